From an optimization exercise on the open Yosys and OpenROAD flow, aimed at small area, a short achievable clock period and few clock cycles; shortcuts taken in it are not production practice. Where RTL was checked, it was by simulation tests only, not by an equivalence proof against the original. Order is by start time. A run may have started before the one above it ended, and the first run may already hold edits. Not every run is shown, and edits may drop behaviour that the tests do not exercise. Function not checked in runs 2 to 9, 11, 12 and 21: the RTL went through the layout flow alone.

## design/flow/constraint.sdc

```tcl
create_clock -name core_clock -period 12.0 [get_ports {clk}]
set_input_delay 2.4000 -clock core_clock [delete_from_list [all_inputs] [get_ports {clk}]]
set_output_delay 2.4000 -clock core_clock [all_outputs]
set_load 0.01 [all_outputs]
```

## design/flow/run.sh

```bash
#!/bin/bash
# synth_recipe.tcl (not shown) runs the flow's synth.tcl, then flattens the netlist and writes it again
# the make line also repeats each setting of config.mk as NAME=value (left out here)
make -C /OpenROAD-flow-scripts/flow DESIGN_CONFIG=/design/flow/config.mk WORK_HOME=/design/flow/orfs CLKGATE_MAP_FILE= SYNTH_SCRIPT=/design/flow/synth_recipe.tcl finish
```

## design/flow/design.v

```verilog
module oac_core (
    input  wire        clk,
    input  wire        rst,           
    input  wire [31:0] stack_init,    
    output reg         mem_req,
    output reg         mem_we,
    output reg  [6:0]  mem_addr,
    output reg  [31:0] mem_wdata,
    input  wire        mem_ready,
    input  wire [31:0] mem_rdata,
    output wire        halted,
    output wire        faulted,
    output reg  [2:0]  fault_kind,
    output reg  [31:0] fault_value,
    output reg  [31:0] fault_addr,
    input  wire [3:0]  dbg_idx,
    output wire [31:0] dbg_data
);
    localparam [4:0] OP_ADD_RR = 5'd1,  OP_ADD_MR = 5'd2,  OP_ADD_RM = 5'd3,  OP_ADD_IR = 5'd4;
    localparam [4:0] OP_SUB_RR = 5'd5,  OP_SUB_MR = 5'd6,  OP_SUB_RM = 5'd7,  OP_SUB_IR = 5'd8;
    localparam [4:0] OP_MOV_RR = 5'd9,  OP_MOV_MR = 5'd10, OP_MOV_RM = 5'd11, OP_MOV_IR = 5'd12;
    localparam [4:0] OP_INC    = 5'd13, OP_JMP    = 5'd14, OP_JZ     = 5'd15, OP_JN     = 5'd16;
    localparam [4:0] OP_JEQ    = 5'd17, OP_JNEQ   = 5'd18, OP_JGT    = 5'd19, OP_JLW    = 5'd20;
    localparam [4:0] OP_CALL   = 5'd21, OP_RET    = 5'd22;
    localparam [2:0] K_OOB = 3'd2, K_OVERFLOW = 3'd3, K_UNDERFLOW = 3'd4, K_BADREG = 3'd5;
    localparam [3:0] S_FETCH   = 4'd0,  S_DECODE  = 4'd1,  S_OP1     = 4'd2,  S_OP2 = 4'd3;
    localparam [3:0] S_OP3     = 4'd4,  S_SAVE    = 4'd5,  S_MADDR   = 4'd6,  S_MRD = 4'd7;
    localparam [3:0] S_MWR     = 4'd8,  S_RESTORE = 4'd9,  S_EXEC    = 4'd10, S_PUSH = 4'd11;
    localparam [3:0] S_POP     = 4'd12, S_HALT    = 4'd13, S_FAULT   = 4'd14;
    reg [3:0]  state;
    reg [31:0] regs [0:8];       
    reg [31:0] a;                
    reg [31:0] op1, op2, op3;    
    reg [31:0] u;                
    reg [31:0] v;                
    wire [31:0] pc    = regs[4];
    wire [31:0] ir    = regs[5];
    wire [31:0] flags = regs[6];
    wire [31:0] sb    = regs[7];
    wire [31:0] st    = regs[8];
    wire [4:0]  opc   = ir[4:0];
    assign halted   = (state == S_HALT);
    assign faulted  = (state == S_FAULT);
    assign dbg_data = (dbg_idx <= 4'd8) ? regs[dbg_idx] : 32'd0;
    wire valid_op = (ir >= 32'd1) && (ir <= 32'd22);
    wire is_add   = (opc >= OP_ADD_RR) && (opc <= OP_ADD_IR);
    wire is_sub   = (opc >= OP_SUB_RR) && (opc <= OP_SUB_IR);
    wire is_mov   = (opc >= OP_MOV_RR) && (opc <= OP_MOV_IR);
    wire is_alu3  = is_add || is_sub || is_mov;
    wire is_rr    = is_alu3 && (opc[1:0] == 2'd1);
    wire is_mr    = is_alu3 && (opc[1:0] == 2'd2);
    wire is_rm    = is_alu3 && (opc[1:0] == 2'd3);
    wire is_ir    = is_alu3 && (opc[1:0] == 2'd0);
    wire is_jcmp  = (opc >= OP_JEQ) && (opc <= OP_JLW);
    function oob;                      
        input [31:0] addr;
        oob = (addr[31:7] != 25'd0);
    endfunction
    function badreg;                   
        input [31:0] r;
        badreg = (r > 32'd8);
    endfunction
    reg  [31:0] ex_dst_idx;
    reg  [31:0] ex_dst_val;
    reg  [31:0] ex_src_val;
    reg  [31:0] ex_res;
    always @(*) begin
        ex_dst_idx = op2;
        ex_src_val = regs[op1[3:0]];
        if (opc == OP_INC) begin
            ex_dst_idx = op1;
            ex_src_val = 32'd1;
        end else if (is_ir) begin
            ex_src_val = op1;
        end else if (is_mr) begin
            ex_src_val = v;
        end else if (is_jcmp) begin
            ex_dst_idx = op1;
            ex_src_val = regs[op2[3:0]];
        end
        ex_dst_val = regs[ex_dst_idx[3:0]];
        if (is_sub || is_jcmp)
            ex_res = ex_dst_val - ex_src_val;
        else if (is_mov)
            ex_res = ex_src_val;
        else
            ex_res = ex_dst_val + ex_src_val;
    end
    wire [31:0] rm_res = is_add ? (v + u) : is_sub ? (v - u) : u;
    function [31:0] set_flags;
        input [31:0] f;
        input [31:0] x;
        set_flags = {f[31:2], x[31], (x == 32'd0)};
    endfunction
    wire [31:0] ex_flags = set_flags(flags, ex_res);
    wire        cond_taken =
        (opc == OP_JEQ)  ?  ex_flags[0] :
        (opc == OP_JNEQ) ? !ex_flags[0] :
        (opc == OP_JGT)  ? (!ex_flags[0] && !ex_flags[1]) :
                            ex_flags[1];                       
    reg       fault_now;
    reg [2:0] fault_kind_now;
    reg [31:0] fault_value_now;
    always @(*) begin
        mem_req         = 1'b0;
        mem_we          = 1'b0;
        mem_addr        = pc[6:0];
        mem_wdata       = 32'd0;
        fault_now       = 1'b0;
        fault_kind_now  = K_OOB;
        fault_value_now = pc;
        case (state)
            S_FETCH, S_OP1, S_OP2, S_OP3, S_MADDR, S_MRD: begin
                if (oob(pc)) fault_now = 1'b1;
                else         mem_req   = 1'b1;
            end
            S_SAVE: begin
                mem_addr  = st[6:0];
                mem_wdata = pc;
                mem_we    = 1'b1;
                fault_value_now = st;
                if (oob(st)) fault_now = 1'b1;
                else         mem_req   = 1'b1;
            end
            S_MWR: begin
                mem_wdata = rm_res;
                mem_we    = 1'b1;
                if (oob(pc)) fault_now = 1'b1;
                else         mem_req   = 1'b1;
            end
            S_RESTORE: begin
                mem_addr = st[6:0];
                fault_value_now = st;
                if (oob(st)) fault_now = 1'b1;
                else         mem_req   = 1'b1;
            end
            S_PUSH: begin
                mem_addr  = st[6:0];
                mem_wdata = pc + 32'd1;
                mem_we    = 1'b1;
                fault_value_now = st;
                if (st[31]) begin
                    fault_now      = 1'b1;
                    fault_kind_now = K_OVERFLOW;
                end else if (oob(st)) begin
                    fault_now = 1'b1;
                end else begin
                    mem_req = 1'b1;
                end
            end
            S_POP: begin
                mem_addr = st[6:0] + 7'd1;
                if ($signed(st) >= $signed(sb)) begin
                    fault_now       = 1'b1;
                    fault_kind_now  = K_UNDERFLOW;
                    fault_value_now = st;
                end else if (oob(st + 32'd1)) begin
                    fault_now       = 1'b1;
                    fault_value_now = st + 32'd1;
                end else begin
                    mem_req = 1'b1;
                end
            end
            default: ;
        endcase
    end
    wire done = mem_req && mem_ready;    
    integer i;
    always @(posedge clk) begin
        if (rst) begin
            state <= S_FETCH;
            for (i = 0; i < 7; i = i + 1)
                regs[i] <= 32'd0;
            regs[7]     <= stack_init;
            regs[8]     <= stack_init;
            a           <= 32'd0;
            op1         <= 32'd0;
            op2         <= 32'd0;
            op3         <= 32'd0;
            u           <= 32'd0;
            v           <= 32'd0;
            fault_kind  <= 3'd0;
            fault_value <= 32'd0;
            fault_addr  <= 32'd0;
        end else if (fault_now) begin
            state       <= S_FAULT;
            fault_kind  <= fault_kind_now;
            fault_value <= fault_value_now;
            fault_addr  <= (state == S_FETCH) ? pc : a;
        end else begin
            case (state)
                S_FETCH: begin
                    a <= pc;
                    if (done) begin
                        regs[5] <= mem_rdata;
                        state   <= S_DECODE;
                    end
                end
                S_DECODE: begin
                    if (!valid_op) begin
                        state <= S_HALT;
                    end else begin
                        regs[4] <= pc + 32'd1;
                        if (opc == OP_RET)  state <= S_POP;
                        else if (is_mr)     state <= S_SAVE;
                        else                state <= S_OP1;
                    end
                end
                S_OP1: if (done) begin
                    op1 <= mem_rdata;
                    if ((is_rr || is_rm || opc == OP_INC || is_jcmp) && badreg(mem_rdata)) begin
                        state       <= S_FAULT;
                        fault_kind  <= K_BADREG;
                        fault_value <= mem_rdata;
                        fault_addr  <= a;
                    end else if (opc == OP_JMP) begin
                        regs[4] <= mem_rdata;
                        state   <= S_FETCH;
                    end else if (opc == OP_JZ) begin
                        regs[4] <= flags[0] ? mem_rdata : pc + 32'd1;
                        state   <= S_FETCH;
                    end else if (opc == OP_JN) begin
                        regs[4] <= flags[1] ? mem_rdata : pc + 32'd1;
                        state   <= S_FETCH;
                    end else if (opc == OP_CALL) begin
                        op3   <= mem_rdata;
                        state <= S_PUSH;
                    end else if (opc == OP_INC) begin
                        state <= S_EXEC;
                    end else if (is_rm) begin
                        regs[4] <= pc + 32'd1;
                        state   <= S_SAVE;
                    end else begin             
                        regs[4] <= pc + 32'd1;
                        state   <= S_OP2;
                    end
                end
                S_OP2: if (done) begin
                    op2 <= mem_rdata;
                    if (badreg(mem_rdata)) begin
                        state       <= S_FAULT;
                        fault_kind  <= K_BADREG;
                        fault_value <= mem_rdata;
                        fault_addr  <= a;
                    end else if (is_jcmp) begin
                        regs[4] <= pc + 32'd1;
                        state   <= S_OP3;
                    end else begin
                        state <= S_EXEC;
                    end
                end
                S_OP3: if (done) begin
                    op3   <= mem_rdata;
                    state <= S_EXEC;
                end
                S_SAVE: begin
                    u <= regs[op1[3:0]];        
                    if (done) state <= S_MADDR;
                end
                S_MADDR: if (done) begin
                    regs[4] <= mem_rdata;       
                    state   <= (opc == OP_MOV_RM) ? S_MWR : S_MRD;
                end
                S_MRD: if (done) begin
                    v     <= mem_rdata;
                    state <= is_rm ? S_MWR : S_RESTORE;
                end
                S_MWR: if (done) begin
                    if (!is_mov)
                        regs[6] <= set_flags(flags, rm_res);
                    state <= S_RESTORE;
                end
                S_RESTORE: if (done) begin
                    regs[4] <= mem_rdata + 32'd1;    
                    state   <= is_mr ? S_OP2 : S_FETCH;
                end
                S_EXEC: begin
                    if (is_jcmp) begin
                        regs[6] <= ex_flags;
                        regs[4] <= cond_taken ? op3 : pc + 32'd1;
                    end else begin
                        if (!is_mov)
                            regs[6] <= ex_flags;
                        regs[ex_dst_idx[3:0]] <= ex_res;
                        if (ex_dst_idx[3:0] == 4'd4)
                            regs[4] <= ex_res + 32'd1;
                        else
                            regs[4] <= pc + 32'd1;
                    end
                    state <= S_FETCH;
                end
                S_PUSH: if (done) begin
                    regs[8] <= st - 32'd1;
                    regs[4] <= op3;
                    state   <= S_FETCH;
                end
                S_POP: if (done) begin
                    regs[8] <= st + 32'd1;
                    regs[4] <= mem_rdata;
                    state   <= S_FETCH;
                end
                default: ;                     
            endcase
        end
    end
endmodule
```

## design/flow/config.mk

```make
export PLATFORM = sky130hd
export DESIGN_NAME = oac_core
export DESIGN_NICKNAME = oac_core
export VERILOG_FILES = /design/flow/design.v
export SDC_FILE = /design/flow/constraint.sdc
export NUM_CORES = 4
export LEC_CHECK = 0
export CAP_MARGIN = 20
export CORE_MARGIN = 2
export CORE_UTILIZATION = 40
export SLEW_MARGIN = 20
```

==> flow_metrics.env, run 1 <==
export IMPL_outcome="finished clean"
export IMPL_ys_ff_latch=755
export IMPL_h_tree_depth=3
export IMPL_grt_pass1_wl_um=486000
export IMPL_synth_top_flop_cell="edfxtp_1"
export IMPL_ant_nets=0
export IMPL_gp_congestion=1.07
export IMPL_cp_max_fo=35
export IMPL_grt_pass1_vias=59000
export IMPL_fin_area_um2=68300
export IMPL_grt_overflow=0
export IMPL_grt_total_usage_pct=45.2
export IMPL_topRoutingLayerUsed="met5"
export IMPL_setup_viol=0
export IMPL_fin_skew_ns=0.0539
export IMPL_grt_antenna_before_repair=41
export IMPL_cts_root_buf="clkbuf_16"
export IMPL_postCtsSetupRepairBufs=0
export IMPL_start_util_pct=40.3
export IMPL_vias_per_cell=7.12
export IMPL_seq_area_frac_synth_pct=33.5
export IMPL_multiInputGateArea_um2=36900
export IMPL_pre_cts_ws_ns=1.94
export IMPL_cts_reportedPaths_clkPinSlew_ns=0.07
export IMPL_cp_startpoint="regs[5][4]$_DFFE_PP_"
export IMPL_worstHoldStart="op1[28]$_SDFFE_PP0P_"
export IMPL_totalWireLength_um=358000
export IMPL_nets=7266
export IMPL_period_share_pct=87.6
export IMPL_drive_above_1_share_pct=12.9
export IMPL_ios=213
export IMPL_clockBufferDepth=3
export IMPL_hold_viol=0
export IMPL_max_freq_ghz=0.0951
export IMPL_slowest_stage="a21oi_1"
export IMPL_cts_sink_count=755
export IMPL_area_growth_pct=13.0
export IMPL_route_met2_wl_um=143000
export IMPL_start_kind="register"
export IMPL_maxCapViolCount=0
export IMPL_grt_max_degree=129
export IMPL_syn_inst=7079
export IMPL_critPathMaxStageDelay_ns=1.05
export IMPL_die_y_um=393
export IMPL_cts_tree="built"
export IMPL_crit_required_ns=12.51
export IMPL_seqCellArea_um2=20300
export IMPL_fin_tns_setup_ns=0
export IMPL_port_buffers=212
export IMPL_holdCritPathClass="reg -> reg"
export IMPL_cts_made_buffers=91
export IMPL_drtIter0Drc=11100
export IMPL_n_fill_cell=14700
export IMPL_route_detailed_drc=0
export IMPL_cp_end_kind="register"
export IMPL_worst_pin_slew_ns=1.34
export IMPL_yosysWarnings=1
export IMPL_final_cells=9143
export IMPL_synth_edff_count=512
export IMPL_dr_wl_met3_um=54500
export IMPL_synth_cell_types=117
export IMPL_row_count=142
export IMPL_drt_met1_wl_um=127000
export IMPL_timing_rr_start="regs[5][4]$_DFFE_PP_"
export IMPL_die_w_um=393
export IMPL_rsz0062_at_grt="no"
export IMPL_min_period_ns=10.51
export IMPL_post_dp_cell_area_um2=64900
export IMPL_timing_final_max_slew_violations=0
export IMPL_dp_hpwl_um=257000
export IMPL_num_vias=65100
export IMPL_cp_arrival_ns=11.02
export IMPL_dieArea_um2=154000
export IMPL_syn_area_per_cell_um2=8.54
export IMPL_ctsHoldBuffers=0
export IMPL_setup_slack_ns=1.49
export IMPL_crit_type="reg -> reg"
export IMPL_core_area_um2=150000
export IMPL_clkLatencyLatePin_ns=0.76
export IMPL_dr_pass1_iters=7
export IMPL_async_flop_share_pct=0
export IMPL_synth_cell_area_um2=60500
export IMPL_slew_headroom_pct=10.7
export IMPL_dp_cells=8950
export IMPL_wl_per_cell_um=39.2
export IMPL_cts_resized=0
export IMPL_synthesis_nets=7317
cells by family (layout without fill, tap and decap cells):
family	Yosys count	in the layout	share of synthesized area, %
AO/OA/AOI/OAI	1922	1922	21.3
XOR/XNOR	97	97	1.41
adder cells (fa/ha/maj)	167	167	3.51
buffers and inverters	892	918	6.12
flip-flops	755	755	33.5
multiplexers	482	482	13.4
other	0	22	0
AND/OR/NAND/NOR	2764	2764	20.8
metal layers:
layer / global-route usage, % / up-vias
li1: - / 26300
met1: 55.7 / 31800
met2: 63.1 / 5590
met3: 18.4 / 1326
met4: 33.2 / 44
met5: 0.0957 / -
synth_stat cells, types with 23 or more instances:
master | count | area, um2
mux2i_1 | 165 | 1650
or3_1 | 36 | 225
xnor2_1 | 62 | 543
mux4_2 | 256 | 5770
nand3_1 | 260 | 1300
a221oi_1 | 38 | 333
nor4_1 | 61 | 382
a22o_1 | 26 | 228
o21a_1 | 33 | 248
nor2b_1 | 59 | 369
a211oi_1 | 127 | 953
a31oi_1 | 71 | 444
buf_2 | 73 | 365
o221ai_1 | 63 | 552
nor2_1 | 626 | 2350
a22oi_1 | 82 | 616
nor3_1 | 140 | 701
o22ai_1 | 136 | 851
buf_6 | 24 | 270
buf_1 | 61 | 229
dfxtp_1 | 243 | 4860
and3_1 | 79 | 494
nand2b_1 | 83 | 519
xor2_1 | 35 | 307
or2_2 | 29 | 181
inv_1 | 270 | 1010
nand2_1 | 1177 | 4420
nand4_1 | 52 | 325
ha_1 | 163 | 2040
o21bai_1 | 30 | 225
edfxtp_1 | 512 | 15400
o21ai_0 | 328 | 1640
mux2_2 | 59 | 664
o211ai_1 | 44 | 330
a311oi_1 | 148 | 1300
and2_1 | 58 | 363
a21o_1 | 35 | 263
o31ai_1 | 23 | 173
clkbuf_1 | 439 | 1650
a21oi_1 | 499 | 2500
sequential cells by signal, indices dropped and copies added (netlist names), named ones only:
| register | count |
|---|---|
| fault_kind | 3 |
| op2 | 4 |
| u | 32 |
| fault_addr | 32 |
| fault_value | 32 |
| a | 32 |
| regs | 512 |
| op3 | 32 |
| v | 32 |
| op1 | 32 |
| state | 4 |
cell type report:
| cell class | count | share of cell area (%) |
|---|---|---|
| clock inverter | 60 | 1.21 |
| tap | 2016 | 3.69 |
| sequential | 755 | 29.7 |
| inverter | 272 | 1.49 |
| multi-input combinational | 5432 | 54.0 |
| timing repair buffer | 476 | 6.14 |
| clock buffer | 110 | 3.68 |
| antenna | 22 | 0.0806 |
path summary, 6_finish.rpt:
check             cells after the start  slack, ns                     to
setup reg to reg                     25       1.49  regs[4][25]$_DFFE_PP_
hold / removal                        2       0.45   op1[28]$_SDFFE_PP0P_
setup / recovery                     25       1.49  regs[4][25]$_DFFE_PP_
hold reg to reg                       2       0.45   op1[28]$_SDFFE_PP0P_
through the flow:
stage | hold slack (ns) | util (%)
floorplan | 0.423 | -
global placement | 0.435 | 43.2
detailed placement | 0.437 | 43.3
CTS | 0.454 | 45.5
global route | 0.467 | 45.5
finish | 0.452 | 45.6
critical path, delay by kind of cell, from the launching register on:
family / cells / cell delay, ns
muxes: 1 / 0.93
AOI/OAI and AO/OA: 13 / 4.88
adders and majority gates: 1 / 0.56
DFF: 1 / 0.79
buffers and inverters: 1 / 0.49
and+or+nand+nor: 9 / 2.58
placed cells by master (no fill, tap or decap), types with 163 or more instances in the layout:
cell type | Yosys | routed
a21oi_1 | 499 | 490
edfxtp_1 | 512 | 512
ha_1 | 163 | 163
o21ai_0 | 328 | 326
nor2_1 | 626 | 608
inv_1 | 270 | 270
buf_4 | 21 | 256
clkdlybuf4s50_1 | 0 | 208
dfxtp_1 | 243 | 235
mux4_2 | 256 | 256
nand2_1 | 1177 | 1169
nand3_1 | 260 | 258
Testbench counts, summed over its fixed seeds: cycles 63,617.
Power of run 1 is not shown: the default activity estimate is doubtful for this run.
==> inputs of run 2 (changes only) <==
==> design/flow/design.v (replaced) <==
module oac_core (
    input  wire        clk,
    input  wire        rst,           
    input  wire [31:0] stack_init,    
    output reg         mem_req,
    output reg         mem_we,
    output reg  [6:0]  mem_addr,
    output wire [31:0] mem_wdata,
    input  wire        mem_ready,
    input  wire [31:0] mem_rdata,
    output wire        halted,
    output wire        faulted,
    output reg  [2:0]  fault_kind,
    output wire [31:0] fault_value,
    output wire [31:0] fault_addr,
    input  wire [3:0]  dbg_idx,
    output wire [31:0] dbg_data
);
    localparam [2:0] K_OOB = 3'd2, K_OVERFLOW = 3'd3, K_UNDERFLOW = 3'd4, K_BADREG = 3'd5;
    localparam [3:0] S_F    = 4'd0,  S_O1   = 4'd1,  S_O2   = 4'd2,  S_O3   = 4'd3;
    localparam [3:0] S_SAVE = 4'd4,  S_M1   = 4'd5,  S_MRD  = 4'd6,  S_MWR  = 4'd7;
    localparam [3:0] S_PUSH = 4'd8,  S_POP1 = 4'd9,  S_POP2 = 4'd10, S_POPF = 4'd11;
    localparam [3:0] S_FIX  = 4'd12, S_HALT = 4'd13, S_FAULT = 4'd14;
    reg [3:0]  state;
    reg [31:0] r0, r1, r2, r3, pc, fl, sb, st;
    reg [31:0] t;
    reg [6:0]  a;           
    reg [6:0]  m7;          
    reg [4:0]  opc;         
    reg [3:0]  ridx;        
    reg [3:0]  fvidx;       
    reg        ffetch;      
    reg        pend;        
    reg        pdec;        
    wire [31:0] w = mem_rdata;
    wire is_rr  = (opc == 5'd1) | (opc == 5'd5) | (opc == 5'd9);
    wire is_mr  = (opc == 5'd2) | (opc == 5'd6) | (opc == 5'd10);
    wire is_rm  = (opc == 5'd3) | (opc == 5'd7);
    wire is_mrm = (opc == 5'd11);
    wire is_ir  = (opc == 5'd4) | (opc == 5'd8) | (opc == 5'd12);
    wire is_inc = (opc == 5'd13);
    wire is_jmp = (opc == 5'd14) | (opc == 5'd15) | (opc == 5'd16);
    wire is_jc  = (opc >= 5'd17) & (opc <= 5'd20);
    wire is_call = (opc == 5'd21);
    wire op_sub = (opc >= 5'd5) & (opc <= 5'd8);
    wire op_mov = (opc >= 5'd9) & (opc <= 5'd12);
    wire w_bad    = (w[31:4] != 28'd0) | (w[3] & (w[2:0] != 3'd0));
    wire w_oob    = (w[31:7] != 25'd0);
    wire pc_oob   = (pc[31:7] != 25'd0);
    wire st_oob   = (st[31:7] != 25'd0);
    wire p_ok     = (&st) | (~st_oob & ~(&st[6:0]));    
    wire [7:0] pc1 = pc[7:0] + 8'd1;
    wire [7:0] pc2 = pc[7:0] + 8'd2;
    reg  [3:0]  ridx_c;
    wire        hf = (state == S_HALT) | (state == S_FAULT);
    wire [3:0]  pidx = (state == S_HALT) ? dbg_idx : ridx_c;
    reg  [31:0] pv;
    always @(*) begin
        case (pidx)
            4'd0: pv = r0;
            4'd1: pv = r1;
            4'd2: pv = r2;
            4'd3: pv = r3;
            4'd4: pv = pc;
            4'd5: pv = hf ? t : {27'd0, opc};
            4'd6: pv = fl;
            4'd7: pv = sb;
            default: pv = st;
        endcase
    end
    assign dbg_data    = pv;
    assign fault_value = pv;
    assign fault_addr  = {ffetch ? pc[31:7] : 25'd0, a};
    reg zp, ip, zq, iq, cin;
    wire [31:0] alu_p = zp ? 32'd0 : (pv ^ {32{ip}});
    wire [31:0] alu_q = zq ? 32'd0 : t;
    wire [31:0] res   = alu_p + (alu_q ^ {32{iq}}) + {31'd0, cin};
    wire        res_z = (res == 32'd0);
    wire        res_n = res[31];
    wire        lt    = res_n ^ ((pv[31] ^ t[31]) & (res_n ^ pv[31]));    
    wire taken = (opc == 5'd17) ?  res_z :
                 (opc == 5'd18) ? ~res_z :
                 (opc == 5'd19) ? (~res_z & ~res_n) : res_n;
    wire jz_skip = ((w == 32'd15) & ~fl[0]) | ((w == 32'd16) & ~fl[1]);
    wire w_valid = (w[31:5] == 27'd0) & (w[4:0] != 5'd0) & (w[4:0] <= 5'd22);
    reg        fault_now;
    reg [2:0]  fk_now;
    reg [3:0]  fv_now;
    reg        wsel_res;      
    always @(*) begin
        mem_req  = 1'b0;
        mem_we   = 1'b0;
        mem_addr = pc[6:0];
        wsel_res = 1'b0;
        fault_now = 1'b0;
        fk_now   = K_OOB;
        fv_now   = 4'd4;
        ridx_c   = w[3:0];
        zp = 1'b0; ip = 1'b0; zq = 1'b1; iq = 1'b0; cin = 1'b0;
        case (state)
            S_F: begin
                ridx_c = 4'd8;                          
                iq = pdec; cin = ~pdec;
                if (pc_oob) fault_now = 1'b1; else mem_req = 1'b1;
            end
            S_O1: begin
                if (pc_oob) fault_now = 1'b1; else mem_req = 1'b1;
                if (is_inc) cin = 1'b1;                 
                else        cin = (w[3:0] == 4'd4);     
            end
            S_O2: begin
                if (pc_oob) fault_now = 1'b1; else mem_req = 1'b1;
                if (is_jc) begin
                    cin = (w[3:0] == 4'd4);             
                end else begin                          
                    zp = op_mov; zq = 1'b0; iq = op_sub; cin = op_sub;
                end
            end
            S_O3: begin
                if (pc_oob) fault_now = 1'b1; else mem_req = 1'b1;
                ridx_c = ridx; zq = 1'b0; iq = 1'b1; cin = 1'b1;
            end
            S_SAVE: begin
                mem_we = 1'b1; mem_addr = st[6:0];
                fv_now = 4'd8;
                if (st_oob) fault_now = 1'b1; else mem_req = 1'b1;
            end
            S_M1: begin
                if (pc_oob) fault_now = 1'b1; else mem_req = 1'b1;
            end
            S_MRD: begin
                mem_addr = m7; mem_req = 1'b1;
            end
            S_MWR: begin
                mem_addr = m7; mem_req = 1'b1; mem_we = 1'b1; wsel_res = 1'b1;
                ridx_c = ridx;
                zq = is_mrm; ip = op_sub; cin = op_sub;    
            end
            S_PUSH: begin
                mem_we = 1'b1; mem_addr = st[6:0];
                fv_now = 4'd8;
                zp = 1'b1; zq = 1'b0;                      
                if (st[31]) begin
                    fault_now = 1'b1; fk_now = K_OVERFLOW;
                end else if (st_oob) fault_now = 1'b1;
                else mem_req = 1'b1;
            end
            S_POP1: begin
                ridx_c = 4'd7;                             
            end
            S_POP2: begin
                ridx_c = 4'd8; zq = 1'b0; iq = 1'b1; cin = 1'b1;
                mem_addr = st[6:0] + 7'd1;
                fv_now = 4'd8;
                if (~lt) begin
                    fault_now = 1'b1; fk_now = K_UNDERFLOW;
                end else if (p_ok) mem_req = 1'b1;
            end
            S_POPF: begin
                ridx_c = 4'd8; cin = 1'b1;
            end
            S_FIX: begin
                zp = 1'b1; zq = 1'b0; cin = 1'b1;          
            end
            S_FAULT: ridx_c = fvidx;
            default: ;
        endcase
    end
    assign mem_wdata = wsel_res ? res : {24'd0, pc[7:0]};
    assign halted  = (state == S_HALT);
    assign faulted = (state == S_FAULT);
    wire done = mem_req & mem_ready;
    reg        we;           
    reg [3:0]  widx;
    reg        setf;         
    always @(*) begin
        we = 1'b0; widx = w[3:0]; setf = 1'b0;
        case (state)
            S_F:    begin we = pend; widx = 4'd8; end
            S_O1:   if (done & is_inc) begin we = 1'b1; setf = 1'b1; end
            S_O2:   if (done & ~is_jc) begin we = 1'b1; setf = ~op_mov; end
            S_O3:   if (done) setf = 1'b1;
            S_MWR:  if (done) setf = ~is_mrm;
            S_POPF: begin we = 1'b1; widx = 4'd8; end
            default: ;
        endcase
    end
    always @(posedge clk) begin
        if (rst) begin
            state <= S_F;
            r0 <= 32'd0; r1 <= 32'd0; r2 <= 32'd0; r3 <= 32'd0;
            pc <= 32'd0; fl <= 32'd0;
            sb <= stack_init; st <= stack_init;
            pend <= 1'b0;
        end else begin
            if (we) begin
                case (widx)
                    4'd0: r0 <= res;
                    4'd1: r1 <= res;
                    4'd2: r2 <= res;
                    4'd3: r3 <= res;
                    4'd7: sb <= res;
                    4'd8: st <= res;
                    default: ;
                endcase
            end
            if (we & (widx == 4'd6)) fl <= res;
            else if (setf)           fl <= {fl[31:2], res_n, res_z};
            if (state == S_F) begin
                a    <= pc[6:0];
                pend <= 1'b0;
            end
            if (fault_now) begin
                state      <= S_FAULT;
                fault_kind <= fk_now;
                fvidx      <= fv_now;
                ffetch     <= (state == S_F);
            end else begin
                case (state)
                    S_F: if (done) begin
                        t   <= w;
                        opc <= w[4:0];
                        if (~w_valid)
                            state <= S_HALT;
                        else if (jz_skip & (pc[6:0] != 7'd127))
                            pc <= {24'd0, pc2};
                        else begin
                            pc <= {24'd0, pc1};
                            if (w[4:0] == 5'd22)
                                state <= S_POP1;
                            else if ((w[4:0] == 5'd2) | (w[4:0] == 5'd6) | (w[4:0] == 5'd10))
                                state <= S_SAVE;
                            else
                                state <= S_O1;
                        end
                    end
                    S_O1: if (done) begin
                        ridx <= w[3:0];
                        t    <= (is_rr & ~w_bad) ? res : w;
                        if ((is_rr | is_rm | is_mrm | is_jc | is_inc) & w_bad) begin
                            state <= S_FAULT; fault_kind <= K_BADREG;
                            fvidx <= 4'd5; ffetch <= 1'b0;
                        end else if (is_jmp) begin
                            pc <= w; state <= S_F;
                        end else if (is_inc) begin
                            if (w[3:0] == 4'd4) begin
                                pc <= res; t <= res; state <= S_FIX;
                            end else begin
                                pc <= {24'd0, pc1}; state <= S_F;
                            end
                        end else begin
                            pc <= {24'd0, pc1};
                            state <= (is_rm | is_mrm) ? S_SAVE :
                                     is_call ? S_PUSH : S_O2;
                        end
                    end
                    S_O2: if (done) begin
                        t <= w_bad ? w : res;
                        if (w_bad) begin
                            state <= S_FAULT; fault_kind <= K_BADREG;
                            fvidx <= 4'd5; ffetch <= 1'b0;
                        end else if (is_jc) begin
                            pc <= {24'd0, pc1}; state <= S_O3;
                        end else if (w[3:0] == 4'd4) begin
                            pc <= res; state <= S_FIX;
                        end else begin
                            pc <= {24'd0, pc1}; state <= S_F;
                        end
                    end
                    S_O3: if (done) begin
                        pc    <= taken ? w : {24'd0, pc1};
                        state <= S_F;
                    end
                    S_SAVE: if (done) state <= S_M1;
                    S_M1: if (done) begin
                        t  <= w;
                        m7 <= w[6:0];
                        if (w_oob) begin
                            state <= S_FAULT; fault_kind <= K_OOB;
                            fvidx <= 4'd5; ffetch <= 1'b0;
                        end else if (is_mr) begin
                            pc <= {24'd0, pc1}; state <= S_MRD;
                        end else
                            state <= is_rm ? S_MRD : S_MWR;
                    end
                    S_MRD: if (done) begin
                        t     <= w;
                        state <= is_mr ? S_O2 : S_MWR;
                    end
                    S_MWR: if (done) begin
                        if (m7 == st[6:0]) begin                
                            pc <= res; t <= res; state <= S_FIX;
                        end else begin
                            pc <= {24'd0, pc1}; state <= S_F;
                        end
                    end
                    S_PUSH: if (done) begin
                        pc    <= res;
                        pend  <= 1'b1; pdec <= 1'b1;
                        state <= S_F;
                    end
                    S_POP1: begin
                        t     <= res;
                        state <= S_POP2;
                    end
                    S_POP2: if (~p_ok) begin
                        state <= S_POPF;
                    end else if (done) begin
                        pc    <= w;
                        pend  <= 1'b1; pdec <= 1'b0;
                        state <= S_F;
                    end
                    S_POPF: begin
                        state <= S_FAULT; fault_kind <= K_OOB;
                        fvidx <= 4'd8; ffetch <= 1'b0;
                    end
                    S_FIX: begin
                        pc    <= res;
                        state <= S_F;
                    end
                    default: ;
                endcase
            end
        end
    end
endmodule
==> run 2 against run 1 <==
Effect of this change: still clean on timing, DRC and antenna; critical path depth down 2; register-to-register slack gained 1.2 ns; global-route usage fell by 13 points; via count decreased by 70%; die area decreased by 66%; wire length down 76%; final area down 65%; first-iteration DRC count down 75%; area after synthesis is 67% lower; fmax decreased by 9.5%; critical path type is now in -> out; highest routed layer unchanged.
==> flow_metrics.env, run 2 <==
export IMPL_start_util_pct=40.4
export IMPL_slowest_stage="nor2_2"
export IMPL_period_share_pct=96.8
export IMPL_rsz0062_at_grt="no"
export IMPL_setup_slack_ns=0.379
export IMPL_fin_util_pct=48.4
export IMPL_cts_tree="built"
export IMPL_core_area_um2=50000
export IMPL_port_buffers=212
export IMPL_grt_overflow=0
export IMPL_cts_reportedPaths_clkPinSlew_ns=0.06
export IMPL_cp_cell_sequence="clkdlybuf4s50_1 > o21a_1 > o2111ai_1 > nand3_1 > nor2_2 > buf_4 > a22o_1 > a221o_1 > a21oi_1 > nand3_1 > xnor2_1 > nor2_1 > ha_1 > nand3_1 > o22ai_1 > o221ai_1 > o32ai_1 > a21oi_1 > nor3_1 > o21ai_0 > mux2i_2 > or2_2 > clkdlybuf4s50_1"
export IMPL_synthesis_nets=2377
export IMPL_num_vias=19500
export IMPL_grt_antenna_before_repair=1
export IMPL_ios=213
export IMPL_clockBufferDepth=3
export IMPL_synth_top_flop_cell="dfxtp_1"
export IMPL_mostFrequentLayoutCells="nor2_1, nand2_1, clkdlybuf4s50_1"
export IMPL_cp_max_fo=17
export IMPL_min_period_ns=11.62
export IMPL_maxCapViolCount=0
export IMPL_synth_cell_area_um2=20200
export IMPL_nets=2528
export IMPL_dieArea_um2=52200
export IMPL_worst_pin_slew_ns=1.15
export IMPL_totalWireLength_um=87500
export IMPL_dp_hpwl_um=64600
export IMPL_ctsHoldBuffers=0
export IMPL_synth_top_cell_area_share_pct=19.6
export IMPL_route_detailed_drc=0
export IMPL_holdCritPathClass="reg -> reg"
export IMPL_outcome="finished clean"
export IMPL_row_count=82
export IMPL_hold_viol=0
export IMPL_area_growth_pct=19.9
export IMPL_async_flop_share_pct=0
export IMPL_synth_area_top_cells="dfxtp_1, edfxtp_1, mux2i_1"
export IMPL_h_tree_depth=2
export IMPL_pre_cts_ws_ns=0.575
export IMPL_grt_pass1_wl_um=126000
export IMPL_final_common_cell="nor2_1"
export IMPL_yosysMostFrequentCell="nor2_1"
export IMPL_fin_tns_setup_ns=0
export IMPL_ant_nets=0
export IMPL_syn_inst=2271
export IMPL_r2r_cells=29
export IMPL_grt_total_usage_pct=32.3
export IMPL_drtIter0Drc=2811
export IMPL_postCtsSetupRepairBufs=0
export IMPL_synth_edff_count=127
export IMPL_dp_cells=3055
export IMPL_yosys_top_cells_count="nor2_1, nand2_1, dfxtp_1"
export IMPL_start_kind="input port"
export IMPL_yosysTopAreaCell="dfxtp_1"
export IMPL_crit_required_ns=9.60
export IMPL_critPathMaxStageDelay_ns=0.58
export IMPL_cts_made_buffers=37
export IMPL_min_path_cells=2
export IMPL_final_cells=3122
export IMPL_cp_end_kind="output port"
export IMPL_max_freq_ghz=0.0860
export IMPL_cts_sink_count=324
export IMPL_dr_pass1_iters=8
export IMPL_setup_viol=0
export IMPL_synth_cell_types=98
export IMPL_cts_root_buf="clkbuf_16"
export IMPL_drive_above_1_share_pct=10.0
export IMPL_slew_headroom_pct=23.3
export IMPL_gp_congestion=0.955
export IMPL_grt_pass1_vias=17800
export IMPL_cpMostUsedCell="nand3_1"
export IMPL_vias_per_cell=6.25
export IMPL_seq_area_frac_synth_pct=38.5
export IMPL_timing_final_max_slew_violations=0
export IMPL_wl_per_cell_um=28.0
export IMPL_crit_type="in -> out"
export IMPL_clkLatencyLatePin_ns=0.55
export IMPL_die_y_um=229
export IMPL_antenna_cells=0
export IMPL_cts_resized=0
export IMPL_die_w_um=229
export IMPL_cp_arrival_ns=9.22
export IMPL_ys_ff_latch=324
export IMPL_grt_max_degree=140
export IMPL_yosysWarnings=1
export IMPL_syn_area_per_cell_um2=8.88
export IMPL_ff2ff_setup_slack_ns=2.72
export IMPL_fin_skew_ns=0.0215
-- run 2: cell types whose count changed after synthesis, moves of 108 or more --
cell      previous run  this run
nand2_1           1177       226
edfxtp_1           512       127
a21oi_1            499       136
nor2_1             626       293
clkbuf_1           439       108
mux4_2             256         0
o21ai_0            328        84
inv_1              270        28
nand3_1            260        57
a311oi_1           148         2
ha_1               163        33
o22ai_1            136         7
nor3_1             140        32
-- run 2: routing by layer --
| layer | vias up | global-route usage [%] | share of wire (%) | wire length, um |
|---|---|---|---|---|
| met5 | - | 0 | 0.013 | 11 |
| met4 | 2 | 9.31 | 2.9 | 2570 |
| met3 | 130 | 8.71 | 12 | 10300 |
| met2 | 1157 | 45.2 | 41 | 35700 |
| met1 | 9615 | 47.9 | 44 | 38900 |
| li1 | 8621 | - | - | - |
-- run 2: cell families after synthesis --
group	Yosys count	share of synthesized area, %
AOI/OAI and AO/OA	582	20.6
xor gates and xnor gates	107	4.65
adders and majority gates	35	2.25
buffers and inverters	229	5.91
DFF	324	38.5
muxes	177	9.14
and+or+nand+nor	817	19.0
-- run 2: cell type report --
cell class | count | area (um2)
clock inverters | 10 | 130
well taps | 672 | 841
fillers | 4895 | 25800
flip-flops and latches | 324 | 7760
clock buffers | 57 | 1100
multi-input cells | 1718 | 11300
repair buffers | 309 | 2900
inverters | 32 | 120
-- run 2: final timing paths --
check / start / endpoint
setup / recovery: dbg_idx[3] / mem_req
hold / removal: fl[26]$_SDFFE_PP0P_ / fl[26]$_SDFFE_PP0P_
setup reg to reg: state[3]$_SDFFE_PP0P_ / pc[22]$_SDFFE_PP0P_
hold reg to reg: fl[26]$_SDFFE_PP0P_ / fl[26]$_SDFFE_PP0P_
-- run 2: worst max-delay path: cells and delay by family --
kind	cells	cell delay, ns
buffers and inverters	3	1.36
muxes	1	0.34
xor gates and xnor gates	1	0.18
AOI/OAI and AO/OA	10	2.34
adders and majority gates	1	0.46
and+or+nand+nor	7	2.14
-- run 2: metrics by stage --
step / hold slack [ns] / area [um2]
floorplan: 0.406 / 20200
global placement: 0.437 / 22900
detailed placement: 0.447 / 22900
CTS: 0.455 / 24200
global route: 0.464 / 24200
finish: 0.455 / 24200
Power of run 2 is not shown: the default activity estimate is doubtful for this run.
==> inputs of run 3 (changes only) <==
==> design/flow/design.v (replaced) <==
module oac_core (
    input  wire        clk,
    input  wire        rst,           
    input  wire [31:0] stack_init,    
    output reg         mem_req,
    output reg         mem_we,
    output reg  [6:0]  mem_addr,
    output wire [31:0] mem_wdata,
    input  wire        mem_ready,
    input  wire [31:0] mem_rdata,
    output wire        halted,
    output wire        faulted,
    output reg  [2:0]  fault_kind,
    output wire [31:0] fault_value,
    output wire [31:0] fault_addr,
    input  wire [3:0]  dbg_idx,
    output wire [31:0] dbg_data
);
    localparam [2:0] K_OOB = 3'd2, K_OVERFLOW = 3'd3, K_UNDERFLOW = 3'd4, K_BADREG = 3'd5;
    localparam [3:0] S_F    = 4'd0,  S_O1   = 4'd1,  S_O2   = 4'd2,  S_O3   = 4'd3;
    localparam [3:0] S_SAVE = 4'd4,  S_M1   = 4'd5,  S_MRD  = 4'd6,  S_MWR  = 4'd7;
    localparam [3:0] S_PUSH = 4'd8,  S_POP1 = 4'd9,  S_POP2 = 4'd10, S_FV   = 4'd11;
    localparam [3:0] S_EXW  = 4'd12, S_FIX  = 4'd13, S_HALT = 4'd14, S_FAULT = 4'd15;
    localparam [1:0] X_NONE = 2'd0, X_ALU = 2'd1, X_INC8 = 2'd2, X_DEC8 = 2'd3;
    reg [3:0]  state;
    reg [31:0] r0, r1, r2, r3, fl, sb, st;
    reg [7:0]  pc;          
    reg        pcbig;       
    reg [31:0] t;
    reg [6:0]  a;           
    reg [6:0]  m7;          
    reg [4:0]  opc;         
    reg [3:0]  ridx;        
    reg [1:0]  exk;         
    reg        ffetch;      
    wire [31:0] w = mem_rdata;
    wire is_rr   = (opc == 5'd1) | (opc == 5'd5) | (opc == 5'd9);
    wire is_mr   = (opc == 5'd2) | (opc == 5'd6) | (opc == 5'd10);
    wire is_rm   = (opc == 5'd3) | (opc == 5'd7);
    wire is_mrm  = (opc == 5'd11);
    wire is_ir   = (opc == 5'd4) | (opc == 5'd8) | (opc == 5'd12);
    wire is_inc  = (opc == 5'd13);
    wire is_jmp  = (opc == 5'd14);
    wire is_jzn  = (opc == 5'd15) | (opc == 5'd16);
    wire is_jc   = (opc >= 5'd17) & (opc <= 5'd20);
    wire is_call = (opc == 5'd21);
    wire op_sub  = (opc >= 5'd5) & (opc <= 5'd8);
    wire op_mov  = (opc >= 5'd9) & (opc <= 5'd12);
    wire w_bad    = (w[31:4] != 28'd0) | (w[3] & (w[2:0] != 3'd0));
    wire w_oob    = (w[31:7] != 25'd0);
    wire w_valid  = (w[31:5] == 27'd0) & (w[4:0] != 5'd0) & (w[4:0] <= 5'd22);
    wire w_mr     = (w[4:0] == 5'd2) | (w[4:0] == 5'd6) | (w[4:0] == 5'd10);
    wire w_ret    = (w[4:0] == 5'd22);
    wire w_is4    = (w[3:0] == 4'd4);
    wire pc_oob   = pcbig | pc[7];
    wire st_oob   = (st[31:7] != 25'd0);
    wire p_ok     = (&st) | (~st_oob & ~(&st[6:0]));    
    wire [7:0] pc1 = pc + 8'd1;
    wire [7:0] pc2 = pc + 8'd2;
    wire jcond = (opc[0] ? fl[0] : fl[1]);               
    wire vf    = (state == S_O1) & is_jzn & ~pc_oob & ~jcond;
    wire fetch = (state == S_F) | vf;
    assign dbg_data    = pv;
    assign fault_value = t;
    assign fault_addr  = ffetch ? t : {25'd0, a};
    reg  [3:0]  pidx;
    reg         fpc;           
    wire [1:0]  k = is_inc ? 2'd1 : is_jc ? 2'd3 : 2'd2;
    wire [7:0]  pc_stmt = {1'b0, a} + {6'd0, k};
    wire        hlt = (state == S_HALT);
    wire [3:0]  ridx_p = hlt ? dbg_idx : pidx;   
    reg  [31:0] pv;
    always @(*) begin
        case (ridx_p)
            4'd0: pv = r0;
            4'd1: pv = r1;
            4'd2: pv = r2;
            4'd3: pv = r3;
            4'd4: pv = {24'd0, (fpc | hlt) ? pc : pc_stmt};
            4'd5: pv = hlt ? t : {27'd0, opc};
            4'd6: pv = fl;
            4'd7: pv = sb;
            default: pv = st;
        endcase
    end
    reg zp, ip, iq, cin;
    reg [1:0] qs;              
    wire [31:0] alu_p = zp ? 32'd0 : (pv ^ {32{ip}});
    wire [31:0] alu_q = (qs == 2'd1) ? t : (qs == 2'd2) ? w : 32'd0;
    wire [31:0] res   = alu_p + (alu_q ^ {32{iq}}) + {31'd0, cin};
    wire        res_z = (res == 32'd0);
    wire        res_n = res[31];
    wire        lt    = res_n ^ ((pv[31] ^ t[31]) & (res_n ^ pv[31]));    
    wire taken = (opc == 5'd17) ?  res_z :
                 (opc == 5'd18) ? ~res_z :
                 (opc == 5'd19) ? (~res_z & ~res_n) : res_n;
    reg        fault_now;
    reg        fv_st;         
    reg [2:0]  fk_now;
    always @(*) begin
        mem_req  = 1'b0;
        mem_we   = 1'b0;
        mem_addr = pc[6:0];
        fault_now = 1'b0;
        fk_now   = K_OOB;
        fv_st    = 1'b0;
        pidx = ridx; fpc = 1'b0;
        zp = 1'b0; ip = 1'b0; iq = 1'b0; cin = 1'b0; qs = 2'd0;
        case (state)
            S_F: begin
                if (pc_oob) fault_now = 1'b1; else mem_req = 1'b1;
                case (exk)
                    X_ALU:  begin                      
                        zp = op_mov;
                        qs = is_inc ? 2'd0 : 2'd1;
                        iq = op_sub; cin = op_sub | is_inc;
                    end
                    X_INC8: begin pidx = 4'd8; cin = 1'b1; end
                    X_DEC8: begin pidx = 4'd8; iq = 1'b1; end
                    default: ;
                endcase
            end
            S_O1: begin
                if (vf) begin
                    mem_addr = pc1[6:0];
                    if (pc1[7]) fault_now = 1'b1; else mem_req = 1'b1;
                    cin = 1'b1;                        
                end else begin
                    if (pc_oob) fault_now = 1'b1; else mem_req = 1'b1;
                end
            end
            S_O2: begin                                
                if (pc_oob) fault_now = 1'b1; else mem_req = 1'b1;
            end
            S_O3: begin                                
                if (pc_oob) fault_now = 1'b1; else mem_req = 1'b1;
                qs = 2'd1; ip = 1'b1; cin = 1'b1;
            end
            S_SAVE: begin
                mem_we = 1'b1; mem_addr = st[6:0]; fv_st = 1'b1;
                if (st_oob) fault_now = 1'b1; else mem_req = 1'b1;
            end
            S_M1: begin                                
                if (pc_oob) fault_now = 1'b1; else mem_req = 1'b1;
            end
            S_MRD: begin                               
                mem_addr = m7; mem_req = 1'b1;
                qs = 2'd2; ip = op_sub; cin = op_sub;
            end
            S_MWR: begin
                mem_addr = m7; mem_req = 1'b1; mem_we = 1'b1;
            end
            S_PUSH: begin
                mem_we = 1'b1; mem_addr = st[6:0]; fv_st = 1'b1;
                if (st[31]) begin
                    fault_now = 1'b1; fk_now = K_OVERFLOW;
                end else if (st_oob) begin
                    fault_now = 1'b1;
                end else begin
                    mem_req = 1'b1;
                    zp = 1'b1; qs = 2'd1;              
                end
            end
            S_POP1: pidx = 4'd7;                       
            S_POP2: begin
                mem_addr = st[6:0] + 7'd1;
                mem_req = p_ok;
                pidx = 4'd8; qs = 2'd1; iq = 1'b1; cin = 1'b1;
            end
            S_FV: begin                                
                pidx = 4'd8; cin = (fault_kind == K_OOB);
            end
            S_EXW: begin
                zp = op_mov;
                qs = is_inc ? 2'd0 : 2'd1;
                iq = op_sub; cin = op_sub | is_inc;
            end
            S_FIX: begin
                zp = 1'b1; qs = 2'd1; cin = 1'b1;      
            end
            S_FAULT, S_HALT: ;
            default: ;
        endcase
        if (fault_now) begin                           
            pidx = fv_st ? 4'd8 : 4'd4; fpc = 1'b1;
            zp = 1'b0; ip = 1'b0; iq = 1'b0; qs = 2'd0;
            cin = vf;
        end
    end
    assign mem_wdata = (state == S_MWR) ? t : {24'd0, pc};
    assign halted  = (state == S_HALT);
    assign faulted = (state == S_FAULT);
    wire done = mem_req & mem_ready;
    reg        we;           
    reg [3:0]  widx;
    reg        setf;         
    always @(*) begin
        we = 1'b0; widx = ridx; setf = 1'b0;
        case (state)
            S_F: case (exk)
                X_ALU:  begin we = 1'b1; setf = ~op_mov; end
                X_INC8, X_DEC8: begin we = 1'b1; widx = 4'd8; end
                default: ;
            endcase
            S_EXW: setf = ~op_mov;
            S_O3:  if (done) setf = 1'b1;
            S_MRD: if (done & is_rm) setf = 1'b1;
            default: ;
        endcase
    end
    always @(posedge clk) begin
        if (rst) begin
            state <= S_F;
            r0 <= 32'd0; r1 <= 32'd0; r2 <= 32'd0; r3 <= 32'd0;
            pc <= 8'd0; pcbig <= 1'b0; fl <= 32'd0;
            sb <= stack_init; st <= stack_init;
            exk <= X_NONE;
        end else begin
            if (we) begin
                case (widx)
                    4'd0: r0 <= res;
                    4'd1: r1 <= res;
                    4'd2: r2 <= res;
                    4'd3: r3 <= res;
                    4'd7: sb <= res;
                    4'd8: st <= res;
                    default: ;
                endcase
            end
            if (we & (widx == 4'd6)) fl <= res;
            else if (setf)           fl <= {fl[31:2], res_n, res_z};
            if (state == S_F) exk <= X_NONE;
            if (fetch) a <= vf ? pc1[6:0] : pc[6:0];
            if (fault_now) begin
                state      <= S_FAULT;
                fault_kind <= fk_now;
                ffetch     <= fetch;
                if (~pcbig) t <= res;              
            end else if (fetch) begin
                if (done) begin
                    t   <= w;
                    opc <= w[4:0];
                    if (~w_valid) begin
                        state <= S_HALT;
                        if (vf) pc <= pc1;
                    end else begin
                        pc    <= vf ? pc2 : pc1;
                        state <= w_ret ? S_POP1 : w_mr ? S_SAVE : S_O1;
                    end
                end else if (vf) begin
                    state <= S_F;                      
                    pc    <= pc1;
                end
            end else begin
                case (state)
                    S_O1: if (done) begin
                        ridx <= w[3:0];
                        t    <= w;
                        if ((is_rr | is_rm | is_mrm | is_jc | is_inc) & w_bad) begin
                            state <= S_FAULT; fault_kind <= K_BADREG; ffetch <= 1'b0;
                        end else if (is_jmp | is_jzn) begin
                            pc <= w[7:0]; pcbig <= (w[31:8] != 24'd0); state <= S_F;
                        end else if (is_inc) begin
                            if (w_is4) state <= S_EXW;
                            else begin
                                pc <= pc1; state <= S_F; exk <= X_ALU;
                            end
                        end else begin
                            pc <= pc1;
                            state <= (is_rm | is_mrm) ? S_SAVE :
                                     is_call ? S_PUSH : S_O2;
                        end
                    end
                    S_O2: if (done) begin
                        ridx <= w[3:0];
                        if (is_rr | is_jc) t <= res;
                        if (w_bad) begin
                            t <= w;
                            state <= S_FAULT; fault_kind <= K_BADREG; ffetch <= 1'b0;
                        end else if (is_jc) begin
                            pc <= pc1; state <= S_O3;
                        end else if (w_is4) begin
                            state <= S_EXW;
                        end else begin
                            pc <= pc1; state <= S_F; exk <= X_ALU;
                        end
                    end
                    S_O3: if (done) begin
                        if (taken) begin
                            pc <= w[7:0]; pcbig <= (w[31:8] != 24'd0); t <= w;
                        end else
                            pc <= pc1;
                        state <= S_F;
                    end
                    S_SAVE: if (done) state <= S_M1;
                    S_M1: if (done) begin
                        m7 <= w[6:0];
                        t  <= (is_mrm & ~w_oob) ? res : w;
                        if (w_oob) begin
                            state <= S_FAULT; fault_kind <= K_OOB; ffetch <= 1'b0;
                        end else if (is_mr) begin
                            pc <= pc1; state <= S_MRD;
                        end else
                            state <= is_rm ? S_MRD : S_MWR;
                    end
                    S_MRD: if (done) begin
                        t     <= is_rm ? res : w;
                        state <= is_rm ? S_MWR : S_O2;
                    end
                    S_MWR: if (done) begin
                        if (m7 == st[6:0]) state <= S_FIX;    
                        else begin
                            pc <= pc1; state <= S_F;
                        end
                    end
                    S_PUSH: if (done) begin
                        pc    <= res[7:0];                 
                        pcbig <= (res[31:8] != 24'd0);
                        exk   <= X_DEC8;
                        state <= S_F;
                    end
                    S_POP1: begin
                        t     <= res;
                        state <= S_POP2;
                    end
                    S_POP2: if (~lt) begin
                        state <= S_FV; fault_kind <= K_UNDERFLOW;
                    end else if (~p_ok) begin
                        state <= S_FV; fault_kind <= K_OOB;
                    end else if (done) begin
                        pc    <= w[7:0];
                        pcbig <= (w[31:8] != 24'd0);
                        t     <= w;
                        exk   <= X_INC8;
                        state <= S_F;
                    end
                    S_FV: begin
                        t <= res; state <= S_FAULT; ffetch <= 1'b0;
                    end
                    S_EXW: begin
                        t <= res; state <= S_FIX;
                    end
                    S_FIX: begin
                        pc    <= res[7:0];
                        pcbig <= (res[31:8] != 24'd0);
                        t     <= res;
                        state <= S_F;
                    end
                    default: ;
                endcase
            end
        end
    end
endmodule
--- a/design/flow/config.mk
+++ b/design/flow/config.mk
@@ -9,3 +9,4 @@
 export CORE_MARGIN = 2
 export CORE_UTILIZATION = 40
+export SETUP_SLACK_MARGIN = 3
 export SLEW_MARGIN = 20
==> run 3 against run 2 <==
Effect of this change: clock skew is 0.0024 ns lower; register-to-register slack better by 0.52 ns; hold slack hardly changed; critical path depth is 4 higher; first-iteration DRC count is 28% higher; global-route usage is 3.1 points higher; synthesized cell count is 22% higher; still clean; critical endpoint is now t[7]$_DFFE_PP_; count of clock-buffer cells in the layout is 2 lower; largest cell class unchanged.
==> flow_metrics.env, run 3 <==
export IMPL_fin_skew_ns=0.0191
export IMPL_cts_root_buf="clkbuf_16"
export IMPL_slew_headroom_pct=19.6
export IMPL_vias_per_cell=6.44
export IMPL_synthesis_nets=2876
export IMPL_syn_area_per_cell_um2=7.58
export IMPL_synth_edff_count=123
export IMPL_num_vias=23300
export IMPL_setup_viol=0
export IMPL_seq_area_frac_synth_pct=34.4
export IMPL_area_growth_pct=22.1
export IMPL_wl_per_cell_um=27.4
export IMPL_start_util_pct=40.7
export IMPL_cp_end_kind="register"
export IMPL_clockBufferDepth=3
export IMPL_ys_ff_latch=298
export IMPL_totalWireLength_um=99200
export IMPL_route_detailed_drc=0
export IMPL_synth_cell_area_um2=20900
export IMPL_h_tree_depth=2
export IMPL_maxCapViolCount=0
export IMPL_drive_above_1_share_pct=9.64
export IMPL_holdCritPathClass="reg -> reg"
export IMPL_dr_pass1_iters=9
export IMPL_gp_congestion=1.02
export IMPL_cts_tree="built"
export IMPL_yosys_top_cells_count="nand2_1, nor2_1, a21oi_1"
export IMPL_async_flop_share_pct=0
export IMPL_clkLatencyLatePin_ns=0.58
export IMPL_mostFrequentLayoutCells="nand2_1, nor2_1, a21oi_1"
export IMPL_synth_top_flop_cell="dfxtp_1"
export IMPL_dp_hpwl_um=71600
export IMPL_rsz0062_at_grt="no"
export IMPL_grt_antenna_before_repair=1
export IMPL_grt_pass1_vias=21100
export IMPL_cts_made_buffers=37
export IMPL_cts_reportedPaths_clkPinSlew_ns=0.06
export IMPL_antenna_cells=0
export IMPL_die_w_um=233
export IMPL_grt_total_usage_pct=35.3
export IMPL_yosysMostFrequentCell="nand2_1"
export IMPL_dieArea_um2=54200
export IMPL_grt_overflow=0
export IMPL_crit_required_ns=12.30
export IMPL_outcome="finished clean"
export IMPL_cp_arrival_ns=9.17
export IMPL_core_area_um2=51500
export IMPL_synth_cell_types=106
export IMPL_crit_type="in -> reg"
export IMPL_cp_max_fo=17
export IMPL_final_common_cell="nand2_1"
export IMPL_die_y_um=233
export IMPL_synth_top_cell_area_share_pct=17.6
export IMPL_yosysWarnings=1
export IMPL_port_buffers=212
export IMPL_n_fill_cell=5082
export IMPL_synth_area_top_cells="edfxtp_1, dfxtp_1, nand2_1"
export IMPL_nets=3024
export IMPL_hold_viol=0
export IMPL_grt_max_degree=88
export IMPL_ios=213
export IMPL_worst_pin_slew_ns=1.21
export IMPL_min_period_ns=8.87
export IMPL_row_count=83
export IMPL_cts_sink_count=298
export IMPL_fin_tns_setup_ns=0
export IMPL_ant_nets=0
export IMPL_drtIter0Drc=3597
export IMPL_max_freq_ghz=0.113
export IMPL_syn_inst=2762
export IMPL_grt_pass1_wl_um=143000
export IMPL_period_share_pct=73.9
export IMPL_timing_final_max_slew_violations=0
export IMPL_start_kind="input port"
export IMPL_yosysTopAreaCell="edfxtp_1"
## run 3: area by class of cell
cell class | count | area (um2) | area share [%]
repair buffers | 326 | 3060 | 12.0
multi-input cells | 2200 | 13100 | 51.1
flip-flops and latches | 298 | 7200 | 28.2
clock buffers | 55 | 1080 | 4.21
well taps | 680 | 851 | 3.33
clock inverters | 11 | 133 | 0.518
inverters | 47 | 176 | 0.690
## run 3: metal layers
metal	up-vias	GRT usage (%)	routed length [um]
met5	-	0	0
met4	0	13.5	4170
met3	236	8.38	12400
met2	1575	49.4	40200
met1	11200	51.8	42300
li1	10300	-	-
## run 3: worst paths after layout
| kind | start | endpoint | slack (ns) | depth (start not counted) |
|---|---|---|---|---|
| setup / recovery | dbg_idx[0] | t[7]$_DFFE_PP_ | 3.13 | 27 |
| hold / removal | r3[25]$_SDFFE_PP0P_ | r3[25]$_SDFFE_PP0P_ | 0.46 | 2 |
| setup reg to reg | st[31]$_DFFE_PP_ | t[7]$_DFFE_PP_ | 3.24 | 26 |
| hold reg to reg | r3[25]$_SDFFE_PP0P_ | r3[25]$_SDFFE_PP0P_ | 0.46 | 2 |
## run 3: kinds of logic after synthesis
group                      share of synthesized area, %
and+or+nand+nor                                    25.3
AOI/OAI and AO/OA                                  25.2
DFF                                                34.4
buffers and inverters                              5.05
xor gates and xnor gates                           5.32
adders and majority gates                          2.82
muxes                                              2.00
## run 3: timing repair
action / 4_1_cts / 5_1_grt
pin swaps: 4 / 10
hold buffers: 0 / 0
gates resized for setup: 23 / 37
setup buffers: 11 / 18
endpoints found under the setup margin: 42 / 43
gates cloned: 2 / 2
## run 3: critical path, cell delays in order
cell and delay [ns]:
clkdlybuf4s50_1 0.41, nand2_1 0.11, o311a_1 0.26, or2_4 0.22
buf_6 0.23, mux2i_1 0.24, o21ai_0 0.15, a221oi_2 0.38
a31oi_1 0.28, xnor2_1 0.21, nor2_1 0.06, ha_1 0.37
and4_2 0.32, o211ai_1 0.10, a21oi_1 0.23, or2_4 0.22
a21o_1 0.22, mux2_2 0.36, and2_1 0.30, nor4b_2 0.38
and4_1 0.31, mux2_2 0.40, mux2i_4 0.24, o2111ai_4 0.19
buf_4 0.24, a21oi_4 0.15, buf_12 0.16
## run 3: per-stage QoR
stage | worst slack (ns) | hold WS, ns | util (%) | cell area (um2) | std cells
2_1_floorplan | 3.01 | 0.436 | - | 21000 | 2762
3_3_place_gp | 1.42 | 0.441 | 46.2 | 23800 | 3518
3_5_place_dp | 1.23 | 0.447 | 46.2 | 23800 | 3518
4_1_cts | 3.01 | 0.454 | 49.1 | 25300 | 3597
5_1_grt | 2.99 | 0.466 | 49.7 | 25600 | 3617
6_report | 3.13 | 0.455 | 49.7 | 25600 | 3617
Power of run 3 is not shown: the default activity estimate is doubtful for this run.
==> inputs of run 4 (changes only) <==
--- a/design/flow/config.mk
+++ b/design/flow/config.mk
@@ -9,4 +9,4 @@
 export CORE_MARGIN = 2
 export CORE_UTILIZATION = 40
-export SETUP_SLACK_MARGIN = 3
+export SETUP_SLACK_MARGIN = 5
 export SLEW_MARGIN = 20
==> run 4 against run 3 <==
Effect of this change: still clean; synthesized cell count stayed put; sequential share of layout area is 2.4 points lower; final area grew 9.5%; final cell count is 3.0% higher; highest routed layer unchanged.
==> flow_metrics.env, run 4 <==
export IMPL_totalWireLength_um=108000
export IMPL_start_util_pct=40.7
export IMPL_synth_cell_types=106
export IMPL_num_vias=23900
export IMPL_cp_startpoint="dbg_idx[0]"
export IMPL_critPathMaxStageDelay_ns=0.46
export IMPL_cts_made_buffers=37
export IMPL_crit_required_ns=12.30
export IMPL_h_tree_depth=2
export IMPL_yosys_top_cells_count="nand2_1, nor2_1, a21oi_1"
export IMPL_antenna_cells=0
export IMPL_syn_inst=2762
export IMPL_async_flop_share_pct=0
export IMPL_dieArea_um2=54200
export IMPL_cts_tree="built"
export IMPL_max_freq_ghz=0.127
export IMPL_maxCapViolCount=0
export IMPL_cp_max_fo=8
export IMPL_grt_overflow=0
export IMPL_row_count=83
export IMPL_timing_final_max_slew_violations=0
export IMPL_final_common_cell="nand2_1"
export IMPL_synth_edff_count=123
export IMPL_grt_total_usage_pct=38.5
export IMPL_grt_max_degree=109
export IMPL_fin_skew_ns=0.0356
export IMPL_wl_per_cell_um=28.9
export IMPL_seq_area_frac_synth_pct=34.4
export IMPL_cts_reportedPaths_clkPinSlew_ns=0.06
export IMPL_whs_ns=0.454
export IMPL_cp_end_kind="register"
export IMPL_rsz0062_at_grt="yes"
export IMPL_die_y_um=233
export IMPL_crit_end="t[4]$_DFFE_PP_"
export IMPL_cp_arrival_ns=8.20
export IMPL_drive_above_1_share_pct=18.3
export IMPL_grt_pass1_wl_um=153000
export IMPL_setup_viol=0
export IMPL_min_period_ns=7.90
export IMPL_slowest_stage="a221oi_2"
export IMPL_nets=3131
export IMPL_synth_top_flop_cell="dfxtp_1"
export IMPL_grt_antenna_before_repair=4
export IMPL_ff2ff_setup_slack_ns=4.17
export IMPL_dr_pass1_iters=8
export IMPL_holdCritPathClass="reg -> reg"
export IMPL_cp_depth=29
export IMPL_clockBufferDepth=3
export IMPL_synth_cell_area_um2=20900
export IMPL_synth_top_cell_area_share_pct=17.6
export IMPL_slew_headroom_pct=26.4
export IMPL_cts_root_buf="clkbuf_16"
export IMPL_r2r_end="t[4]$_DFFE_PP_"
export IMPL_drtIter0Drc=3574
export IMPL_cts_sink_count=298
export IMPL_die_w_um=233
export IMPL_ant_nets=0
export IMPL_crit_type="in -> reg"
export IMPL_fin_tns_setup_ns=0
export IMPL_core_area_um2=51500
export IMPL_period_share_pct=65.8
export IMPL_ys_ff_latch=298
export IMPL_dp_hpwl_um=74900
export IMPL_hold_viol=0
export IMPL_vias_per_cell=6.42
export IMPL_start_kind="input port"
export IMPL_port_buffers=212
export IMPL_n_fill_cell=4934
export IMPL_gp_congestion=0.992
export IMPL_critPathTopFamily="compound AO/OA/AOI/OAI gates"
export IMPL_worst_pin_slew_ns=1.10
export IMPL_yosysWarnings=1
export IMPL_mostFrequentLayoutCells="nand2_1, nor2_1, a21oi_1"
export IMPL_grt_pass1_vias=21700
export IMPL_crit_buf_inv=6
export IMPL_synth_area_top_cells="edfxtp_1, dfxtp_1, nand2_1"
export IMPL_clkLatencyLatePin_ns=0.60
export IMPL_r2r_cells=34
export IMPL_timing_rr_start="state[1]$_SDFFE_PP0P_"
export IMPL_route_detailed_drc=0
export IMPL_ios=213
export IMPL_area_growth_pct=33.7
export IMPL_yosysTopAreaCell="edfxtp_1"
export IMPL_outcome="finished clean"
export IMPL_yosysMostFrequentCell="nand2_1"
export IMPL_syn_area_per_cell_um2=7.58
export IMPL_synthesis_nets=2876
==> run 4: cell counts after synthesis <==
Identical to the previous run, type by type.
==> run 4: worst min-delay path by stage <==
stage | startpoint | endpoint | slack, ns | cells past startpoint
floorplan | r1[5]$_SDFFE_PP0P_ | r1[5]$_SDFFE_PP0P_ | 0.44 | 2
global placement | r3[16]$_SDFFE_PP0P_ | r3[16]$_SDFFE_PP0P_ | 0.44 | 2
detailed placement | r1[26]$_SDFFE_PP0P_ | r1[26]$_SDFFE_PP0P_ | 0.45 | 2
CTS | r1[26]$_SDFFE_PP0P_ | r1[26]$_SDFFE_PP0P_ | 0.45 | 2
global route | r2[14]$_SDFFE_PP0P_ | r2[14]$_SDFFE_PP0P_ | 0.47 | 2
finish | r1[26]$_SDFFE_PP0P_ | r1[26]$_SDFFE_PP0P_ | 0.45 | 2
==> run 4: final cells by class <==
class,count,area [um2],share of cell area [%]
multi-input combinational,2200,14200,50.8
sequential,298,7210,25.7
timing repair buffer,433,4350,15.5
clock buffer,47,963,3.44
tap,680,851,3.04
clock inverter,21,233,0.831
inverter,47,181,0.648
==> run 4: logic make-up (layout without fill, tap and decap cells) <==
family / Yosys count / count (layout) / synth area share (%)
buf+inv: 268 / 548 / 5.05
simple gates: 1177 / 1180 / 25.3
fa+ha+maj: 46 / 46 / 2.82
compound gates: 809 / 810 / 25.2
mux: 39 / 39 / 2.00
flops: 298 / 298 / 34.4
xor+xnor: 125 / 125 / 5.32
==> run 4: stage by stage <==
stage	cells	util, %	setup slack, ns	cell area, um2
global placement	3508	46.5	1.47	24000
CTS	3692	52.9	4.23	27300
global route	3726	54.4	4.06	28000
floorplan	2762	-	3.63	21200
finish	3726	54.4	4.10	28000
detailed placement	3510	46.6	1.42	24000
==> run 4: metal layers <==
layer | track usage, % | share of wire, % | vias to the layer above
li1 | - | - | 10500
met1 | 54.9 | 42 | 11600
met2 | 55.1 | 41 | 1584
met3 | 11.5 | 13 | 215
met4 | 12.3 | 3.5 | 0
met5 | 0 | 0 | -
==> run 4: worst min-delay path, cell delays in order (launching register included) <==
cell,delay [ns]
dfxtp_1,0.31
nand2_1,0.05
a21oi_1,0.05
==> run 4: timing repair <==
action,CTS,global route
setup buffers,103,31
resized for setup,243,114
pin swaps,85,80
endpoints found under the setup margin,279,75
hold buffers,0,0
cloned,11,2
Power of run 4 is left out: the tool's default activity adds up to more than one toggle a clock period on the data nets, which glitch-free logic cannot reach.
==> inputs of run 5 (changes only) <==
--- a/design/flow/design.v
+++ b/design/flow/design.v
@@ -287,8 +287,7 @@
                     end
                     S_O3: if (done) begin
-                        if (taken) begin
-                            pc <= w[7:0]; pcbig <= (w[31:8] != 24'd0); t <= w;
-                        end else
-                            pc <= pc1;
+                        t     <= w;
+                        pc    <= taken ? w[7:0] : pc1;
+                        pcbig <= taken & (w[31:8] != 24'd0);
                         state <= S_F;
                     end
@@ -324,14 +323,17 @@
                         state <= S_POP2;
                     end
-                    S_POP2: if (~lt) begin
-                        state <= S_FV; fault_kind <= K_UNDERFLOW;
-                    end else if (~p_ok) begin
-                        state <= S_FV; fault_kind <= K_OOB;
-                    end else if (done) begin
-                        pc    <= w[7:0];
-                        pcbig <= (w[31:8] != 24'd0);
-                        t     <= w;
-                        exk   <= X_INC8;
-                        state <= S_F;
+                    S_POP2: begin
+                        if (done) begin
+                            pc    <= w[7:0];
+                            pcbig <= (w[31:8] != 24'd0);
+                            t     <= w;
+                            exk   <= X_INC8;
+                        end
+                        if (~lt) begin
+                            state <= S_FV; fault_kind <= K_UNDERFLOW;
+                        end else if (~p_ok) begin
+                            state <= S_FV; fault_kind <= K_OOB;
+                        end else if (done)
+                            state <= S_F;
                     end
                     S_FV: begin
==> run 5 against run 4 <==
Effect of this change: register-to-register slack improved by 0.25 ns; clock skew decreased by 0.0069 ns; final area decreased by 1.7%; wire length decreased by 2.5%; hold slack got worse by 0.0041 ns; area after synthesis decreased by 0.48%; flip-flop and latch count unchanged.
==> flow_metrics.env, run 5 <==
export IMPL_outcome="finished clean"
export IMPL_hold_viol=0
export IMPL_drive_above_1_share_pct=18.7
export IMPL_seq_area_frac_synth_pct=34.5
export IMPL_grt_antenna_before_repair=4
export IMPL_grt_pass1_vias=21600
export IMPL_pre_cts_ws_ns=1.96
export IMPL_timing_final_max_slew_violations=0
export IMPL_period_share_pct=64.8
export IMPL_cp_max_fo=6
export IMPL_nets=3008
export IMPL_yosysWarnings=1
export IMPL_cp_end_kind="register"
export IMPL_grt_max_degree=185
export IMPL_syn_area_per_cell_um2=7.83
export IMPL_crit_type="in -> reg"
export IMPL_die_y_um=232
export IMPL_num_vias=23500
export IMPL_dr_pass1_iters=8
export IMPL_row_count=83
export IMPL_ios=213
export IMPL_synth_area_top_cells="edfxtp_1, dfxtp_1, nand2_1"
export IMPL_max_freq_ghz=0.129
export IMPL_start_util_pct=40.5
export IMPL_port_buffers=212
export IMPL_cts_tree="built"
export IMPL_async_flop_share_pct=0
export IMPL_setup_slack_ns=4.23
export IMPL_wl_per_cell_um=29.2
export IMPL_fin_tns_setup_ns=0
export IMPL_cts_sink_count=298
export IMPL_slew_headroom_pct=25.6
export IMPL_ant_nets=0
export IMPL_die_w_um=232
export IMPL_mostFrequentLayoutCells="nand2_1, a21oi_1, nor2_1"
export IMPL_yosysMostFrequentCell="nand2_1"
export IMPL_yosysTopAreaCell="edfxtp_1"
export IMPL_drtIter0Drc=3399
export IMPL_core_area_um2=51400
export IMPL_min_period_ns=7.77
export IMPL_synth_cell_types=101
export IMPL_grt_pass1_wl_um=149000
export IMPL_synth_edff_count=123
export IMPL_rsz0062_at_grt="yes"
export IMPL_area_growth_pct=32.1
export IMPL_syn_inst=2662
export IMPL_worst_pin_slew_ns=1.11
export IMPL_dp_hpwl_um=73100
export IMPL_cts_reportedPaths_clkPinSlew_ns=0.07
export IMPL_yosys_top_cells_count="nand2_1, a21oi_1, nor2_1"
export IMPL_ys_ff_latch=298
export IMPL_cpMostUsedCell="buf_6"
export IMPL_holdCritPathClass="reg -> reg"
export IMPL_fin_util_pct=53.6
export IMPL_grt_overflow=0
export IMPL_synthesis_nets=2776
export IMPL_critPathMaxStageDelay_ns=0.58
export IMPL_crit_required_ns=12.55
export IMPL_cts_made_buffers=36
export IMPL_synth_top_flop_cell="dfxtp_1"
export IMPL_clockBufferDepth=3
export IMPL_antenna_cells=0
export IMPL_route_detailed_drc=0
export IMPL_setup_viol=0
export IMPL_vias_per_cell=6.53
export IMPL_final_common_cell="nand2_1"
export IMPL_slowest_stage="or4_4"
export IMPL_clkLatencyLatePin_ns=0.60
export IMPL_synth_top_cell_area_share_pct=17.7
export IMPL_gp_congestion=1.00
export IMPL_cts_root_buf="clkbuf_16"
export IMPL_totalWireLength_um=105000
export IMPL_dieArea_um2=53900
export IMPL_grt_total_usage_pct=37.5
export IMPL_fin_skew_ns=0.0287
export IMPL_maxCapViolCount=0
export IMPL_start_kind="input port"
export IMPL_cp_arrival_ns=8.32
export IMPL_h_tree_depth=2
export IMPL_synth_cell_area_um2=20800
## run 5: critical path: cells and delay by family
family,cells,cell delay (ns)
simple gates,11,2.18
compound gates,7,1.63
buf+inv,6,0.74
mux,2,0.59
fa+ha+maj,1,0.39
xor+xnor,2,0.37
## run 5: cell type report
cell class                      instances  area [um2]
Clock buffer                           50        1080
Clock inverter                         16         153
Inverter                               45         173
Sequential cell                       298        7200
Timing Repair Buffer                  411        4010
Multi-Input combinational cell       2102       14100
Fill cell                            4830       23900
Tap cell                              680         851
## run 5: metal layers
metal	GRT usage [%]	routed length (um)	vias up
met5	0	65	-
met4	15.3	4660	2
met3	12.5	14300	240
met2	51.6	42400	1601
met1	53.2	43600	11500
li1	-	-	10200
## run 5: path summary, 6_finish.rpt
check,start,to,slack [ns],cells after the start
setup / recovery,dbg_idx[1],pc[0]$_SDFFE_PP0P_,4.23,29
hold / removal,r2[24]$_SDFFE_PP0P_,r2[24]$_SDFFE_PP0P_,0.45,2
setup reg to reg,opc[1]$_DFFE_PP_,pc[5]$_SDFFE_PP0P_,4.42,31
hold reg to reg,r2[24]$_SDFFE_PP0P_,r2[24]$_SDFFE_PP0P_,0.45,2
## run 5: timing repair
item / 4_1_cts / 5_1_grt
pin swaps: 78 / 45
hold buffers: 0 / 0
endpoints found under the setup margin: 279 / 124
setup buffers: 94 / 25
gates cloned: 5 / 2
resized for setup: 311 / 125
## run 5: kinds of logic after synthesis
group / share of synthesized area (%)
AND/OR/NAND/NOR: 21.8
AO/OA/AOI/OAI: 27.1
flip-flops: 34.5
buffers and inverters: 4.96
XOR/XNOR: 5.41
multiplexers: 3.45
adder cells (fa/ha/maj): 2.79
## run 5: metrics by stage
step | cells | area [um2] | hold slack (ns)
2_1_floorplan | 2662 | 21100 | 0.428
4_1_cts | 3574 | 26800 | 0.452
3_3_place_gp | 3409 | 23800 | 0.435
6_report | 3602 | 27500 | 0.450
3_5_place_dp | 3409 | 23900 | 0.442
5_1_grt | 3602 | 27500 | 0.466
Power of run 5 is not shown: the default activity estimate is doubtful for this run.
==> inputs of run 6 (changes only) <==
--- a/design/flow/design.v
+++ b/design/flow/design.v
@@ -34,4 +34,6 @@
     reg [1:0]  exk;         
     reg        ffetch;      
+    reg        fpend;       
+    reg        rph;         
     wire [31:0] w = mem_rdata;
     wire is_rr   = (opc == 5'd1) | (opc == 5'd5) | (opc == 5'd9);
@@ -61,22 +63,34 @@
     wire vf    = (state == S_O1) & is_jzn & ~pc_oob & ~jcond;
     wire fetch = (state == S_F) | vf;
-    assign dbg_data    = pv;
+    reg  [31:0] dbg_r;
+    always @(*) begin
+        case (dbg_idx)
+            4'd0: dbg_r = r0;
+            4'd1: dbg_r = r1;
+            4'd2: dbg_r = r2;
+            4'd3: dbg_r = r3;
+            4'd4: dbg_r = {24'd0, pc};
+            4'd5: dbg_r = t;
+            4'd6: dbg_r = fl;
+            4'd7: dbg_r = sb;
+            default: dbg_r = st;
+        endcase
+    end
+    assign dbg_data    = dbg_r;
     assign fault_value = t;
-    assign fault_addr  = ffetch ? t : {25'd0, a};
+    assign fault_addr  = sb;
     reg  [3:0]  pidx;
     reg         fpc;           
-    wire [1:0]  k = is_inc ? 2'd1 : is_jc ? 2'd3 : 2'd2;
+    wire [1:0]  k = (state == S_FAULT) ? 2'd0 : is_inc ? 2'd1 : is_jc ? 2'd3 : 2'd2;
     wire [7:0]  pc_stmt = {1'b0, a} + {6'd0, k};
-    wire        hlt = (state == S_HALT);
-    wire [3:0]  ridx_p = hlt ? dbg_idx : pidx;   
     reg  [31:0] pv;
     always @(*) begin
-        case (ridx_p)
+        case (pidx)
             4'd0: pv = r0;
             4'd1: pv = r1;
             4'd2: pv = r2;
             4'd3: pv = r3;
-            4'd4: pv = {24'd0, (fpc | hlt) ? pc : pc_stmt};
-            4'd5: pv = hlt ? t : {27'd0, opc};
+            4'd4: pv = {24'd0, fpc ? pc : pc_stmt};
+            4'd5: pv = {27'd0, opc};
             4'd6: pv = fl;
             4'd7: pv = sb;
@@ -87,5 +101,5 @@
     reg [1:0] qs;              
     wire [31:0] alu_p = zp ? 32'd0 : (pv ^ {32{ip}});
-    wire [31:0] alu_q = (qs == 2'd1) ? t : (qs == 2'd2) ? w : 32'd0;
+    wire [31:0] alu_q = (qs == 2'd1) ? t : (qs == 2'd2) ? w : (qs == 2'd3) ? stack_init : 32'd0;
     wire [31:0] res   = alu_p + (alu_q ^ {32{iq}}) + {31'd0, cin};
     wire        res_z = (res == 32'd0);
@@ -179,5 +193,8 @@
                 zp = 1'b1; qs = 2'd1; cin = 1'b1;      
             end
-            S_FAULT, S_HALT: ;
+            S_FAULT: begin                             
+                pidx = 4'd4; zp = ffetch; qs = {1'b0, ffetch};
+            end
+            S_HALT: ;
             default: ;
         endcase
@@ -187,8 +204,12 @@
             cin = vf;
         end
+        if (rst) begin                                 
+            zp = 1'b1; ip = 1'b0; iq = 1'b0; cin = 1'b0;
+            qs = rph ? 2'd3 : 2'd0;
+        end
     end
     assign mem_wdata = (state == S_MWR) ? t : {24'd0, pc};
     assign halted  = (state == S_HALT);
-    assign faulted = (state == S_FAULT);
+    assign faulted = (state == S_FAULT) & ~fpend;
     wire done = mem_req & mem_ready;
     reg        we;           
@@ -206,32 +227,34 @@
             S_O3:  if (done) setf = 1'b1;
             S_MRD: if (done & is_rm) setf = 1'b1;
+            S_FAULT: if (fpend) begin we = 1'b1; widx = 4'd7; end
             default: ;
         endcase
     end
+    wire clr = rst & ~rph;
+    wire ld  = rst & rph;
+    wire wr  = we & ~rst;
+    always @(posedge clk) begin
+        rph <= rst & ~rph;
+        if ((wr & (widx == 4'd0)) | clr) r0 <= res;
+        if ((wr & (widx == 4'd1)) | clr) r1 <= res;
+        if ((wr & (widx == 4'd2)) | clr) r2 <= res;
+        if ((wr & (widx == 4'd3)) | clr) r3 <= res;
+        if ((wr & (widx == 4'd7)) | ld)  sb <= res;
+        if ((wr & (widx == 4'd8)) | ld)  st <= res;
+        if ((wr & (widx == 4'd6)) | clr) fl <= res;
+        else if (setf & ~rst)            fl <= {fl[31:2], res_n, res_z};
+    end
     always @(posedge clk) begin
         if (rst) begin
             state <= S_F;
-            r0 <= 32'd0; r1 <= 32'd0; r2 <= 32'd0; r3 <= 32'd0;
-            pc <= 8'd0; pcbig <= 1'b0; fl <= 32'd0;
-            sb <= stack_init; st <= stack_init;
+            pc <= 8'd0; pcbig <= 1'b0;
             exk <= X_NONE;
         end else begin
-            if (we) begin
-                case (widx)
-                    4'd0: r0 <= res;
-                    4'd1: r1 <= res;
-                    4'd2: r2 <= res;
-                    4'd3: r3 <= res;
-                    4'd7: sb <= res;
-                    4'd8: st <= res;
-                    default: ;
-                endcase
-            end
-            if (we & (widx == 4'd6)) fl <= res;
-            else if (setf)           fl <= {fl[31:2], res_n, res_z};
             if (state == S_F) exk <= X_NONE;
+            if (state == S_FAULT) fpend <= 1'b0;
             if (fetch) a <= vf ? pc1[6:0] : pc[6:0];
             if (fault_now) begin
                 state      <= S_FAULT;
+                fpend      <= 1'b1;
                 fault_kind <= fk_now;
                 ffetch     <= fetch;
@@ -258,5 +281,5 @@
                         t    <= w;
                         if ((is_rr | is_rm | is_mrm | is_jc | is_inc) & w_bad) begin
-                            state <= S_FAULT; fault_kind <= K_BADREG; ffetch <= 1'b0;
+                            state <= S_FAULT; fpend <= 1'b1; fault_kind <= K_BADREG; ffetch <= 1'b0;
                         end else if (is_jmp | is_jzn) begin
                             pc <= w[7:0]; pcbig <= (w[31:8] != 24'd0); state <= S_F;
@@ -277,5 +300,5 @@
                         if (w_bad) begin
                             t <= w;
-                            state <= S_FAULT; fault_kind <= K_BADREG; ffetch <= 1'b0;
+                            state <= S_FAULT; fpend <= 1'b1; fault_kind <= K_BADREG; ffetch <= 1'b0;
                         end else if (is_jc) begin
                             pc <= pc1; state <= S_O3;
@@ -297,5 +320,5 @@
                         t  <= (is_mrm & ~w_oob) ? res : w;
                         if (w_oob) begin
-                            state <= S_FAULT; fault_kind <= K_OOB; ffetch <= 1'b0;
+                            state <= S_FAULT; fpend <= 1'b1; fault_kind <= K_OOB; ffetch <= 1'b0;
                         end else if (is_mr) begin
                             pc <= pc1; state <= S_MRD;
@@ -338,5 +361,5 @@
                     end
                     S_FV: begin
-                        t <= res; state <= S_FAULT; ffetch <= 1'b0;
+                        t <= res; state <= S_FAULT; fpend <= 1'b1; ffetch <= 1'b0;
                     end
                     S_EXW: begin
==> design/flow/flow/run.sh (new file) <==
#!/bin/bash
# Standard layout, with plain buf_1 cells as the port buffers (ORFS otherwise
# picks clkdlybuf4s50_1, a slow delay cell). Each ORFS step keeps its own log
# under orfs/logs; make's output goes to flow_make.log.
set -euo pipefail
bash standard.sh "BUFFER_PORTS_ARGS=-buffer_cell sky130_fd_sc_hd__buf_1" finish > flow_make.log 2>&1
==> design/flow/standard.sh (new file) <==
#!/bin/bash
# synth_recipe.tcl (not shown) runs the flow's synth.tcl, then flattens the netlist and writes it again
# the make line also repeats each setting of config.mk as NAME=value (left out here)
make -C /OpenROAD-flow-scripts/flow DESIGN_CONFIG=/design/flow/config.mk WORK_HOME=/design/flow/orfs CLKGATE_MAP_FILE= SYNTH_SCRIPT=/design/flow/synth_recipe.tcl "${@:-finish}"
removed: design/flow/run.sh
==> run 6 against run 5 <==
Effect of this change: critical endpoint is now mem_addr[4]; register-to-register slack gained 0.59 ns; worst setup slack gained 0.78 ns; critical path depth shrank 17; clock skew grew 0.0025 ns; area after synthesis grew 3.4%; via count shrank 2.1%; sequential share of layout area grew 7.3 points; wire length grew 5.8%; hold slack gained 0.14 ns; global-route usage grew 0.52 points; final area shrank 3.9%; count of clock-buffer cells in the layout shrank 4.
==> flow_metrics.env, run 6 <==
export IMPL_outcome="finished clean"
export IMPL_worst_pin_slew_ns=1.12
export IMPL_rsz0062_at_grt="yes"
export IMPL_yosysWarnings=1
export IMPL_post_dp_cell_area_um2=23300
export IMPL_async_flop_share_pct=0
export IMPL_slowest_stage="and3_1"
export IMPL_area_growth_pct=22.8
export IMPL_hold_viol=0
export IMPL_yosysTopAreaCell="edfxtp_1"
export IMPL_cp_end_kind="output port"
export IMPL_start_kind="register"
export IMPL_route_detailed_drc=0
export IMPL_ff2ff_setup_slack_ns=5.01
export IMPL_clockBufferDepth=3
export IMPL_cp_max_fo=14
export IMPL_min_period_ns=7.00
export IMPL_vias_per_cell=6.96
export IMPL_drive_above_1_share_pct=18.5
export IMPL_setup_viol=0
export IMPL_die_w_um=236
export IMPL_die_y_um=236
export IMPL_grt_max_degree=56
export IMPL_cts_reportedPaths_clkPinSlew_ns=0.06
export IMPL_grt_total_usage_pct=38.1
export IMPL_totalWireLength_um=111000
export IMPL_grt_overflow=0
export IMPL_crit_required_ns=9.60
export IMPL_critPathTopFamily="simple AND/OR/NAND/NOR gates"
export IMPL_synth_cell_area_um2=21600
export IMPL_synth_area_top_cells="edfxtp_1, a21oi_1, a22oi_1"
export IMPL_synth_edff_count=284
export IMPL_holdCritPathClass="reg -> reg"
export IMPL_syn_inst=2339
export IMPL_cp_arrival_ns=4.60
export IMPL_crit_buf_inv=5
export IMPL_maxCapViolCount=0
export IMPL_core_area_um2=53500
export IMPL_synth_cell_types=112
export IMPL_yosysMostFrequentCell="edfxtp_1"
export IMPL_cts_tree="built"
export IMPL_ios=213
export IMPL_timing_final_max_slew_violations=0
export IMPL_cp_startpoint="opc[3]$_DFFE_PP_"
export IMPL_critPathMaxStageDelay_ns=0.58
export IMPL_grt_antenna_before_repair=5
export IMPL_cts_root_buf="clkbuf_16"
export IMPL_fin_skew_ns=0.0313
export IMPL_slew_headroom_pct=24.6
export IMPL_drtIter0Drc=3723
export IMPL_port_buffers=212
export IMPL_timing_rr_start="opc[3]$_DFFE_PP_"
export IMPL_dr_pass1_iters=9
export IMPL_nets=2698
export IMPL_yosys_top_cells_count="edfxtp_1, nand2_1, a21oi_1"
export IMPL_period_share_pct=58.3
export IMPL_final_common_cell="edfxtp_1"
export IMPL_mostFrequentLayoutCells="edfxtp_1, buf_1, nand2_1"
export IMPL_gp_congestion=1.05
export IMPL_num_vias=23000
export IMPL_crit_type="reg -> out"
export IMPL_syn_area_per_cell_um2=9.22
export IMPL_grt_pass1_vias=21200
export IMPL_ys_ff_latch=300
export IMPL_synthesis_nets=2453
export IMPL_dp_hpwl_um=75200
export IMPL_worstHoldStart="exk[1]$_SDFF_PP0_"
export IMPL_h_tree_depth=2
export IMPL_start_util_pct=40.3
export IMPL_cts_made_buffers=36
export IMPL_dieArea_um2=55800
export IMPL_ant_nets=0
export IMPL_seq_area_frac_synth_pct=41.1
export IMPL_synth_top_flop_cell="edfxtp_1"
export IMPL_fin_tns_setup_ns=0
export IMPL_grt_pass1_wl_um=154000
export IMPL_ctsHoldBuffers=0
export IMPL_synth_top_cell_area_share_pct=39.6
export IMPL_fin_area_um2=26500
export IMPL_cts_sink_count=300
export IMPL_wl_per_cell_um=33.6
export IMPL_cp_cell_sequence="buf_6 > or3b_4 > o32ai_4 > buf_4 > buf_4 > and3_1 > inv_1 > nor2_1 > xor2_1 > nor2_1 > a21oi_1 > buf_1"
export IMPL_row_count=85
export IMPL_max_freq_ghz=0.143
export IMPL_clkLatencyLatePin_ns=0.60
run 6: changes by cell type in the layout (fill, tap and decap cells not counted), moves of 24 or more:
| cell | change |
|---|---|
| xnor2_1 | +24 |
| dfxtp_1 | -158 |
| and3_1 | +26 |
| a222oi_1 | +52 |
| nand2_1 | -234 |
| clkdlybuf4s50_1 | -176 |
| buf_1 | +208 |
| nor2_1 | -45 |
| xor2_1 | -61 |
| buf_6 | -32 |
| a21oi_1 | -68 |
| a22oi_1 | +38 |
| edfxtp_1 | +161 |
run 6: cell families after synthesis:
logic type | count (synthesis) | synth area share [%]
compound gates | 815 | 26.7
xor+xnor | 96 | 4.06
fa+ha+maj | 46 | 2.74
buf+inv | 247 | 4.52
flops | 300 | 41.1
mux | 64 | 3.24
simple gates | 771 | 17.7
run 6: worst paths after layout:
path	to	depth (start not counted)
hold / removal	exk[1]$_SDFF_PP0_	2
setup / recovery	mem_addr[4]	12
hold reg to reg	exk[1]$_SDFF_PP0_	2
setup reg to reg	pc[3]$_SDFFE_PP0P_	30
run 6: per-layer routing:
layer | vias to the layer above | global-route usage, % | part of all wire, %
li1 | 9617 | - | -
met1 | 11000 | 47.1 | 36
met2 | 1901 | 59.3 | 44
met3 | 473 | 6.85 | 11
met4 | 4 | 29.0 | 9.6
met5 | - | 0 | 0.022
run 6: metrics by stage:
stage	utilization (%)	setup WS, ns	std cells	hold WS (ns)
after floorplan	-	5.05	2339	0.511
after global placement	43.6	2.96	3148	0.589
after detailed placement	43.6	2.86	3149	0.558
after CTS	47.5	4.97	3251	0.574
after global routing	49.5	4.90	3308	0.626
final	49.5	5.00	3310	0.588
run 6: area by class of cell:
class | instances | area [um2]
fill | 5024 | 27000
multi-input combinational | 1792 | 12800
sequential | 300 | 8850
timing repair buffer | 389 | 2530
clock buffer | 46 | 970
tap | 696 | 871
inverter | 65 | 251
clock inverter | 20 | 218
antenna | 2 | 5.00
run 6: timing repair:
item,CTS,global route
pin swaps,23,46
setup buffers,32,50
resized for setup,126,103
cloned,4,6
endpoints found under the setup margin,161,46
endpoints found under the hold margin,0,0
run 6: worst reg2reg max path, delay by kind of cell, from the launching register on:
family	cells	cell delay, ns
xor gates and xnor gates	2	0.47
buffers and inverters	6	0.93
DFF	1	0.47
adders and majority gates	1	0.27
AOI/OAI and AO/OA	10	2.45
and+or+nand+nor	11	2.31
Power of run 6 is not shown: the default activity estimate is doubtful for this run.
==> inputs of run 7 (changes only) <==
--- a/design/flow/design.v
+++ b/design/flow/design.v
@@ -102,6 +102,8 @@
     wire [31:0] alu_p = zp ? 32'd0 : (pv ^ {32{ip}});
     wire [31:0] alu_q = (qs == 2'd1) ? t : (qs == 2'd2) ? w : (qs == 2'd3) ? stack_init : 32'd0;
-    wire [31:0] res   = alu_p + (alu_q ^ {32{iq}}) + {31'd0, cin};
-    wire        res_z = (res == 32'd0);
+    wire [31:0] alu_b = alu_q ^ {32{iq}};
+    wire [31:0] res   = alu_p + alu_b + {31'd0, cin};
+    wire        res_z = cin ? (~(alu_p ^ alu_b) == {alu_p[30:0] & alu_b[30:0], 1'b0})
+                            : ( (alu_p ^ alu_b) == {alu_p[30:0] | alu_b[30:0], 1'b0});
     wire        res_n = res[31];
     wire        lt    = res_n ^ ((pv[31] ^ t[31]) & (res_n ^ pv[31]));    
==> run 7 against run 6 <==
Effect of this change: first-iteration DRC count is 14% lower; global-route usage down 1.0 points; critical path depth grew 13; flip-flop and latch count did not move; worst setup slack worse by 0.016 ns; highest routed layer unchanged.
==> flow_metrics.env, run 7 <==
export IMPL_dieArea_um2=57300
export IMPL_fin_tns_setup_ns=0
export IMPL_cp_max_fo=39
export IMPL_synth_cell_types=93
export IMPL_crit_type="reg -> reg"
export IMPL_cts_sink_count=300
export IMPL_slew_headroom_pct=32.4
export IMPL_cp_end_kind="register"
export IMPL_grt_met3_usage_pct=7.42
export IMPL_totalWireLength_um=112000
export IMPL_die_w_um=239
export IMPL_yosysMostFrequentCell="edfxtp_1"
export IMPL_synth_edff_count=284
export IMPL_pre_cts_ws_ns=2.75
export IMPL_vias_per_cell=6.68
export IMPL_synth_top_cell_area_share_pct=38.5
export IMPL_num_vias=22800
export IMPL_drtIter0Drc=3197
export IMPL_ys_ff_latch=300
export IMPL_grt_overflow=0
export IMPL_worst_pin_slew_ns=1.01
export IMPL_holdCritPathClass="reg -> reg"
export IMPL_cts_made_buffers=37
export IMPL_maxCapViolCount=0
export IMPL_nets=2811
export IMPL_min_period_ns=7.01
export IMPL_yosys_top_cells_count="edfxtp_1, nand2_1, a21oi_1"
export IMPL_clockBufferDepth=3
export IMPL_synth_top_flop_cell="edfxtp_1"
export IMPL_yosysTopAreaCell="edfxtp_1"
export IMPL_synth_cell_area_um2=22200
export IMPL_start_kind="register"
export IMPL_start_util_pct=40.3
export IMPL_grt_pass1_vias=21400
export IMPL_mostFrequentLayoutCells="edfxtp_1, nand2_1, buf_1"
export IMPL_crit_required_ns=12.46
export IMPL_async_flop_share_pct=0
export IMPL_syn_inst=2383
export IMPL_route_detailed_drc=0
export IMPL_fin_skew_ns=0.0506
export IMPL_final_common_cell="edfxtp_1"
export IMPL_cp_arrival_ns=7.48
export IMPL_grt_pass1_wl_um=153000
export IMPL_die_y_um=239
export IMPL_gp_congestion=1.02
export IMPL_hold_viol=0
export IMPL_core_area_um2=55000
export IMPL_area_growth_pct=23.8
export IMPL_ios=213
export IMPL_cts_root_buf="clkbuf_16"
export IMPL_grt_antenna_before_repair=5
export IMPL_n_fill_cell=5157
export IMPL_rsz0062_at_grt="yes"
export IMPL_seq_area_frac_synth_pct=39.9
export IMPL_dr_pass1_iters=10
export IMPL_max_freq_ghz=0.143
export IMPL_ant_nets=0
export IMPL_cts_tree="built"
export IMPL_grt_max_degree=52
export IMPL_drive_above_1_share_pct=18.4
export IMPL_grtUsageMet1_pct=45.6
export IMPL_synth_area_top_cells="edfxtp_1, a22oi_1, xnor2_1"
export IMPL_row_count=86
export IMPL_setup_slack_ns=4.99
export IMPL_clkLatencyLatePin_ns=0.59
export IMPL_synthesis_nets=2558
export IMPL_busiest_layer="met2"
export IMPL_timing_final_max_slew_violations=0
export IMPL_h_tree_depth=2
export IMPL_wl_per_cell_um=32.7
export IMPL_setup_viol=0
export IMPL_outcome="finished clean"
export IMPL_dp_hpwl_um=76700
export IMPL_syn_area_per_cell_um2=9.30
export IMPL_period_share_pct=58.4
export IMPL_cts_reportedPaths_clkPinSlew_ns=0.07
export IMPL_met2_usage_pct=59.7
export IMPL_port_buffers=212
export IMPL_grt_total_usage_pct=37.0
export IMPL_yosysWarnings=1
==> run 7: changes by cell type after synthesis, sizes merged, moves of 17 or more <==
cell | previous run | this run
nor3 | 74 | 49
xnor2 | 71 | 109
clkbuf | 156 | 137
nor2 | 196 | 166
a21oi | 196 | 167
and3 | 43 | 12
and2 | 39 | 65
inv | 64 | 147
nor2b | 26 | 9
fa | 3 | 32
ha | 40 | 72
xor2 | 25 | 54
==> run 7: per-stage QoR <==
step	instances	utilization [%]	instance area (um2)	hold slack [ns]
floorplan	2383	-	22200	0.525
global placement	3255	43.7	24000	0.596
detailed placement	3255	43.7	24000	0.570
CTS	3352	47.5	26100	0.586
global route	3411	49.9	27400	0.581
finish	3412	49.9	27500	0.551
==> run 7: final timing paths <==
path,startpoint,to,slack [ns],cells after the start
min,exk[0]$_SDFF_PP0_,exk[0]$_SDFF_PP0_,0.55,2
min reg2reg,exk[0]$_SDFF_PP0_,exk[0]$_SDFF_PP0_,0.55,2
max,state[0]$_SDFFE_PP0P_,pcbig$_SDFFE_PP0P_,4.99,25
max reg2reg,state[0]$_SDFFE_PP0P_,pcbig$_SDFFE_PP0P_,4.99,25
==> run 7: worst max-delay path: stages, from the launching register on <==
cell and delay, ns:
dfxtp_4 0.40, buf_12 0.18, nand2b_1 0.27, a2bb2oi_1 0.43, nand2_1 0.18, buf_12 0.24, and2_2 0.29, nand2_1 0.08
o21ai_0 0.14, a22o_1 0.23, a221oi_2 0.37, xnor2_1 0.11, and2_1 0.23, fa_1 0.43, fa_1 0.47, nand3_1 0.11
a21oi_1 0.13, o21ai_1 0.30, o21bai_2 0.17, a31oi_1 0.29, xor2_2 0.48, nand4b_1 0.33, nor4_4 0.36, nand4_1 0.15
o31ai_2 0.32, a31oi_1 0.13
==> run 7: kinds of logic after synthesis <==
logic type | after synthesis | share of synthesized area [%]
AO/OA/AOI/OAI | 720 | 22.5
AND/OR/NAND/NOR | 712 | 15.6
buffers and inverters | 322 | 5.56
flip-flops | 300 | 39.9
XOR/XNOR | 164 | 6.55
adder cells (fa/ha/maj) | 107 | 7.11
multiplexers | 58 | 2.84
==> run 7: layout make-up <==
type	count	area (um2)	area share [%]
Tap cell	748	936	3.41
Sequential cell	300	8870	32.3
Antenna cell	2	5.00	0.0182
Multi-Input combinational cell	1764	13300	48.4
Timing Repair Buffer	385	2560	9.33
Inverter	148	559	2.04
Clock buffer	42	945	3.44
Clock inverter	23	294	1.07
==> run 7: per-layer routing <==
layer / share of wire [%] / vias to the layer above / wire length, um
li1: - / 9468 / -
met1: 36 / 11100 / 40600
met2: 45 / 1759 / 50700
met3: 11 / 401 / 11900
met4: 7.7 / 6 / 8580
met5: 0.037 / - / 41
==> run 7: repair_timing <==
item,4_1_cts,5_1_grt
gates resized for setup,120,169
hold buffers,0,0
pin swaps,15,54
setup buffers,29,49
hold endpoints to repair,0,0
cloned,3,9
endpoints found under the setup margin,187,49
Power of run 7 is not shown: the default activity estimate is doubtful for this run.
==> inputs of run 8 (changes only) <==
--- a/design/flow/design.v
+++ b/design/flow/design.v
@@ -35,4 +35,5 @@
     reg        ffetch;      
     reg        fpend;       
+    reg        rst_q;       
     reg        rph;         
     wire [31:0] w = mem_rdata;
@@ -102,8 +103,6 @@
     wire [31:0] alu_p = zp ? 32'd0 : (pv ^ {32{ip}});
     wire [31:0] alu_q = (qs == 2'd1) ? t : (qs == 2'd2) ? w : (qs == 2'd3) ? stack_init : 32'd0;
-    wire [31:0] alu_b = alu_q ^ {32{iq}};
-    wire [31:0] res   = alu_p + alu_b + {31'd0, cin};
-    wire        res_z = cin ? (~(alu_p ^ alu_b) == {alu_p[30:0] & alu_b[30:0], 1'b0})
-                            : ( (alu_p ^ alu_b) == {alu_p[30:0] | alu_b[30:0], 1'b0});
+    wire [31:0] res   = alu_p + (alu_q ^ {32{iq}}) + {31'd0, cin};
+    wire        res_z = (res == 32'd0);
     wire        res_n = res[31];
     wire        lt    = res_n ^ ((pv[31] ^ t[31]) & (res_n ^ pv[31]));    
@@ -206,5 +205,5 @@
             cin = vf;
         end
-        if (rst) begin                                 
+        if (rst_q) begin                               
             zp = 1'b1; ip = 1'b0; iq = 1'b0; cin = 1'b0;
             qs = rph ? 2'd3 : 2'd0;
@@ -233,9 +232,10 @@
         endcase
     end
-    wire clr = rst & ~rph;
-    wire ld  = rst & rph;
-    wire wr  = we & ~rst;
+    wire clr = rst_q & ~rph;
+    wire ld  = rst_q & rph;
+    wire wr  = we & ~rst_q;
     always @(posedge clk) begin
-        rph <= rst & ~rph;
+        rst_q <= rst;
+        rph   <= rst & ~rph;
         if ((wr & (widx == 4'd0)) | clr) r0 <= res;
         if ((wr & (widx == 4'd1)) | clr) r1 <= res;
@@ -245,5 +245,5 @@
         if ((wr & (widx == 4'd8)) | ld)  st <= res;
         if ((wr & (widx == 4'd6)) | clr) fl <= res;
-        else if (setf & ~rst)            fl <= {fl[31:2], res_n, res_z};
+        else if (setf & ~rst_q)          fl <= {fl[31:2], res_n, res_z};
     end
     always @(posedge clk) begin
==> design/flow/flow/run.sh (replaced) <==
#!/bin/bash
# Standard layout, with plain buf_1 cells as the port buffers (ORFS otherwise
# picks clkdlybuf4s50_1, a slow delay cell), and timing repair aiming at a
# setup slack of 6 ns. Each ORFS step keeps its own log under orfs/logs;
# make's output goes to flow_make.log.
set -euo pipefail
bash standard.sh "BUFFER_PORTS_ARGS=-buffer_cell sky130_fd_sc_hd__buf_1" "SETUP_SLACK_MARGIN=6" finish > flow_make.log 2>&1
==> run 8 against run 7 <==
Effect of this change: via count increased by 4.5%; final area increased by 5.4%; critical path depth increased by 8; wire length increased by 0.82%; synthesized cell count decreased by 5.3%; sequential share of layout area decreased by 1.6 points; non-clock buffer count increased by 138.
==> flow_metrics.env, run 8 <==
export IMPL_synth_cell_types=94
export IMPL_area_growth_pct=37.3
export IMPL_synth_cell_area_um2=21100
export IMPL_route_detailed_drc=0
export IMPL_crit_type="reg -> reg"
export IMPL_slowest_stage="ha_1"
export IMPL_cts_reportedPaths_clkPinSlew_ns=0.06
export IMPL_rsz0062_at_grt="yes"
export IMPL_syn_inst=2257
export IMPL_yosysMostFrequentCell="edfxtp_1"
export IMPL_synthesis_nets=2371
export IMPL_maxCapViolCount=0
export IMPL_dr_pass1_iters=13
export IMPL_grt_antenna_before_repair=3
export IMPL_drive_above_1_share_pct=28.0
export IMPL_yosys_top_cells_count="edfxtp_1, nor2_1, nand2_1"
export IMPL_num_vias=23800
export IMPL_gp_congestion=0.977
export IMPL_route_met2_wl_um=45000
export IMPL_grt_pass1_vias=21800
export IMPL_totalWireLength_um=113000
export IMPL_synth_edff_count=284
export IMPL_core_area_um2=52300
export IMPL_dieArea_um2=54600
export IMPL_grt_max_degree=50
export IMPL_n_fill_cell=4583
export IMPL_ctsHoldBuffers=0
export IMPL_final_common_cell="edfxtp_1"
export IMPL_drtIter0Drc=4492
export IMPL_yosysWarnings=1
export IMPL_holdCritPathClass="reg -> reg"
export IMPL_ys_ff_latch=301
export IMPL_setup_viol=0
export IMPL_synth_top_flop_cell="edfxtp_1"
export IMPL_critPathMaxStageDelay_ns=0.53
export IMPL_cp_end_kind="register"
export IMPL_grt_total_usage_pct=39.6
export IMPL_dp_cells=3057
export IMPL_topRoutingLayerUsed="met4"
export IMPL_grt_pass1_wl_um=156000
export IMPL_fin_util_pct=55.3
export IMPL_vias_per_cell=7.10
export IMPL_clockBufferDepth=3
export IMPL_pre_cts_ws_ns=2.99
export IMPL_timing_final_max_slew_violations=0
export IMPL_min_period_ns=6.89
export IMPL_die_w_um=234
export IMPL_outcome="finished clean"
export IMPL_fin_skew_ns=0.0246
export IMPL_cts_tree="built"
export IMPL_cp_max_fo=17
export IMPL_synth_area_top_cells="edfxtp_1, a22oi_1, xnor2_1"
export IMPL_fin_tns_setup_ns=0
export IMPL_dp_hpwl_um=72500
export IMPL_syn_area_per_cell_um2=9.34
export IMPL_async_flop_share_pct=0
export IMPL_final_cells=3353
export IMPL_h_tree_depth=2
export IMPL_max_freq_ghz=0.145
export IMPL_row_count=84
export IMPL_start_util_pct=40.3
export IMPL_start_kind="register"
export IMPL_crit_required_ns=12.46
export IMPL_drt_met1_wl_um=43200
export IMPL_seq_area_frac_synth_pct=42.1
export IMPL_period_share_pct=57.4
export IMPL_clkLatencyLatePin_ns=0.59
export IMPL_slew_headroom_pct=24.7
export IMPL_cts_sink_count=301
export IMPL_cts_root_buf="clkbuf_16"
export IMPL_nets=2750
export IMPL_grt_overflow=0
export IMPL_ios=213
export IMPL_synth_top_cell_area_share_pct=40.4
export IMPL_wl_per_cell_um=33.6
export IMPL_yosysTopAreaCell="edfxtp_1"
export IMPL_cts_made_buffers=37
export IMPL_setup_slack_ns=5.11
export IMPL_hold_viol=0
export IMPL_port_buffers=212
export IMPL_die_y_um=234
export IMPL_ant_nets=0
export IMPL_cp_arrival_ns=7.35
export IMPL_worst_pin_slew_ns=1.13
export IMPL_mostFrequentLayoutCells="edfxtp_1, buf_4, nor2_1"
export IMPL_dr_wl_met3_um=18800
[run 8: changes by cell type in the layout (fill, tap and decap cells not counted), moves of 21 or more]
cell	delta
a21oi_1	-48
a222oi_1	+23
a22oi_2	+21
buf_1	-33
buf_4	+76
buf_6	+63
fa_1	-30
ha_1	-42
inv_1	-90
mux2_4	+21
nand2_1	-59
nand3_1	+36
nor2_1	+32
xor2_1	-33
[run 8: what timing repair did]
item                                    in CTS  in global routing
setup buffers                              142                 62
endpoints found under the setup margin     293                117
gates cloned                                22                  2
resized for setup                          385                157
pin swaps                                  120                 82
[run 8: metrics by stage]
stage          instance area [um2]  hold WS, ns
2_1_floorplan                21400        0.416
3_5_place_dp                 23000        0.442
4_1_cts                      27700        0.455
6_report                     28900        0.454
3_3_place_gp                 23000        0.440
5_1_grt                      28900        0.509
[run 8: layout make-up]
| cell class | count | area [um2] | area share, % |
|---|---|---|---|
| multi-input cells | 1711 | 13300 | 46.0 |
| flip-flops and latches | 301 | 8890 | 30.7 |
| repair buffers | 523 | 4400 | 15.2 |
| clock buffers | 46 | 960 | 3.32 |
| well taps | 688 | 861 | 2.97 |
| clock inverters | 21 | 263 | 0.908 |
| inverters | 62 | 244 | 0.843 |
| diodes | 1 | 2.50 | 0.00865 |
[run 8: per-layer routing]
| metal | global-route usage [%] | vias to the layer above |
|---|---|---|
| met4 | 17.1 | 0 |
| met3 | 14.6 | 371 |
| met2 | 53.7 | 2276 |
| li1 | - | 9590 |
| met5 | 0 | - |
| met1 | 55.7 | 11600 |
[run 8: path summary, 6_finish.rpt]
check / start / to / slack (ns) / cells past startpoint
setup / recovery: opc[1]$_DFFE_PP_ / pc[4]$_SDFFE_PP0P_ / 5.11 / 33
hold / removal: rph$_DFF_P_ / rph$_DFF_P_ / 0.45 / 1
setup reg to reg: opc[1]$_DFFE_PP_ / pc[4]$_SDFFE_PP0P_ / 5.11 / 33
hold reg to reg: rph$_DFF_P_ / rph$_DFF_P_ / 0.45 / 1
[run 8: cell families (layout without fill, tap and decap cells)]
logic type | after synthesis | after routing | synth area share [%]
compound gates | 755 | 755 | 25.6
xor+xnor | 121 | 121 | 5.06
fa+ha+maj | 44 | 44 | 2.71
buf+inv | 246 | 652 | 4.50
flops | 301 | 301 | 42.1
mux | 72 | 72 | 3.70
other cells | 0 | 1 | 0
simple gates | 718 | 719 | 16.4
[run 8: critical path: cells and delay by family (launching register included)]
| kind | cells | cell delay, ns |
|---|---|---|
| compound gates | 9 | 2.05 |
| xor+xnor | 3 | 0.65 |
| fa+ha+maj | 1 | 0.53 |
| buf+inv | 9 | 1.47 |
| flops | 1 | 0.45 |
| mux | 1 | 0.11 |
| simple gates | 10 | 1.49 |
Power of run 8 is not shown: the default activity estimate is doubtful for this run.
==> inputs of run 9 (changes only) <==
--- a/design/flow/design.v
+++ b/design/flow/design.v
@@ -64,19 +64,5 @@
     wire vf    = (state == S_O1) & is_jzn & ~pc_oob & ~jcond;
     wire fetch = (state == S_F) | vf;
-    reg  [31:0] dbg_r;
-    always @(*) begin
-        case (dbg_idx)
-            4'd0: dbg_r = r0;
-            4'd1: dbg_r = r1;
-            4'd2: dbg_r = r2;
-            4'd3: dbg_r = r3;
-            4'd4: dbg_r = {24'd0, pc};
-            4'd5: dbg_r = t;
-            4'd6: dbg_r = fl;
-            4'd7: dbg_r = sb;
-            default: dbg_r = st;
-        endcase
-    end
-    assign dbg_data    = dbg_r;
+    assign dbg_data    = pv;
     assign fault_value = t;
     assign fault_addr  = sb;
@@ -85,13 +71,15 @@
     wire [1:0]  k = (state == S_FAULT) ? 2'd0 : is_inc ? 2'd1 : is_jc ? 2'd3 : 2'd2;
     wire [7:0]  pc_stmt = {1'b0, a} + {6'd0, k};
+    wire        hlt = (state == S_HALT);
+    wire [3:0]  ridx_p = hlt ? dbg_idx : pidx;   
     reg  [31:0] pv;
     always @(*) begin
-        case (pidx)
+        case (ridx_p)
             4'd0: pv = r0;
             4'd1: pv = r1;
             4'd2: pv = r2;
             4'd3: pv = r3;
-            4'd4: pv = {24'd0, fpc ? pc : pc_stmt};
-            4'd5: pv = {27'd0, opc};
+            4'd4: pv = {24'd0, (fpc | hlt) ? pc : pc_stmt};
+            4'd5: pv = hlt ? t : {27'd0, opc};
             4'd6: pv = fl;
             4'd7: pv = sb;
==> run 9 against run 8 <==
Effect of this change: wire length is 15% lower; critical path depth down 5; critical path type is now in -> reg; die area is 7.0% lower; global-route usage fell by 3.0 points; flip-flop and latch count unchanged; worst setup slack got worse by 0.77 ns.
==> flow_metrics.env, run 9 <==
export IMPL_syn_inst=2076
export IMPL_r2r_cells=27
export IMPL_drive_above_1_share_pct=25.2
export IMPL_maxCapViolCount=0
export IMPL_syn_area_per_cell_um2=9.43
export IMPL_route_met2_wl_um=43300
export IMPL_fin_tns_setup_ns=0
export IMPL_ios=213
export IMPL_vias_per_cell=6.67
export IMPL_cp_startpoint="dbg_idx[2]"
export IMPL_hold_viol=0
export IMPL_final_common_cell="edfxtp_1"
export IMPL_ant_nets=0
export IMPL_async_flop_share_pct=0
export IMPL_dp_hpwl_um=65200
export IMPL_cts_sink_count=301
export IMPL_yosysWarnings=1
export IMPL_cp_end_kind="register"
export IMPL_critPathMaxStageDelay_ns=0.46
export IMPL_holdCritPathClass="reg -> reg"
export IMPL_cts_root_buf="clkbuf_16"
export IMPL_cts_reportedPaths_clkPinSlew_ns=0.05
export IMPL_synthesis_nets=2190
export IMPL_slew_headroom_pct=39.1
export IMPL_ff2ff_setup_slack_ns=4.42
export IMPL_seq_area_frac_synth_pct=45.3
export IMPL_yosysMostFrequentCell="edfxtp_1"
export IMPL_crit_buf_inv=4
export IMPL_timing_rr_start="st[31]$_DFFE_PP_"
export IMPL_row_count=81
export IMPL_grt_pass1_wl_um=134000
export IMPL_grt_total_usage_pct=36.5
export IMPL_totalWireLength_um=95500
export IMPL_outcome="finished clean"
export IMPL_cp_arrival_ns=8.10
export IMPL_critPathTopFamily="compound AO/OA/AOI/OAI gates"
export IMPL_route_detailed_drc=0
export IMPL_area_growth_pct=32.6
export IMPL_wl_per_cell_um=31.2
export IMPL_cp_max_fo=7
export IMPL_ctsHoldBuffers=0
export IMPL_num_vias=20400
export IMPL_slowest_stage="fa_2"
export IMPL_synth_top_flop_cell="edfxtp_1"
export IMPL_mostFrequentLayoutCells="edfxtp_1, nand2_1, buf_1"
export IMPL_grt_pass1_vias=19200
export IMPL_grt_max_degree=42
export IMPL_worst_pin_slew_ns=0.905
export IMPL_synth_area_top_cells="edfxtp_1, nand2_1, a21oi_1"
export IMPL_max_freq_ghz=0.131
export IMPL_die_y_um=225
export IMPL_h_tree_depth=2
export IMPL_hold_end="rph$_DFF_P_"
export IMPL_dieArea_um2=50700
export IMPL_grt_overflow=0
export IMPL_grt_antenna_before_repair=2
export IMPL_topRoutingLayerUsed="met5"
export IMPL_dr_wl_met3_um=10000
export IMPL_cts_made_buffers=36
export IMPL_ys_ff_latch=301
export IMPL_drt_met1_wl_um=34300
export IMPL_fin_skew_ns=0.0493
export IMPL_start_kind="input port"
export IMPL_setup_viol=0
export IMPL_start_util_pct=40.3
export IMPL_min_path_cells=1
export IMPL_cpMostUsedCell="buf_6"
export IMPL_port_buffers=212
export IMPL_whs_ns=0.473
export IMPL_yosys_top_cells_count="edfxtp_1, nand2_1, nor2_1"
export IMPL_synth_top_cell_area_share_pct=43.6
export IMPL_period_share_pct=63.8
export IMPL_core_area_um2=48600
export IMPL_synth_edff_count=284
export IMPL_r2r_end="pc[2]$_SDFFE_PP0P_"
export IMPL_synth_cell_types=98
export IMPL_gp_congestion=0.995
export IMPL_n_fill_cell=4316
export IMPL_cts_tree="built"
export IMPL_min_period_ns=7.66
export IMPL_clockBufferDepth=3
export IMPL_yosysTopAreaCell="edfxtp_1"
export IMPL_synth_cell_area_um2=19600
export IMPL_die_w_um=225
export IMPL_worstHoldStart="rph$_DFF_P_"
export IMPL_rsz0062_at_grt="yes"
export IMPL_crit_type="in -> reg"
export IMPL_dr_pass1_iters=10
export IMPL_crit_required_ns=12.44
export IMPL_timing_final_max_slew_violations=0
export IMPL_nets=2525
export IMPL_clkLatencyLatePin_ns=0.60
export IMPL_drtIter0Drc=3056
run 9: kinds of logic after synthesis:
| family | after synthesis | share of synthesized area, % |
|---|---|---|
| simple gates | 685 | 16.5 |
| buf+inv | 207 | 4.19 |
| mux | 25 | 1.33 |
| fa+ha+maj | 45 | 2.96 |
| xor+xnor | 127 | 5.68 |
| flops | 301 | 45.3 |
| compound gates | 686 | 24.1 |
run 9: area by class of cell:
| type | instances | area, um2 | share of cell area (%) |
|---|---|---|---|
| diodes | 1 | 2.50 | 0.00964 |
| clock buffers | 39 | 912 | 3.51 |
| multi-input cells | 1571 | 11800 | 45.5 |
| repair buffers | 436 | 3040 | 11.7 |
| well taps | 622 | 778 | 3.00 |
| flip-flops and latches | 301 | 8870 | 34.2 |
| inverters | 65 | 275 | 1.06 |
| clock inverters | 27 | 259 | 0.998 |
run 9: how the worst max path moves through the flow:
stage / slack (ns) / to / depth (start not counted)
after floorplan: 4.55 / pc[2]$_SDFFE_PP0P_ / 26
after global placement: 2.37 / pc[2]$_SDFFE_PP0P_ / 27
after detailed placement: 2.32 / pc[2]$_SDFFE_PP0P_ / 27
after CTS: 4.45 / pc[2]$_SDFFE_PP0P_ / 27
after global routing: 4.18 / pc[2]$_SDFFE_PP0P_ / 28
final: 4.34 / pc[2]$_SDFFE_PP0P_ / 28
run 9: metrics by stage:
stage	utilization, %	area (um2)	cells	setup slack, ns
after floorplan	-	20100	2076	4.55
after global placement	44.3	21500	2829	2.37
after detailed placement	44.3	21500	2829	2.32
after CTS	50.7	24700	2998	4.45
after global routing	53.4	26000	3061	4.18
final	53.4	26000	3062	4.34
run 9: layer usage:
layer  up-vias  track usage [%]
met2      1505             58.2
met5         -                0
met4         4             23.6
met1      9979             45.1
met3       354             7.56
li1       8589                -
run 9: timing repair:
action,4_1_cts,5_1_grt
setup buffers,99,63
resized for setup,240,167
gates cloned,4,0
pin swaps,69,82
endpoints found under the setup margin,299,275
Power of run 9 is not shown: the default activity estimate is doubtful for this run.
==> inputs of run 10 (changes only) <==
--- a/design/flow/design.v
+++ b/design/flow/design.v
@@ -35,5 +35,4 @@
     reg        ffetch;      
     reg        fpend;       
-    reg        rst_q;       
     reg        rph;         
     wire [31:0] w = mem_rdata;
@@ -193,5 +192,5 @@
             cin = vf;
         end
-        if (rst_q) begin                               
+        if (rst) begin                                 
             zp = 1'b1; ip = 1'b0; iq = 1'b0; cin = 1'b0;
             qs = rph ? 2'd3 : 2'd0;
@@ -220,10 +219,9 @@
         endcase
     end
-    wire clr = rst_q & ~rph;
-    wire ld  = rst_q & rph;
-    wire wr  = we & ~rst_q;
+    wire clr = rst & ~rph;
+    wire ld  = rst & rph;
+    wire wr  = we & ~rst;
     always @(posedge clk) begin
-        rst_q <= rst;
-        rph   <= rst & ~rph;
+        rph <= rst & ~rph;
         if ((wr & (widx == 4'd0)) | clr) r0 <= res;
         if ((wr & (widx == 4'd1)) | clr) r1 <= res;
@@ -233,5 +231,5 @@
         if ((wr & (widx == 4'd8)) | ld)  st <= res;
         if ((wr & (widx == 4'd6)) | clr) fl <= res;
-        else if (setf & ~rst_q)          fl <= {fl[31:2], res_n, res_z};
+        else if (setf & ~rst)            fl <= {fl[31:2], res_n, res_z};
     end
     always @(posedge clk) begin
==> design/flow/flow/run.sh (replaced) <==
#!/bin/bash
# Standard layout, with plain buf_1 cells as the port buffers (ORFS otherwise
# picks clkdlybuf4s50_1, a slow delay cell). Each ORFS step keeps its own log
# under orfs/logs; make's output goes to flow_make.log.
set -euo pipefail
bash standard.sh "BUFFER_PORTS_ARGS=-buffer_cell sky130_fd_sc_hd__buf_1" finish > flow_make.log 2>&1
==> run 10 against run 9 <==
Effect of this change: register-to-register slack better by 0.18 ns; critical path type unchanged; critical path depth shrank 1; flip-flop and latch count is 1 lower; critical endpoint unchanged; final area down 3.7%; via count rose by 1.6%; clock skew fell by 0.010 ns; still clean on timing, DRC and antenna; die area grew 3.0%; area after synthesis rose by 3.1%.
==> flow_metrics.env, run 10 <==
export IMPL_yosysWarnings=1
export IMPL_slew_headroom_pct=21.3
export IMPL_crit_required_ns=12.49
export IMPL_cts_made_buffers=35
export IMPL_cts_reportedPaths_clkPinSlew_ns=0.07
export IMPL_outcome="finished clean"
export IMPL_hold_viol=0
export IMPL_area_growth_pct=23.9
export IMPL_holdCritPathClass="reg -> reg"
export IMPL_die_y_um=229
export IMPL_h_tree_depth=2
export IMPL_row_count=82
export IMPL_grt_pass1_wl_um=135000
export IMPL_mostFrequentLayoutCells="edfxtp_1, nor2_1, nand2_1"
export IMPL_max_freq_ghz=0.134
export IMPL_syn_area_per_cell_um2=9.18
export IMPL_clkLatencyLatePin_ns=0.59
export IMPL_dp_cells=2996
export IMPL_start_util_pct=40.4
export IMPL_wl_per_cell_um=30.1
export IMPL_dieArea_um2=52300
export IMPL_ios=213
export IMPL_synth_cell_types=102
export IMPL_min_period_ns=7.44
export IMPL_syn_inst=2200
export IMPL_synth_area_top_cells="edfxtp_1, a21oi_1, nor2_1"
export IMPL_synthesis_nets=2314
export IMPL_min_path_cells=2
export IMPL_cp_end_kind="register"
export IMPL_grt_max_degree=49
export IMPL_yosysTopAreaCell="edfxtp_1"
export IMPL_grt_overflow=0
export IMPL_synth_top_flop_cell="edfxtp_1"
export IMPL_route_detailed_drc=0
export IMPL_cp_startpoint="dbg_idx[2]"
export IMPL_r2r_cells=30
export IMPL_drive_above_1_share_pct=17.4
export IMPL_fin_skew_ns=0.0389
export IMPL_grt_antenna_before_repair=4
export IMPL_clockBufferDepth=3
export IMPL_final_common_cell="edfxtp_1"
export IMPL_rsz0062_at_grt="yes"
export IMPL_gp_congestion=0.972
export IMPL_dp_hpwl_um=65900
export IMPL_seqCellArea_um2=8860
export IMPL_yosysMostFrequentCell="edfxtp_1"
export IMPL_setup_viol=0
export IMPL_ys_ff_latch=300
export IMPL_period_share_pct=62.0
export IMPL_cts_root_buf="clkbuf_16"
export IMPL_synth_top_cell_area_share_pct=42.2
export IMPL_start_kind="input port"
export IMPL_yosys_top_cells_count="edfxtp_1, nor2_1, nand2_1"
export IMPL_maxCapViolCount=0
export IMPL_fin_tns_setup_ns=0
export IMPL_core_area_um2=50000
export IMPL_cts_tree="built"
export IMPL_vias_per_cell=6.58
export IMPL_port_buffers=212
export IMPL_cts_sink_count=300
export IMPL_num_vias=20800
export IMPL_cp_max_fo=31
export IMPL_crit_type="in -> reg"
export IMPL_die_w_um=229
export IMPL_grt_total_usage_pct=34.9
export IMPL_timing_final_max_slew_violations=0
export IMPL_final_cells=3157
export IMPL_worst_pin_slew_ns=1.15
export IMPL_cp_arrival_ns=7.93
export IMPL_ant_nets=0
export IMPL_dr_pass1_iters=6
export IMPL_multiInputGateArea_um2=11600
export IMPL_worstHoldStart="exk[1]$_SDFF_PP0_"
export IMPL_timing_rr_start="opc[1]$_DFFE_PP_"
export IMPL_grt_pass1_vias=19100
export IMPL_totalWireLength_um=95000
export IMPL_seq_area_frac_synth_pct=43.8
export IMPL_n_fill_cell=4648
export IMPL_nets=2572
export IMPL_synth_edff_count=284
export IMPL_drtIter0Drc=3186
export IMPL_synth_cell_area_um2=20200
export IMPL_async_flop_share_pct=0
[run 10: cell types whose count changed after synthesis, moves of 15 or more]
cell	before	now
mux2i_1	17	37
a22oi_1	84	60
o2111ai_1	33	6
a211oi_1	24	39
and2_1	35	16
nor2_1	197	244
and3_1	11	43
[run 10: through the flow]
step	instance area, um2	util (%)	setup WS (ns)	hold slack (ns)
final	25000	50.1	4.56	0.597
after global routing	25000	50.0	4.43	0.623
after CTS	24300	48.6	4.78	0.577
after detailed placement	21900	43.9	2.54	0.563
after global placement	21900	43.9	2.78	0.556
after floorplan	20300	-	4.87	0.517
[run 10: metal layers]
metal	vias up	wire, um	global-route usage [%]
met4	0	4040	12.8
li1	8872	-	-
met3	231	12900	10.6
met5	-	0	0
met1	10100	38700	49.6
met2	1539	39400	49.8
[run 10: repair_timing]
action                     4_1_cts  5_1_grt
pin swaps                       32       43
setup endpoints to repair      275       44
hold buffers                     0        0
gates cloned                     6        1
setup buffers                   59       31
gates resized for setup        137       96
[run 10: area by class of cell]
cell class | count | share of cell area (%)
multi-input cells | 1677 | 46.3
clock buffers | 39 | 3.56
diodes | 2 | 0.0200
inverters | 72 | 1.12
well taps | 672 | 3.36
flip-flops and latches | 300 | 35.4
repair buffers | 372 | 9.20
clock inverters | 23 | 1.03
[run 10: cells by family after synthesis]
group	after synthesis	share of synthesized area, %
and+or+nand+nor	753	17.5
muxes	44	2.23
adders and majority gates	45	2.88
buffers and inverters	225	4.36
DFF	300	43.8
AOI/OAI and AO/OA	707	23.7
xor gates and xnor gates	126	5.50
[run 10: worst max-delay path, stage by stage]
cell and delay [ns]:
buf_1 0.21, nand2b_4 0.11, or2_2 0.32, and2_1 0.21
buf_12 0.18, a21oi_4 0.17, a21oi_1 0.05, o21ai_1 0.13
a221oi_2 0.06, a21oi_2 0.19, xnor2_1 0.10, nor2_2 0.32
ha_4 0.27, a21o_1 0.20, or2_1 0.26, o211a_4 0.28
a2111oi_4 0.35, a211o_1 0.23, inv_4 0.08, a211oi_2 0.20
nand4_1 0.24, nor4_4 0.43, and3_4 0.28, o21ai_4 0.09
buf_6 0.14, and3_4 0.15, o41ai_2 0.26
[run 10: final timing paths]
check,endpoint,slack (ns)
hold reg to reg,exk[1]$_SDFF_PP0_,0.60
hold / removal,exk[1]$_SDFF_PP0_,0.60
setup / recovery,pc[2]$_SDFFE_PP0P_,4.56
setup reg to reg,pc[2]$_SDFFE_PP0P_,4.60
Testbench counts for the RTL of run 10, summed over its fixed seeds: cycles 40,193.
Power of run 10 is not shown: the default activity estimate is doubtful for this run.
==> inputs of run 11 (changes only) <==
==> design/flow/design.v (replaced) <==
module oac_core (
    input  wire        clk,
    input  wire        rst,           
    input  wire [31:0] stack_init,    
    output reg         mem_req,
    output reg         mem_we,
    output reg  [6:0]  mem_addr,
    output wire [31:0] mem_wdata,
    input  wire        mem_ready,
    input  wire [31:0] mem_rdata,
    output wire        halted,
    output wire        faulted,
    output reg  [2:0]  fault_kind,
    output wire [31:0] fault_value,
    output wire [31:0] fault_addr,
    input  wire [3:0]  dbg_idx,
    output wire [31:0] dbg_data
);
    localparam [2:0] K_OOB = 3'd2, K_OVERFLOW = 3'd3, K_UNDERFLOW = 3'd4, K_BADREG = 3'd5;
    localparam [3:0] S_F    = 4'd0,  S_O1   = 4'd1,  S_O2   = 4'd2,  S_O3   = 4'd3;
    localparam [3:0] S_SAVE = 4'd4,  S_M1   = 4'd5,  S_MRD  = 4'd6,  S_MWR  = 4'd7;
    localparam [3:0] S_PUSH = 4'd8,  S_POP1 = 4'd9,  S_POP2 = 4'd10, S_FV   = 4'd11;
    localparam [3:0] S_EXW  = 4'd12, S_FIX  = 4'd13, S_HALT = 4'd14, S_FAULT = 4'd15;
    localparam [1:0] X_NONE = 2'd0, X_ALU = 2'd1, X_INC8 = 2'd2, X_DEC8 = 2'd3;
    reg [3:0]  state;
    reg [31:0] r0, r1, r2, r3, fl, sb, st;
    reg [31:0] t;
    reg [7:0]  pc;          
    reg        tk;          
    reg [6:0]  a;           
    reg [6:0]  m7;          
    reg [4:0]  opc;         
    reg        c_sub, c_mov, c_inc;    
    reg [3:0]  ridx;        
    reg [1:0]  exk;         
    reg        ffetch;      
    reg [1:0]  fph;         
    reg        fvinc;       
    reg        rst_q;       
    reg        rph;         
    wire [31:0] w = mem_rdata;
    wire is_rr   = (opc == 5'd1) | (opc == 5'd5) | (opc == 5'd9);
    wire is_mr   = (opc == 5'd2) | (opc == 5'd6) | (opc == 5'd10);
    wire is_rm   = (opc == 5'd3) | (opc == 5'd7);
    wire is_mrm  = (opc == 5'd11);
    wire is_jmp  = (opc == 5'd14);
    wire is_jzn  = (opc == 5'd15) | (opc == 5'd16);
    wire is_jc   = (opc >= 5'd17) & (opc <= 5'd20);
    wire is_call = (opc == 5'd21);
    wire w_bad    = (w[31:4] != 28'd0) | (w[3] & (w[2:0] != 3'd0));
    wire w_oob    = (w[31:7] != 25'd0);
    wire w_hi0    = (w[31:5] == 27'd0);
    wire w_valid  = w_hi0 & (w[4:0] != 5'd0) & (w[4:0] <= 5'd22);
    wire w_mr     = (w[4:0] == 5'd2) | (w[4:0] == 5'd6) | (w[4:0] == 5'd10);
    wire w_ret    = (w[4:0] == 5'd22);
    wire w_is4    = (w[3:0] == 4'd4);
    wire [7:0] pcx = tk ? t[7:0] : pc;                   
    wire pc_oob   = tk ? (t[31:7] != 25'd0) : pc[7];
    wire st_oob   = (st[31:7] != 25'd0);
    wire p_ok     = (&st) | (~st_oob & ~(&st[6:0]));    
    wire [7:0] pc1 = pcx + 8'd1;
    wire [7:0] pc2 = pc + 8'd2;
    wire jcond = (opc[0] ? fl[0] : fl[1]);               
    wire vf    = (state == S_O1) & is_jzn & ~pc[7] & ~jcond;
    wire fetch = (state == S_F) | vf;
    wire        hlt = (state == S_HALT);
    assign dbg_data = pv;
    wire        fpc = (state == S_FAULT) & fph[1];     
    wire [1:0]  k = (state == S_FAULT) ? 2'd0 : c_inc ? 2'd1 : is_jc ? 2'd3 : 2'd2;
    wire [7:0]  pc_stmt = {1'b0, a} + {6'd0, k};        
    reg  [31:0] pv;
    always @(*) begin
        case (hlt ? dbg_idx : ridx)
            4'd0: pv = r0;
            4'd1: pv = r1;
            4'd2: pv = r2;
            4'd3: pv = r3;
            4'd4: pv = {24'd0, (fpc | hlt) ? pc : pc_stmt};
            4'd5: pv = hlt ? t : {27'd0, opc};
            4'd6: pv = fl;
            4'd7: pv = sb;
            default: pv = st;
        endcase
    end
    assign fault_value = t;
    assign fault_addr  = sb;
    reg zp, ip, iq, cin;
    reg [1:0] qs;              
    wire [31:0] alu_p = zp ? 32'd0 : (pv ^ {32{ip}});
    wire [31:0] alu_q = (qs == 2'd1) ? t : (qs == 2'd2) ? w : (qs == 2'd3) ? stack_init : 32'd0;
    wire [31:0] alu_b = alu_q ^ {32{iq}};
    wire [31:0] res   = alu_p + alu_b + {31'd0, cin};
    wire        res_z = cin ? (~(alu_p ^ alu_b) == {alu_p[30:0] & alu_b[30:0], 1'b0})
                            : ( (alu_p ^ alu_b) == {alu_p[30:0] | alu_b[30:0], 1'b0});
    wire        res_n = res[31];
    wire        lt    = res_n ^ ((pv[31] ^ t[31]) & (res_n ^ pv[31]));    
    wire taken = (opc == 5'd17) ?  res_z :
                 (opc == 5'd18) ? ~res_z :
                 (opc == 5'd19) ? (~res_z & ~res_n) : res_n;
    reg        fault_now;
    reg        fv_st;         
    reg [2:0]  fk_now;
    always @(*) begin
        mem_req  = 1'b0;
        mem_we   = 1'b0;
        mem_addr = pcx[6:0];
        fault_now = 1'b0;
        fk_now   = K_OOB;
        fv_st    = 1'b0;
        zp = 1'b0; ip = 1'b0; iq = 1'b0; cin = 1'b0; qs = 2'd0;
        case (state)
            S_F: begin
                if (pc_oob) fault_now = 1'b1; else mem_req = 1'b1;
                case (exk)
                    X_ALU:  begin                      
                        zp = c_mov;
                        qs = c_inc ? 2'd0 : 2'd1;
                        iq = c_sub; cin = c_sub | c_inc;
                    end
                    X_INC8: cin = 1'b1;                
                    X_DEC8: iq = 1'b1;
                    default: ;
                endcase
            end
            S_O1: begin
                if (vf) begin
                    mem_addr = pc1[6:0];
                    if (pc1[7]) fault_now = 1'b1; else mem_req = 1'b1;
                end else begin
                    if (pc[7]) fault_now = 1'b1; else mem_req = 1'b1;
                end
            end
            S_O2: begin                                
                if (pc[7]) fault_now = 1'b1; else mem_req = 1'b1;
            end
            S_O3: begin                                
                if (pc[7]) fault_now = 1'b1; else mem_req = 1'b1;
                qs = 2'd1; ip = 1'b1; cin = 1'b1;
            end
            S_SAVE: begin
                mem_we = 1'b1; mem_addr = st[6:0]; fv_st = 1'b1;
                if (st_oob) fault_now = 1'b1; else mem_req = 1'b1;
            end
            S_M1: begin                                
                if (pc[7]) fault_now = 1'b1; else mem_req = 1'b1;
            end
            S_MRD: begin                               
                mem_addr = m7; mem_req = 1'b1;
                qs = 2'd2; ip = c_sub; cin = c_sub;
            end
            S_MWR: begin
                mem_addr = m7; mem_req = 1'b1; mem_we = 1'b1;
            end
            S_PUSH: begin
                mem_we = 1'b1; mem_addr = st[6:0]; fv_st = 1'b1;
                if (st[31]) begin
                    fault_now = 1'b1; fk_now = K_OVERFLOW;
                end else if (st_oob) fault_now = 1'b1;
                else mem_req = 1'b1;
            end
            S_POP1: ;                                  
            S_POP2: begin
                mem_addr = st[6:0] + 7'd1;
                mem_req = p_ok;
                qs = 2'd1; iq = 1'b1; cin = 1'b1;
            end
            S_FV: cin = (fault_kind == K_OOB);         
            S_EXW: begin
                zp = c_mov;
                qs = c_inc ? 2'd0 : 2'd1;
                iq = c_sub; cin = c_sub | c_inc;
            end
            S_FIX: begin
                zp = 1'b1; qs = 2'd1; cin = 1'b1;      
            end
            S_FAULT: begin
                if (fph[1]) cin = fvinc;               
                else begin                             
                    zp = ffetch; qs = {1'b0, ffetch};
                end
            end
            default: ;
        endcase
        if (rst_q) begin                               
            zp = 1'b1; ip = 1'b0; iq = 1'b0; cin = 1'b0;
            qs = rph ? 2'd3 : 2'd0;
        end
    end
    assign mem_wdata = (state == S_MWR) ? t : {24'd0, pc};
    assign halted  = (state == S_HALT);
    assign faulted = (state == S_FAULT) & (fph == 2'd0);
    wire done = mem_req & mem_ready;
    reg        we;           
    reg [3:0]  widx;
    reg        setf;         
    always @(*) begin
        we = 1'b0; widx = ridx; setf = 1'b0;
        case (state)
            S_F: case (exk)
                X_ALU:  begin we = 1'b1; setf = ~c_mov; end
                X_INC8, X_DEC8: we = 1'b1;             
                default: ;
            endcase
            S_EXW: setf = ~c_mov;
            S_O3:  if (done) setf = 1'b1;
            S_MRD: if (done & is_rm) setf = 1'b1;
            S_FAULT: if (fph == 2'd1) begin we = 1'b1; widx = 4'd7; end
            default: ;
        endcase
    end
    wire clr = rst_q & ~rph;
    wire ld  = rst_q & rph;
    wire wr  = we & ~rst_q;
    always @(posedge clk) begin
        rst_q <= rst;
        rph   <= rst & ~rph;
        if ((wr & (widx == 4'd0)) | clr) r0 <= res;
        if ((wr & (widx == 4'd1)) | clr) r1 <= res;
        if ((wr & (widx == 4'd2)) | clr) r2 <= res;
        if ((wr & (widx == 4'd3)) | clr) r3 <= res;
        if ((wr & (widx == 4'd7)) | ld)  sb <= res;
        if ((wr & (widx == 4'd8)) | ld)  st <= res;
        if ((wr & (widx == 4'd6)) | clr) fl <= res;
        else if (setf & ~rst_q)          fl <= {fl[31:2], res_n, res_z};
    end
    always @(posedge clk) begin
        if (rst) begin
            state <= S_F;
            pc    <= 8'd0;
            tk    <= 1'b0;
            exk   <= X_NONE;
        end else begin
            if (state == S_F) exk <= X_NONE;
            if (fetch) a <= vf ? pc1[6:0] : pcx[6:0];
            if (fault_now) begin
                state      <= S_FAULT;
                fault_kind <= fk_now;
                ffetch     <= fetch;
                fvinc      <= vf;
                if ((state == S_F) & tk) begin         
                    fph  <= 2'd1; ridx <= 4'd4;
                end else begin
                    fph  <= 2'd2; ridx <= fv_st ? 4'd8 : 4'd4;
                end
            end else if (fetch) begin
                if (done) begin
                    t     <= w;
                    opc   <= w[4:0];
                    c_sub <= w_hi0 & (w[4:0] >= 5'd5) & (w[4:0] <= 5'd8);
                    c_mov <= w_hi0 & (w[4:0] >= 5'd9) & (w[4:0] <= 5'd12);
                    c_inc <= w_hi0 & (w[4:0] == 5'd13);
                    tk    <= 1'b0;
                    if (w_ret) ridx <= 4'd7;
                    if (~w_valid) begin
                        state <= S_HALT;
                        pc    <= vf ? pc1 : pcx;
                    end else begin
                        pc    <= vf ? pc2 : pc1;
                        state <= w_ret ? S_POP1 : w_mr ? S_SAVE : S_O1;
                    end
                end else if (vf) begin
                    state <= S_F;                      
                    pc    <= pc1;
                end
            end else begin
                case (state)
                    S_O1: if (done) begin
                        ridx <= w[3:0];
                        t    <= w;
                        if ((is_rr | is_rm | is_mrm | is_jc | c_inc) & w_bad) begin
                            state <= S_FAULT; fault_kind <= K_BADREG; ffetch <= 1'b0;
                            fph <= 2'd1; ridx <= 4'd4;
                        end else if (is_jmp | is_jzn) begin
                            tk <= 1'b1; state <= S_F;
                        end else if (c_inc) begin
                            if (w_is4) state <= S_EXW;
                            else begin
                                pc <= pc1; state <= S_F; exk <= X_ALU;
                            end
                        end else begin
                            pc <= pc1;
                            state <= (is_rm | is_mrm) ? S_SAVE :
                                     is_call ? S_PUSH : S_O2;
                        end
                    end
                    S_O2: if (done) begin
                        ridx <= w[3:0];
                        if (is_rr | is_jc) t <= res;
                        if (w_bad) begin
                            t <= w;
                            state <= S_FAULT; fault_kind <= K_BADREG; ffetch <= 1'b0;
                            fph <= 2'd1; ridx <= 4'd4;
                        end else if (is_jc) begin
                            pc <= pc1; state <= S_O3;
                        end else if (w_is4) begin
                            state <= S_EXW;
                        end else begin
                            pc <= pc1; state <= S_F; exk <= X_ALU;
                        end
                    end
                    S_O3: if (done) begin
                        t     <= w;
                        tk    <= taken;
                        pc    <= pc1;
                        state <= S_F;
                    end
                    S_SAVE: if (done) state <= S_M1;
                    S_M1: if (done) begin
                        m7 <= w[6:0];
                        t  <= (is_mrm & ~w_oob) ? res : w;
                        if (w_oob) begin
                            state <= S_FAULT; fault_kind <= K_OOB; ffetch <= 1'b0;
                            fph <= 2'd1; ridx <= 4'd4;
                        end else if (is_mr) begin
                            pc <= pc1; state <= S_MRD;
                        end else
                            state <= is_rm ? S_MRD : S_MWR;
                    end
                    S_MRD: if (done) begin
                        t     <= is_rm ? res : w;
                        state <= is_rm ? S_MWR : S_O2;
                    end
                    S_MWR: if (done) begin
                        if (m7 == st[6:0]) state <= S_FIX;    
                        else begin
                            pc <= pc1; state <= S_F;
                        end
                    end
                    S_PUSH: if (done) begin                   
                        tk    <= 1'b1;
                        exk   <= X_DEC8; ridx <= 4'd8;
                        state <= S_F;
                    end
                    S_POP1: begin
                        t     <= res;
                        ridx  <= 4'd8;
                        state <= S_POP2;
                    end
                    S_POP2: begin
                        if (done) begin
                            t   <= w;
                            tk  <= 1'b1;
                            exk <= X_INC8;
                        end
                        if (~lt) begin
                            state <= S_FV; fault_kind <= K_UNDERFLOW;
                        end else if (~p_ok) begin
                            state <= S_FV; fault_kind <= K_OOB;
                        end else if (done)
                            state <= S_F;
                    end
                    S_FV: begin
                        t <= res; state <= S_FAULT; ffetch <= 1'b0;
                        fph <= 2'd1; ridx <= 4'd4;
                    end
                    S_EXW: begin
                        t <= res; state <= S_FIX;
                    end
                    S_FIX: begin
                        t     <= res;
                        tk    <= 1'b1;
                        state <= S_F;
                    end
                    S_FAULT: begin
                        if (fph == 2'd2) begin
                            t <= res; ridx <= 4'd4;
                        end
                        if (fph != 2'd0) fph <= fph - 2'd1;
                    end
                    default: ;
                endcase
            end
        end
    end
endmodule
==> run 11 against run 10 <==
Effect of this change: still clean; hold slack got worse by 0.12 ns; global-route usage decreased by 4.2 points; critical path depth decreased by 17; count of clock-buffer cells in the layout increased by 1; die area increased by 2.2%; fmax increased by 8.1%; wire length decreased by 11%; flip-flop and latch count increased by 6; non-clock buffer count decreased by 91; via count decreased by 9.9%; final cell count decreased by 5.7%; critical endpoint is now dbg_data[20].
==> flow_metrics.env, run 11 <==
export IMPL_outcome="finished clean"
export IMPL_fin_skew_ns=0.0165
export IMPL_synthesis_nets=2265
export IMPL_die_w_um=231
export IMPL_ios=213
export IMPL_yosysWarnings=1
export IMPL_core_area_um2=51200
export IMPL_yosysMostFrequentCell="edfxtp_1"
export IMPL_max_freq_ghz=0.145
export IMPL_grt_pass1_wl_um=121000
export IMPL_yosys_top_cells_count="edfxtp_1, nand2_1, inv_1"
export IMPL_multiInputGateArea_um2=11100
export IMPL_cp_arrival_ns=4.49
export IMPL_clkLatencyLatePin_ns=0.57
export IMPL_cp_max_fo=15
export IMPL_slew_headroom_pct=24.4
export IMPL_synth_area_top_cells="edfxtp_1, ha_1, xnor2_1"
export IMPL_antenna_cells=0
export IMPL_cts_root_buf="clkbuf_16"
export IMPL_grt_overflow=0
export IMPL_nets=2449
export IMPL_timing_final_max_slew_violations=0
export IMPL_dr_pass1_iters=6
export IMPL_start_util_pct=40.3
export IMPL_seq_area_frac_synth_pct=43.7
export IMPL_vias_per_cell=6.28
export IMPL_cts_reportedPaths_clkPinSlew_ns=0.06
export IMPL_fin_tns_setup_ns=0
export IMPL_rsz0062_at_grt="no"
export IMPL_ctsHoldBuffers=0
export IMPL_dieArea_um2=53400
export IMPL_totalWireLength_um=84900
export IMPL_grt_max_degree=45
export IMPL_n_fill_cell=4840
export IMPL_synth_top_cell_area_share_pct=42.1
export IMPL_syn_inst=2087
export IMPL_route_detailed_drc=0
export IMPL_wl_per_cell_um=28.5
export IMPL_row_count=83
export IMPL_dp_cells=2899
export IMPL_async_flop_share_pct=0
export IMPL_port_buffers=212
export IMPL_final_cells=2978
export IMPL_synth_cell_area_um2=20600
export IMPL_crit_type="in -> out"
export IMPL_seqCellArea_um2=9020
export IMPL_final_common_cell="edfxtp_1"
export IMPL_area_growth_pct=17.5
export IMPL_maxCapViolCount=0
export IMPL_fin_area_um2=24200
export IMPL_grt_antenna_before_repair=3
export IMPL_yosysTopAreaCell="edfxtp_1"
export IMPL_cts_tree="built"
export IMPL_syn_area_per_cell_um2=9.89
export IMPL_num_vias=18700
export IMPL_clockBufferDepth=3
export IMPL_crit_required_ns=9.60
export IMPL_gp_congestion=0.968
export IMPL_period_share_pct=57.4
export IMPL_die_y_um=231
export IMPL_holdCritPathClass="reg -> reg"
export IMPL_mostFrequentLayoutCells="edfxtp_1, buf_1, nand2_1"
export IMPL_grt_pass1_vias=18000
export IMPL_ys_ff_latch=306
export IMPL_cts_sink_count=306
export IMPL_h_tree_depth=2
export IMPL_grt_total_usage_pct=30.6
export IMPL_hold_viol=0
export IMPL_setup_viol=0
export IMPL_synth_cell_types=79
export IMPL_min_period_ns=6.89
export IMPL_cp_end_kind="output port"
export IMPL_dp_hpwl_um=59200
export IMPL_drtIter0Drc=2385
export IMPL_whs_ns=0.479
export IMPL_worst_pin_slew_ns=1.12
export IMPL_ant_nets=0
export IMPL_drive_above_1_share_pct=10.0
export IMPL_cts_made_buffers=36
export IMPL_post_dp_cell_area_um2=22400
export IMPL_synth_edff_count=289
export IMPL_synth_top_flop_cell="edfxtp_1"
export IMPL_start_kind="input port"
[run 11: cell types whose count changed after synthesis, sizes merged, moves of 31 or more]
cell and delta:
ha +35, nand2 -51, xor2 +36, a21oi -98, inv +75, and3 -31, nor2 -141, a22oi +38
and2 +57
[run 11: area by class of cell]
class                      count  area share [%]
tap                          680            3.51
clock inverter                25            1.42
multi-input combinational   1497            45.6
inverter                     149            2.33
clock buffer                  40            3.86
timing repair buffer         281            6.08
sequential                   306            37.2
[run 11: metrics by stage]
step	utilization, %	setup slack (ns)
floorplan	-	5.02
global placement	43.7	4.24
detailed placement	43.7	4.10
CTS	46.4	5.03
global route	47.4	4.94
finish	47.4	5.11
[run 11: path summary, 6_finish.rpt]
check	from	end	slack (ns)	cells past startpoint
worst max-delay path	dbg_idx[1]	dbg_data[20]	5.11	10
worst min-delay path	rph$_DFF_P_	rph$_DFF_P_	0.48	1
worst max register to register	state[3]$_SDFFE_PP0P_	fault_kind[1]$_SDFFCE_PP1P_	5.40	26
worst min register to register	rph$_DFF_P_	rph$_DFF_P_	0.48	1
[run 11: worst max-delay path, stage by stage]
cell       delay, ns
buf_2           0.15
or4_4           0.56
mux2i_4         0.21
buf_6           0.16
clkbuf_16       0.20
a222oi_1        0.11
nand3_1         0.11
o21ai_0         0.24
inv_1           0.17
buf_1           0.17
[run 11: routing by layer]
| layer | vias up | global-route usage [%] | wire length (um) |
|---|---|---|---|
| met2 | 1133 | 50.7 | 39500 |
| met5 | - | 0 | 26 |
| met4 | 4 | 10.7 | 3470 |
| li1 | 8122 | - | - |
| met3 | 202 | 6.37 | 8690 |
| met1 | 9247 | 39.8 | 33200 |
[run 11: timing repair]
action / 4_1_cts / 5_1_grt
cloned: 0 / 4
endpoints found under the setup margin: 34 / 74
setup buffers: 1 / 9
pin swaps: 2 / 10
resized for setup: 22 / 73
[run 11: logic make-up (layout without fill, tap and decap cells)]
family	after synthesis	in the layout	share of synthesized area [%]
flops	306	306	43.7
buf+inv	284	495	5.28
mux	63	63	3.10
compound gates	548	548	18.3
fa+ha+maj	110	110	7.80
xor+xnor	155	155	6.58
simple gates	621	621	15.3
Power of run 11 is not shown: the default activity estimate is doubtful for this run.
==> inputs of run 12 (changes only) <==
--- a/design/flow/design.v
+++ b/design/flow/design.v
@@ -91,6 +91,5 @@
     wire [31:0] alu_b = alu_q ^ {32{iq}};
     wire [31:0] res   = alu_p + alu_b + {31'd0, cin};
-    wire        res_z = cin ? (~(alu_p ^ alu_b) == {alu_p[30:0] & alu_b[30:0], 1'b0})
-                            : ( (alu_p ^ alu_b) == {alu_p[30:0] | alu_b[30:0], 1'b0});
+    wire        res_z = (res == 32'd0);
     wire        res_n = res[31];
     wire        lt    = res_n ^ ((pv[31] ^ t[31]) & (res_n ^ pv[31]));    
==> run 12 against run 11 <==
Effect of this change: area after synthesis down 6.0%; still clean on timing, DRC and antenna; flip-flop and latch count unchanged; wire length rose by 0.11%; register-to-register slack lost 0.50 ns; highest routed layer unchanged; synthesized cell count decreased by 5.2%.
==> flow_metrics.env, run 12 <==
export IMPL_outcome="finished clean"
export IMPL_fin_area_um2=23200
export IMPL_crit_type="in -> reg"
export IMPL_grt_overflow=0
export IMPL_yosysTopAreaCell="edfxtp_1"
export IMPL_worstHoldStart="rph$_DFF_P_"
export IMPL_ff2ff_setup_slack_ns=4.90
export IMPL_cp_end_kind="register"
export IMPL_grt_max_degree=64
export IMPL_mostFrequentLayoutCells="edfxtp_1, buf_1, nor2_1"
export IMPL_async_flop_share_pct=0
export IMPL_timing_final_max_slew_violations=0
export IMPL_critPathMaxStageDelay_ns=0.59
export IMPL_grt_total_usage_pct=33.1
export IMPL_cts_made_buffers=36
export IMPL_syn_inst=1979
export IMPL_critPathTopFamily="compound AO/OA/AOI/OAI gates"
export IMPL_route_detailed_drc=0
export IMPL_cp_cell_sequence="buf_12 > nor3b_2 > a31oi_1 > buf_4 > nor2_4 > buf_12 > a222oi_1 > a31oi_2 > xnor2_1 > nor2_1 > ha_4 > a2111o_1 > o211a_1 > o31ai_4 > o21ai_4 > a221oi_2 > xnor3_4 > or4_1 > or4_4 > nand4bb_1 > o211ai_1"
export IMPL_final_common_cell="edfxtp_1"
export IMPL_hold_viol=0
export IMPL_yosys_top_cells_count="edfxtp_1, nor2_1, nand2_1"
export IMPL_area_growth_pct=19.5
export IMPL_n_fill_cell=4503
export IMPL_antenna_cells=0
export IMPL_cp_arrival_ns=7.72
export IMPL_whs_ns=0.508
export IMPL_post_dp_cell_area_um2=21000
export IMPL_fin_util_pct=48.4
export IMPL_cp_depth=21
export IMPL_dp_hpwl_um=60100
export IMPL_synth_top_cell_area_share_pct=44.7
export IMPL_synth_area_top_cells="edfxtp_1, xnor2_1, nor2_1"
export IMPL_clkLatencyLatePin_ns=0.59
export IMPL_worst_pin_slew_ns=1.16
export IMPL_gp_congestion=1.01
export IMPL_grt_pass1_vias=17700
export IMPL_row_count=80
export IMPL_synth_cell_types=87
export IMPL_wl_per_cell_um=30.1
export IMPL_r2r_end="tk$_SDFFE_PP0P_"
export IMPL_start_util_pct=40.5
export IMPL_max_freq_ghz=0.138
export IMPL_yosysWarnings=1
export IMPL_grt_antenna_before_repair=2
export IMPL_grt_pass1_wl_um=123000
export IMPL_yosysMostFrequentCell="edfxtp_1"
export IMPL_cpMostUsedCell="buf_12"
export IMPL_port_buffers=212
export IMPL_fin_skew_ns=0.0437
export IMPL_ios=213
export IMPL_fin_tns_setup_ns=0
export IMPL_cts_sink_count=306
export IMPL_holdCritPathClass="reg -> reg"
export IMPL_maxCapViolCount=0
export IMPL_slowest_stage="a222oi_1"
export IMPL_core_area_um2=47800
export IMPL_syn_area_per_cell_um2=9.80
export IMPL_setup_viol=0
export IMPL_slew_headroom_pct=22.2
export IMPL_synth_top_flop_cell="edfxtp_1"
export IMPL_dieArea_um2=50300
export IMPL_die_w_um=224
export IMPL_timing_rr_start="state[1]$_SDFFE_PP0P_"
export IMPL_crit_required_ns=12.48
export IMPL_synthesis_nets=2096
export IMPL_min_period_ns=7.24
export IMPL_min_path_cells=1
export IMPL_cts_root_buf="clkbuf_16"
export IMPL_cts_reportedPaths_clkPinSlew_ns=0.06
export IMPL_num_vias=18800
export IMPL_synth_cell_area_um2=19400
export IMPL_cts_tree="built"
export IMPL_drtIter0Drc=2660
export IMPL_cp_max_fo=7
export IMPL_clockBufferDepth=3
export IMPL_crit_buf_inv=3
export IMPL_ys_ff_latch=306
export IMPL_hold_end="rph$_DFF_P_"
export IMPL_die_y_um=224
export IMPL_vias_per_cell=6.64
export IMPL_ant_nets=0
export IMPL_r2r_cells=24
export IMPL_synth_edff_count=289
export IMPL_dr_pass1_iters=13
export IMPL_period_share_pct=60.4
export IMPL_seq_area_frac_synth_pct=46.5
export IMPL_totalWireLength_um=85000
export IMPL_start_kind="input port"
export IMPL_h_tree_depth=2
export IMPL_drive_above_1_share_pct=12.7
export IMPL_rsz0062_at_grt="yes"
export IMPL_nets=2300
run 12: cell families (layout without fill, tap and decap cells):
logic type                 Yosys count  count (layout)  synth area share (%)
and+or+nand+nor                    666             666                  16.8
AOI/OAI and AO/OA                  597             597                  21.4
DFF                                306             306                  46.5
buffers and inverters              188             416                  3.73
xor gates and xnor gates           118             118                  5.41
muxes                               54              55                  2.85
adders and majority gates           50              50                  3.29
run 12: worst register-to-register path, delay by kind of cell, from the launching register on:
kind | cells | cell delay [ns]
AOI/OAI and AO/OA | 6 | 1.16
xor gates and xnor gates | 2 | 0.57
adders and majority gates | 1 | 0.33
buffers and inverters | 3 | 1.14
DFF | 1 | 0.31
muxes | 2 | 0.55
and+or+nand+nor | 10 | 2.93
run 12: cell type report:
class	count	area [um2]	area share (%)
Inverter	45	169	0.729
Sequential cell	306	9020	38.9
Clock buffer	46	938	4.05
Tap cell	615	769	3.32
Clock inverter	17	183	0.788
Multi-Input combinational cell	1486	10300	44.7
Timing Repair Buffer	308	1740	7.53
run 12: how the worst max path moves through the flow:
stage                                 end       start  slack [ns]
after floorplan           tk$_SDFFE_PP0P_  dbg_idx[1]        4.81
after global placement    tk$_SDFFE_PP0P_  dbg_idx[0]        3.45
after detailed placement  tk$_SDFFE_PP0P_  dbg_idx[0]        3.36
after CTS                 tk$_SDFFE_PP0P_  dbg_idx[0]        4.90
after global routing      tk$_SDFFE_PP0P_  dbg_idx[0]        4.60
final                     tk$_SDFFE_PP0P_  dbg_idx[1]        4.76
run 12: through the flow:
stage,setup slack (ns),std cells
floorplan,4.81,1979
global placement,3.45,2719
detailed placement,3.36,2719
CTS,4.90,2814
global route,4.60,2823
finish,4.76,2823
run 12: metal layers:
| metal | wire, um | part of all wire, % | GRT usage (%) |
|---|---|---|---|
| met1 | 33100 | 39 | 43.1 |
| met2 | 39500 | 46 | 53.5 |
| met3 | 7460 | 8.8 | 4.97 |
| met4 | 4940 | 5.8 | 17.3 |
| met5 | 31 | 0.036 | 0 |
run 12: what timing repair did:
action / CTS / global route
endpoints found under the hold margin: 0 / 0
setup endpoints to repair: 97 / 19
setup buffers: 27 / 9
gates cloned: 5 / 0
hold buffers: 0 / 0
pin swaps: 23 / 30
gates resized for setup: 97 / 35
Power of run 12 is not shown: the default activity estimate is doubtful for this run.
==> inputs of run 13 (changes only) <==
--- a/design/flow/design.v
+++ b/design/flow/design.v
@@ -64,6 +64,19 @@
     wire vf    = (state == S_O1) & is_jzn & ~pc[7] & ~jcond;
     wire fetch = (state == S_F) | vf;
-    wire        hlt = (state == S_HALT);
-    assign dbg_data = pv;
+    reg  [31:0] dbg_r;
+    always @(*) begin
+        case (dbg_idx)
+            4'd0: dbg_r = r0;
+            4'd1: dbg_r = r1;
+            4'd2: dbg_r = r2;
+            4'd3: dbg_r = r3;
+            4'd4: dbg_r = {24'd0, pc};
+            4'd5: dbg_r = t;
+            4'd6: dbg_r = fl;
+            4'd7: dbg_r = sb;
+            default: dbg_r = st;
+        endcase
+    end
+    assign dbg_data = dbg_r;
     wire        fpc = (state == S_FAULT) & fph[1];     
     wire [1:0]  k = (state == S_FAULT) ? 2'd0 : c_inc ? 2'd1 : is_jc ? 2'd3 : 2'd2;
@@ -71,11 +84,11 @@
     reg  [31:0] pv;
     always @(*) begin
-        case (hlt ? dbg_idx : ridx)
+        case (ridx)
             4'd0: pv = r0;
             4'd1: pv = r1;
             4'd2: pv = r2;
             4'd3: pv = r3;
-            4'd4: pv = {24'd0, (fpc | hlt) ? pc : pc_stmt};
-            4'd5: pv = hlt ? t : {27'd0, opc};
+            4'd4: pv = {24'd0, (fpc) ? pc : pc_stmt};
+            4'd5: pv = {27'd0, opc};
             4'd6: pv = fl;
             4'd7: pv = sb;
==> run 13 against run 12 <==
Effect of this change: still clean on timing, DRC and antenna; count of clock-buffer cells in the layout grew 4; hold slack worse by 0.059 ns; via count increased by 7.7%; synthesized cell count grew 7.3%; final cell count is 6.6% higher; final area rose by 2.5%; highest routed layer unchanged.
==> flow_metrics.env, run 13 <==
export IMPL_max_freq_ghz=0.144
export IMPL_wl_per_cell_um=31.4
export IMPL_die_y_um=231
export IMPL_syn_inst=2123
export IMPL_crit_buf_inv=3
export IMPL_drtIter0Drc=2844
export IMPL_maxCapViolCount=0
export IMPL_cp_end_kind="output port"
export IMPL_ant_nets=0
export IMPL_slew_headroom_pct=18.5
export IMPL_timing_final_max_slew_violations=0
export IMPL_synth_cell_area_um2=20600
export IMPL_slowest_stage="nor2_2"
export IMPL_fin_tns_setup_ns=0
export IMPL_totalWireLength_um=94600
export IMPL_async_flop_share_pct=0
export IMPL_cp_max_fo=28
export IMPL_syn_area_per_cell_um2=9.71
export IMPL_dr_pass1_iters=9
export IMPL_cp_cell_sequence="buf_1 > buf_4 > nand2b_1 > nor2_2 > a222oi_1 > nand3_1 > mux2_2 > buf_1"
export IMPL_cts_made_buffers=39
export IMPL_min_period_ns=6.96
export IMPL_ys_ff_latch=306
export IMPL_grt_total_usage_pct=34.2
export IMPL_grt_pass1_wl_um=133000
export IMPL_cts_sink_count=306
export IMPL_num_vias=20200
export IMPL_critPathMaxStageDelay_ns=0.75
export IMPL_vias_per_cell=6.72
export IMPL_yosys_top_cells_count="edfxtp_1, nand2_1, nor2_1"
export IMPL_dp_hpwl_um=64900
export IMPL_seq_area_frac_synth_pct=43.7
export IMPL_cts_root_buf="clkbuf_16"
export IMPL_critPathTopFamily="simple AND/OR/NAND/NOR gates"
export IMPL_worstHoldStart="rph$_DFF_P_"
export IMPL_core_area_um2=51100
export IMPL_hold_viol=0
export IMPL_ctsHoldBuffers=0
export IMPL_yosysMostFrequentCell="edfxtp_1"
export IMPL_start_kind="input port"
export IMPL_fin_util_pct=46.5
export IMPL_crit_type="in -> out"
export IMPL_clkLatencyLatePin_ns=0.59
export IMPL_r2r_cells=23
export IMPL_cp_arrival_ns=4.56
export IMPL_final_common_cell="edfxtp_1"
export IMPL_cts_reportedPaths_clkPinSlew_ns=0.05
export IMPL_route_detailed_drc=0
export IMPL_ff2ff_setup_slack_ns=5.23
export IMPL_nets=2415
export IMPL_synthesis_nets=2240
export IMPL_grt_antenna_before_repair=1
export IMPL_fin_skew_ns=0.0215
export IMPL_gp_congestion=1.02
export IMPL_crit_required_ns=9.60
export IMPL_r2r_end="tk$_SDFFE_PP0P_"
export IMPL_synth_area_top_cells="edfxtp_1, a22oi_1, xnor2_1"
export IMPL_row_count=83
export IMPL_cpMostUsedCell="buf_1"
export IMPL_cts_tree="built"
export IMPL_dieArea_um2=53400
export IMPL_outcome="finished clean"
export IMPL_antenna_cells=0
export IMPL_grt_overflow=0
export IMPL_area_growth_pct=15.2
export IMPL_timing_rr_start="ridx[3]$_DFFE_PP_"
export IMPL_ios=213
export IMPL_h_tree_depth=2
export IMPL_hold_end="rph$_DFF_P_"
export IMPL_synth_edff_count=289
export IMPL_grt_pass1_vias=19000
export IMPL_port_buffers=212
export IMPL_die_w_um=231
export IMPL_yosysWarnings=1
export IMPL_holdCritPathClass="reg -> reg"
export IMPL_synth_top_cell_area_share_pct=42.1
export IMPL_setup_viol=0
export IMPL_rsz0062_at_grt="yes"
export IMPL_yosysTopAreaCell="edfxtp_1"
export IMPL_start_util_pct=40.4
export IMPL_synth_cell_types=82
export IMPL_clockBufferDepth=3
export IMPL_grt_max_degree=56
export IMPL_worst_pin_slew_ns=1.21
export IMPL_period_share_pct=58.0
export IMPL_drive_above_1_share_pct=10.6
export IMPL_synth_top_flop_cell="edfxtp_1"
export IMPL_mostFrequentLayoutCells="edfxtp_1, buf_1, nand2_1"
export IMPL_min_path_cells=1
## run 13: worst max path at each step
stage	start	endpoint	slack, ns	depth (start not counted)
2_1_floorplan	mem_rdata[2]	t[0]$_DFFE_PP_	5.03	8
3_3_place_gp	mem_rdata[0]	tk$_SDFFE_PP0P_	4.78	18
3_5_place_dp	mem_rdata[0]	fault_kind[0]$_DFFE_PP_	4.64	15
4_1_cts	opc[1]$_DFFE_PP_	tk$_SDFFE_PP0P_	5.03	24
5_1_grt	opc[1]$_DFFE_PP_	tk$_SDFFE_PP0P_	4.98	26
6_report	dbg_idx[1]	dbg_data[8]	5.04	8
## run 13: final cells by class
class                   count  area (um2)
clock buffers              50        1020
clock inverters            21         213
fillers                  4939       27300
inverters                  45         169
multi-input cells        1615       11100
flip-flops and latches    306        9020
well taps                 680         851
repair buffers            291        1420
## run 13: stage by stage
stage                     setup slack, ns  std cells  area [um2]  hold WS (ns)
after floorplan                      5.03       2123       20600         0.398
final                                5.04       3008       23700         0.449
after CTS                            5.03       3005       23600         0.439
after global placement               4.78       2932       22300         0.415
after detailed placement             4.64       2932       22300         0.429
after global routing                 4.98       3008       23700         0.452
## run 13: metal layers
| layer | GRT usage (%) | vias up | part of all wire (%) |
|---|---|---|---|
| li1 | - | 8662 | - |
| met1 | 42.0 | 9851 | 37 |
| met2 | 54.3 | 1375 | 45 |
| met3 | 5.93 | 309 | 9.4 |
| met4 | 24.9 | 2 | 8.1 |
| met5 | 0 | - | 0.021 |
## run 13: worst register-to-register path: stages (launching register included)
cell and delay, ns:
edfxtp_1 0.33, buf_4 0.50, nor2b_1 0.24, nand2_2 0.44
o21ai_0 0.17, a221oi_1 0.26, o221ai_1 0.20, mux2i_1 0.27
xor2_1 0.32, nor2_1 0.10, fa_1 0.45, fa_2 0.46
a211oi_2 0.26, nor2_1 0.11, xnor2_2 0.21, inv_2 0.12
or4_1 0.49, or4_1 0.44, or4_1 0.44, nor3_1 0.13
and4b_1 0.23, nand3_2 0.13, mux2i_1 0.15, a211oi_1 0.24
## run 13: cells by family after synthesis
group	after synthesis	share of synthesized area, %
AO/OA/AOI/OAI	663	22.8
XOR/XNOR	125	5.31
adder cells (fa/ha/maj)	48	3.00
buffers and inverters	203	3.83
flip-flops	306	43.7
multiplexers	112	5.74
AND/OR/NAND/NOR	666	15.6
## run 13: what timing repair did
item,4_1_cts,5_1_grt
gates cloned,0,1
pin swaps,0,2
gates resized for setup,6,24
endpoints found under the setup margin,30,34
setup buffers,2,1
Testbench counts for the RTL of run 13, summed over its fixed seeds: cycles 40,193.
Power of run 13 is not shown: the default activity estimate is doubtful for this run.
==> inputs of run 14 (changes only) <==
==> design/flow/flow/run.sh (replaced) <==
#!/bin/bash
# Standard layout, with plain buf_1 cells as the port buffers (ORFS otherwise
# picks clkdlybuf4s50_1, a slow delay cell), and timing repair aiming at a setup slack of 6 ns. Each ORFS step keeps its
# own log under orfs/logs; make's output goes to flow_make.log.
set -euo pipefail
bash standard.sh "BUFFER_PORTS_ARGS=-buffer_cell sky130_fd_sc_hd__buf_1" "SETUP_SLACK_MARGIN=6" finish > flow_make.log 2>&1
--- a/design/flow/config.mk
+++ b/design/flow/config.mk
@@ -9,4 +9,7 @@
 export CORE_MARGIN = 2
 export CORE_UTILIZATION = 40
+export CTS_BUF_LIST = sky130_fd_sc_hd__clkbuf_8
+export CTS_CLUSTER_SIZE = 20
 export SETUP_SLACK_MARGIN = 5
 export SLEW_MARGIN = 20
+export TNS_END_PERCENT = 0
==> run 14 against run 13 <==
Effect of this change: still clean; first-iteration DRC count grew 12%; worst setup slack gained 0.53 ns; flip-flop and latch count is the same; synthesized cell count is the same; clock skew grew 0.023 ns; critical endpoint is now dbg_data[30].
==> flow_metrics.env, run 14 <==
export IMPL_ios=213
export IMPL_yosys_top_cells_count="edfxtp_1, nand2_1, nor2_1"
export IMPL_die_y_um=231
export IMPL_cts_root_buf="clkbuf_8"
export IMPL_timing_final_max_slew_violations=0
export IMPL_yosysWarnings=1
export IMPL_maxCapViolCount=0
export IMPL_synthSimpleGateAreaFrac_pct=15.6
export IMPL_async_flop_share_pct=0
export IMPL_core_area_um2=51100
export IMPL_cts_made_buffers=55
export IMPL_clockBufferDepth=3
export IMPL_outcome="finished clean"
export IMPL_setup_viol=0
export IMPL_start_kind="input port"
export IMPL_final_common_cell="edfxtp_1"
export IMPL_die_w_um=231
export IMPL_h_tree_depth=2
export IMPL_route_detailed_drc=0
export IMPL_synth_top_cell_area_share_pct=42.1
export IMPL_slew_headroom_pct=19.5
export IMPL_yosysTopAreaCell="edfxtp_1"
export IMPL_synth_edff_count=289
export IMPL_fin_skew_ns=0.0443
export IMPL_drive_above_1_share_pct=14.5
export IMPL_grt_max_degree=57
export IMPL_synth_compound_area_share_pct=22.8
export IMPL_grt_overflow=0
export IMPL_totalWireLength_um=98000
export IMPL_ys_ff_latch=306
export IMPL_synthesis_nets=2240
export IMPL_row_count=83
export IMPL_min_period_ns=6.43
export IMPL_dp_hpwl_um=64800
export IMPL_cts_tree="built"
export IMPL_seq_area_frac_synth_pct=43.7
export IMPL_start_util_pct=40.4
export IMPL_fin_tns_setup_ns=0
export IMPL_mostFrequentLayoutCells="edfxtp_1, buf_1, nand2_1"
export IMPL_ant_nets=0
export IMPL_grt_antenna_before_repair=2
export IMPL_ctsHoldBuffers=0
export IMPL_synth_cell_types=82
export IMPL_dr_pass1_iters=8
export IMPL_yosysMostFrequentCell="edfxtp_1"
export IMPL_rsz0062_at_grt="yes"
export IMPL_nets=2475
export IMPL_period_share_pct=53.6
export IMPL_grt_pass1_vias=19500
export IMPL_final_cells=3084
export IMPL_cp_max_fo=6
export IMPL_synthMuxAreaShare_pct=5.74
export IMPL_holdCritPathClass="reg -> reg"
export IMPL_grt_pass1_wl_um=138000
export IMPL_dp_cells=2932
export IMPL_drtIter0Drc=3177
export IMPL_n_fill_cell=4846
export IMPL_cts_reportedPaths_clkPinSlew_ns=0.05
export IMPL_hold_viol=0
export IMPL_synth_top_flop_cell="edfxtp_1"
export IMPL_synth_area_top_cells="edfxtp_1, a22oi_1, xnor2_1"
export IMPL_cp_end_kind="output port"
export IMPL_cp_arrival_ns=4.03
export IMPL_grt_total_usage_pct=35.4
export IMPL_clkLatencyLatePin_ns=0.71
export IMPL_synth_xor_area_share_pct=5.31
export IMPL_synth_comb_area_leader="compound AO/OA/AOI/OAI gates"
export IMPL_max_freq_ghz=0.156
export IMPL_cts_sink_count=306
export IMPL_port_buffers=212
export IMPL_crit_required_ns=9.60
export IMPL_dieArea_um2=53400
export IMPL_synth_adder_area_share_pct=3.00
export IMPL_area_growth_pct=20.1
export IMPL_syn_inst=2123
export IMPL_synth_cell_area_um2=20600
export IMPL_num_vias=20800
export IMPL_crit_type="in -> out"
export IMPL_wl_per_cell_um=31.8
export IMPL_worst_pin_slew_ns=1.20
export IMPL_gp_congestion=1.03
export IMPL_vias_per_cell=6.76
export IMPL_syn_area_per_cell_um2=9.71
==> run 14: cell counts after synthesis <==
No cell type changed its count.
==> run 14: per-stage QoR <==
stage          setup WS, ns  area [um2]  utilization, %  hold slack [ns]
2_1_floorplan          5.36       20600               -            0.398
3_3_place_gp           4.78       22300            43.7            0.414
3_5_place_dp           4.70       22300            43.7            0.420
4_1_cts                5.62       24200            47.4            0.436
5_1_grt                5.50       24800            48.5            0.484
6_report               5.57       24800            48.5            0.448
==> run 14: cells by family (layout without fill, tap and decap cells) <==
family,count (synthesis),count (layout)
adders and majority gates,48,48
xor gates and xnor gates,125,125
muxes,112,112
DFF,306,306
other,0,1
buffers and inverters,203,482
AOI/OAI and AO/OA,663,663
and+or+nand+nor,666,667
==> run 14: worst max-delay path: stages <==
cell and delay [ns]:
buf_8 0.11, buf_12 0.13, buf_12 0.12, nor4_4 0.24, buf_4 0.19, buf_6 0.15, buf_12 0.14, a22oi_1 0.09
nand3_1 0.09, mux2_2 0.18, buf_1 0.16
==> run 14: routing by layer <==
metal | share of wire [%] | global-route usage [%] | up-vias
met5 | 0 | 0 | -
met2 | 46 | 57.1 | 1556
met4 | 6.8 | 20.9 | 0
li1 | - | - | 8794
met3 | 10 | 6.83 | 334
met1 | 37 | 44.2 | 10200
==> run 14: worst paths after layout <==
| check | startpoint | end | slack, ns | cells after the start |
|---|---|---|---|---|
| setup / recovery | dbg_idx[2] | dbg_data[30] | 5.57 | 11 |
| hold / removal | rph$_DFF_P_ | rph$_DFF_P_ | 0.45 | 1 |
| setup reg to reg | opc[1]$_DFFE_PP_ | tk$_SDFFE_PP0P_ | 5.63 | 24 |
| hold reg to reg | rph$_DFF_P_ | rph$_DFF_P_ | 0.45 | 1 |
==> run 14: what timing repair did <==
item                       CTS  global route
setup buffers               11            23
pin swaps                   23            23
setup endpoints to repair  103           139
cloned                      10             5
gates resized for setup     95            61
==> run 14: layout make-up <==
class | count | area (um2) | share of cell area (%)
Timing Repair Buffer | 335 | 2250 | 9.10
Multi-Input combinational cell | 1615 | 11300 | 45.7
Clock buffer | 56 | 771 | 3.11
Antenna cell | 1 | 2.50 | 0.0101
Clock inverter | 46 | 378 | 1.53
Sequential cell | 306 | 9020 | 36.4
Tap cell | 680 | 851 | 3.44
Inverter | 45 | 169 | 0.682
Power of run 14 is not shown: the default activity estimate is doubtful for this run.
==> inputs of run 15 (changes only) <==
==> design/flow/flow/run.sh (replaced) <==
#!/bin/bash
# Standard layout, with plain buf_1 cells as the port buffers (ORFS otherwise
# picks clkdlybuf4s50_1, a slow delay cell), and timing repair aiming at a setup slack of 7 ns. Each ORFS step keeps its
# own log under orfs/logs; make's output goes to flow_make.log.
set -euo pipefail
bash standard.sh "BUFFER_PORTS_ARGS=-buffer_cell sky130_fd_sc_hd__buf_1" "SETUP_SLACK_MARGIN=7" finish > flow_make.log 2>&1
--- a/design/flow/config.mk
+++ b/design/flow/config.mk
@@ -9,6 +9,4 @@
 export CORE_MARGIN = 2
 export CORE_UTILIZATION = 40
-export CTS_BUF_LIST = sky130_fd_sc_hd__clkbuf_8
-export CTS_CLUSTER_SIZE = 20
 export SETUP_SLACK_MARGIN = 5
 export SLEW_MARGIN = 20
==> run 15 against run 14 <==
Effect of this change: fmax increased by 0.43%; highest routed layer unchanged; die area unchanged; sequential share of layout area increased by 0.29 points; utilization decreased by 0.38 points; wire length decreased by 2.5%; synthesized cell count unchanged; register-to-register slack improved by 0.10 ns; flip-flop and latch count unchanged; hold slack improved by 0.0056 ns; critical path depth decreased by 2.
==> flow_metrics.env, run 15 <==
export IMPL_cp_cell_sequence="buf_8 > buf_12 > nand2_2 > nor2_4 > buf_12 > a222oi_1 > nand3_1 > mux2_2 > buf_1"
export IMPL_gp_congestion=1.05
export IMPL_timing_rr_start="opc[0]$_DFFE_PP_"
export IMPL_wl_per_cell_um=31.4
export IMPL_row_count=83
export IMPL_grt_overflow=0
export IMPL_die_y_um=231
export IMPL_crit_end="dbg_data[8]"
export IMPL_crit_buf_inv=4
export IMPL_synth_top_cell_area_share_pct=42.1
export IMPL_cts_root_buf="clkbuf_16"
export IMPL_yosysTopAreaCell="edfxtp_1"
export IMPL_grt_total_usage_pct=34.8
export IMPL_cts_made_buffers=38
export IMPL_cts_sink_count=306
export IMPL_grt_antenna_before_repair=2
export IMPL_ff2ff_setup_slack_ns=5.73
export IMPL_drive_above_1_share_pct=13.2
export IMPL_r2r_cells=27
export IMPL_critPathMaxStageDelay_ns=0.43
export IMPL_fin_skew_ns=0.0127
export IMPL_synth_cell_types=82
export IMPL_synth_cell_area_um2=20600
export IMPL_num_vias=20700
export IMPL_port_buffers=212
export IMPL_cpMostUsedCell="buf_12"
export IMPL_r2r_end="tk$_SDFFE_PP0P_"
export IMPL_rsz0062_at_grt="yes"
export IMPL_ys_ff_latch=306
export IMPL_mostFrequentLayoutCells="edfxtp_1, buf_1, nand2_1"
export IMPL_antenna_cells=0
export IMPL_synth_top_flop_cell="edfxtp_1"
export IMPL_yosysMostFrequentCell="edfxtp_1"
export IMPL_min_period_ns=6.40
export IMPL_grt_pass1_wl_um=136000
export IMPL_holdCritPathClass="reg -> reg"
export IMPL_h_tree_depth=2
export IMPL_dp_cells=2937
export IMPL_multiInputGateArea_um2=11200
export IMPL_final_common_cell="edfxtp_1"
export IMPL_worst_pin_slew_ns=1.09
export IMPL_yosys_top_cells_count="edfxtp_1, nand2_1, nor2_1"
export IMPL_hold_viol=0
export IMPL_synth_area_top_cells="edfxtp_1, a22oi_1, xnor2_1"
export IMPL_slew_headroom_pct=27.0
export IMPL_critPathTopFamily="buffers and inverters"
export IMPL_totalWireLength_um=95500
export IMPL_cp_max_fo=22
export IMPL_dieArea_um2=53400
export IMPL_max_freq_ghz=0.156
export IMPL_maxCapViolCount=0
export IMPL_start_util_pct=40.4
export IMPL_n_fill_cell=4834
export IMPL_slowest_stage="a222oi_1"
export IMPL_ios=213
export IMPL_cp_arrival_ns=4.00
export IMPL_seq_area_frac_synth_pct=43.7
export IMPL_cts_reportedPaths_clkPinSlew_ns=0.06
export IMPL_core_area_um2=51100
export IMPL_synthesis_nets=2240
export IMPL_cp_startpoint="dbg_idx[0]"
export IMPL_whs_ns=0.454
export IMPL_clockBufferDepth=3
export IMPL_ctsHoldBuffers=0
export IMPL_synth_edff_count=289
export IMPL_outcome="finished clean"
export IMPL_drtIter0Drc=3030
export IMPL_cts_tree="built"
export IMPL_dr_pass1_iters=10
export IMPL_timing_final_max_slew_violations=0
export IMPL_ant_nets=0
export IMPL_cp_end_kind="output port"
export IMPL_final_cells=3045
export IMPL_crit_required_ns=9.60
export IMPL_grt_max_degree=53
export IMPL_cp_depth=9
export IMPL_clkLatencyLatePin_ns=0.58
export IMPL_async_flop_share_pct=0
export IMPL_yosysWarnings=1
export IMPL_die_w_um=231
export IMPL_grt_pass1_vias=19400
export IMPL_dp_hpwl_um=64800
export IMPL_syn_area_per_cell_um2=9.71
export IMPL_syn_inst=2123
export IMPL_fin_tns_setup_ns=0
export IMPL_seqCellArea_um2=9020
export IMPL_nets=2452
export IMPL_vias_per_cell=6.80
export IMPL_period_share_pct=53.3
export IMPL_start_kind="input port"
export IMPL_area_growth_pct=19.2
export IMPL_route_detailed_drc=0
export IMPL_setup_viol=0
export IMPL_crit_type="in -> out"
[run 15: cell counts after synthesis]
No cell type changed its count.
[run 15: what timing repair did]
item,CTS,global route
setup buffers,21,9
pin swaps,19,16
resized for setup,84,36
gates cloned,8,0
endpoints found under the setup margin,352,342
[run 15: layout make-up]
class	count	share of cell area (%)
Timing Repair Buffer	330	8.57
Clock inverter	28	1.03
Multi-Input combinational cell	1614	45.6
Tap cell	680	3.46
Clock buffer	42	3.93
Sequential cell	306	36.7
Inverter	45	0.687
[run 15: logic make-up after synthesis]
| family | Yosys count | share of synthesized area, % |
|---|---|---|
| AO/OA/AOI/OAI | 663 | 22.8 |
| XOR/XNOR | 125 | 5.31 |
| adder cells (fa/ha/maj) | 48 | 3.00 |
| buffers and inverters | 203 | 3.83 |
| flip-flops | 306 | 43.7 |
| multiplexers | 112 | 5.74 |
| AND/OR/NAND/NOR | 666 | 15.6 |
[run 15: stage by stage]
| step | setup WS (ns) | utilization [%] | cell area, um2 |
|---|---|---|---|
| 2_1_floorplan | 5.65 | - | 20700 |
| 3_3_place_gp | 4.83 | 43.8 | 22400 |
| 3_5_place_dp | 4.80 | 43.9 | 22400 |
| 4_1_cts | 5.65 | 47.7 | 24300 |
| 5_1_grt | 5.52 | 48.1 | 24600 |
| 6_report | 5.60 | 48.1 | 24600 |
[run 15: routing by layer]
metal / GRT usage, % / share of wire, % / wire [um]
met1: 44.0 / 37 / 35500
met2: 55.7 / 46 / 43600
met3: 4.80 / 9.4 / 8990
met4: 23.2 / 7.7 / 7340
met5: 0 / 0 / 0
[run 15: worst min path at each step]
stage	endpoint	from	slack [ns]	cells past startpoint
after floorplan	rph$_DFF_P_	rph$_DFF_P_	0.40	1
after global placement	rph$_DFF_P_	rph$_DFF_P_	0.41	1
after detailed placement	rph$_DFF_P_	rph$_DFF_P_	0.42	1
after CTS	rph$_DFF_P_	rph$_DFF_P_	0.43	1
after global routing	rph$_DFF_P_	rph$_DFF_P_	0.46	1
final	rph$_DFF_P_	rph$_DFF_P_	0.45	1
Power of run 15 is not shown: the default activity estimate is doubtful for this run.
==> inputs of run 16 (changes only) <==
==> design/flow/flow/run.sh (replaced) <==
#!/bin/bash
# Standard layout, with plain buf_1 cells as the port buffers (ORFS otherwise
# picks clkdlybuf4s50_1, a slow delay cell), and timing repair aiming at a setup slack of 6 ns. Each ORFS step keeps its
# own log under orfs/logs; make's output goes to flow_make.log.
set -euo pipefail
bash standard.sh "BUFFER_PORTS_ARGS=-buffer_cell sky130_fd_sc_hd__buf_1" "SETUP_SLACK_MARGIN=6" finish > flow_make.log 2>&1
==> run 16 against run 15 <==
Effect of this change: still clean on timing, DRC and antenna; synthesized cell count did not move; via count rose by 0.28%; wire length increased by 2.6%; non-clock buffer count rose by 11; flip-flop and latch count unchanged; worst setup slack lost 0.073 ns; final area increased by 1.5%; critical path type unchanged.
==> flow_metrics.env, run 16 <==
export IMPL_dp_cells=2932
export IMPL_worstHoldStart="rph$_DFF_P_"
export IMPL_setup_viol=0
export IMPL_fin_skew_ns=0.0193
export IMPL_grt_max_degree=57
export IMPL_cts_sink_count=306
export IMPL_synthesis_nets=2240
export IMPL_mostFrequentLayoutCells="edfxtp_1, buf_1, nand2_1"
export IMPL_slew_headroom_pct=18.5
export IMPL_n_fill_cell=4818
export IMPL_hold_viol=0
export IMPL_clkLatencyLatePin_ns=0.59
export IMPL_syn_inst=2123
export IMPL_dr_pass1_iters=10
export IMPL_min_period_ns=6.47
export IMPL_synth_top_flop_cell="edfxtp_1"
export IMPL_dp_hpwl_um=64800
export IMPL_cp_startpoint="dbg_idx[3]"
export IMPL_topRoutingLayerUsed="met5"
export IMPL_yosysMostFrequentCell="edfxtp_1"
export IMPL_yosys_top_cells_count="edfxtp_1, nand2_1, nor2_1"
export IMPL_rsz0062_at_grt="yes"
export IMPL_period_share_pct=53.9
export IMPL_ant_nets=0
export IMPL_port_buffers=212
export IMPL_start_util_pct=40.4
export IMPL_cp_arrival_ns=4.07
export IMPL_drt_met1_wl_um=36200
export IMPL_cts_made_buffers=37
export IMPL_wl_per_cell_um=32.1
export IMPL_worst_pin_slew_ns=1.22
export IMPL_drive_above_1_share_pct=14.2
export IMPL_synth_top_cell_area_share_pct=42.1
export IMPL_route_met2_wl_um=44700
export IMPL_yosysTopAreaCell="edfxtp_1"
export IMPL_ys_ff_latch=306
export IMPL_area_growth_pct=20.9
export IMPL_dr_wl_met3_um=9700
export IMPL_cp_end_kind="output port"
export IMPL_holdCritPathClass="reg -> reg"
export IMPL_nets=2464
export IMPL_syn_area_per_cell_um2=9.71
export IMPL_crit_required_ns=9.60
export IMPL_grt_antenna_before_repair=3
export IMPL_die_w_um=231
export IMPL_route_detailed_drc=0
export IMPL_synth_area_top_cells="edfxtp_1, a22oi_1, xnor2_1"
export IMPL_async_flop_share_pct=0
export IMPL_die_y_um=231
export IMPL_ios=213
export IMPL_start_kind="input port"
export IMPL_synth_cell_area_um2=20600
export IMPL_maxCapViolCount=0
export IMPL_cp_max_fo=13
export IMPL_cts_root_buf="clkbuf_16"
export IMPL_fin_tns_setup_ns=0
export IMPL_clockBufferDepth=3
export IMPL_synth_edff_count=289
export IMPL_cts_reportedPaths_clkPinSlew_ns=0.05
export IMPL_timing_final_max_slew_violations=0
export IMPL_timing_rr_start="opc[1]$_DFFE_PP_"
export IMPL_h_tree_depth=2
export IMPL_row_count=83
export IMPL_grt_total_usage_pct=35.6
export IMPL_drtIter0Drc=2978
export IMPL_max_freq_ghz=0.155
export IMPL_final_cells=3057
export IMPL_seq_area_frac_synth_pct=43.7
export IMPL_ctsHoldBuffers=0
export IMPL_outcome="finished clean"
export IMPL_core_area_um2=51100
export IMPL_synth_cell_types=82
export IMPL_cts_tree="built"
export IMPL_dieArea_um2=53400
export IMPL_num_vias=20800
export IMPL_multiInputGateArea_um2=11300
export IMPL_crit_type="in -> out"
export IMPL_seqCellArea_um2=9020
export IMPL_grt_pass1_wl_um=138000
export IMPL_totalWireLength_um=98000
export IMPL_grt_pass1_vias=19500
export IMPL_gp_congestion=1.03
export IMPL_yosysWarnings=1
export IMPL_grt_overflow=0
export IMPL_final_common_cell="edfxtp_1"
export IMPL_vias_per_cell=6.80
==> run 16: cell count changes in the layout (fill, tap and decap cells not counted), moves of 3 or more <==
cell / before / now
mux2_4: 4 / 7
buf_2: 1 / 12
clkinvlp_4: 6 / 2
a22oi_1: 136 / 133
inv_6: 3 / 0
mux2_2: 43 / 40
bufinv_16: 2 / 7
clkinv_1: 9 / 6
buf_1: 203 / 195
a22oi_2: 0 / 3
buf_12: 13 / 16
buf_4: 90 / 94
nor3_2: 2 / 5
==> run 16: worst max-delay path, cell delays in order <==
cell and delay, ns:
clkbuf_16 0.12, buf_12 0.13, nand2b_4 0.17, buf_4 0.15, nor2_4 0.24, buf_12 0.22, a22oi_1 0.11, nand2_1 0.09
nor3_1 0.05, a21oi_1 0.19, buf_2 0.17
==> run 16: per-layer routing <==
metal	vias to the layer above	global-route usage [%]
met5	-	0
met4	4	23.5
met3	369	6.32
met2	1499	56.6
met1	10100	44.4
li1	8767	-
==> run 16: worst paths after layout <==
kind,end,slack [ns],depth (start not counted)
worst max-delay path,dbg_data[25],5.53,11
worst min-delay path,rph$_DFF_P_,0.45,1
worst max register to register,tk$_SDFFE_PP0P_,5.70,24
worst min register to register,rph$_DFF_P_,0.45,1
==> run 16: stage by stage <==
step           setup slack (ns)  utilization (%)  area, um2  hold slack, ns
6_report                   5.53             48.8      24900           0.448
2_1_floorplan              5.36                -      20600           0.398
3_5_place_dp               4.70             43.7      22300           0.420
3_3_place_gp               4.78             43.7      22300           0.414
5_1_grt                    5.52             48.8      24900           0.483
4_1_cts                    5.65             48.2      24600           0.436
==> run 16: cell type report <==
class | count | share of cell area (%)
clock inverters | 24 | 1.39
multi-input cells | 1616 | 45.3
inverters | 45 | 0.677
diodes | 2 | 0.0201
flip-flops and latches | 306 | 36.2
well taps | 680 | 3.41
clock buffers | 43 | 3.80
repair buffers | 341 | 9.24
==> run 16: cell families (layout without fill, tap and decap cells) <==
kind of cell / count (synthesis) / in the layout / synth area share (%)
compound gates: 663 / 663 / 22.8
xor+xnor: 125 / 125 / 5.31
fa+ha+maj: 48 / 48 / 3.00
flops: 306 / 306 / 43.7
simple gates: 666 / 668 / 15.6
mux: 112 / 112 / 5.74
buf+inv: 203 / 453 / 3.83
other cells: 0 / 2 / 0
==> run 16: repair_timing <==
item,in CTS,in global routing
hold endpoints to repair,0,0
setup buffers,29,13
pin swaps,18,16
setup endpoints to repair,109,155
cloned,11,3
gates resized for setup,107,28
Power of run 16 is not shown: the default activity estimate is doubtful for this run.
==> inputs of run 17 (changes only) <==
--- a/design/flow/config.mk
+++ b/design/flow/config.mk
@@ -6,7 +6,10 @@
 export NUM_CORES = 4
 export LEC_CHECK = 0
+export ABC_AREA = 1
 export CAP_MARGIN = 20
 export CORE_MARGIN = 2
 export CORE_UTILIZATION = 40
+export CTS_BUF_LIST = sky130_fd_sc_hd__clkbuf_8
+export CTS_CLUSTER_SIZE = 20
 export SETUP_SLACK_MARGIN = 5
 export SLEW_MARGIN = 20
==> run 17 against run 16 <==
Effect of this change: fmax increased by 2.0%; utilization decreased by 0.93 points; flip-flop and latch count unchanged; final cell count increased by 30%; non-clock buffer count decreased by 35; clock skew increased by 0.032 ns; hold slack improved by 0.21 ns; via count increased by 16%; wire length increased by 10%; count of clock-buffer cells in the layout increased by 15; largest cell class unchanged.
==> flow_metrics.env, run 17 <==
export IMPL_clockBufferDepth=3
export IMPL_vias_per_cell=6.03
export IMPL_fin_area_um2=26300
export IMPL_cts_reportedPaths_clkPinSlew_ns=0.06
export IMPL_period_share_pct=52.9
export IMPL_synth_top_flop_cell="edfxtp_1"
export IMPL_yosysMostFrequentCell="nand2_1"
export IMPL_synth_top_cell_area_share_pct=39.0
export IMPL_post_dp_cell_area_um2=23800
export IMPL_timing_final_max_slew_violations=0
export IMPL_ios=213
export IMPL_route_detailed_drc=0
export IMPL_dp_hpwl_um=80600
export IMPL_min_period_ns=6.35
export IMPL_dieArea_um2=57500
export IMPL_area_growth_pct=18.4
export IMPL_die_y_um=240
export IMPL_h_tree_depth=2
export IMPL_dr_pass1_iters=8
export IMPL_cp_end_kind="output port"
export IMPL_grt_total_usage_pct=36.4
export IMPL_row_count=86
export IMPL_grt_overflow=0
export IMPL_gp_congestion=1.00
export IMPL_worst_pin_slew_ns=1.12
export IMPL_grt_pass1_vias=22100
export IMPL_drtIter0Drc=3406
export IMPL_slew_headroom_pct=24.9
export IMPL_synth_edff_count=289
export IMPL_clkLatencyLatePin_ns=0.71
export IMPL_synth_area_top_cells="edfxtp_1, nand2_1, inv_1"
export IMPL_cts_tree="built"
export IMPL_port_buffers=212
export IMPL_slowest_stage="buf_2"
export IMPL_core_area_um2=55000
export IMPL_start_util_pct=40.4
export IMPL_fin_skew_ns=0.0514
export IMPL_fin_tns_setup_ns=0
export IMPL_synth_cell_types=63
export IMPL_timing_rr_start="opc[1]$_DFFE_PP_"
export IMPL_cts_root_buf="clkbuf_8"
export IMPL_crit_buf_inv=6
export IMPL_mostFrequentLayoutCells="nand2_1, inv_1, nor2_1"
export IMPL_yosys_top_cells_count="nand2_1, inv_1, nor2_1"
export IMPL_r2r_end="tk$_SDFFE_PP0P_"
export IMPL_r2r_cells=33
export IMPL_ff2ff_setup_slack_ns=5.85
export IMPL_critPathMaxStageDelay_ns=0.23
export IMPL_grt_antenna_before_repair=2
export IMPL_max_freq_ghz=0.158
export IMPL_holdCritPathClass="reg -> reg"
export IMPL_cp_cell_sequence="buf_16 > nor2_4 > buf_12 > buf_6 > nand3_4 > buf_12 > buf_6 > o22ai_2 > nor2_1 > o211ai_1 > buf_2"
export IMPL_seq_area_frac_synth_pct=40.6
export IMPL_syn_area_per_cell_um2=7.59
export IMPL_async_flop_share_pct=0
export IMPL_cts_sink_count=306
export IMPL_num_vias=24000
export IMPL_grt_pass1_wl_um=151000
export IMPL_cts_made_buffers=57
export IMPL_yosysTopAreaCell="edfxtp_1"
export IMPL_crit_end="dbg_data[11]"
export IMPL_hold_viol=0
export IMPL_yosysWarnings=1
export IMPL_maxCapViolCount=0
export IMPL_synthesis_nets=3047
export IMPL_cp_arrival_ns=3.95
export IMPL_syn_inst=2930
export IMPL_start_kind="input port"
export IMPL_crit_type="in -> out"
export IMPL_nets=3297
export IMPL_wl_per_cell_um=27.1
export IMPL_drive_above_1_share_pct=11.8
export IMPL_cp_depth=11
export IMPL_synth_cell_area_um2=22200
export IMPL_cp_startpoint="dbg_idx[3]"
export IMPL_critPathTopFamily="buffers and inverters"
export IMPL_die_w_um=240
export IMPL_final_common_cell="nand2_1"
export IMPL_crit_required_ns=9.60
export IMPL_grt_max_degree=64
export IMPL_rsz0062_at_grt="yes"
export IMPL_ant_nets=0
export IMPL_ys_ff_latch=306
export IMPL_outcome="finished clean"
export IMPL_totalWireLength_um=108000
export IMPL_cp_max_fo=6
export IMPL_setup_viol=0
==> run 17: cell count changes after synthesis, moves of 58 or more <==
cell / before / now
inv_1: 44 / 470
nand2_1: 177 / 536
nor2_1: 176 / 333
o21ai_0: 102 / 247
a22oi_1: 136 / 11
xnor2_1: 89 / 11
o22ai_1: 48 / 122
a222oi_1: 68 / 0
mux2i_1: 64 / 0
nand3_1: 71 / 130
o211ai_1: 18 / 76
==> run 17: final cells by class <==
type / count / area, um2
Fill cell: 5478 / 28700
Multi-Input combinational cell: 2007 / 11500
Sequential cell: 306 / 9020
Inverter: 500 / 1910
Timing Repair Buffer: 306 / 1870
Tap cell: 748 / 936
Clock buffer: 58 / 798
Clock inverter: 50 / 283
Timing Repair inverter: 2 / 16.3
Antenna cell: 2 / 5.00
==> run 17: per-layer routing <==
metal  wire length [um]  track usage [%]
met2              43700             51.1
met4               3570             11.7
met5                 22                0
met1              46600             52.8
met3              13800             11.2
==> run 17: logic make-up after synthesis <==
family                   after synthesis  share of synthesized area, %
AO/OA/AOI/OAI                        749                          21.1
XOR/XNOR                              67                          2.64
adder cells (fa/ha/maj)               46                          2.69
buffers and inverters                617                          10.8
flip-flops                           306                          40.6
AND/OR/NAND/NOR                     1145                          22.2
==> run 17: repair_timing <==
| item | 4_1_cts | 5_1_grt |
|---|---|---|
| resized for setup | 108 | 74 |
| pin swaps | 16 | 24 |
| endpoints found under the setup margin | 166 | 122 |
| cloned | 7 | 0 |
| setup buffers | 43 | 11 |
| hold buffers | 0 | 0 |
==> run 17: metrics by stage <==
step	hold WS [ns]	utilization, %	setup WS (ns)	cells
after floorplan	0.569	-	5.96	2930
after global routing	0.652	47.9	5.65	3977
after global placement	0.598	43.3	4.19	3808
after CTS	0.644	47.1	5.71	3966
final	0.654	47.9	5.65	3979
after detailed placement	0.634	43.3	4.13	3808
==> run 17: worst min path at each step <==
stage | end | startpoint | cells after the start
global route | fph[0]$_DFFE_PP_ | fph[0]$_DFFE_PP_ | 1
CTS | fph[0]$_DFFE_PP_ | fph[0]$_DFFE_PP_ | 1
finish | fph[0]$_DFFE_PP_ | fph[0]$_DFFE_PP_ | 1
global placement | fph[0]$_DFFE_PP_ | fph[0]$_DFFE_PP_ | 1
floorplan | pc[0]$_SDFFE_PP0P_ | pc[0]$_SDFFE_PP0P_ | 4
detailed placement | fph[0]$_DFFE_PP_ | fph[0]$_DFFE_PP_ | 1
Power of run 17 is not shown: the default activity estimate is doubtful for this run.
==> inputs of run 18 (changes only) <==
==> design/flow/flow/run.sh (replaced) <==
#!/bin/bash
# Standard layout, with plain buf_1 cells as the port buffers (ORFS otherwise
# picks clkdlybuf4s50_1, a slow delay cell), and timing repair aiming at a setup slack of 7 ns. Each ORFS step keeps its
# own log under orfs/logs; make's output goes to flow_make.log.
set -euo pipefail
bash standard.sh "BUFFER_PORTS_ARGS=-buffer_cell sky130_fd_sc_hd__buf_1" "SETUP_SLACK_MARGIN=7" finish > flow_make.log 2>&1
--- a/design/flow/config.mk
+++ b/design/flow/config.mk
@@ -6,5 +6,4 @@
 export NUM_CORES = 4
 export LEC_CHECK = 0
-export ABC_AREA = 1
 export CAP_MARGIN = 20
 export CORE_MARGIN = 2
==> run 18 against run 17 <==
Effect of this change: register-to-register slack worse by 0.17 ns; count of clock-buffer cells in the layout down 2; final cell count down 23%; via count down 13%; largest cell class unchanged; critical path type unchanged; worst setup slack worse by 0.054 ns; flip-flop and latch count unchanged; sequential share of layout area up 2.8 points; final area down 7.5%; still clean on timing, DRC and antenna.
==> flow_metrics.env, run 18 <==
export IMPL_synthesis_nets=2240
export IMPL_dieArea_um2=53400
export IMPL_rsz0062_at_grt="yes"
export IMPL_synth_top_cell_area_share_pct=42.1
export IMPL_seqCellArea_um2=9020
export IMPL_gp_congestion=1.05
export IMPL_row_count=83
export IMPL_area_growth_pct=18.1
export IMPL_grt_pass1_vias=19600
export IMPL_ant_nets=0
export IMPL_synth_area_top_cells="edfxtp_1, a22oi_1, xnor2_1"
export IMPL_start_util_pct=40.4
export IMPL_cp_arrival_ns=4.00
export IMPL_clockBufferDepth=3
export IMPL_grt_max_degree=53
export IMPL_synth_top_flop_cell="edfxtp_1"
export IMPL_min_period_ns=6.40
export IMPL_async_flop_share_pct=0
export IMPL_ys_ff_latch=306
export IMPL_setup_viol=0
export IMPL_period_share_pct=53.3
export IMPL_dr_pass1_iters=10
export IMPL_crit_buf_inv=4
export IMPL_antenna_cells=0
export IMPL_route_detailed_drc=0
export IMPL_grt_antenna_before_repair=2
export IMPL_critPathTopFamily="buffers and inverters"
export IMPL_cts_sink_count=306
export IMPL_drtIter0Drc=3199
export IMPL_grt_pass1_wl_um=136000
export IMPL_final_common_cell="edfxtp_1"
export IMPL_critPathMaxStageDelay_ns=0.30
export IMPL_nets=2471
export IMPL_core_area_um2=51100
export IMPL_yosysWarnings=1
export IMPL_cp_end_kind="output port"
export IMPL_vias_per_cell=6.77
export IMPL_die_y_um=231
export IMPL_h_tree_depth=2
export IMPL_outcome="finished clean"
export IMPL_die_w_um=231
export IMPL_yosys_top_cells_count="edfxtp_1, nand2_1, nor2_1"
export IMPL_grt_overflow=0
export IMPL_syn_area_per_cell_um2=9.71
export IMPL_synth_cell_types=82
export IMPL_synth_cell_area_um2=20600
export IMPL_hold_viol=0
export IMPL_num_vias=20800
export IMPL_cts_tree="built"
export IMPL_cp_max_fo=19
export IMPL_fin_skew_ns=0.0327
export IMPL_dp_hpwl_um=64800
export IMPL_wl_per_cell_um=31.1
export IMPL_yosysMostFrequentCell="edfxtp_1"
export IMPL_grt_total_usage_pct=34.7
export IMPL_multiInputGateArea_um2=11200
export IMPL_yosysTopAreaCell="edfxtp_1"
export IMPL_cts_reportedPaths_clkPinSlew_ns=0.06
export IMPL_maxCapViolCount=0
export IMPL_syn_inst=2123
export IMPL_clkLatencyLatePin_ns=0.70
export IMPL_cts_root_buf="clkbuf_8"
export IMPL_crit_type="in -> out"
export IMPL_port_buffers=212
export IMPL_fin_tns_setup_ns=0
export IMPL_holdCritPathClass="reg -> reg"
export IMPL_cp_cell_sequence="buf_8 > buf_12 > nand2b_1 > nor3_2 > buf_6 > a22oi_1 > nand3_1 > mux2_2 > buf_1"
export IMPL_n_fill_cell=4877
export IMPL_slew_headroom_pct=22.3
export IMPL_synth_edff_count=289
export IMPL_max_freq_ghz=0.156
export IMPL_ctsHoldBuffers=0
export IMPL_worst_pin_slew_ns=1.16
export IMPL_ios=213
export IMPL_crit_required_ns=9.60
export IMPL_timing_final_max_slew_violations=0
export IMPL_mostFrequentLayoutCells="edfxtp_1, buf_1, nand2_1"
export IMPL_seq_area_frac_synth_pct=43.7
export IMPL_drive_above_1_share_pct=13.5
export IMPL_slowest_stage="buf_6"
export IMPL_cts_made_buffers=55
export IMPL_start_kind="input port"
export IMPL_totalWireLength_um=95500
[run 18: timing repair]
item	CTS	global route
setup buffers	19	14
gates resized for setup	81	32
pin swaps	17	15
hold endpoints to repair	0	0
setup endpoints to repair	349	341
cloned	7	0
[run 18: path summary, 6_finish.rpt]
path,from,end,slack (ns),cells after the start
max,dbg_idx[1],dbg_data[11],5.60,9
max reg2reg,opc[0]$_DFFE_PP_,tk$_SDFFE_PP0P_,5.68,27
min reg2reg,rph$_DFF_P_,rph$_DFF_P_,0.46,1
min,rph$_DFF_P_,rph$_DFF_P_,0.46,1
[run 18: stage by stage]
stage / cells / util (%) / setup slack [ns] / hold slack (ns) / area, um2
floorplan: 2123 / - / 5.65 / 0.398 / 20700
global placement: 2935 / 43.8 / 4.83 / 0.409 / 22400
detailed placement: 2937 / 43.9 / 4.80 / 0.421 / 22400
CTS: 3059 / 47.2 / 5.65 / 0.436 / 24100
global route: 3073 / 47.7 / 5.51 / 0.464 / 24400
finish: 3073 / 47.7 / 5.60 / 0.463 / 24400
[run 18: layout make-up]
type / count / share of cell area [%]
Clock inverter: 40 / 1.01
Tap cell: 680 / 3.49
Inverter: 45 / 0.694
Sequential cell: 306 / 37.0
Multi-Input combinational cell: 1614 / 45.9
Clock buffer: 56 / 3.16
Timing Repair Buffer: 332 / 8.66
[run 18: cells by family (layout without fill, tap and decap cells)]
logic type / after synthesis / in the layout / share of synthesized area, %
AND/OR/NAND/NOR: 666 / 666 / 15.6
AO/OA/AOI/OAI: 663 / 663 / 22.8
flip-flops: 306 / 306 / 43.7
buffers and inverters: 203 / 473 / 3.83
XOR/XNOR: 125 / 125 / 5.31
multiplexers: 112 / 112 / 5.74
adder cells (fa/ha/maj): 48 / 48 / 3.00
[run 18: routing by layer]
metal	track usage [%]	part of all wire, %	vias up
li1	-	-	8791
met2	55.0	45	1560
met1	43.9	37	10100
met4	23.7	8.0	0
met5	0	0	-
met3	5.17	9.8	363
Power of run 18 is not shown: the default activity estimate is doubtful for this run.
==> inputs of run 19 (changes only) <==
==> design/flow/flow/run.sh (replaced) <==
#!/bin/bash
# Standard layout, with plain buf_1 cells as the port buffers (ORFS otherwise
# picks clkdlybuf4s50_1, a slow delay cell), and timing repair aiming at a setup slack of 8 ns. Each ORFS step keeps its
# own log under orfs/logs; make's output goes to flow_make.log.
set -euo pipefail
bash standard.sh "BUFFER_PORTS_ARGS=-buffer_cell sky130_fd_sc_hd__buf_1" "SETUP_SLACK_MARGIN=8" finish > flow_make.log 2>&1
==> run 19 against run 18 <==
Effect of this change: still clean; die area stayed put; count of clock-buffer cells in the layout stayed put; critical path depth stayed put; global-route usage stayed put; non-clock buffer count stayed put; flip-flop and latch count stayed put; utilization stayed put; first-iteration DRC count stayed put; area after synthesis stayed put; wire length stayed put; critical endpoint unchanged; largest cell class unchanged; highest routed layer unchanged.
==> flow_metrics.env, run 19 <==
export IMPL_min_period_ns=6.40
export IMPL_async_flop_share_pct=0
export IMPL_cp_cell_sequence="buf_8 > buf_12 > nand2b_1 > nor3_2 > buf_6 > a22oi_1 > nand3_1 > mux2_2 > buf_1"
export IMPL_synth_edff_count=289
export IMPL_crit_type="in -> out"
export IMPL_dieArea_um2=53400
export IMPL_die_w_um=231
export IMPL_yosysTopAreaCell="edfxtp_1"
export IMPL_grt_pass1_wl_um=136000
export IMPL_slew_headroom_pct=22.3
export IMPL_cts_root_buf="clkbuf_8"
export IMPL_totalWireLength_um=95500
export IMPL_outcome="finished clean"
export IMPL_synth_cell_area_um2=20600
export IMPL_core_area_um2=51100
export IMPL_row_count=83
export IMPL_slowest_stage="buf_6"
export IMPL_cts_sink_count=306
export IMPL_r2r_end="tk$_SDFFE_PP0P_"
export IMPL_period_share_pct=53.3
export IMPL_cts_reportedPaths_clkPinSlew_ns=0.06
export IMPL_ff2ff_setup_slack_ns=5.68
export IMPL_cp_max_fo=19
export IMPL_syn_inst=2123
export IMPL_final_common_cell="edfxtp_1"
export IMPL_fin_skew_ns=0.0327
export IMPL_cts_made_buffers=55
export IMPL_start_util_pct=40.4
export IMPL_rsz0062_at_grt="yes"
export IMPL_yosysWarnings=1
export IMPL_die_y_um=231
export IMPL_timing_rr_start="opc[0]$_DFFE_PP_"
export IMPL_synth_area_top_cells="edfxtp_1, a22oi_1, xnor2_1"
export IMPL_mostFrequentLayoutCells="edfxtp_1, buf_1, nand2_1"
export IMPL_antenna_cells=0
export IMPL_synth_cell_types=82
export IMPL_ant_nets=0
export IMPL_grt_max_degree=53
export IMPL_holdCritPathClass="reg -> reg"
export IMPL_crit_end="dbg_data[11]"
export IMPL_yosysMostFrequentCell="edfxtp_1"
export IMPL_dr_pass1_iters=10
export IMPL_nets=2471
export IMPL_fin_tns_setup_ns=0
export IMPL_ios=213
export IMPL_seq_area_frac_synth_pct=43.7
export IMPL_synthesis_nets=2240
export IMPL_num_vias=20800
export IMPL_grt_overflow=0
export IMPL_maxCapViolCount=0
export IMPL_critPathMaxStageDelay_ns=0.30
export IMPL_cp_startpoint="dbg_idx[1]"
export IMPL_dp_hpwl_um=64800
export IMPL_h_tree_depth=2
export IMPL_synth_top_flop_cell="edfxtp_1"
export IMPL_setup_viol=0
export IMPL_grt_total_usage_pct=34.7
export IMPL_start_kind="input port"
export IMPL_gp_congestion=1.05
export IMPL_clockBufferDepth=3
export IMPL_grt_pass1_vias=19600
export IMPL_synth_top_cell_area_share_pct=42.1
export IMPL_syn_area_per_cell_um2=9.71
export IMPL_area_growth_pct=18.1
export IMPL_cts_tree="built"
export IMPL_cp_end_kind="output port"
export IMPL_worst_pin_slew_ns=1.16
export IMPL_yosys_top_cells_count="edfxtp_1, nand2_1, nor2_1"
export IMPL_wl_per_cell_um=31.1
export IMPL_crit_required_ns=9.60
export IMPL_timing_final_max_slew_violations=0
export IMPL_hold_viol=0
export IMPL_max_freq_ghz=0.156
export IMPL_ctsHoldBuffers=0
export IMPL_drive_above_1_share_pct=13.5
export IMPL_clkLatencyLatePin_ns=0.70
export IMPL_cp_arrival_ns=4.00
export IMPL_grt_antenna_before_repair=2
export IMPL_port_buffers=212
export IMPL_drtIter0Drc=3199
export IMPL_vias_per_cell=6.77
export IMPL_ys_ff_latch=306
export IMPL_r2r_cells=27
export IMPL_route_detailed_drc=0
## run 19: cell counts after synthesis
No cell type changed its count.
## run 19: kinds of logic after synthesis
| kind of cell | synth area share, % |
|---|---|
| flops | 43.7 |
| mux | 5.74 |
| buf+inv | 3.83 |
| fa+ha+maj | 3.00 |
| simple gates | 15.6 |
| xor+xnor | 5.31 |
| compound gates | 22.8 |
## run 19: critical path: cells and delay by family
| family | cells | cell delay, ns |
|---|---|---|
| AO/OA/AOI/OAI | 1 | 0.10 |
| buffers and inverters | 4 | 0.70 |
| multiplexers | 1 | 0.22 |
| AND/OR/NAND/NOR | 3 | 0.55 |
## run 19: final cells by class
cell class	count	area, um2
fill	4877	26700
multi-input combinational	1614	11200
sequential	306	9020
timing repair buffer	332	2110
tap	680	851
clock buffer	56	771
clock inverter	40	246
inverter	45	169
## run 19: worst min path at each step
stage                start           to  slack, ns  cells after the start
5_1_grt        rph$_DFF_P_  rph$_DFF_P_       0.46                      1
4_1_cts        rph$_DFF_P_  rph$_DFF_P_       0.44                      1
2_1_floorplan  rph$_DFF_P_  rph$_DFF_P_       0.40                      1
3_3_place_gp   rph$_DFF_P_  rph$_DFF_P_       0.41                      1
6_report       rph$_DFF_P_  rph$_DFF_P_       0.46                      1
3_5_place_dp   rph$_DFF_P_  rph$_DFF_P_       0.42                      1
## run 19: metal layers
layer	share of wire [%]	GRT usage, %	vias up
li1	-	-	8791
met1	37	43.9	10100
met2	45	55.0	1560
met3	9.8	5.17	363
met4	8.0	23.7	0
met5	0	0	-
## run 19: repair_timing
action	4_1_cts	5_1_grt
endpoints found under the setup margin	393	402
pin swaps	17	15
setup buffers	19	14
resized for setup	81	32
cloned	7	0
endpoints found under the hold margin	0	0
## run 19: stage by stage
step | setup slack (ns) | hold WS [ns] | instances | cell area (um2) | util, %
2_1_floorplan | 5.65 | 0.398 | 2123 | 20700 | -
3_3_place_gp | 4.83 | 0.409 | 2935 | 22400 | 43.8
3_5_place_dp | 4.80 | 0.421 | 2937 | 22400 | 43.9
4_1_cts | 5.65 | 0.436 | 3059 | 24100 | 47.2
5_1_grt | 5.51 | 0.464 | 3073 | 24400 | 47.7
6_report | 5.60 | 0.463 | 3073 | 24400 | 47.7
Power of run 19 is not shown: the default activity estimate is doubtful for this run.
==> inputs of run 20 (changes only) <==
==> design/flow/flow/run.sh (replaced) <==
#!/bin/bash
# Standard layout, with plain buf_1 cells as the port buffers (ORFS otherwise
# picks clkdlybuf4s50_1, a slow delay cell), and timing repair aiming at a setup slack of 7 ns. Each ORFS step keeps its
# own log under orfs/logs; make's output goes to flow_make.log.
set -euo pipefail
bash standard.sh "BUFFER_PORTS_ARGS=-buffer_cell sky130_fd_sc_hd__buf_1" "SETUP_SLACK_MARGIN=7" finish > flow_make.log 2>&1
--- a/design/flow/config.mk
+++ b/design/flow/config.mk
@@ -9,6 +9,5 @@
 export CORE_MARGIN = 2
 export CORE_UTILIZATION = 40
-export CTS_BUF_LIST = sky130_fd_sc_hd__clkbuf_8
-export CTS_CLUSTER_SIZE = 20
+export CTS_BUF_LIST = sky130_fd_sc_hd__clkbuf_4
 export SETUP_SLACK_MARGIN = 5
 export SLEW_MARGIN = 20
==> run 20 against run 19 <==
Effect of this change: still clean; die area stayed put; critical path depth is the same; worst setup slack improved by 0.023 ns; flip-flop and latch count unchanged; first-iteration DRC count down 2.2%; register-to-register slack about the same; via count rose by 1.5%; final area increased by 0.25%; area after synthesis stayed put; final cell count is 1.7% higher; critical path type unchanged.
==> flow_metrics.env, run 20 <==
export IMPL_synth_top_flop_cell="edfxtp_1"
export IMPL_syn_area_per_cell_um2=9.71
export IMPL_yosysWarnings=1
export IMPL_maxCapViolCount=0
export IMPL_synth_edff_count=289
export IMPL_slew_headroom_pct=25.8
export IMPL_start_util_pct=40.4
export IMPL_ys_ff_latch=306
export IMPL_ios=213
export IMPL_drive_above_1_share_pct=15.9
export IMPL_cp_end_kind="output port"
export IMPL_num_vias=21100
export IMPL_crit_buf_inv=4
export IMPL_wl_per_cell_um=30.6
export IMPL_yosysMostFrequentCell="edfxtp_1"
export IMPL_cts_tree="built"
export IMPL_h_tree_depth=3
export IMPL_mostFrequentLayoutCells="edfxtp_1, buf_1, nand2_1"
export IMPL_final_common_cell="edfxtp_1"
export IMPL_synth_top_cell_area_share_pct=42.1
export IMPL_grt_max_degree=53
export IMPL_seq_area_frac_synth_pct=43.7
export IMPL_yosys_top_cells_count="edfxtp_1, nand2_1, nor2_1"
export IMPL_fin_tns_setup_ns=0
export IMPL_multiInputGateArea_um2=11200
export IMPL_synth_cell_area_um2=20600
export IMPL_totalWireLength_um=95800
export IMPL_async_flop_share_pct=0
export IMPL_fin_area_um2=24400
export IMPL_fin_skew_ns=0.0897
export IMPL_n_fill_cell=4897
export IMPL_dieArea_um2=53400
export IMPL_cpMostUsedCell="buf_8"
export IMPL_clockBufferDepth=3
export IMPL_row_count=83
export IMPL_start_kind="input port"
export IMPL_holdCritPathClass="reg -> reg"
export IMPL_hold_viol=0
export IMPL_cts_reportedPaths_clkPinSlew_ns=0.07
export IMPL_syn_inst=2123
export IMPL_die_w_um=231
export IMPL_grt_total_usage_pct=35.0
export IMPL_outcome="finished clean"
export IMPL_post_dp_cell_area_um2=22400
export IMPL_die_y_um=231
export IMPL_critPathTopFamily="buffers and inverters"
export IMPL_period_share_pct=53.1
export IMPL_core_area_um2=51100
export IMPL_vias_per_cell=6.76
export IMPL_cp_cell_sequence="buf_8 > buf_12 > nand2_2 > nor2_4 > buf_8 > a222oi_1 > nand3_1 > mux2_2 > buf_1"
export IMPL_max_freq_ghz=0.157
export IMPL_synth_area_top_cells="edfxtp_1, a22oi_1, xnor2_1"
export IMPL_cp_max_fo=22
export IMPL_dp_hpwl_um=64800
export IMPL_cp_arrival_ns=3.98
export IMPL_cts_root_buf="clkbuf_4"
export IMPL_min_period_ns=6.38
export IMPL_synthesis_nets=2240
export IMPL_nets=2498
export IMPL_dr_pass1_iters=13
export IMPL_rsz0062_at_grt="yes"
export IMPL_ant_nets=0
export IMPL_seqCellArea_um2=9020
export IMPL_timing_final_max_slew_violations=0
export IMPL_critPathMaxStageDelay_ns=0.37
export IMPL_grt_pass1_vias=19900
export IMPL_setup_viol=0
export IMPL_drtIter0Drc=3128
export IMPL_crit_required_ns=9.60
export IMPL_cts_sink_count=306
export IMPL_ctsHoldBuffers=0
export IMPL_grt_overflow=0
export IMPL_crit_type="in -> out"
export IMPL_yosysTopAreaCell="edfxtp_1"
export IMPL_worst_pin_slew_ns=1.10
export IMPL_area_growth_pct=18.4
export IMPL_port_buffers=212
export IMPL_slowest_stage="a222oi_1"
export IMPL_route_detailed_drc=0
export IMPL_grt_antenna_before_repair=5
export IMPL_gp_congestion=1.05
export IMPL_cts_made_buffers=84
export IMPL_grt_pass1_wl_um=137000
export IMPL_clkLatencyLatePin_ns=0.86
export IMPL_synth_cell_types=82
-- run 20: cell counts after synthesis --
Identical to the previous run, type by type.
-- run 20: routing by layer --
layer,track usage [%],up-vias,part of all wire [%]
li1,-,8882,-
met1,43.9,10200,37
met3,6.30,369,10
met2,55.4,1652,46
met5,0,-,0.013
met4,23.4,2,7.6
-- run 20: final cells by class --
type                    instances  area share (%)
repair buffers                330            8.59
clock buffers                 121            3.72
multi-input cells            1614            45.9
well taps                     680            3.48
diodes                          5          0.0512
clock inverters                25           0.635
flip-flops and latches        306            36.9
inverters                      45           0.692
-- run 20: logic make-up after synthesis --
group | count (synthesis) | share of synthesized area (%)
mux | 112 | 5.74
fa+ha+maj | 48 | 3.00
compound gates | 663 | 22.8
simple gates | 666 | 15.6
buf+inv | 203 | 3.83
xor+xnor | 125 | 5.31
flops | 306 | 43.7
-- run 20: worst paths after layout --
check                                  startpoint         endpoint  slack [ns]  cells past startpoint
worst min register to register        rph$_DFF_P_      rph$_DFF_P_        0.46                      1
worst max-delay path                   dbg_idx[0]     dbg_data[15]        5.62                      9
worst max register to register  ridx[3]$_DFFE_PP_  t[16]$_DFFE_PP_        5.67                     21
worst min-delay path                  rph$_DFF_P_      rph$_DFF_P_        0.46                      1
-- run 20: metrics by stage --
stage / setup slack, ns / util (%) / hold slack, ns / cells
finish: 5.62 / 47.8 / 0.459 / 3126
detailed placement: 4.80 / 43.9 / 0.421 / 2937
floorplan: 5.65 / - / 0.398 / 2123
CTS: 5.65 / 47.4 / 0.436 / 3113
global route: 5.47 / 47.8 / 0.465 / 3124
global placement: 4.83 / 43.8 / 0.409 / 2935
-- run 20: worst reg2reg max path, cell delays in order (launching register included) --
cell,delay [ns]
edfxtp_1,0.34
buf_6,0.37
nor2b_1,0.21
and3_1,0.23
buf_4,0.27
a22oi_1,0.20
nand2_1,0.07
a221oi_1,0.64
o21ai_0,0.25
xnor2_1,0.42
nor2_1,0.09
ha_1,0.26
a2111oi_0,0.43
o21ai_1,0.25
a21boi_0,0.41
o211ai_1,0.16
o211ai_1,0.18
o21ai_0,0.16
xnor2_1,0.44
inv_1,0.32
a22oi_1,0.24
o22ai_1,0.10
-- run 20: timing repair --
action                     in CTS  in global routing
setup endpoints to repair     317                339
gates cloned                    8                  0
resized for setup              84                 33
pin swaps                      19                 13
setup buffers                  22                  8
Power of run 20 is not shown: the default activity estimate is doubtful for this run.
==> inputs of run 21 (changes only) <==
--- a/design/flow/design.v
+++ b/design/flow/design.v
@@ -64,19 +64,6 @@
     wire vf    = (state == S_O1) & is_jzn & ~pc[7] & ~jcond;
     wire fetch = (state == S_F) | vf;
-    reg  [31:0] dbg_r;
-    always @(*) begin
-        case (dbg_idx)
-            4'd0: dbg_r = r0;
-            4'd1: dbg_r = r1;
-            4'd2: dbg_r = r2;
-            4'd3: dbg_r = r3;
-            4'd4: dbg_r = {24'd0, pc};
-            4'd5: dbg_r = t;
-            4'd6: dbg_r = fl;
-            4'd7: dbg_r = sb;
-            default: dbg_r = st;
-        endcase
-    end
-    assign dbg_data = dbg_r;
+    wire        hlt = (state == S_HALT);
+    assign dbg_data = pv;
     wire        fpc = (state == S_FAULT) & fph[1];     
     wire [1:0]  k = (state == S_FAULT) ? 2'd0 : c_inc ? 2'd1 : is_jc ? 2'd3 : 2'd2;
@@ -84,11 +71,11 @@
     reg  [31:0] pv;
     always @(*) begin
-        case (ridx)
+        case (hlt ? dbg_idx : ridx)
             4'd0: pv = r0;
             4'd1: pv = r1;
             4'd2: pv = r2;
             4'd3: pv = r3;
-            4'd4: pv = {24'd0, (fpc) ? pc : pc_stmt};
-            4'd5: pv = {27'd0, opc};
+            4'd4: pv = {24'd0, (fpc | hlt) ? pc : pc_stmt};
+            4'd5: pv = hlt ? t : {27'd0, opc};
             4'd6: pv = fl;
             4'd7: pv = sb;
@@ -104,5 +91,6 @@
     wire [31:0] alu_b = alu_q ^ {32{iq}};
     wire [31:0] res   = alu_p + alu_b + {31'd0, cin};
-    wire        res_z = (res == 32'd0);
+    wire        res_z = cin ? (~(alu_p ^ alu_b) == {alu_p[30:0] & alu_b[30:0], 1'b0})
+                            : ( (alu_p ^ alu_b) == {alu_p[30:0] | alu_b[30:0], 1'b0});
     wire        res_n = res[31];
     wire        lt    = res_n ^ ((pv[31] ^ t[31]) & (res_n ^ pv[31]));    
==> run 21 against run 20 <==
Effect of this change: still clean; worst setup slack got worse by 0.29 ns; clock skew decreased by 0.021 ns; fmax is 4.3% lower; hold slack improved by 0.0065 ns; non-clock buffer count is 35 lower; critical endpoint is now dbg_data[2].
==> flow_metrics.env, run 21 <==
export IMPL_outcome="finished clean"
export IMPL_route_detailed_drc=0
export IMPL_setup_slack_ns=5.33
export IMPL_fin_skew_ns=0.0689
export IMPL_cp_cell_sequence="clkbuf_4 > nor3b_1 > a31oi_2 > nor2_4 > buf_12 > nand2_1 > o21ai_0 > a221o_1 > o22ai_1 > inv_1 > buf_1"
export IMPL_dieArea_um2=53400
export IMPL_cp_arrival_ns=4.27
export IMPL_drtIter0Drc=2551
export IMPL_worst_pin_slew_ns=1.09
export IMPL_cts_tree="built"
export IMPL_grt_pass1_vias=18600
export IMPL_yosysWarnings=1
export IMPL_async_flop_share_pct=0
export IMPL_setup_viol=0
export IMPL_syn_inst=2087
export IMPL_seq_area_frac_synth_pct=43.7
export IMPL_dp_hpwl_um=60100
export IMPL_die_w_um=231
export IMPL_rsz0062_at_grt="yes"
export IMPL_synth_cell_types=79
export IMPL_cp_end_kind="output port"
export IMPL_start_util_pct=40.3
export IMPL_synth_area_top_cells="edfxtp_1, ha_1, xnor2_1"
export IMPL_holdCritPathClass="reg -> reg"
export IMPL_gp_congestion=0.977
export IMPL_cts_reportedPaths_clkPinSlew_ns=0.06
export IMPL_num_vias=19200
export IMPL_yosysMostFrequentCell="edfxtp_1"
export IMPL_port_buffers=212
export IMPL_hold_viol=0
export IMPL_die_y_um=231
export IMPL_grt_total_usage_pct=31.6
export IMPL_yosysTopAreaCell="edfxtp_1"
export IMPL_cts_sink_count=306
export IMPL_cts_root_buf="clkbuf_4"
export IMPL_h_tree_depth=3
export IMPL_final_common_cell="edfxtp_1"
export IMPL_critPathTopFamily="compound AO/OA/AOI/OAI gates"
export IMPL_mostFrequentLayoutCells="edfxtp_1, buf_1, nand2_1"
export IMPL_slowest_stage="a221o_1"
export IMPL_yosys_top_cells_count="edfxtp_1, nand2_1, inv_1"
export IMPL_cp_max_fo=10
export IMPL_drive_above_1_share_pct=14.7
export IMPL_fin_tns_setup_ns=0
export IMPL_grt_overflow=0
export IMPL_clkLatencyLatePin_ns=0.86
export IMPL_crit_type="in -> out"
export IMPL_nets=2511
export IMPL_min_period_ns=6.67
export IMPL_core_area_um2=51200
export IMPL_period_share_pct=55.6
export IMPL_synth_cell_area_um2=20600
export IMPL_maxCapViolCount=0
export IMPL_pre_cts_ws_ns=3.83
export IMPL_synth_top_flop_cell="edfxtp_1"
export IMPL_grt_max_degree=45
export IMPL_row_count=83
export IMPL_timing_final_max_slew_violations=0
export IMPL_syn_area_per_cell_um2=9.89
export IMPL_dr_pass1_iters=7
export IMPL_whs_ns=0.465
export IMPL_critPathMaxStageDelay_ns=0.28
export IMPL_ys_ff_latch=306
export IMPL_synth_edff_count=289
export IMPL_grt_pass1_wl_um=125000
export IMPL_ant_nets=0
export IMPL_synth_top_cell_area_share_pct=42.1
export IMPL_area_growth_pct=17.8
export IMPL_totalWireLength_um=85600
export IMPL_grt_antenna_before_repair=6
export IMPL_vias_per_cell=6.22
export IMPL_slew_headroom_pct=27.0
export IMPL_ctsHoldBuffers=0
export IMPL_max_freq_ghz=0.150
export IMPL_ios=213
export IMPL_wl_per_cell_um=27.8
export IMPL_start_kind="input port"
export IMPL_synthesis_nets=2265
export IMPL_crit_required_ns=9.60
export IMPL_cts_made_buffers=84
export IMPL_clockBufferDepth=3
export IMPL_crit_buf_inv=4
[run 21: timing repair]
item | in CTS | in global routing
gates cloned | 3 | 0
setup endpoints to repair | 382 | 375
gates resized for setup | 110 | 40
setup buffers | 17 | 8
pin swaps | 14 | 16
[run 21: final cells by class]
type	instances	area, um2
Fill cell	4905	26900
Multi-Input combinational cell	1497	11100
Sequential cell	306	9020
Timing Repair Buffer	295	1690
Clock buffer	116	871
Tap cell	680	851
Inverter	149	568
Clock inverter	30	189
Antenna cell	7	17.5
[run 21: through the flow]
step,util (%),cells,area [um2]
after floorplan,-,2087,20800
after global placement,43.8,2898,22400
after detailed placement,43.8,2899,22400
after CTS,47.0,3065,24100
after global routing,47.5,3079,24300
final,47.5,3080,24300
[run 21: worst reg2reg max path: stages, from the launching register on]
cell	delay, ns
dfxtp_1	0.34
buf_8	0.26
nand2_2	0.23
nor2_4	0.26
buf_4	0.19
nor2_1	0.06
ha_1	0.20
fa_1	0.44
and3_1	0.20
xnor2_1	0.12
nand2_1	0.06
o21ai_0	0.17
o211ai_1	0.24
o22ai_2	0.13
xnor2_1	0.16
and2_1	0.22
ha_1	0.44
a211oi_2	0.11
a211o_1	0.31
o22a_1	0.25
o211a_4	0.29
o21a_1	0.20
or4_4	0.55
o2111ai_4	0.11
maj3_2	0.25
nor3_2	0.04
nor2_2	0.18
[run 21: cells by family (layout without fill, tap and decap cells)]
kind of cell / after synthesis / count (layout) / synth area share [%]
AOI/OAI and AO/OA: 548 / 548 / 18.3
xor gates and xnor gates: 155 / 155 / 6.58
adders and majority gates: 110 / 110 / 7.80
buffers and inverters: 284 / 590 / 5.28
DFF: 306 / 306 / 43.7
muxes: 63 / 63 / 3.10
other: 0 / 7 / 0
and+or+nand+nor: 621 / 621 / 15.3
[run 21: layer usage]
layer | GRT usage, % | part of all wire (%) | vias to the layer above | routed length, um
li1 | - | - | 8333 | -
met3 | 6.51 | 10 | 235 | 8580
met4 | 12.8 | 4.2 | 0 | 3560
met2 | 52.0 | 47 | 1254 | 40200
met1 | 40.7 | 39 | 9341 | 33200
met5 | 0 | 0 | - | 0
[run 21: worst paths after layout]
kind / start / to / slack, ns / depth (start not counted)
worst min-delay path: rph$_DFF_P_ / rph$_DFF_P_ / 0.47 / 1
worst max-delay path: dbg_idx[1] / dbg_data[2] / 5.33 / 11
worst min register to register: rph$_DFF_P_ / rph$_DFF_P_ / 0.47 / 1
worst max register to register: state[3]$_SDFFE_PP0P_ / fault_kind[2]$_SDFFCE_PP0P_ / 5.68 / 26
Power of run 21 is not shown: the default activity estimate is doubtful for this run.

-- static timing again, ports no longer ideal --
The flow's constraints put no driver on any port. The routed layouts listed below were extracted and timed again, unchanged, in two steps.
Step 1 assumes that a clkbuf_16 drives the clock port and a buf_2 every other input.
Step 2 adds t to the input delays and takes it off the output delays; t is the mean of the earliest and latest rising clock arrival at the registers after step 1. Input paths then give back, and output paths get back, about the clock's delay inside the block.
a / b / c = ideal / step 1 / step 2; a / b = the first two.
| run | shift t [ns] | setup slack, ns | latest minus earliest clock arrival (ns) | worst register clock-pin slew, ns | pins driven straight from the clock port |
|---|---|---|---|---|---|
| run 1 | 0.824 | 1.488 / 1.488 / 1.488 | 0.054 / 0.054 | 0.07 / 0.07 | 1 |
| run 2 | 0.601 | 0.379 / 0.358 / 0.358 | 0.022 / 0.021 | 0.07 / 0.07 | 1 |
| run 3 | 0.635 | 3.131 / 3.170 / 2.535 | 0.019 / 0.020 | 0.07 / 0.07 | 1 |
| run 4 | 0.637 | 4.102 / 4.116 / 3.479 | 0.036 / 0.035 | 0.07 / 0.07 | 1 |
| run 5 | 0.645 | 4.226 / 4.251 / 3.606 | 0.029 / 0.029 | 0.07 / 0.07 | 1 |
| run 6 | 0.645 | 5.005 / 4.942 / 4.491 | 0.032 / 0.032 | 0.06 / 0.06 | 1 |
| run 7 | 0.625 | 4.989 / 4.989 / 4.442 | 0.053 / 0.053 | 0.07 / 0.07 | 1 |
| run 8 | 0.637 | 5.113 / 5.113 / 4.752 | 0.024 / 0.025 | 0.07 / 0.07 | 1 |
| run 9 | 0.631 | 4.341 / 4.329 / 3.697 | 0.049 / 0.049 | 0.07 / 0.07 | 1 |
| run 10 | 0.625 | 4.559 / 4.581 / 3.955 | 0.039 / 0.039 | 0.07 / 0.07 | 1 |
| run 11 | 0.621 | 5.114 / 5.092 / 4.629 | 0.017 / 0.017 | 0.06 / 0.06 | 1 |
| run 12 | 0.626 | 4.757 / 4.757 / 4.131 | 0.043 / 0.044 | 0.06 / 0.06 | 1 |
| run 13 | 0.639 | 5.040 / 5.017 / 4.821 | 0.021 / 0.021 | 0.06 / 0.06 | 1 |
| run 14 | 0.742 | 5.573 / 5.534 / 4.964 | 0.045 / 0.045 | 0.07 / 0.07 | 1 |
| run 15 | 0.635 | 5.601 / 5.552 / 5.101 | 0.013 / 0.013 | 0.06 / 0.06 | 1 |
| run 16 | 0.637 | 5.528 / 5.486 / 5.054 | 0.019 / 0.019 | 0.07 / 0.07 | 1 |
| run 17 | 0.738 | 5.654 / 5.589 / 5.144 | 0.052 / 0.051 | 0.08 / 0.08 | 1 |
| run 18 | 0.744 | 5.600 / 5.559 / 5.041 | 0.033 / 0.033 | 0.08 / 0.08 | 1 |
| run 19 | 0.744 | 5.600 / 5.559 / 5.041 | 0.033 / 0.033 | 0.08 / 0.08 | 1 |
| run 20 | 0.875 | 5.622 / 5.575 / 4.875 | 0.089 / 0.089 | 0.07 / 0.07 | 1 |
| run 21 | 0.879 | 5.332 / 5.312 / 4.519 | 0.069 / 0.069 | 0.07 / 0.07 | 1 |
After both steps every run listed still meets setup and hold. For run 21, which loses most, drivers alone change the setup slack by -0.020 ns; drivers and shift together by -0.813 ns.
